What follows belongs to an exercise in optimizing a design on an open flow for small area; a production flow would make more cautious choices.
Where RTL was checked, it was by simulation tests only, not by an equivalence proof against the original.
Order is by start time. A run may have started before the one above it ended, and the first run may already hold edits.
The series may have gaps, and a smaller design here may also do less where the tests do not look.
Function not checked in runs 5, 6, 18, 20 and 21: the RTL went through the layout flow alone.

--- flow/config.mk ---
export PLATFORM = sky130hd
export DESIGN_NAME = raiden_core
export DESIGN_NICKNAME = raiden_core
export VERILOG_FILES = /design/flow/design.v
export SDC_FILE = /design/flow/constraint.sdc
export NUM_CORES = 4
export LEC_CHECK = 0
export CAP_MARGIN = 20
export CORE_MARGIN = 2
export CORE_UTILIZATION = 40
export SLEW_MARGIN = 20
--- flow/run.sh ---
#!/bin/bash
# synth_recipe.tcl (not shown) runs the flow's synth.tcl, then flattens the netlist and writes it again
# the make line also repeats each setting of config.mk as NAME=value (left out here)
make -C /OpenROAD-flow-scripts/flow DESIGN_CONFIG=/design/flow/config.mk WORK_HOME=/design/flow/orfs CLKGATE_MAP_FILE= SYNTH_SCRIPT=/design/flow/synth_recipe.tcl finish
--- flow/design.v ---
module raiden_core (
    input  wire        clk,
    input  wire        rst,           
    input  wire        req_valid,
    input  wire        req_we,
    input  wire [7:0]  req_addr,
    input  wire [31:0] req_wdata,
    output wire        rsp_valid,
    output wire [31:0] rsp_rdata,
    output wire        rsp_err,
    input  wire [7:0]  trig_in,
    input  wire        uart_rx,
    output wire        out_o,
    output wire        out_oe,
    output wire        outn_o,
    output wire        outn_oe,
    output wire        armed_o,
    output wire        fired_o,
    output wire [15:0] pull_o
);
    localparam integer P_FLOOR         = 4;
    localparam integer P_DEBOUNCE      = 4;
    localparam integer P_NUM_PINS      = 8;
    localparam [31:0]  P_UARTDIV_RESET = 32'd16;
    localparam integer KW              = $clog2(P_DEBOUNCE + 1);
    localparam [7:0] A_CMD      = 8'h00;
    localparam [7:0] A_STATUS   = 8'h04;
    localparam [7:0] A_PAUSE    = 8'h08;
    localparam [7:0] A_WIDTH    = 8'h0C;
    localparam [7:0] A_GAP      = 8'h10;
    localparam [7:0] A_COUNT    = 8'h14;
    localparam [7:0] A_TRIGKIND = 8'h18;
    localparam [7:0] A_TRIGPIN  = 8'h1C;
    localparam [7:0] A_TRIGBYTE = 8'h20;
    localparam [7:0] A_GCOUNT   = 8'h24;
    localparam [7:0] A_FLAGS    = 8'h28;
    localparam [7:0] A_OUTCTL   = 8'h2C;
    localparam [7:0] A_UARTDIV  = 8'h30;
    localparam [31:0] C_ARM     = 32'd1;
    localparam [31:0] C_DISARM  = 32'd2;
    localparam [31:0] C_EXECUTE = 32'd3;
    localparam [31:0] C_RESET   = 32'd4;
    localparam [31:0] C_POLL    = 32'd5;
    localparam [2:0] R_OK          = 3'd0;
    localparam [2:0] R_ERR_STATE   = 3'd1;
    localparam [2:0] R_ERR_CONFIG  = 3'd3;
    localparam [2:0] R_ERR_ILLEGAL = 3'd4;
    localparam [2:0] PG_STOPPED = 3'd0;
    localparam [2:0] PG_WAIT    = 3'd1;
    localparam [2:0] PG_PAUSE   = 3'd2;
    localparam [2:0] PG_HIGH    = 3'd3;
    localparam [2:0] PG_LOW     = 3'd4;
    localparam [2:0] G_OFF         = 3'd0;
    localparam [2:0] G_WAIT_IDLE   = 3'd1;
    localparam [2:0] G_WAIT_ACTIVE = 3'd2;
    localparam [2:0] G_QUAL        = 3'd3;
    localparam [2:0] G_DONE        = 3'd4;
    localparam [2:0] U_OFF        = 3'd0;
    localparam [2:0] U_WAIT_IDLE  = 3'd1;
    localparam [2:0] U_WAIT_START = 3'd2;
    localparam [2:0] U_START      = 3'd3;
    localparam [2:0] U_DATA       = 3'd4;
    localparam [2:0] U_DONE       = 3'd5;
    localparam [1:0] K_NONE = 2'd0;
    localparam [1:0] K_GPIO = 2'd1;
    localparam [1:0] K_UART = 2'd2;
    reg [31:0] cfg_pause, cfg_width, cfg_gap, cfg_count, cfg_uartdiv;
    reg [1:0]  cfg_kind;
    reg [7:0]  cfg_pin;
    reg        cfg_edge;
    reg [7:0]  cfg_byte;
    reg        cfg_out_en, cfg_inv_en;
    reg        armed, fired, release_f;
    reg [31:0] q_word0, q_word1, q_word2, q_word3;
    reg [2:0]  q_level;
    reg [2:0]  pg_st;
    reg [31:0] pg_cnt, pg_reps, pg_w, pg_g;
    reg [2:0]  gd_st;
    reg [KW-1:0] gd_k;
    reg [2:0]  ud_st;
    reg [31:0] ud_tc;
    reg [3:0]  ud_k;
    reg [2:0]  ud_i;
    reg [7:0]  ud_sh;
    reg [1:0]  resident;
    reg [7:0]  lat_pin;
    reg        lat_edge;
    reg [7:0]  lat_byte;
    reg [31:0] lat_div;
    reg [31:0] gcount;
    reg [3:0]  aux;
    reg [2:0]  result;
    reg        rq_valid, rq_we;
    reg [7:0]  rq_addr;
    reg [31:0] n_cfg_pause, n_cfg_width, n_cfg_gap, n_cfg_count, n_cfg_uartdiv;
    reg [1:0]  n_cfg_kind;
    reg [7:0]  n_cfg_pin;
    reg        n_cfg_edge;
    reg [7:0]  n_cfg_byte;
    reg        n_cfg_out_en, n_cfg_inv_en;
    reg        n_armed, n_fired, n_release;
    reg [31:0] n_q_word0, n_q_word1, n_q_word2, n_q_word3;
    reg [2:0]  n_q_level;
    reg [2:0]  n_pg_st;
    reg [31:0] n_pg_cnt, n_pg_reps, n_pg_w, n_pg_g;
    reg [2:0]  n_gd_st;
    reg [KW-1:0] n_gd_k;
    reg [2:0]  n_ud_st;
    reg [31:0] n_ud_tc;
    reg [3:0]  n_ud_k;
    reg [2:0]  n_ud_i;
    reg [7:0]  n_ud_sh;
    reg [1:0]  n_resident;
    reg [7:0]  n_lat_pin;
    reg        n_lat_edge;
    reg [7:0]  n_lat_byte;
    reg [31:0] n_lat_div;
    reg [31:0] n_gcount;
    reg [3:0]  n_aux;
    reg [2:0]  n_result;
    wire [7:0] trig_shifted = trig_in >> lat_pin;
    wire       gpio_s       = trig_shifted[0];
    wire       gpio_a       = ~lat_edge;
    wire [31:0] sq_w    = (q_word2 < P_FLOOR) ? P_FLOOR : q_word2;
    wire [31:0] sq_g    = (q_word3 < P_FLOOR) ? P_FLOOR : q_word3;
    wire [31:0] sq_reps = q_word1 + 32'd1;
    reg  [2:0]  sq_st;
    reg  [31:0] sq_cnt;
    always @* begin
        if (q_word0 != 32'd0) begin
            sq_st  = PG_PAUSE;
            sq_cnt = q_word0;
        end else if (sq_reps != 32'd0) begin
            sq_st  = PG_HIGH;
            sq_cnt = sq_w;
        end else begin
            sq_st  = PG_STOPPED;
            sq_cnt = 32'd0;
        end
    end
    wire mapped = (req_addr[1:0] == 2'b00) && (req_addr <= A_UARTDIV);
    wire ro_reg = (req_addr == A_STATUS) || (req_addr == A_GCOUNT);
    wire do_wr  = req_valid && req_we && mapped && !ro_reg;
    reg fire, consumed, disarm_fx;
    always @* begin
        n_cfg_pause   = cfg_pause;
        n_cfg_width   = cfg_width;
        n_cfg_gap     = cfg_gap;
        n_cfg_count   = cfg_count;
        n_cfg_uartdiv = cfg_uartdiv;
        n_cfg_kind    = cfg_kind;
        n_cfg_pin     = cfg_pin;
        n_cfg_edge    = cfg_edge;
        n_cfg_byte    = cfg_byte;
        n_cfg_out_en  = cfg_out_en;
        n_cfg_inv_en  = cfg_inv_en;
        n_armed       = armed;
        n_q_word0     = q_word0;
        n_q_word1     = q_word1;
        n_q_word2     = q_word2;
        n_q_word3     = q_word3;
        n_q_level     = q_level;
        n_pg_st       = pg_st;
        n_pg_cnt      = pg_cnt;
        n_pg_reps     = pg_reps;
        n_pg_w        = pg_w;
        n_pg_g        = pg_g;
        n_gd_st       = gd_st;
        n_gd_k        = gd_k;
        n_ud_st       = ud_st;
        n_ud_tc       = ud_tc;
        n_ud_k        = ud_k;
        n_ud_i        = ud_i;
        n_ud_sh       = ud_sh;
        n_resident    = resident;
        n_lat_pin     = lat_pin;
        n_lat_edge    = lat_edge;
        n_lat_byte    = lat_byte;
        n_lat_div     = lat_div;
        n_gcount      = gcount;
        n_aux         = aux;
        n_result      = result;
        fire          = 1'b0;
        consumed      = 1'b0;
        disarm_fx     = 1'b0;
        case (gd_st)
            G_WAIT_IDLE:
                if (gpio_s != gpio_a)
                    n_gd_st = G_WAIT_ACTIVE;
            G_WAIT_ACTIVE:
                if (gpio_s == gpio_a) begin
                    if (P_DEBOUNCE == 1) begin
                        fire    = 1'b1;
                        n_gd_st = G_DONE;
                    end else begin
                        n_gd_st = G_QUAL;
                        n_gd_k  = 1;
                    end
                end
            G_QUAL:
                if (gpio_s == gpio_a) begin
                    n_gd_k = gd_k + 1'b1;
                    if (gd_k + 1 == P_DEBOUNCE) begin
                        fire    = 1'b1;
                        n_gd_st = G_DONE;
                    end
                end else begin
                    n_gd_st = G_WAIT_ACTIVE;
                    n_gd_k  = 0;
                end
            default: ;
        endcase
        if (ud_st != U_OFF && ud_st != U_DONE) begin
            n_ud_tc = (ud_tc == lat_div - 32'd1) ? 32'd0 : ud_tc + 32'd1;
            if (ud_tc == 32'd0) begin
                case (ud_st)
                    U_WAIT_IDLE:
                        if (uart_rx)
                            n_ud_st = U_WAIT_START;
                    U_WAIT_START:
                        if (!uart_rx) begin
                            n_ud_st = U_START;
                            n_ud_k  = 4'd0;
                        end
                    U_START: begin
                        n_ud_k = ud_k + 4'd1;
                        if (ud_k + 4'd1 == 4'd4) begin
                            if (!uart_rx) begin
                                n_ud_st = U_DATA;
                                n_ud_i  = 3'd0;
                                n_ud_k  = 4'd0;
                                n_ud_sh = 8'd0;
                            end else begin
                                n_ud_st = U_WAIT_START;
                            end
                        end
                    end
                    U_DATA: begin
                        n_ud_k = ud_k + 4'd1;
                        if (ud_k + 4'd1 == 4'd8) begin
                            n_ud_sh[ud_i] = uart_rx;
                            n_ud_k = 4'd0;
                            if (ud_i == 3'd7) begin
                                if (n_ud_sh == lat_byte) begin
                                    fire    = 1'b1;
                                    n_ud_st = U_DONE;
                                end else begin
                                    n_ud_st = U_WAIT_IDLE;
                                end
                            end else begin
                                n_ud_i = ud_i + 3'd1;
                            end
                        end
                    end
                    default: ;
                endcase
            end
        end
        case (pg_st)
            PG_WAIT:
                if (release_f) begin
                    consumed  = 1'b1;
                    n_q_level = 3'd0;
                    n_pg_w    = sq_w;
                    n_pg_g    = sq_g;
                    n_pg_reps = sq_reps;
                    n_pg_st   = sq_st;
                    n_pg_cnt  = sq_cnt;
                end
            PG_PAUSE: begin
                n_pg_cnt = pg_cnt - 32'd1;
                if (pg_cnt == 32'd1) begin
                    if (pg_reps != 32'd0) begin
                        n_pg_st  = PG_HIGH;
                        n_pg_cnt = pg_w;
                    end else begin
                        n_pg_st  = PG_STOPPED;
                        n_pg_cnt = 32'd0;
                    end
                end
            end
            PG_HIGH: begin
                n_pg_cnt = pg_cnt - 32'd1;
                if (pg_cnt == 32'd1) begin
                    n_pg_st  = PG_LOW;
                    n_pg_cnt = pg_g;
                end
            end
            PG_LOW: begin
                n_pg_cnt = pg_cnt - 32'd1;
                if (pg_cnt == 32'd1) begin
                    n_pg_reps = pg_reps - 32'd1;
                    if (pg_reps != 32'd1) begin
                        n_pg_st  = PG_HIGH;
                        n_pg_cnt = pg_w;
                    end else begin
                        n_pg_st  = PG_STOPPED;
                    end
                end
            end
            default: ;
        endcase
        n_release = (release_f & ~consumed) | fire;
        n_fired   = fired | fire;
        if (do_wr) begin
            case (req_addr)
                A_CMD: begin
                    if (req_wdata == C_ARM) begin
                        if (n_armed) begin
                            n_result = R_ERR_STATE;
                        end else if (cfg_kind == K_GPIO && cfg_pin >= P_NUM_PINS) begin
                            n_result = R_ERR_CONFIG;
                        end else begin
                            n_fired    = 1'b0;
                            n_release  = 1'b0;
                            n_resident = cfg_kind;
                            n_lat_pin  = cfg_pin;
                            n_lat_edge = cfg_edge;
                            n_lat_byte = cfg_byte;
                            n_lat_div  = cfg_uartdiv;
                            n_pg_cnt   = 32'd0;
                            n_pg_reps  = 32'd0;
                            n_pg_w     = 32'd0;
                            n_pg_g     = 32'd0;
                            n_q_word0  = cfg_pause;
                            n_q_word1  = cfg_count - 32'd1;
                            n_q_word2  = cfg_width;
                            n_q_word3  = cfg_gap;
                            n_q_level  = 3'd4;
                            n_pg_st    = PG_WAIT;
                            n_gd_st    = (cfg_kind == K_GPIO) ? G_WAIT_IDLE : G_OFF;
                            n_gd_k     = 0;
                            n_ud_st    = (cfg_kind == K_UART) ? U_WAIT_IDLE : U_OFF;
                            n_ud_tc    = 32'd0;
                            n_ud_k     = 4'd0;
                            n_ud_i     = 3'd0;
                            n_ud_sh    = 8'd0;
                            n_armed    = 1'b1;
                            n_result   = R_OK;
                        end
                    end else if (req_wdata == C_DISARM) begin
                        disarm_fx = n_armed;
                        n_result  = R_OK;
                    end else if (req_wdata == C_EXECUTE) begin
                        if (!n_armed) begin
                            n_result = R_ERR_STATE;
                        end else begin
                            n_fired = 1'b1;
                            if (n_pg_st == PG_WAIT) begin
                                n_q_level = 3'd0;
                                n_pg_w    = sq_w;
                                n_pg_g    = sq_g;
                                n_pg_reps = sq_reps;
                                n_pg_st   = sq_st;
                                n_pg_cnt  = sq_cnt;
                            end
                            n_gcount  = n_gcount + 32'd1;
                            disarm_fx = 1'b1;
                            n_result  = R_OK;
                        end
                    end else if (req_wdata == C_RESET) begin
                        disarm_fx     = n_armed;
                        n_cfg_pause   = 32'd0;
                        n_cfg_width   = 32'd100;
                        n_cfg_gap     = 32'd100;
                        n_cfg_count   = 32'd1;
                        n_cfg_kind    = K_NONE;
                        n_cfg_pin     = 8'hFF;
                        n_cfg_edge    = 1'b0;
                        n_cfg_byte    = 8'h00;
                        n_cfg_uartdiv = P_UARTDIV_RESET;
                        n_cfg_out_en  = 1'b1;
                        n_cfg_inv_en  = 1'b0;
                        n_aux         = 4'd0;
                        n_gcount      = 32'd0;
                        n_fired       = 1'b0;
                        n_result      = R_OK;
                    end else if (req_wdata == C_POLL) begin
                        if (n_armed && n_q_level == 3'd0) begin
                            n_gcount  = n_gcount + 32'd1;
                            disarm_fx = 1'b1;
                        end
                        n_result = R_OK;
                    end else begin
                        n_result = R_ERR_ILLEGAL;
                    end
                end
                A_PAUSE:    n_cfg_pause = req_wdata;
                A_WIDTH:    n_cfg_width = req_wdata;
                A_GAP:      n_cfg_gap   = req_wdata;
                A_COUNT:    n_cfg_count = req_wdata;
                A_TRIGKIND: if (req_wdata[1:0] != 2'd3) n_cfg_kind = req_wdata[1:0];
                A_TRIGPIN: begin
                    n_cfg_pin  = req_wdata[7:0];
                    n_cfg_edge = req_wdata[8];
                end
                A_TRIGBYTE: n_cfg_byte = req_wdata[7:0];
                A_FLAGS:    n_aux      = req_wdata[3:0];
                A_OUTCTL: begin
                    n_cfg_out_en = req_wdata[0];
                    n_cfg_inv_en = req_wdata[1];
                end
                A_UARTDIV:  if (req_wdata != 32'd0) n_cfg_uartdiv = req_wdata;
                default: ;
            endcase
        end
        if (disarm_fx) begin
            n_armed   = 1'b0;
            n_gd_st   = G_OFF;
            n_gd_k    = 0;
            n_ud_st   = U_OFF;
            n_ud_tc   = 32'd0;
            n_ud_k    = 4'd0;
            n_ud_i    = 3'd0;
            n_ud_sh   = 8'd0;
            if (n_pg_st == PG_WAIT)
                n_pg_st = PG_STOPPED;
            n_q_level = 3'd0;
            n_release = 1'b0;
        end
    end
    always @(posedge clk) begin
        if (rst) begin
            cfg_pause   <= 32'd0;
            cfg_width   <= 32'd100;
            cfg_gap     <= 32'd100;
            cfg_count   <= 32'd1;
            cfg_uartdiv <= P_UARTDIV_RESET;
            cfg_kind    <= K_NONE;
            cfg_pin     <= 8'hFF;
            cfg_edge    <= 1'b0;
            cfg_byte    <= 8'h00;
            cfg_out_en  <= 1'b1;
            cfg_inv_en  <= 1'b0;
            armed       <= 1'b0;
            fired       <= 1'b0;
            release_f   <= 1'b0;
            q_word0     <= 32'd0;
            q_word1     <= 32'd0;
            q_word2     <= 32'd0;
            q_word3     <= 32'd0;
            q_level     <= 3'd0;
            pg_st       <= PG_STOPPED;
            pg_cnt      <= 32'd0;
            pg_reps     <= 32'd0;
            pg_w        <= 32'd0;
            pg_g        <= 32'd0;
            gd_st       <= G_OFF;
            gd_k        <= 0;
            ud_st       <= U_OFF;
            ud_tc       <= 32'd0;
            ud_k        <= 4'd0;
            ud_i        <= 3'd0;
            ud_sh       <= 8'd0;
            resident    <= K_NONE;
            lat_pin     <= 8'hFF;
            lat_edge    <= 1'b0;
            lat_byte    <= 8'h00;
            lat_div     <= P_UARTDIV_RESET;
            gcount      <= 32'd0;
            aux         <= 4'd0;
            result      <= R_OK;
            rq_valid    <= 1'b0;
            rq_we       <= 1'b0;
            rq_addr     <= 8'd0;
        end else begin
            cfg_pause   <= n_cfg_pause;
            cfg_width   <= n_cfg_width;
            cfg_gap     <= n_cfg_gap;
            cfg_count   <= n_cfg_count;
            cfg_uartdiv <= n_cfg_uartdiv;
            cfg_kind    <= n_cfg_kind;
            cfg_pin     <= n_cfg_pin;
            cfg_edge    <= n_cfg_edge;
            cfg_byte    <= n_cfg_byte;
            cfg_out_en  <= n_cfg_out_en;
            cfg_inv_en  <= n_cfg_inv_en;
            armed       <= n_armed;
            fired       <= n_fired;
            release_f   <= n_release;
            q_word0     <= n_q_word0;
            q_word1     <= n_q_word1;
            q_word2     <= n_q_word2;
            q_word3     <= n_q_word3;
            q_level     <= n_q_level;
            pg_st       <= n_pg_st;
            pg_cnt      <= n_pg_cnt;
            pg_reps     <= n_pg_reps;
            pg_w        <= n_pg_w;
            pg_g        <= n_pg_g;
            gd_st       <= n_gd_st;
            gd_k        <= n_gd_k;
            ud_st       <= n_ud_st;
            ud_tc       <= n_ud_tc;
            ud_k        <= n_ud_k;
            ud_i        <= n_ud_i;
            ud_sh       <= n_ud_sh;
            resident    <= n_resident;
            lat_pin     <= n_lat_pin;
            lat_edge    <= n_lat_edge;
            lat_byte    <= n_lat_byte;
            lat_div     <= n_lat_div;
            gcount      <= n_gcount;
            aux         <= n_aux;
            result      <= n_result;
            rq_valid    <= req_valid;
            rq_we       <= req_we;
            rq_addr     <= req_addr;
        end
    end
    wire rq_mapped = (rq_addr[1:0] == 2'b00) && (rq_addr <= A_UARTDIV);
    wire rq_ro     = (rq_addr == A_STATUS) || (rq_addr == A_GCOUNT);
    reg [31:0] rd_val;
    always @* begin
        case (rq_addr)
            A_STATUS:   rd_val = {18'd0, resident, 1'b0, q_level, 2'b00,
                                  fired, armed, 1'b0, result};
            A_PAUSE:    rd_val = cfg_pause;
            A_WIDTH:    rd_val = cfg_width;
            A_GAP:      rd_val = cfg_gap;
            A_COUNT:    rd_val = cfg_count;
            A_TRIGKIND: rd_val = {30'd0, cfg_kind};
            A_TRIGPIN:  rd_val = {23'd0, cfg_edge, cfg_pin};
            A_TRIGBYTE: rd_val = {24'd0, cfg_byte};
            A_GCOUNT:   rd_val = gcount;
            A_FLAGS:    rd_val = {27'd0, armed, aux};
            A_OUTCTL:   rd_val = {30'd0, cfg_inv_en, cfg_out_en};
            A_UARTDIV:  rd_val = cfg_uartdiv;
            default:    rd_val = 32'd0;
        endcase
    end
    assign rsp_valid = rq_valid;
    assign rsp_err   = rq_valid && (!rq_mapped || (rq_we && rq_ro));
    assign rsp_rdata = (rq_valid && !rq_we && rq_mapped) ? rd_val : 32'd0;
    wire active = (pg_st == PG_HIGH);
    assign out_oe  = cfg_out_en;
    assign out_o   = cfg_out_en & active;
    assign outn_oe = cfg_inv_en;
    assign outn_o  = cfg_inv_en & ~active;
    assign armed_o = armed;
    assign fired_o = fired;
    genvar p;
    generate
        for (p = 0; p < P_NUM_PINS; p = p + 1) begin : g_pull
            wire sel = (resident == K_GPIO) && (lat_pin == p);
            assign pull_o[2*p]   = sel & ~lat_edge;    
            assign pull_o[2*p+1] = sel &  lat_edge;    
        end
    endgenerate
endmodule
--- flow/constraint.sdc ---
create_clock -name core_clock -period 10.0 [get_ports {clk}]
set_input_delay 2.0000 -clock core_clock [delete_from_list [all_inputs] [get_ports {clk}]]
set_output_delay 2.0000 -clock core_clock [all_outputs]
set_load 0.01 [all_outputs]
==> impl_metrics.env, run 1 <==
export IMPL_initial_core_util_pct=40.2
export IMPL_cts_resized_gates=0
export IMPL_htreeDepth=3
export IMPL_clkSinkCount=602
export IMPL_netlist_area_um2=30400
export IMPL_synth_main_ff_cell="dfxtp_1"
export IMPL_die_h_um=280
export IMPL_hold_class="reg2reg"
export IMPL_synth_seq_cells=602
export IMPL_fmax_ghz=0.158
export IMPL_syn_avg_cell_area_um2=7.84
export IMPL_worstPathCellList="clkdlybuf4s50_1 -> nor4_1 -> nand4_1 -> or3_1 -> nor4_1 -> nand4_1 -> nor3_2 -> nand4_1 -> xor2_1 -> nor2_1"
export IMPL_gr_total_overflow=0
export IMPL_worst_path_max_delay_cell="nor4_1"
export IMPL_gp_congestion=0.968
export IMPL_post_cts_buffers=0
export IMPL_worstPathArrival_ns=6.81
export IMPL_met3_usage_pct=5.53
export IMPL_grt_max_degree=226
export IMPL_timing_final_crit_share_pct=63.1
export IMPL_synth_most_common_cell="dfxtp_1"
export IMPL_tritoncts="built"
export IMPL_drc_errors=0
export IMPL_worst_setup_path_end_kind="register"
export IMPL_post_drt_wl_per_cell_um=23.4
export IMPL_finalHoldViolCount=0
export IMPL_critical_path_max_fanout=9
export IMPL_yosysUniqueCellTypes=90
export IMPL_max_cap_viol_count=0
export IMPL_grt_pass1_wl_mm=172
export IMPL_first_iter_violations=3384
export IMPL_synth_top_cell_area_share_pct=39.6
export IMPL_rsz0062_at_grt="no"
export IMPL_drv_slew=0
export IMPL_path_class="in2reg"
export IMPL_clk_latency_ns=0.63
export IMPL_grt_pass1_vias=27100
export IMPL_crit_path_frequent_cell="nand4_1"
export IMPL_outcome="finished clean"
export IMPL_nFillCells=7539
export IMPL_setup_tns_ns=0
export IMPL_io_pins=109
export IMPL_die_width_um=280
export IMPL_worst_slew_pin_slew_ns=1.11
export IMPL_synth_common_cells="602 x dfxtp_1, 566 x nand2_1, 380 x a21oi_1"
export IMPL_num_antenna_cells=0
export IMPL_crit_buf_inv=1
export IMPL_cts_hold_buffers=0
export IMPL_via_per_inst=6.13
export IMPL_critPathLaunchType="input port"
export IMPL_yosysWarnings=1
export IMPL_cts_max_path_buffers=3
export IMPL_core_area_um2=75600
export IMPL_required_ns=10.49
export IMPL_num_rows=101
export IMPL_synth_seq_area_share_pct=39.6
export IMPL_numPortBuffers=108
export IMPL_relSlewSlack_pct=26.3
export IMPL_die_area_um2=78200
export IMPL_ys_top_cells_by_area="dfxtp_1 40%, nand2_1 7.0%, a21oi_1 6.3%, nor2_1 4.7%, clkbuf_1 3.2%"
export IMPL_final_nets=3890
export IMPL_fin_skew_ns=0.0251
export IMPL_ant_nets=0
export IMPL_synth_top_cell_by_area="dfxtp_1"
export IMPL_top_usage_layer="met2"
export IMPL_cpLargestDelayFamily="simple AND/OR/NAND/NOR gates"
export IMPL_via_count=29700
export IMPL_drt_total_wl_mm=113
export IMPL_clock_root_buffer="clkbuf_16"
export IMPL_fin_crit_ns=6.31
export IMPL_drive_above_1_share_pct=6.05
export IMPL_numCtsBuffers=71
export IMPL_critPathMaxStageDelay_ns=0.86
export IMPL_synth_edf_count=0
export IMPL_dr_pass1_iters=9
export IMPL_grtUsageMet1_pct=38.7
export IMPL_clkTransAtPathRegs_ns=0.06
export IMPL_area_delta_synth_final_pct=13.6
export IMPL_grt_met2_usage_pct=43.3
export IMPL_async_flop_share_pct=0
export IMPL_hpwl_mm=77.8
export IMPL_track_usage_pct=28.1
export IMPL_postSynthCellCount=3879
export IMPL_syn_nets=3950
export IMPL_setup_viol_count_final=0
export IMPL_antenna_found_initial=5
-- layout by cell type, fill, tap and decap left out, types with 40 or more instances in the layout --
cell and instances:
nor3_1 101, nor2_1 371, o21ai_0 164, a21oi_1 379, buf_4 55, nand2b_1 40
nor4_1 78, nand2_1 566, a22o_1 65, clkbuf_16 72, and3_1 47, a211oi_1 41
nand3_1 164, xor2_1 91, a22oi_1 95, nand4_1 54, clkdlybuf4s50_1 107, a222oi_1 55
dfxtp_1 601, mux2i_1 47, xnor2_1 95
-- stage by stage --
step                      util (%)  cells  instance area [µm²]  setup WS [ns]  hold slack (ns)
after floorplan                  -   3879                30400           4.81            0.425
after global placement        42.5   4724                32100           3.21            0.438
after detailed placement      42.5   4724                32100           3.13            0.448
after CTS                     45.7   4848                34500           3.78            0.459
after global routing          45.7   4848                34500           3.46            0.482
final                         45.7   4848                34500           3.69            0.459
-- final cells by class --
| type | instances | area, µm² | area share [%] |
|---|---|---|---|
| clock buffer | 91 | 1960 | 5.68 |
| inverter | 38 | 143 | 0.413 |
| clock inverter | 33 | 490 | 1.42 |
| timing repair buffer | 165 | 1540 | 4.46 |
| sequential | 602 | 12100 | 34.9 |
| tap | 978 | 1220 | 3.54 |
| multi-input combinational | 2941 | 17100 | 49.6 |
-- logic make-up after synthesis --
kind of cell,synth area share [%]
simple gates,25.1
compound gates,23.0
flops,39.6
buf+inv,4.41
xor+xnor,5.39
mux,1.77
fa+ha+maj,0.741
-- tightest hold or removal path: stages (launching register included) --
cell and delay, ns:
dfxtp_1 0.32, nand2_1 0.06, a21oi_1 0.05
-- path summary, 6_finish.rpt --
kind	startpoint	to	slack (ns)	cells past startpoint
max	req_wdata[17]	gcount[25]$_SDFFE_PP0P_	3.69	10
min	cfg_width[15]$_SDFFE_PP0P_	q_word2[15]$_SDFFE_PP0P_	0.46	2
max reg2reg	q_word1[0]$_SDFFE_PP0P_	pg_st[0]$_SDFF_PP0_	4.73	11
min reg2reg	cfg_width[15]$_SDFFE_PP0P_	q_word2[15]$_SDFFE_PP0P_	0.46	2
-- per-layer routing --
layer	vias up	wire length (µm)	part of all wire [%]
li1	14000	-	-
met1	14100	48700	43
met2	1374	50200	44
met3	244	10300	9.1
met4	6	4170	3.7
met5	-	38	0.034
Power of run 1 is not shown: the default activity estimate is doubtful for this run.
==> run 2: changes to the inputs <==
==> flow/design.v (replaced) <==
module raiden_core (
    input  wire        clk,
    input  wire        rst,
    input  wire        req_valid,
    input  wire        req_we,
    input  wire [7:0]  req_addr,
    input  wire [31:0] req_wdata,
    output wire        rsp_valid,
    output wire [31:0] rsp_rdata,
    output wire        rsp_err,
    input  wire [7:0]  trig_in,
    input  wire        uart_rx,
    output wire        out_o,
    output wire        out_oe,
    output wire        outn_o,
    output wire        outn_oe,
    output wire        armed_o,
    output wire        fired_o,
    output wire [15:0] pull_o
);
    localparam [2:0] PG_STOPPED = 3'd0;
    localparam [2:0] PG_WAIT    = 3'd1;
    localparam [2:0] PG_PAUSE   = 3'd2;
    localparam [2:0] PG_HIGH    = 3'd3;
    localparam [2:0] PG_LOW     = 3'd4;
    localparam [2:0] D_OFF  = 3'd0;    
    localparam [2:0] D_IDLE = 3'd1;    
    localparam [2:0] D_W2   = 3'd2;    
    localparam [2:0] D_Q    = 3'd3;    
    localparam [2:0] D_DATA = 3'd4;    
    reg [31:0] cfg_pause, cfg_width, cfg_gap, cfg_count, cfg_div;
    reg [1:0]  cfg_kind;
    reg [7:0]  cfg_pin;
    reg        cfg_edge;
    reg [7:0]  cfg_byte;
    reg        cfg_out_en, cfg_inv_en;
    reg        armed, fired, rel;
    reg [2:0]  pg_st;
    reg [31:0] pg_cnt, pg_reps, pg_w, pg_g;
    reg [2:0]  det_st;
    reg [5:0]  dk;
    reg        match;
    reg [31:0] tc;
    reg [1:0]  resident;
    reg [7:0]  lat_byte;           
    reg [31:0] lat_div;
    reg [31:0] gcount;
    reg [3:0]  aux;
    reg [2:0]  result;
    reg        rq_valid, rq_err;
    reg [3:0]  rq_sel;
    wire [2:0] lat_pin  = lat_byte[2:0];
    wire       lat_edge = lat_byte[3];
    wire       gpio_hit = trig_in[lat_pin] ^ lat_edge;    
    wire       tick     = (tc == 32'd1);
    wire       bit_ok   = (uart_rx == lat_byte[dk[5:3]]);
    wire cnt_hi0  = (pg_cnt[31:1] == 31'd0);
    wire cnt0     = cnt_hi0 & ~pg_cnt[0];
    wire cnt1     = cnt_hi0 &  pg_cnt[0];
    wire reps_hi0 = (pg_reps[31:1] == 31'd0);
    wire reps0    = reps_hi0 & ~pg_reps[0];
    wire reps1    = reps_hi0 &  pg_reps[0];
    wire uart_run = (det_st != D_OFF) && !resident[0];
    wire [31:0] dec = (uart_run ? tc : (cnt1 ? pg_reps : pg_cnt)) - 32'd1;
    wire mapped  = (req_addr[1:0] == 2'b00) && (req_addr <= 8'h30);
    wire ro_reg  = (req_addr == 8'h04) || (req_addr == 8'h24);
    wire do_wr   = req_valid && req_we && mapped && !ro_reg;
    wire wr_cmd  = do_wr && (req_addr == 8'h00);
    wire wd_small = (req_wdata[31:3] == 29'd0);
    wire c_arm   = wr_cmd && wd_small && (req_wdata[2:0] == 3'd1);
    wire c_dis   = wr_cmd && wd_small && (req_wdata[2:0] == 3'd2);
    wire c_exe   = wr_cmd && wd_small && (req_wdata[2:0] == 3'd3);
    wire c_rst   = wr_cmd && wd_small && (req_wdata[2:0] == 3'd4);
    wire c_poll  = wr_cmd && wd_small && (req_wdata[2:0] == 3'd5);
    wire c_ill   = wr_cmd && !(wd_small && req_wdata[2:0] != 3'd0 &&
                               req_wdata[2:0] <= 3'd5);
    wire in_wait  = (pg_st == PG_WAIT);
    wire arm_cfg_bad = (cfg_kind == 2'd1) && (cfg_pin[7:3] != 5'd0);
    wire arm_ok   = c_arm && !armed && !arm_cfg_bad;
    wire exe_ok   = c_exe && armed;
    wire poll_ok  = c_poll && armed && !(in_wait && !rel);
    wire disarm   = exe_ok || poll_ok || ((c_dis || c_rst) && armed);
    wire do_start = in_wait && (rel || exe_ok);
    wire cfg_rst  = rst || c_rst;
    reg        fire;
    reg [2:0]  n_det_st;
    reg [5:0]  n_dk;
    reg        n_match;
    reg [2:0]  n_pg_st;
    reg [31:0] n_pg_cnt, n_pg_reps, n_pg_w, n_pg_g;
    reg        n_rel;
    reg [2:0]  n_result;
    always @* begin
        fire     = 1'b0;
        n_det_st = det_st;
        n_dk     = dk;
        n_match  = match;
        if (det_st != D_OFF) begin
            if (resident[0]) begin
                case (det_st)
                    D_IDLE: if (!gpio_hit) n_det_st = D_W2;
                    D_W2:   if (gpio_hit) begin n_det_st = D_Q; n_dk = 6'd0; end
                    D_Q:
                        if (gpio_hit) begin
                            if (dk[1:0] == 2'd2) begin
                                fire     = 1'b1;
                                n_det_st = D_OFF;
                            end else begin
                                n_dk = dk + 6'd1;
                            end
                        end else begin
                            n_det_st = D_W2;
                        end
                    default: ;
                endcase
            end else if (tick) begin
                case (det_st)
                    D_IDLE: if (uart_rx) n_det_st = D_W2;
                    D_W2:   if (!uart_rx) begin n_det_st = D_Q; n_dk = 6'd0; end
                    D_Q:
                        if (dk[1:0] == 2'd3) begin
                            if (!uart_rx) begin
                                n_det_st = D_DATA;
                                n_dk     = 6'd0;
                                n_match  = 1'b1;
                            end else begin
                                n_det_st = D_W2;
                            end
                        end else begin
                            n_dk = dk + 6'd1;
                        end
                    D_DATA: begin
                        n_dk = dk + 6'd1;
                        if (dk[2:0] == 3'd7) begin
                            n_match = match & bit_ok;
                            if (dk[5:3] == 3'd7) begin
                                if (match & bit_ok) begin
                                    fire     = 1'b1;
                                    n_det_st = D_OFF;
                                end else begin
                                    n_det_st = D_IDLE;
                                end
                            end
                        end
                    end
                    default: ;
                endcase
            end
        end
        n_pg_st   = pg_st;
        n_pg_cnt  = pg_cnt;
        n_pg_reps = pg_reps;
        n_pg_w    = pg_w;
        n_pg_g    = pg_g;
        if (do_start) begin
            if (!cnt0) begin
                n_pg_st = PG_PAUSE;
            end else if (!reps0) begin
                n_pg_st  = PG_HIGH;
                n_pg_cnt = pg_w;
            end else begin
                n_pg_st = PG_STOPPED;
            end
        end else begin
            case (pg_st)
                PG_PAUSE:
                    if (cnt1) begin
                        if (!reps0) begin
                            n_pg_st  = PG_HIGH;
                            n_pg_cnt = pg_w;
                        end else begin
                            n_pg_st = PG_STOPPED;
                        end
                    end else begin
                        n_pg_cnt = dec;
                    end
                PG_HIGH:
                    if (cnt1) begin
                        n_pg_st  = PG_LOW;
                        n_pg_cnt = pg_g;
                    end else begin
                        n_pg_cnt = dec;
                    end
                PG_LOW:
                    if (cnt1) begin
                        n_pg_reps = dec;
                        if (!reps1) begin
                            n_pg_st  = PG_HIGH;
                            n_pg_cnt = pg_w;
                        end else begin
                            n_pg_st = PG_STOPPED;
                        end
                    end else begin
                        n_pg_cnt = dec;
                    end
                default: ;
            endcase
        end
        n_rel = (rel & ~in_wait) | fire;
        if (arm_ok) begin
            n_det_st  = (cfg_kind != 2'd0) ? D_IDLE : D_OFF;
            n_pg_st   = PG_WAIT;
            n_pg_cnt  = cfg_pause;
            n_pg_reps = cfg_count;
            n_pg_w    = (cfg_width[31:2] == 30'd0) ? 32'd4 : cfg_width;
            n_pg_g    = (cfg_gap[31:2]   == 30'd0) ? 32'd4 : cfg_gap;
            n_rel     = 1'b0;
        end
        if (disarm) begin
            n_det_st = D_OFF;
            if (n_pg_st == PG_WAIT)
                n_pg_st = PG_STOPPED;
            n_rel = 1'b0;
        end
        n_result = result;
        if (c_arm)
            n_result = armed ? 3'd1 : (arm_cfg_bad ? 3'd3 : 3'd0);
        else if (c_exe)
            n_result = armed ? 3'd0 : 3'd1;
        else if (c_ill)
            n_result = 3'd4;
        else if (c_dis || c_rst || c_poll)
            n_result = 3'd0;
    end
    always @(posedge clk) begin
        if (cfg_rst) begin
            cfg_pause  <= 32'd0;
            cfg_width  <= 32'd100;
            cfg_gap    <= 32'd100;
            cfg_count  <= 32'd1;
            cfg_div    <= 32'd16;
            cfg_kind   <= 2'd0;
            cfg_pin    <= 8'hFF;
            cfg_edge   <= 1'b0;
            cfg_byte   <= 8'h00;
            cfg_out_en <= 1'b1;
            cfg_inv_en <= 1'b0;
            aux        <= 4'd0;
            gcount     <= 32'd0;
        end else begin
            if (do_wr) begin
                case (req_addr)
                    8'h08: cfg_pause <= req_wdata;
                    8'h0C: cfg_width <= req_wdata;
                    8'h10: cfg_gap   <= req_wdata;
                    8'h14: cfg_count <= req_wdata;
                    8'h18: if (req_wdata[1:0] != 2'd3) cfg_kind <= req_wdata[1:0];
                    8'h1C: begin
                        cfg_pin  <= req_wdata[7:0];
                        cfg_edge <= req_wdata[8];
                    end
                    8'h20: cfg_byte <= req_wdata[7:0];
                    8'h28: aux <= req_wdata[3:0];
                    8'h2C: begin
                        cfg_out_en <= req_wdata[0];
                        cfg_inv_en <= req_wdata[1];
                    end
                    8'h30: if (req_wdata != 32'd0) cfg_div <= req_wdata;
                    default: ;
                endcase
            end
            if (exe_ok || poll_ok)
                gcount <= gcount + 32'd1;
        end
    end
    always @(posedge clk) begin
        if (rst) begin
            armed    <= 1'b0;
            fired    <= 1'b0;
            rel      <= 1'b0;
            pg_st    <= PG_STOPPED;
            det_st   <= D_OFF;
            resident <= 2'd0;
            result   <= 3'd0;
            rq_valid <= 1'b0;
            rq_err   <= 1'b0;
            rq_sel   <= 4'd0;
        end else begin
            if (arm_ok)
                armed <= 1'b1;
            else if (disarm)
                armed <= 1'b0;
            if (arm_ok || c_rst)
                fired <= 1'b0;
            else if (fire || exe_ok)
                fired <= 1'b1;
            rel    <= n_rel;
            pg_st  <= n_pg_st;
            det_st <= n_det_st;
            if (arm_ok)
                resident <= cfg_kind;
            result   <= n_result;
            rq_valid <= req_valid;
            rq_err   <= req_valid && (!mapped || (req_we && ro_reg));
            rq_sel   <= (req_valid && !req_we && mapped) ? req_addr[5:2] : 4'd0;
        end
    end
    always @(posedge clk) begin
        pg_cnt  <= n_pg_cnt;
        pg_reps <= n_pg_reps;
        pg_w    <= n_pg_w;
        pg_g    <= n_pg_g;
        dk      <= n_dk;
        match   <= n_match;
        tc      <= arm_ok ? 32'd1 : (tick ? lat_div : dec);
        if (arm_ok) begin
            lat_byte <= (cfg_kind == 2'd1) ? {4'd0, cfg_edge, cfg_pin[2:0]} : cfg_byte;
            lat_div  <= cfg_div;
        end
    end
    reg [31:0] rd_val;
    always @* begin
        case (rq_sel)
            4'd1:  rd_val = {18'd0, resident, 1'b0, in_wait, 4'b0000,
                             fired, armed, 1'b0, result};
            4'd2:  rd_val = cfg_pause;
            4'd3:  rd_val = cfg_width;
            4'd4:  rd_val = cfg_gap;
            4'd5:  rd_val = cfg_count;
            4'd6:  rd_val = {30'd0, cfg_kind};
            4'd7:  rd_val = {23'd0, cfg_edge, cfg_pin};
            4'd8:  rd_val = {24'd0, cfg_byte};
            4'd9:  rd_val = gcount;
            4'd10: rd_val = {27'd0, armed, aux};
            4'd11: rd_val = {30'd0, cfg_inv_en, cfg_out_en};
            4'd12: rd_val = cfg_div;
            default: rd_val = 32'd0;
        endcase
    end
    assign rsp_valid = rq_valid;
    assign rsp_err   = rq_err;
    assign rsp_rdata = rd_val;
    wire active = (pg_st == PG_HIGH);
    assign out_oe  = cfg_out_en;
    assign out_o   = cfg_out_en & active;
    assign outn_oe = cfg_inv_en;
    assign outn_o  = cfg_inv_en & ~active;
    assign armed_o = armed;
    assign fired_o = fired;
    genvar p;
    generate
        for (p = 0; p < 8; p = p + 1) begin : g_pull
            wire sel = (resident == 2'd1) && (lat_pin == p);
            assign pull_o[2*p]   = sel & ~lat_edge;
            assign pull_o[2*p+1] = sel &  lat_edge;
        end
    endgenerate
endmodule
==> run 2 against run 1 <==
Net effect:
- flip-flop and latch count decreased by 158
- utilization increased by 0.44 points
- first-iteration DRC count decreased by 19%
- cell count decreased by 36%
- worst hold slack improved by 0.015 ns
- register-to-register slack improved by 0.77 ns
- maximum frequency decreased by 6.4%
==> impl_metrics.env, run 2 <==
export IMPL_hold_class="reg2reg"
export IMPL_clock_root_buffer="clkbuf_16"
export IMPL_worst_setup_path_end_kind="register"
export IMPL_antenna_found_initial=1
export IMPL_rsz0062_at_grt="no"
export IMPL_grtUsageMet1_pct=40.3
export IMPL_worst_slew_pin_slew_ns=1.12
export IMPL_met3_usage_pct=6.37
export IMPL_htreeDepth=2
export IMPL_finalHoldViolCount=0
export IMPL_drc_errors=0
export IMPL_crit_path_frequent_cell="buf_4"
export IMPL_worst_path_max_delay_cell="buf_4"
export IMPL_clk_latency_ns=0.57
export IMPL_outcome="finished clean"
export IMPL_num_rows=84
export IMPL_critical_path_max_fanout=88
export IMPL_gr_total_overflow=0
export IMPL_grt_max_degree=154
export IMPL_cts_hold_buffers=0
export IMPL_syn_nets=2454
export IMPL_final_cells=3095
export IMPL_dr_pass1_iters=7
export IMPL_via_per_inst=6.09
export IMPL_track_usage_pct=26.8
export IMPL_setup_viol_count_final=0
export IMPL_netlist_area_um2=21400
export IMPL_relSlewSlack_pct=24.6
export IMPL_layout_commonest_cell="nand2_1"
export IMPL_worstPathCellList="clkdlybuf4s50_1 -> nor4_1 -> nand2_1 -> or4_1 -> nor2_1 -> nand3_2 -> buf_4 -> inv_6 -> buf_4 -> nor3_1 -> a21oi_1 -> o21ai_1"
export IMPL_grt_pass1_vias=17100
export IMPL_critPathLaunchType="input port"
export IMPL_hpwl_mm=54.4
export IMPL_yosysUniqueCellTypes=85
export IMPL_max_cap_viol_count=0
export IMPL_path_class="in2reg"
export IMPL_clkSinkCount=444
export IMPL_worstPathArrival_ns=7.05
export IMPL_cts_max_path_buffers=3
export IMPL_area_delta_synth_final_pct=13.6
export IMPL_gp_congestion=0.950
export IMPL_die_area_um2=55500
export IMPL_yosysWarnings=1
export IMPL_io_pins=109
export IMPL_die_width_um=236
export IMPL_post_drt_wl_per_cell_um=24.8
export IMPL_post_cts_buffers=0
export IMPL_via_count=18900
export IMPL_fin_crit_ns=6.75
export IMPL_synth_main_ff_cell="dfxtp_1"
export IMPL_required_ns=10.30
export IMPL_die_h_um=236
export IMPL_initial_core_util_pct=40.6
export IMPL_synth_edf_count=175
export IMPL_drt_total_wl_mm=76.7
export IMPL_synth_most_common_cell="nand2_1"
export IMPL_core_area_um2=52800
export IMPL_synth_seq_area_share_pct=49.6
export IMPL_tritoncts="built"
export IMPL_ant_nets=0
export IMPL_dp_cells=3011
export IMPL_postSynthCellCount=2396
export IMPL_final_cell_mix="441 x nand2_1, 269 x dfxtp_1, 226 x a21oi_1, 199 x nor2_1, 175 x edfxtp_1"
export IMPL_setup_tns_ns=0
export IMPL_synth_common_cells="444 x nand2_1, 269 x dfxtp_1, 226 x a21oi_1"
export IMPL_grt_met2_usage_pct=37.4
export IMPL_fmax_ghz=0.148
export IMPL_synth_top_cell_by_area="dfxtp_1"
export IMPL_syn_avg_cell_area_um2=8.95
export IMPL_grt_pass1_wl_mm=113
export IMPL_final_nets=2430
export IMPL_numCtsBuffers=46
export IMPL_async_flop_share_pct=0
export IMPL_fin_skew_ns=0.0162
export IMPL_critPathMaxStageDelay_ns=0.73
export IMPL_ys_top_cells_by_area="dfxtp_1 25%, edfxtp_1 25%, nand2_1 7.8%, a21oi_1 5.3%, mux2i_1 4.5%"
export IMPL_clkTransAtPathRegs_ns=0.06
export IMPL_drv_slew=0
export IMPL_timing_final_crit_share_pct=67.5
export IMPL_num_antenna_cells=0
export IMPL_drive_above_1_share_pct=7.69
export IMPL_synth_top_cell_area_share_pct=25.1
export IMPL_top_usage_layer="met1"
export IMPL_first_iter_violations=2755
export IMPL_synth_seq_cells=444
export IMPL_numPortBuffers=108
export IMPL_cts_resized_gates=0
## run 2: critical path, delay by kind of cell
kind            cells  cell delay, ns
buf+inv             4            2.24
simple gates        6            2.51
compound gates      2            0.22
## run 2: cell families (layout without fill, tap and decap cells)
kind of cell	after synthesis	in the layout	synth area share [%]
and+or+nand+nor	995	995	21.4
AOI/OAI and AO/OA	535	535	15.9
DFF	444	444	49.6
buffers and inverters	239	250	4.40
muxes	124	124	6.17
xor gates and xnor gates	54	54	2.21
adders and majority gates	5	5	0.292
## run 2: final cells by class
cell class | instances | area [µm²]
Clock inverter | 13 | 119
Multi-Input combinational cell | 1713 | 9940
Clock buffer | 70 | 1330
Timing Repair Buffer | 144 | 1360
Inverter | 23 | 91.3
Tap cell | 688 | 861
Fill cell | 5100 | 28400
Sequential cell | 444 | 10600
## run 2: per-layer routing
metal / part of all wire, % / routed length [µm] / up-vias
met1: 44 / 33800 / 9036
met4: 3.1 / 2380 / 2
met5: 0.017 / 13 / -
met3: 12 / 8950 / 135
met2: 41 / 31500 / 1152
li1: - / - / 8525
## run 2: path summary, 6_finish.rpt
kind         cells past startpoint  slack, ns                    endpoint                  startpoint
min reg2reg                      2       0.47  cfg_pause[28]$_SDFFE_PP0P_  cfg_pause[28]$_SDFFE_PP0P_
max reg2reg                     10       5.50       pg_reps[31]$_DFFE_PP_    resident[0]$_SDFFE_PP0P_
max                             12       3.25        pg_cnt[26]$_DFFE_PP_               req_wdata[25]
min                              2       0.47  cfg_pause[28]$_SDFFE_PP0P_  cfg_pause[28]$_SDFFE_PP0P_
## run 2: stage by stage
step           utilization [%]  cell area (µm²)  worst slack [ns]  hold WS, ns
3_3_place_gp              43.4            22900              2.99        0.457
5_1_grt                   46.2            24300              3.00        0.499
4_1_cts                   46.1            24300              3.47        0.472
3_5_place_dp              43.4            22900              2.89        0.452
6_report                  46.2            24300              3.25        0.474
2_1_floorplan                -            21400              2.48        0.428
Power of run 2 is not shown: the default activity estimate is doubtful for this run.
==> run 3: changes to the inputs <==
==> flow/config.mk (replaced) <==
export PLATFORM = sky130hd
export DESIGN_NAME = raiden_core
export DESIGN_NICKNAME = raiden_core
export VERILOG_FILES = /design/flow/design.v
export SDC_FILE = /design/flow/constraint.sdc
export NUM_CORES = 4
export LEC_CHECK = 0
export CAP_MARGIN = 0
export CORE_MARGIN = 2
export CORE_UTILIZATION = 60
export SLEW_MARGIN = 0
==> run 3 against run 2 <==
Net effect:
- first-iteration DRC count increased by 12%
- routed wire length decreased by 2.8%
- register-to-register slack got worse by 0.18 ns
- clock skew increased by 0.015 ns
- maximum frequency increased by 5.8%
- highest routed layer unchanged
==> impl_metrics.env, run 3 <==
export IMPL_postPlaceCellArea_um2=22500
export IMPL_rsz0062_at_grt="no"
export IMPL_gr_total_overflow=0
export IMPL_syn_nets=2454
export IMPL_required_ns=10.31
export IMPL_drv_slew=0
export IMPL_final_nets=2422
export IMPL_via_per_inst=6.69
export IMPL_yosysWarnings=1
export IMPL_antenna_found_initial=2
export IMPL_grt_max_degree=96
export IMPL_layout_commonest_cell="nand2_1"
export IMPL_netlist_area_um2=21400
export IMPL_synth_edf_count=175
export IMPL_outcome="finished clean"
export IMPL_num_rows=69
export IMPL_post_cts_buffers=0
export IMPL_clkTransAtPathRegs_ns=0.06
export IMPL_cts_resized_gates=0
export IMPL_async_flop_share_pct=0
export IMPL_clkSinkCount=444
export IMPL_synth_most_common_cell="nand2_1"
export IMPL_tritoncts="built"
export IMPL_worst_setup_path_end_kind="register"
export IMPL_fin_crit_ns=6.38
export IMPL_final_cell_mix="441 x nand2_1, 269 x dfxtp_1, 226 x a21oi_1, 199 x nor2_1, 175 x edfxtp_1"
export IMPL_htreeDepth=2
export IMPL_io_pins=109
export IMPL_synth_top_cell_by_area="dfxtp_1"
export IMPL_die_area_um2=37300
export IMPL_grt_pass1_wl_mm=110
export IMPL_fmax_ghz=0.157
export IMPL_die_width_um=193
export IMPL_timing_final_crit_share_pct=63.8
export IMPL_gp_congestion=1.02
export IMPL_multiInputGateArea_um2=9950
export IMPL_worstPathArrival_ns=6.69
export IMPL_max_cap_viol_count=0
export IMPL_synth_main_ff_cell="dfxtp_1"
export IMPL_die_h_um=193
export IMPL_final_cells=2864
export IMPL_seqCellArea_um2=10600
export IMPL_track_usage_pct=39.8
export IMPL_core_area_um2=35400
export IMPL_via_count=19200
export IMPL_synth_seq_cells=444
export IMPL_numCtsBuffers=47
export IMPL_drc_errors=0
export IMPL_critPathLaunchType="input port"
export IMPL_synth_common_cells="444 x nand2_1, 269 x dfxtp_1, 226 x a21oi_1"
export IMPL_syn_avg_cell_area_um2=8.95
export IMPL_final_util_pct=68.1
export IMPL_clk_latency_ns=0.60
export IMPL_dr_pass1_iters=7
export IMPL_critical_path_max_fanout=95
export IMPL_drive_above_1_share_pct=7.78
export IMPL_dp_cells=2776
export IMPL_yosysUniqueCellTypes=85
export IMPL_postSynthCellCount=2396
export IMPL_ys_top_cells_by_area="dfxtp_1 25%, edfxtp_1 25%, nand2_1 7.8%, a21oi_1 5.3%, mux2i_1 4.5%"
export IMPL_cts_hold_buffers=0
export IMPL_nFillCells=2828
export IMPL_grt_pass1_vias=17100
export IMPL_post_drt_wl_per_cell_um=26.0
export IMPL_cts_max_path_buffers=3
export IMPL_synth_top_cell_area_share_pct=25.1
export IMPL_num_antenna_cells=0
export IMPL_finalHoldViolCount=0
export IMPL_first_iter_violations=3096
export IMPL_hold_class="reg2reg"
export IMPL_clock_root_buffer="clkbuf_16"
export IMPL_worst_slew_pin_slew_ns=1.34
export IMPL_ant_nets=0
export IMPL_path_class="in2reg"
export IMPL_area_delta_synth_final_pct=12.4
export IMPL_setup_viol_count_final=0
export IMPL_hpwl_mm=52.2
export IMPL_relSlewSlack_pct=9.88
export IMPL_design_area_um2=24100
export IMPL_fin_skew_ns=0.0314
export IMPL_setup_tns_ns=0
export IMPL_numPortBuffers=108
export IMPL_synth_seq_area_share_pct=49.6
export IMPL_drt_total_wl_mm=74.5
export IMPL_initial_core_util_pct=60.6
[run 3: cell types whose count changed in the layout (fill, tap and decap cells not counted), moves of 2 or more]
cell,previous run,this run
buf_4,34,27
bufinv_16,2,4
clkbuf_1,17,11
clkinv_2,5,11
inv_16,0,2
[run 3: final cells by class]
type	count	share of cell area, %
timing repair buffer	135	5.33
inverter	23	0.379
multi-input combinational	1713	41.3
sequential	444	44.2
clock buffer	64	5.39
clock inverter	24	1.07
tap	461	2.39
[run 3: layer usage]
metal / track usage, % / share of wire, % / wire length (µm)
met1: 60.7 / 42 / 31200
met4: 11.8 / 3.0 / 2220
met5: 0 / 0.017 / 13
met2: 55.0 / 41 / 30300
met3: 10.7 / 14 / 10700
[run 3: path summary, 6_finish.rpt]
path                               from                     to  slack (ns)  depth (start not counted)
setup / recovery           req_wdata[3]    pg_cnt[3]$_DFFE_PP_        3.62                         12
hold / removal    lat_div[17]$_DFFE_PP_      tc[17]$_SDFF_PP0_        0.48                          2
setup reg to reg    pg_cnt[5]$_DFFE_PP_  pg_reps[30]$_DFFE_PP_        5.32                         13
hold reg to reg   lat_div[17]$_DFFE_PP_      tc[17]$_SDFF_PP0_        0.48                          2
[run 3: through the flow]
| step | setup slack (ns) | hold slack (ns) |
|---|---|---|
| 2_1_floorplan | 2.48 | 0.428 |
| 3_3_place_gp | 3.32 | 0.449 |
| 3_5_place_dp | 3.18 | 0.452 |
| 4_1_cts | 3.73 | 0.461 |
| 5_1_grt | 3.27 | 0.490 |
| 6_report | 3.62 | 0.479 |
[run 3: cells by family after synthesis]
family,Yosys count,share of synthesized area (%)
buffers and inverters,239,4.40
DFF,444,49.6
muxes,124,6.17
adders and majority gates,5,0.292
and+or+nand+nor,995,21.4
AOI/OAI and AO/OA,535,15.9
xor gates and xnor gates,54,2.21
[run 3: critical path, cell delays in order]
cell and delay, ns:
clkdlybuf4s50_1 0.59, nor4_2 0.54, nand2_1 0.12, or4_1 0.65, nor2_1 0.56, nand3_2 0.12
buf_4 0.36, inv_6 0.63, buf_4 0.64, nor3_1 0.13, a21oi_1 0.16, o21ai_0 0.10
Power of run 3 is not shown: the default activity estimate is doubtful for this run.
==> run 4: changes to the inputs <==
==> flow/flow/run.sh (new file) <==
#!/bin/bash
# Standard layout; the port buffers use the smallest buffer cell.
set -euo pipefail
bash standard.sh BUFFER_PORTS_ARGS="-buffer_cell sky130_fd_sc_hd__buf_1" finish > flow_standard.log 2>&1
==> flow/standard.sh (new file) <==
#!/bin/bash
# synth_recipe.tcl (not shown) runs the flow's synth.tcl, then flattens the netlist and writes it again
# the make line also repeats each setting of config.mk as NAME=value (left out here)
make -C /OpenROAD-flow-scripts/flow DESIGN_CONFIG=/design/flow/config.mk WORK_HOME=/design/flow/orfs CLKGATE_MAP_FILE= SYNTH_SCRIPT=/design/flow/synth_recipe.tcl "${@:-finish}"
==> flow/config.mk (replaced) <==
export PLATFORM = sky130hd
export DESIGN_NAME = raiden_core
export DESIGN_NICKNAME = raiden_core
export VERILOG_FILES = /design/flow/design.v
export SDC_FILE = /design/flow/constraint.sdc
export NUM_CORES = 4
export LEC_CHECK = 0
export CAP_MARGIN = 20
export CORE_MARGIN = 2
export CORE_UTILIZATION = 40
export SLEW_MARGIN = 20
removed: flow/run.sh
==> run 4 against run 3 <==
Net effect:
- sequential share of layout area up 0.67 points
- cell count up 8.2%
- die area up 49%
- maximum frequency up 0.45%
- via count down 1.2%
- critical path depth unchanged
- non-clock buffer count up 10
- routed wire length up 2.0%
- largest cell class unchanged
==> impl_metrics.env, run 4 <==
export IMPL_fin_crit_ns=6.35
export IMPL_post_drt_wl_per_cell_um=24.5
export IMPL_numCtsBuffers=45
export IMPL_cpLargestDelayFamily="simple AND/OR/NAND/NOR gates"
export IMPL_synth_edf_count=175
export IMPL_numPortBuffers=108
export IMPL_yosysUniqueCellTypes=85
export IMPL_finalHoldViolCount=0
export IMPL_relSlewSlack_pct=28.9
export IMPL_top_usage_layer="met1"
export IMPL_synth_seq_area_share_pct=49.6
export IMPL_critical_path_max_fanout=104
export IMPL_hold_class="reg2reg"
export IMPL_synth_main_ff_cell="dfxtp_1"
export IMPL_synth_top_cell_area_share_pct=25.1
export IMPL_timing_final_crit_share_pct=63.5
export IMPL_track_usage_pct=26.4
export IMPL_grt_pass1_vias=17300
export IMPL_io_pins=109
export IMPL_dr_pass1_iters=9
export IMPL_grt_max_degree=105
export IMPL_hold_end="cfg_width[0]$_SDFFE_PP0P_"
export IMPL_postSynthCellCount=2396
export IMPL_antenna_found_initial=1
export IMPL_layout_commonest_cell="nand2_1"
export IMPL_hp_start="cfg_width[0]$_SDFFE_PP0P_"
export IMPL_ant_nets=0
export IMPL_required_ns=10.30
export IMPL_critPathMaxStageDelay_ns=0.77
export IMPL_reg2reg_from="pg_cnt[4]$_DFFE_PP_"
export IMPL_path_class="in2reg"
export IMPL_gr_total_overflow=0
export IMPL_setup_viol_count_final=0
export IMPL_tritoncts="built"
export IMPL_met3_usage_pct=5.41
export IMPL_worst_slew_pin_slew_ns=1.06
export IMPL_holdPathStages=2
export IMPL_die_h_um=236
export IMPL_cts_max_path_buffers=3
export IMPL_final_cell_mix="442 x nand2_1, 269 x dfxtp_1, 226 x a21oi_1, 199 x nor2_1, 175 x edfxtp_1"
export IMPL_hpwl_mm=53.2
export IMPL_netlist_area_um2=21400
export IMPL_drc_errors=0
export IMPL_syn_nets=2454
export IMPL_synth_seq_cells=444
export IMPL_initial_core_util_pct=40.6
export IMPL_r2r_cells=12
export IMPL_final_nets=2430
export IMPL_htreeDepth=2
export IMPL_gp_congestion=0.954
export IMPL_worst_path_max_delay_cell="inv_6"
export IMPL_via_count=18900
export IMPL_crit_path_frequent_cell="buf_4"
export IMPL_num_rows=84
export IMPL_clkSinkCount=444
export IMPL_critPathLaunchType="input port"
export IMPL_crit_buf_inv=4
export IMPL_worstPathCellList="buf_1 -> nor4_1 -> nand2_1 -> or4_1 -> nor2_1 -> nand3_2 -> buf_4 -> inv_6 -> buf_4 -> nor3_1 -> a21oi_1 -> o21ai_1"
export IMPL_final_util_pct=45.0
export IMPL_first_iter_violations=2894
export IMPL_worstPathArrival_ns=6.66
export IMPL_fin_skew_ns=0.0232
export IMPL_drv_slew=0
export IMPL_drive_above_1_share_pct=7.72
export IMPL_yosysWarnings=1
export IMPL_clk_latency_ns=0.58
export IMPL_fmax_ghz=0.157
export IMPL_syn_avg_cell_area_um2=8.95
export IMPL_async_flop_share_pct=0
export IMPL_worst_setup_path_end_kind="register"
export IMPL_setup_tns_ns=0
export IMPL_area_delta_synth_final_pct=10.7
export IMPL_rr_endpoint="pg_reps[28]$_DFFE_PP_"
export IMPL_clock_root_buffer="clkbuf_16"
export IMPL_drt_total_wl_mm=76.0
export IMPL_max_cap_viol_count=0
export IMPL_cts_resized_gates=0
export IMPL_clkTransAtPathRegs_ns=0.06
export IMPL_grtUsageMet1_pct=39.4
export IMPL_synth_most_common_cell="nand2_1"
export IMPL_die_width_um=236
export IMPL_synth_common_cells="444 x nand2_1, 269 x dfxtp_1, 226 x a21oi_1"
export IMPL_die_area_um2=55500
export IMPL_synth_top_cell_by_area="dfxtp_1"
export IMPL_outcome="finished clean"
export IMPL_post_cts_buffers=0
export IMPL_ys_top_cells_by_area="dfxtp_1 25%, edfxtp_1 25%, nand2_1 7.8%, a21oi_1 5.3%, mux2i_1 4.5%"
export IMPL_via_per_inst=6.11
export IMPL_core_area_um2=52800
export IMPL_rsz0062_at_grt="no"
export IMPL_grt_met2_usage_pct=37.7
export IMPL_cts_hold_buffers=0
export IMPL_grt_pass1_wl_mm=113
export IMPL_reg2reg_setup_slack_ns=5.18
run 4: cell counts after synthesis:
Identical to the previous run, type by type.
run 4: layer usage:
metal	routed length (µm)	share of wire, %
met1	33000	43
met2	31800	42
met3	8730	11
met4	2470	3.3
met5	0	0
run 4: worst max path at each step:
stage | start | endpoint | slack (ns) | cells past startpoint
after global routing | req_wdata[25] | pg_cnt[23]$_DFFE_PP_ | 3.40 | 12
final | req_wdata[25] | pg_cnt[26]$_DFFE_PP_ | 3.65 | 12
after floorplan | req_wdata[4] | lat_byte[0]$_DFFE_PP_ | 2.48 | 10
after detailed placement | req_wdata[25] | pg_cnt[26]$_DFFE_PP_ | 3.18 | 12
after CTS | req_wdata[25] | pg_cnt[26]$_DFFE_PP_ | 3.77 | 12
after global placement | req_wdata[25] | pg_cnt[26]$_DFFE_PP_ | 3.18 | 12
run 4: cell families (layout without fill, tap and decap cells):
group	count (synthesis)	in the layout	share of synthesized area, %
AO/OA/AOI/OAI	535	535	15.9
XOR/XNOR	54	54	2.21
adder cells (fa/ha/maj)	5	5	0.292
buffers and inverters	239	252	4.40
flip-flops	444	444	49.6
multiplexers	124	124	6.17
other	0	3	0
AND/OR/NAND/NOR	995	995	21.4
run 4: stage by stage:
step	setup slack, ns	hold slack, ns	instances	cell area [µm²]
6_report	3.65	0.479	3100	23700
2_1_floorplan	2.48	0.428	2396	21400
3_3_place_gp	3.18	0.455	3013	22200
5_1_grt	3.40	0.498	3097	23700
4_1_cts	3.77	0.476	3097	23700
3_5_place_dp	3.18	0.464	3013	22200
run 4: tightest hold or removal path, delay by kind of cell (launching register included):
| family | cells | cell delay (ns) |
|---|---|---|
| flip-flops | 1 | 0.32 |
| AND/OR/NAND/NOR | 1 | 0.05 |
| AO/OA/AOI/OAI | 1 | 0.06 |
run 4: cell type report:
class / instances / area [µm²]
well taps: 688 / 861
clock inverters: 26 / 265
repair buffers: 145 / 683
diodes: 3 / 7.51
clock buffers: 58 / 1250
inverters: 23 / 91.3
fillers: 5102 / 29000
multi-input cells: 1713 / 9950
flip-flops and latches: 444 / 10600
Power of run 4 is not shown: the default activity estimate is doubtful for this run.
==> run 5: changes to the inputs <==
--- a/flow/design.v
+++ b/flow/design.v
@@ -61,7 +61,20 @@
     wire reps0    = reps_hi0 & ~pg_reps[0];
     wire reps1    = reps_hi0 &  pg_reps[0];
     wire uart_run = (det_st != D_OFF) && !resident[0];
-    wire [31:0] dec = (uart_run ? tc : (cnt1 ? pg_reps : pg_cnt)) - 32'd1;
+    wire [31:0] dec_in = uart_run ? tc : (cnt1 ? pg_reps : pg_cnt);
+    wire [31:0] dec    = dec_in ^ ~dec_nz;
+    wire [31:0] dec_nz;    
+    wire [31:0] inc_c;     
+    assign dec_nz[0] = 1'b0;
+    assign inc_c[0]  = 1'b1;
+    genvar ci;
+    generate
+        for (ci = 1; ci < 32; ci = ci + 1) begin : g_chain
+            assign dec_nz[ci] = dec_nz[ci-1] | dec_in[ci-1];
+            assign inc_c[ci]  = inc_c[ci-1] & gcount[ci-1];
+        end
+    endgenerate
+    wire [31:0] gcount_inc = gcount ^ inc_c;
     wire mapped  = (req_addr[1:0] == 2'b00) && (req_addr <= 8'h30);
     wire ro_reg  = (req_addr == 8'h04) || (req_addr == 8'h24);
     wire do_wr   = req_valid && req_we && mapped && !ro_reg;
@@ -222,46 +235,38 @@
         else if (c_dis || c_rst || c_poll)
             n_result = 3'd0;
     end
+    wire [7:0]  a        = req_addr;
+    wire        we_pause = do_wr && (a == 8'h08);
+    wire        we_width = do_wr && (a == 8'h0C);
+    wire        we_gap   = do_wr && (a == 8'h10);
+    wire        we_count = do_wr && (a == 8'h14);
+    wire        we_kind  = do_wr && (a == 8'h18) && (req_wdata[1:0] != 2'd3);
+    wire        we_pin   = do_wr && (a == 8'h1C);
+    wire        we_byte  = do_wr && (a == 8'h20);
+    wire        we_aux   = do_wr && (a == 8'h28);
+    wire        we_outc  = do_wr && (a == 8'h2C);
+    wire        we_div   = do_wr && (a == 8'h30) && (req_wdata != 32'd0);
+    wire        gc_inc   = exe_ok || poll_ok;
+    wire [31:0] rmask    = {32{cfg_rst}};
+    wire [31:0] wd_rst0  = req_wdata & ~rmask;
+    wire [31:0] wd_100   = (req_wdata & ~(rmask & ~32'd100)) | (rmask & 32'd100);
+    wire [31:0] wd_1     = (req_wdata & ~(rmask & ~32'd1))   | (rmask & 32'd1);
+    wire [31:0] wd_16    = (req_wdata & ~(rmask & ~32'd16))  | (rmask & 32'd16);
+    wire [8:0]  wd_pin   = req_wdata[8:0] | {1'b0, rmask[7:0]};
+    wire [8:0]  wd_pin_r = {wd_rst0[8], wd_pin[7:0]};
+    wire [1:0]  wd_outc  = {wd_rst0[1], req_wdata[0] | cfg_rst};
     always @(posedge clk) begin
-        if (cfg_rst) begin
-            cfg_pause  <= 32'd0;
-            cfg_width  <= 32'd100;
-            cfg_gap    <= 32'd100;
-            cfg_count  <= 32'd1;
-            cfg_div    <= 32'd16;
-            cfg_kind   <= 2'd0;
-            cfg_pin    <= 8'hFF;
-            cfg_edge   <= 1'b0;
-            cfg_byte   <= 8'h00;
-            cfg_out_en <= 1'b1;
-            cfg_inv_en <= 1'b0;
-            aux        <= 4'd0;
-            gcount     <= 32'd0;
-        end else begin
-            if (do_wr) begin
-                case (req_addr)
-                    8'h08: cfg_pause <= req_wdata;
-                    8'h0C: cfg_width <= req_wdata;
-                    8'h10: cfg_gap   <= req_wdata;
-                    8'h14: cfg_count <= req_wdata;
-                    8'h18: if (req_wdata[1:0] != 2'd3) cfg_kind <= req_wdata[1:0];
-                    8'h1C: begin
-                        cfg_pin  <= req_wdata[7:0];
-                        cfg_edge <= req_wdata[8];
-                    end
-                    8'h20: cfg_byte <= req_wdata[7:0];
-                    8'h28: aux <= req_wdata[3:0];
-                    8'h2C: begin
-                        cfg_out_en <= req_wdata[0];
-                        cfg_inv_en <= req_wdata[1];
-                    end
-                    8'h30: if (req_wdata != 32'd0) cfg_div <= req_wdata;
-                    default: ;
-                endcase
-            end
-            if (exe_ok || poll_ok)
-                gcount <= gcount + 32'd1;
-        end
+        if (we_pause || cfg_rst) cfg_pause <= wd_rst0;
+        if (we_width || cfg_rst) cfg_width <= wd_100;
+        if (we_gap   || cfg_rst) cfg_gap   <= wd_100;
+        if (we_count || cfg_rst) cfg_count <= wd_1;
+        if (we_div   || cfg_rst) cfg_div   <= wd_16;
+        if (we_kind  || cfg_rst) cfg_kind  <= wd_rst0[1:0];
+        if (we_pin   || cfg_rst) {cfg_edge, cfg_pin} <= wd_pin_r;
+        if (we_byte  || cfg_rst) cfg_byte  <= wd_rst0[7:0];
+        if (we_aux   || cfg_rst) aux       <= wd_rst0[3:0];
+        if (we_outc  || cfg_rst) {cfg_inv_en, cfg_out_en} <= wd_outc;
+        if (gc_inc   || cfg_rst) gcount    <= gcount_inc & ~rmask;
     end
     always @(posedge clk) begin
         if (rst) begin
==> flow/flow/run.sh (replaced) <==
#!/bin/bash
# Standard layout; port buffers use the smallest buffer cell; clock tree
# built from clkbuf_4/clkbuf_8 with no dummy loads.
set -euo pipefail
bash standard.sh BUFFER_PORTS_ARGS="-buffer_cell sky130_fd_sc_hd__buf_1" \
  CTS_ARGS="-sink_clustering_enable -repair_clock_nets -dont_use_dummy_load -buf_list {sky130_fd_sc_hd__clkbuf_4 sky130_fd_sc_hd__clkbuf_8} -sink_clustering_size 12 -sink_clustering_max_diameter 40" \
  finish > flow_standard.log 2>&1
==> run 5 against run 4 <==
Net effect:
- sequential share of layout area up 13 points
- synthesized area down 5.0%
- design area is 6.8% lower
- flip-flop and latch count unchanged
- non-clock buffer count shrank 6
- routed wire length down 19%
- critical endpoint is now pg_cnt[30]$_DFFE_PP_
- cell count shrank 22%
- synthesized cell count down 29%
- clock skew rose by 0.042 ns
==> impl_metrics.env, run 5 <==
export IMPL_outcome="finished clean"
export IMPL_track_usage_pct=23.2
export IMPL_netlist_area_um2=20400
export IMPL_fmax_ghz=0.115
export IMPL_synth_seq_area_share_pct=62.9
export IMPL_yosysUniqueCellTypes=69
export IMPL_crit_start="pg_cnt[11]$_DFFE_PP_"
export IMPL_final_cell_mix="392 x edfxtp_1, 203 x nor2_1, 203 x a21oi_1, 108 x buf_1, 83 x a22oi_1"
export IMPL_post_drt_wl_per_cell_um=25.7
export IMPL_layout_commonest_cell="edfxtp_1"
export IMPL_crit_buf_inv=1
export IMPL_reg2reg_setup_slack_ns=1.34
export IMPL_drv_slew=0
export IMPL_setup_tns_ns=0
export IMPL_max_cap_viol_count=0
export IMPL_clkSinkCount=444
export IMPL_clock_root_buffer="clkbuf_8"
export IMPL_r2r_cells=39
export IMPL_synth_most_common_cell="edfxtp_1"
export IMPL_core_area_um2=50200
export IMPL_synth_seq_cells=444
export IMPL_async_flop_share_pct=0
export IMPL_rr_endpoint="pg_cnt[30]$_DFFE_PP_"
export IMPL_cts_hold_buffers=0
export IMPL_syn_avg_cell_area_um2=12.0
export IMPL_num_rows=82
export IMPL_critical_path_max_fanout=36
export IMPL_post_cts_buffers=0
export IMPL_worst_path_max_delay_cell="nor4_4"
export IMPL_htreeDepth=2
export IMPL_clkTransAtPathRegs_ns=0.07
export IMPL_postSynthCellCount=1698
export IMPL_numCtsBuffers=56
export IMPL_numPortBuffers=108
export IMPL_io_pins=109
export IMPL_ant_nets=0
export IMPL_die_area_um2=52700
export IMPL_drc_errors=0
export IMPL_crit_path_frequent_cell="ha_1"
export IMPL_synth_common_cells="392 x edfxtp_1, 207 x nor2_1, 204 x a21oi_1"
export IMPL_ys_top_cells_by_area="edfxtp_1 58%, dfxtp_1 5.1%, a21oi_1 5.0%, ha_1 3.9%, nor2_1 3.8%"
export IMPL_drive_above_1_share_pct=9.40
export IMPL_final_nets=1852
export IMPL_synth_top_cell_by_area="edfxtp_1"
export IMPL_antenna_found_initial=3
export IMPL_required_ns=10.46
export IMPL_grt_pass1_vias=14200
export IMPL_setup_viol_count_final=0
export IMPL_clk_latency_ns=0.67
export IMPL_drt_total_wl_mm=61.8
export IMPL_setup_worst_path_end="pg_cnt[30]$_DFFE_PP_"
export IMPL_area_delta_synth_final_pct=8.68
export IMPL_critical_path_depth=39
export IMPL_initial_core_util_pct=40.6
export IMPL_critPathMaxStageDelay_ns=0.47
export IMPL_first_iter_violations=1480
export IMPL_via_per_inst=6.02
export IMPL_cts_max_path_buffers=3
export IMPL_worst_setup_path_end_kind="register"
export IMPL_finalHoldViolCount=0
export IMPL_path_class="reg2reg"
export IMPL_synth_main_ff_cell="edfxtp_1"
export IMPL_die_h_um=230
export IMPL_worstPathArrival_ns=9.12
export IMPL_cts_resized_gates=0
export IMPL_hp_start="cfg_div[16]$_DFFE_PP_"
export IMPL_syn_nets=1814
export IMPL_via_count=14500
export IMPL_rsz0062_at_grt="no"
export IMPL_die_width_um=230
export IMPL_worst_slew_pin_slew_ns=1.23
export IMPL_timing_final_crit_share_pct=86.6
export IMPL_dr_pass1_iters=5
export IMPL_gp_congestion=0.909
export IMPL_synth_edf_count=392
export IMPL_yosysWarnings=1
export IMPL_grt_pass1_wl_mm=92.0
export IMPL_fin_skew_ns=0.0656
export IMPL_fin_crit_ns=8.66
export IMPL_gr_total_overflow=0
export IMPL_relSlewSlack_pct=17.2
export IMPL_synth_top_cell_area_share_pct=57.8
export IMPL_cpLargestDelayFamily="adder cells"
export IMPL_critPathLaunchType="register"
export IMPL_tritoncts="built"
export IMPL_reg2reg_from="pg_cnt[11]$_DFFE_PP_"
export IMPL_hold_class="reg2reg"
export IMPL_grt_max_degree=91
export IMPL_hpwl_mm=41.4
run 5: worst reg2reg max path, delay by kind of cell (launching register included):
kind / cells / cell delay, ns
fa+ha+maj: 28 / 5.35
simple gates: 5 / 1.45
compound gates: 5 / 0.85
flops: 1 / 0.42
buf+inv: 1 / 0.41
run 5: layout make-up:
cell class / instances / area [µm²]
fill: 4637 / 28000
sequential: 444 / 12800
timing repair buffer: 139 / 658
multi-input combinational: 1082 / 7000
inverter: 13 / 53.8
clock buffer: 56 / 771
antenna: 1 / 2.50
tap: 672 / 841
run 5: worst min path at each step:
stage	endpoint	slack, ns	cells after the start
after floorplan	lat_div[1]$_DFFE_PP_	0.43	0
after global placement	lat_div[18]$_DFFE_PP_	0.43	0
after detailed placement	lat_div[23]$_DFFE_PP_	0.44	0
after CTS	lat_div[16]$_DFFE_PP_	0.44	0
after global routing	lat_div[1]$_DFFE_PP_	0.45	0
final	lat_div[16]$_DFFE_PP_	0.44	0
run 5: cell families after synthesis:
logic type | after synthesis | synth area share, %
AND/OR/NAND/NOR | 526 | 12.9
flip-flops | 444 | 62.9
AO/OA/AOI/OAI | 439 | 13.9
buffers and inverters | 172 | 3.39
adder cells (fa/ha/maj) | 63 | 3.87
multiplexers | 49 | 2.87
XOR/XNOR | 5 | 0.215
run 5: per-stage QoR:
step	utilization, %	setup WS (ns)	instances	cell area (µm²)	hold slack (ns)
2_1_floorplan	-	2.06	1698	20400	0.426
6_report	44.1	1.34	2407	22100	0.438
3_3_place_gp	42.5	1.61	2349	21300	0.433
4_1_cts	44.1	1.37	2406	22100	0.438
5_1_grt	44.1	0.809	2407	22100	0.449
3_5_place_dp	42.6	1.46	2350	21400	0.435
run 5: per-layer routing:
metal  vias to the layer above  global-route usage [%]  routed length (µm)
met3                       117                    4.60                4780
met5                         -                       0                  11
li1                       6465                       -                   -
met2                       652                    36.3               28300
met1                      7245                    32.5               26800
met4                         2                    7.71                1850
Power of run 5 is not shown: the default activity estimate is doubtful for this run.
==> run 6: changes to the inputs <==
==> flow/flow/run.sh (replaced) <==
#!/bin/bash
# Standard layout; port buffers use the smallest buffer cell; clock tree
# built from clkbuf_8 with larger sink clusters and no dummy loads.
set -euo pipefail
bash standard.sh BUFFER_PORTS_ARGS="-buffer_cell sky130_fd_sc_hd__buf_1" \
  CTS_ARGS="-sink_clustering_enable -repair_clock_nets -dont_use_dummy_load -buf_list sky130_fd_sc_hd__clkbuf_8 -sink_clustering_size 20 -sink_clustering_max_diameter 50" \
  finish > flow_standard.log 2>&1
==> run 6 against run 5 <==
Net effect:
- critical path depth stayed put
- via count fell by 0.61%
- die area unchanged
- register-to-register slack worse by 0.08 ns
- still clean
- cell count is 0.58% lower
- largest cell class unchanged
- non-clock buffer count is the same
- synthesized area stayed put
- sequential share of layout area increased by 0.51 points
==> impl_metrics.env, run 6 <==
export IMPL_synth_edf_count=392
export IMPL_postSynthCellCount=1698
export IMPL_syn_avg_cell_area_um2=12.0
export IMPL_drv_slew=0
export IMPL_gp_congestion=0.909
export IMPL_synth_seq_area_share_pct=62.9
export IMPL_clkSinkCount=444
export IMPL_grt_pass1_vias=14100
export IMPL_crit_path_frequent_cell="ha_1"
export IMPL_rsz0062_at_grt="no"
export IMPL_critPathLaunchType="register"
export IMPL_design_area_um2=21900
export IMPL_io_pins=109
export IMPL_netlist_area_um2=20400
export IMPL_final_cell_mix="392 x edfxtp_1, 203 x nor2_1, 203 x a21oi_1, 108 x buf_1, 83 x a22oi_1"
export IMPL_grt_max_degree=91
export IMPL_clock_root_buffer="clkbuf_8"
export IMPL_initial_core_util_pct=40.6
export IMPL_finalHoldViolCount=0
export IMPL_path_class="reg2reg"
export IMPL_gr_total_overflow=0
export IMPL_postPlaceCellArea_um2=21400
export IMPL_clkTransAtPathRegs_ns=0.12
export IMPL_async_flop_share_pct=0
export IMPL_clk_latency_ns=0.63
export IMPL_numCtsBuffers=42
export IMPL_via_count=14400
export IMPL_numPortBuffers=108
export IMPL_layout_commonest_cell="edfxtp_1"
export IMPL_fin_skew_ns=0.107
export IMPL_htreeDepth=2
export IMPL_antenna_found_initial=1
export IMPL_drt_total_wl_mm=61.3
export IMPL_multiInputGateArea_um2=7000
export IMPL_synth_most_common_cell="edfxtp_1"
export IMPL_setup_tns_ns=0
export IMPL_synth_top_cell_area_share_pct=57.8
export IMPL_relSlewSlack_pct=20.8
export IMPL_hpwl_mm=41.4
export IMPL_yosysUniqueCellTypes=69
export IMPL_ant_nets=0
export IMPL_die_h_um=230
export IMPL_worst_slew_pin_slew_ns=1.18
export IMPL_dr_pass1_iters=5
export IMPL_worst_setup_path_end_kind="register"
export IMPL_cts_max_path_buffers=3
export IMPL_critPathMaxStageDelay_ns=0.48
export IMPL_outcome="finished clean"
export IMPL_cts_hold_buffers=0
export IMPL_grt_pass1_wl_mm=91.4
export IMPL_synth_main_ff_cell="edfxtp_1"
export IMPL_ys_top_cells_by_area="edfxtp_1 58%, dfxtp_1 5.1%, a21oi_1 5.0%, ha_1 3.9%, nor2_1 3.8%"
export IMPL_seqCellArea_um2=12800
export IMPL_timing_final_crit_share_pct=87.4
export IMPL_die_width_um=230
export IMPL_synth_common_cells="392 x edfxtp_1, 207 x nor2_1, 204 x a21oi_1"
export IMPL_drc_errors=0
export IMPL_nFillCells=4627
export IMPL_track_usage_pct=23.0
export IMPL_fmax_ghz=0.114
export IMPL_num_rows=82
export IMPL_yosysWarnings=1
export IMPL_synth_top_cell_by_area="edfxtp_1"
export IMPL_first_iter_violations=1567
export IMPL_core_area_um2=50200
export IMPL_drive_above_1_share_pct=8.66
export IMPL_post_cts_buffers=0
export IMPL_fin_crit_ns=8.74
export IMPL_area_delta_synth_final_pct=7.73
export IMPL_tritoncts="built"
export IMPL_synth_seq_cells=444
export IMPL_required_ns=10.35
export IMPL_final_nets=1838
export IMPL_critical_path_max_fanout=36
export IMPL_cts_resized_gates=0
export IMPL_worstPathArrival_ns=9.09
export IMPL_post_drt_wl_per_cell_um=25.6
export IMPL_hold_class="reg2reg"
export IMPL_via_per_inst=6.01
export IMPL_worst_path_max_delay_cell="nor4_1"
export IMPL_syn_nets=1814
export IMPL_die_area_um2=52700
export IMPL_max_cap_viol_count=0
export IMPL_setup_viol_count_final=0
run 6: worst max-delay path, delay by kind of cell (launching register included):
kind	cells	cell delay (ns)
compound gates	5	0.84
fa+ha+maj	28	5.32
flops	1	0.44
simple gates	5	1.46
buf+inv	1	0.41
run 6: routing by layer:
layer	track usage [%]	part of all wire, %	vias to the layer above
li1	-	-	6444
met1	32.6	43	7186
met2	36.3	46	664
met3	3.30	7.6	99
met4	7.55	3.0	0
met5	0	0	-
run 6: area by class of cell:
type	instances	share of cell area [%]
flip-flops and latches	444	58.4
clock buffers	42	2.63
multi-input cells	1082	31.9
well taps	672	3.83
inverters	13	0.245
diodes	1	0.0114
repair buffers	139	3.00
run 6: final timing paths:
path	cells past startpoint	end	from	slack, ns
setup / recovery	39	pg_cnt[30]$_DFFE_PP_	pg_cnt[4]$_DFFE_PP_	1.26
hold / removal	0	lat_div[23]$_DFFE_PP_	cfg_div[23]$_DFFE_PP_	0.43
setup reg to reg	39	pg_cnt[30]$_DFFE_PP_	pg_cnt[4]$_DFFE_PP_	1.26
hold reg to reg	0	lat_div[23]$_DFFE_PP_	cfg_div[23]$_DFFE_PP_	0.43
run 6: cell families (layout without fill, tap and decap cells):
| group | count (synthesis) | in the layout | synth area share [%] |
|---|---|---|---|
| flops | 444 | 444 | 62.9 |
| simple gates | 526 | 526 | 12.9 |
| fa+ha+maj | 63 | 63 | 3.87 |
| buf+inv | 172 | 194 | 3.39 |
| mux | 49 | 49 | 2.87 |
| xor+xnor | 5 | 5 | 0.215 |
| compound gates | 439 | 439 | 13.9 |
| other cells | 0 | 1 | 0 |
run 6: stage by stage:
stage / hold WS [ns] / instances / utilization, % / worst slack (ns)
finish: 0.429 / 2393 / 43.7 / 1.26
global route: 0.442 / 2393 / 43.7 / 0.725
CTS: 0.437 / 2392 / 43.7 / 1.28
detailed placement: 0.435 / 2350 / 42.6 / 1.46
global placement: 0.433 / 2349 / 42.5 / 1.61
floorplan: 0.426 / 1698 / - / 2.06
Power of run 6 is not shown: the default activity estimate is doubtful for this run.
==> run 7: changes to the inputs <==
--- a/flow/design.v
+++ b/flow/design.v
@@ -166,49 +166,21 @@
         n_pg_w    = pg_w;
         n_pg_g    = pg_g;
         if (do_start) begin
-            if (!cnt0) begin
-                n_pg_st = PG_PAUSE;
-            end else if (!reps0) begin
-                n_pg_st  = PG_HIGH;
-                n_pg_cnt = pg_w;
-            end else begin
-                n_pg_st = PG_STOPPED;
-            end
-        end else begin
+            if (!cnt0)       n_pg_st = PG_PAUSE;
+            else if (!reps0) n_pg_st = PG_HIGH;
+            else             n_pg_st = PG_STOPPED;
+        end else if (cnt1) begin
             case (pg_st)
-                PG_PAUSE:
-                    if (cnt1) begin
-                        if (!reps0) begin
-                            n_pg_st  = PG_HIGH;
-                            n_pg_cnt = pg_w;
-                        end else begin
-                            n_pg_st = PG_STOPPED;
-                        end
-                    end else begin
-                        n_pg_cnt = dec;
-                    end
-                PG_HIGH:
-                    if (cnt1) begin
-                        n_pg_st  = PG_LOW;
-                        n_pg_cnt = pg_g;
-                    end else begin
-                        n_pg_cnt = dec;
-                    end
-                PG_LOW:
-                    if (cnt1) begin
-                        n_pg_reps = dec;
-                        if (!reps1) begin
-                            n_pg_st  = PG_HIGH;
-                            n_pg_cnt = pg_w;
-                        end else begin
-                            n_pg_st = PG_STOPPED;
-                        end
-                    end else begin
-                        n_pg_cnt = dec;
-                    end
+                PG_PAUSE: n_pg_st = reps0 ? PG_STOPPED : PG_HIGH;
+                PG_HIGH:  n_pg_st = PG_LOW;
+                PG_LOW:   n_pg_st = reps1 ? PG_STOPPED : PG_HIGH;
                 default: ;
             endcase
         end
+        if (!in_wait || (do_start && cnt0))
+            n_pg_cnt = (cnt1 || in_wait) ? ((pg_st == PG_HIGH) ? pg_g : pg_w) : dec;
+        if (pg_st == PG_LOW && cnt1)
+            n_pg_reps = dec;
         n_rel = (rel & ~in_wait) | fire;
         if (arm_ok) begin
             n_det_st  = (cfg_kind != 2'd0) ? D_IDLE : D_OFF;
==> flow/flow/run.sh (replaced) <==
#!/bin/bash
# Standard layout; port buffers use the smallest buffer cell; clock tree
# built from clkbuf_4/clkbuf_8 with no dummy loads.
set -euo pipefail
bash standard.sh BUFFER_PORTS_ARGS="-buffer_cell sky130_fd_sc_hd__buf_1" \
  CTS_ARGS="-sink_clustering_enable -repair_clock_nets -dont_use_dummy_load -buf_list {sky130_fd_sc_hd__clkbuf_4 sky130_fd_sc_hd__clkbuf_8} -sink_clustering_size 12 -sink_clustering_max_diameter 40" \
  finish > flow_standard.log 2>&1
==> run 7 against run 6 <==
Net effect:
- still clean on timing, DRC and antenna
- synthesized area decreased by 2.8%
- maximum frequency increased by 6.7%
- routed wire length decreased by 7.4%
- via count decreased by 5.4%
- cell count decreased by 2.5%
- setup slack improved by 0.55 ns
- clock skew decreased by 0.051 ns
- critical path depth unchanged
- first-iteration DRC count increased by 18%
- register-to-register slack improved by 0.55 ns
- critical path type unchanged
- largest cell class unchanged
==> impl_metrics.env, run 7 <==
export IMPL_gr_total_overflow=0
export IMPL_layout_commonest_cell="edfxtp_1"
export IMPL_core_area_um2=49000
export IMPL_yosysUniqueCellTypes=68
export IMPL_htreeDepth=2
export IMPL_hpwl_mm=38.1
export IMPL_hold_class="reg2reg"
export IMPL_final_cell_mix="392 x edfxtp_1, 180 x nor2_1, 147 x a21oi_1, 128 x nand2_1, 108 x buf_1"
export IMPL_max_cap_viol_count=0
export IMPL_drive_above_1_share_pct=9.23
export IMPL_outcome="finished clean"
export IMPL_cts_hold_buffers=0
export IMPL_critPathLaunchType="register"
export IMPL_synth_top_cell_by_area="edfxtp_1"
export IMPL_grt_pass1_vias=13200
export IMPL_timing_final_crit_share_pct=81.9
export IMPL_numPortBuffers=108
export IMPL_worst_path_max_delay_cell="dfxtp_1"
export IMPL_worstPathArrival_ns=8.64
export IMPL_setup_tns_ns=0
export IMPL_first_iter_violations=1845
export IMPL_crit_start="det_st[1]$_SDFFE_PP0P_"
export IMPL_numCtsBuffers=50
export IMPL_dr_pass1_iters=7
export IMPL_clock_root_buffer="clkbuf_8"
export IMPL_num_rows=81
export IMPL_io_pins=109
export IMPL_async_flop_share_pct=0
export IMPL_post_drt_wl_per_cell_um=24.3
export IMPL_initial_core_util_pct=40.5
export IMPL_relSlewSlack_pct=30.1
export IMPL_nFillCells=4510
export IMPL_fin_crit_ns=8.19
export IMPL_synth_top_cell_area_share_pct=59.4
export IMPL_drv_slew=0
export IMPL_ys_top_cells_by_area="edfxtp_1 59%, dfxtp_1 5.3%, ha_1 4.0%, a21oi_1 3.7%, nor2_1 3.5%"
export IMPL_synth_most_common_cell="edfxtp_1"
export IMPL_synth_seq_cells=444
export IMPL_cts_resized_gates=0
export IMPL_syn_avg_cell_area_um2=12.2
export IMPL_yosysWarnings=1
export IMPL_synth_common_cells="392 x edfxtp_1, 186 x nor2_1, 147 x a21oi_1"
export IMPL_post_cts_buffers=0
export IMPL_clkSinkCount=444
export IMPL_drc_errors=0
export IMPL_worst_setup_path_end_kind="register"
export IMPL_grt_pass1_wl_mm=83.8
export IMPL_gp_congestion=0.909
export IMPL_fmax_ghz=0.122
export IMPL_antenna_found_initial=1
export IMPL_via_count=13600
export IMPL_drt_total_wl_mm=56.7
export IMPL_final_nets=1786
export IMPL_synth_main_ff_cell="edfxtp_1"
export IMPL_rsz0062_at_grt="no"
export IMPL_required_ns=10.45
export IMPL_grt_max_degree=64
export IMPL_hp_start="cfg_div[26]$_DFFE_PP_"
export IMPL_reg2reg_from="det_st[1]$_SDFFE_PP0P_"
export IMPL_seqCellArea_um2=12800
export IMPL_clk_latency_ns=0.63
export IMPL_cts_max_path_buffers=3
export IMPL_critical_path_max_fanout=38
export IMPL_die_h_um=227
export IMPL_finalHoldViolCount=0
export IMPL_fin_skew_ns=0.0560
export IMPL_postSynthCellCount=1629
export IMPL_clkTransAtPathRegs_ns=0.08
export IMPL_worst_slew_pin_slew_ns=1.05
export IMPL_critPathMaxStageDelay_ns=0.49
export IMPL_crit_path_frequent_cell="ha_1"
export IMPL_setup_viol_count_final=0
export IMPL_multiInputGateArea_um2=6520
export IMPL_via_per_inst=5.83
export IMPL_area_delta_synth_final_pct=8.57
export IMPL_track_usage_pct=22.0
export IMPL_netlist_area_um2=19800
export IMPL_ant_nets=0
export IMPL_die_area_um2=51300
export IMPL_tritoncts="built"
export IMPL_path_class="reg2reg"
export IMPL_synth_edf_count=392
export IMPL_die_width_um=227
export IMPL_synth_seq_area_share_pct=64.7
export IMPL_syn_nets=1745
run 7: changes by cell type after synthesis, sizes merged, moves of 26 or more:
cell / previous run / this run
o21ai: 30 / 84
nand3: 42 / 16
a221oi: 40 / 5
a22oi: 83 / 15
nand2: 57 / 132
a211oi: 32 / 3
a222oi: 7 / 50
a21oi: 205 / 147
run 7: worst paths after layout:
check                          end  slack, ns  depth (start not counted)
max           pg_cnt[31]$_DFFE_PP_       1.81                         39
min          lat_div[26]$_DFFE_PP_       0.44                          0
max reg2reg   pg_cnt[31]$_DFFE_PP_       1.81                         39
min reg2reg  lat_div[26]$_DFFE_PP_       0.44                          0
run 7: logic make-up after synthesis:
kind of cell	share of synthesized area (%)
mux	3.07
simple gates	13.8
xor+xnor	0.259
compound gates	11.1
flops	64.7
buf+inv	3.08
fa+ha+maj	3.98
run 7: critical path, delay by kind of cell, from the launching register on:
family / cells / cell delay [ns]
mux: 1 / 0.12
buf+inv: 2 / 0.52
simple gates: 4 / 0.87
compound gates: 1 / 0.16
xor+xnor: 1 / 0.27
flops: 1 / 0.49
fa+ha+maj: 30 / 5.58
run 7: through the flow:
stage                     cell area (µm²)  std cells  worst slack (ns)  utilization (%)  hold slack, ns
after floorplan                     19800       1629              2.47                -           0.420
after global placement              20800       2282              2.04             42.5           0.430
after detailed placement            20800       2282              1.87             42.5           0.438
after CTS                           21500       2332              1.87             43.9           0.431
after global routing                21500       2333              1.33             43.9           0.449
final                               21500       2333              1.81             43.9           0.445
run 7: final cells by class:
type	instances	area share (%)
flip-flops and latches	444	59.6
multi-input cells	1026	30.3
well taps	664	3.86
clock buffers	50	3.20
repair buffers	134	2.79
inverters	14	0.256
diodes	1	0.0116
run 7: layer usage:
| layer | part of all wire [%] | wire (µm) | global-route usage (%) |
|---|---|---|---|
| met2 | 48 | 27100 | 36.5 |
| met1 | 42 | 24000 | 30.1 |
| met5 | 0 | 0 | 0 |
| met4 | 3.0 | 1730 | 7.26 |
| met3 | 6.8 | 3880 | 2.76 |
Power of run 7 is not shown: the default activity estimate is doubtful for this run.
==> run 8: changes to the inputs <==
--- a/flow/design.v
+++ b/flow/design.v
@@ -36,11 +36,10 @@
     reg        cfg_out_en, cfg_inv_en;
     reg        armed, fired, rel;
     reg [2:0]  pg_st;
-    reg [31:0] pg_cnt, pg_reps, pg_w, pg_g;
+    reg [31:0] pg_cnt, pg_reps, pg_w, pg_g, pg_p;
     reg [2:0]  det_st;
     reg [5:0]  dk;
     reg        match;
-    reg [31:0] tc;
     reg [1:0]  resident;
     reg [7:0]  lat_byte;           
     reg [31:0] lat_div;
@@ -52,16 +51,15 @@
     wire [2:0] lat_pin  = lat_byte[2:0];
     wire       lat_edge = lat_byte[3];
     wire       gpio_hit = trig_in[lat_pin] ^ lat_edge;    
-    wire       tick     = (tc == 32'd1);
     wire       bit_ok   = (uart_rx == lat_byte[dk[5:3]]);
     wire cnt_hi0  = (pg_cnt[31:1] == 31'd0);
-    wire cnt0     = cnt_hi0 & ~pg_cnt[0];
-    wire cnt1     = cnt_hi0 &  pg_cnt[0];
+    wire p0       = (pg_p == 32'd0);
+    wire cnt1     = cnt_hi0 &  pg_cnt[0];    
+    wire tick     = cnt1;
     wire reps_hi0 = (pg_reps[31:1] == 31'd0);
     wire reps0    = reps_hi0 & ~pg_reps[0];
     wire reps1    = reps_hi0 &  pg_reps[0];
-    wire uart_run = (det_st != D_OFF) && !resident[0];
-    wire [31:0] dec_in = uart_run ? tc : (cnt1 ? pg_reps : pg_cnt);
+    wire [31:0] dec_in = cnt1 ? pg_reps : pg_cnt;
     wire [31:0] dec    = dec_in ^ ~dec_nz;
     wire [31:0] dec_nz;    
     wire [31:0] inc_c;     
@@ -166,7 +164,7 @@
         n_pg_w    = pg_w;
         n_pg_g    = pg_g;
         if (do_start) begin
-            if (!cnt0)       n_pg_st = PG_PAUSE;
+            if (!p0)         n_pg_st = PG_PAUSE;
             else if (!reps0) n_pg_st = PG_HIGH;
             else             n_pg_st = PG_STOPPED;
         end else if (cnt1) begin
@@ -177,15 +175,19 @@
                 default: ;
             endcase
         end
-        if (!in_wait || (do_start && cnt0))
-            n_pg_cnt = (cnt1 || in_wait) ? ((pg_st == PG_HIGH) ? pg_g : pg_w) : dec;
+        if (do_start)
+            n_pg_cnt = p0 ? pg_w : pg_p;
+        else if (cnt1)
+            n_pg_cnt = in_wait ? lat_div : ((pg_st == PG_HIGH) ? pg_g : pg_w);
+        else
+            n_pg_cnt = dec;
         if (pg_st == PG_LOW && cnt1)
             n_pg_reps = dec;
         n_rel = (rel & ~in_wait) | fire;
         if (arm_ok) begin
             n_det_st  = (cfg_kind != 2'd0) ? D_IDLE : D_OFF;
             n_pg_st   = PG_WAIT;
-            n_pg_cnt  = cfg_pause;
+            n_pg_cnt  = 32'd1;
             n_pg_reps = cfg_count;
             n_pg_w    = (cfg_width[31:2] == 30'd0) ? 32'd4 : cfg_width;
             n_pg_g    = (cfg_gap[31:2]   == 30'd0) ? 32'd4 : cfg_gap;
@@ -279,7 +281,8 @@
         pg_g    <= n_pg_g;
         dk      <= n_dk;
         match   <= n_match;
-        tc      <= arm_ok ? 32'd1 : (tick ? lat_div : dec);
+        if (arm_ok)
+            pg_p <= cfg_pause;
         if (arm_ok) begin
             lat_byte <= (cfg_kind == 2'd1) ? {4'd0, cfg_edge, cfg_pin[2:0]} : cfg_byte;
             lat_div  <= cfg_div;
==> run 8 against run 7 <==
Net effect:
- still clean on timing, DRC and antenna
- maximum frequency is 2.4% higher
- critical path depth fell by 1
- clock skew down 0.019 ns
- routed wire length decreased by 1.8%
- utilization down 0.20 points
- synthesized cell count decreased by 5.3%
- sequential share of layout area up 0.64 points
- die area decreased by 0.99%
- cell count shrank 5.5%
- via count fell by 3.0%
- register-to-register slack better by 0.19 ns
==> impl_metrics.env, run 8 <==
export IMPL_wl_met1_mm=24.0
export IMPL_synth_top_cell_area_share_pct=60.0
export IMPL_fin_skew_ns=0.0371
export IMPL_layout_commonest_cell="edfxtp_1"
export IMPL_setup_worst_path_end="pg_cnt[31]$_SDFF_PP0_"
export IMPL_setup_viol_count_final=0
export IMPL_clkSinkCount=444
export IMPL_relSlewSlack_pct=18.5
export IMPL_via_count=13200
export IMPL_gr_total_overflow=0
export IMPL_first_iter_violations=1565
export IMPL_synth_seq_cells=444
export IMPL_drv_slew=0
export IMPL_area_delta_synth_final_pct=8.51
export IMPL_final_cell_mix="392 x edfxtp_1, 140 x a21oi_1, 108 x buf_1, 100 x nand2_1, 83 x a22oi_1"
export IMPL_fin_crit_ns=8.00
export IMPL_top_layer_used="met5"
export IMPL_synth_main_ff_cell="edfxtp_1"
export IMPL_setup_tns_ns=0
export IMPL_fmax_ghz=0.125
export IMPL_cts_resized_gates=0
export IMPL_max_cap_viol_count=0
export IMPL_worst_slew_pin_slew_ns=1.21
export IMPL_core_area_um2=48600
export IMPL_post_cts_buffers=0
export IMPL_r2r_cells=38
export IMPL_synth_top_cell_by_area="edfxtp_1"
export IMPL_hold_class="reg2reg"
export IMPL_numCtsBuffers=51
export IMPL_grt_pass1_wl_mm=82.8
export IMPL_initial_core_util_pct=40.3
export IMPL_drt_total_wl_mm=55.7
export IMPL_post_drt_wl_per_cell_um=25.3
export IMPL_crit_start="pg_cnt[31]$_SDFF_PP0_"
export IMPL_grt_pass1_vias=12800
export IMPL_holdWs_ns=0.421
export IMPL_drc_errors=0
export IMPL_die_h_um=225
export IMPL_htreeDepth=2
export IMPL_worst_setup_path_end_kind="register"
export IMPL_grt_max_degree=91
export IMPL_synth_most_common_cell="edfxtp_1"
export IMPL_gp_congestion=0.866
export IMPL_clkTransAtPathRegs_ns=0.08
export IMPL_die_area_um2=50800
export IMPL_cpLargestDelayFamily="adder cells"
export IMPL_reg2reg_setup_slack_ns=2.00
export IMPL_reg2reg_from="pg_cnt[31]$_SDFF_PP0_"
export IMPL_synth_edf_count=392
export IMPL_clock_root_buffer="clkbuf_8"
export IMPL_drive_above_1_share_pct=7.77
export IMPL_required_ns=10.47
export IMPL_io_pins=109
export IMPL_cts_max_path_buffers=3
export IMPL_via_per_inst=5.98
export IMPL_path_class="reg2reg"
export IMPL_critical_path_depth=38
export IMPL_wl_met2_mm=25.1
export IMPL_final_nets=1700
export IMPL_finalHoldViolCount=0
export IMPL_syn_avg_cell_area_um2=12.7
export IMPL_yosysUniqueCellTypes=65
export IMPL_final_util_pct=43.7
export IMPL_outcome="finished clean"
export IMPL_worstPathArrival_ns=8.47
export IMPL_rr_endpoint="pg_cnt[31]$_SDFF_PP0_"
export IMPL_die_width_um=225
export IMPL_ant_nets=0
export IMPL_synth_common_cells="392 x edfxtp_1, 140 x a21oi_1, 124 x clkbuf_1"
export IMPL_worst_path_max_delay_cell="or2_2"
export IMPL_tritoncts="built"
export IMPL_rsz0062_at_grt="no"
export IMPL_yosysWarnings=1
export IMPL_critPathMaxStageDelay_ns=0.80
export IMPL_syn_nets=1659
export IMPL_critical_path_max_fanout=43
export IMPL_ys_top_cells_by_area="edfxtp_1 60%, dfxtp_1 5.3%, ha_1 4.0%, a21oi_1 3.6%, a22oi_1 3.2%"
export IMPL_num_rows=81
export IMPL_crit_buf_inv=0
export IMPL_timing_final_crit_share_pct=80.0
export IMPL_dr_pass1_iters=6
export IMPL_cts_hold_buffers=0
export IMPL_netlist_area_um2=19600
export IMPL_critPathLaunchType="register"
export IMPL_met3_length_mm=5.01
export IMPL_crit_path_frequent_cell="ha_1"
export IMPL_postSynthCellCount=1543
export IMPL_clk_latency_ns=0.62
export IMPL_track_usage_pct=22.0
export IMPL_synth_seq_area_share_pct=65.3
export IMPL_hpwl_mm=37.8
export IMPL_async_flop_share_pct=0
export IMPL_antenna_found_initial=1
export IMPL_numPortBuffers=108
-- run 8: changes by cell type in the layout (fill, tap and decap cells not counted), moves of 30 or more --
cell,previous run,this run
o21ai_0,56,22
mux2_2,36,6
a22oi_1,15,83
a222oi_1,50,6
nor2_1,180,74
a211oi_1,3,33
-- run 8: kinds of logic (layout without fill, tap and decap cells) --
| logic type | Yosys count | after routing | synth area share, % |
|---|---|---|---|
| simple gates | 457 | 457 | 12.3 |
| mux | 47 | 47 | 2.69 |
| compound gates | 367 | 367 | 12.1 |
| buf+inv | 157 | 196 | 3.15 |
| flops | 444 | 444 | 65.3 |
| xor+xnor | 8 | 8 | 0.357 |
| other cells | 0 | 1 | 0 |
| fa+ha+maj | 63 | 63 | 4.02 |
-- run 8: through the flow --
stage               cell area [µm²]  setup slack, ns  instances
floorplan                     19600             2.47       1543
detailed placement            20600             2.02       2153
global route                  21300             1.55       2204
finish                        21300             2.00       2205
CTS                           21300             1.98       2204
global placement              20600             2.13       2153
-- run 8: worst min-delay path by stage --
stage,from,endpoint,slack [ns],cells after the start
floorplan,cfg_div[10]$_DFFE_PP_,lat_div[10]$_DFFE_PP_,0.43,0
global placement,cfg_div[29]$_DFFE_PP_,lat_div[29]$_DFFE_PP_,0.43,0
finish,cfg_div[16]$_DFFE_PP_,lat_div[16]$_DFFE_PP_,0.42,0
detailed placement,cfg_div[31]$_DFFE_PP_,lat_div[31]$_DFFE_PP_,0.44,0
global route,cfg_div[16]$_DFFE_PP_,lat_div[16]$_DFFE_PP_,0.44,0
CTS,cfg_div[16]$_DFFE_PP_,lat_div[16]$_DFFE_PP_,0.42,0
-- run 8: area by class of cell --
class	count	area [µm²]
Antenna cell	1	2.50
Clock buffer	51	702
Fill cell	4460	27400
Inverter	11	46.3
Multi-Input combinational cell	942	6340
Sequential cell	444	12800
Tap cell	622	778
Timing Repair Buffer	134	601
-- run 8: worst reg2reg max path, delay by kind of cell, from the launching register on --
family | cells | cell delay (ns)
AO/OA/AOI/OAI | 3 | 0.49
XOR/XNOR | 1 | 0.15
adder cells (fa/ha/maj) | 30 | 5.66
flip-flops | 1 | 0.38
AND/OR/NAND/NOR | 4 | 1.19
-- run 8: per-layer routing --
| layer | vias to the layer above | track usage [%] |
|---|---|---|
| li1 | 5929 | - |
| met1 | 6545 | 31.7 |
| met2 | 630 | 33.6 |
| met3 | 90 | 4.25 |
| met4 | 2 | 7.05 |
| met5 | - | 0 |
Power of run 8 is not shown: the default activity estimate is doubtful for this run.
==> run 9: changes to the inputs <==
==> flow/flow/run.sh (replaced) <==
#!/bin/bash
# Standard layout with three changes: ABC maps the logic with an
# area-oriented script (flow/area.abc, via flow/synth.tcl which wraps the standard flow's
# own synthesis script); port buffers use the smallest buffer cell; the clock
# tree is built from clkbuf_4/clkbuf_8 with no dummy loads.
set -euo pipefail
export MY_ABC_SCRIPT="$PWD/flow/area.abc"
export FLOW_SYNTH_TCL="$PWD/synth_recipe.tcl"
bash standard.sh SYNTH_SCRIPT="$PWD/flow/synth.tcl" \
  BUFFER_PORTS_ARGS="-buffer_cell sky130_fd_sc_hd__buf_1" \
  CTS_ARGS="-sink_clustering_enable -repair_clock_nets -dont_use_dummy_load -buf_list {sky130_fd_sc_hd__clkbuf_4 sky130_fd_sc_hd__clkbuf_8} -sink_clustering_size 12 -sink_clustering_max_diameter 40" \
  finish > flow_standard.log 2>&1
==> flow/flow/area.abc (new file) <==
&get -n
&st
&dc2
&dch -f
&nf -R 1000
&st
&dc2
&dch -f
&nf -R 1000
&put
topo
dnsize -c
==> flow/flow/synth.tcl (new file) <==
# The standard synthesis script (synth_recipe.tcl), with the ABC logic
# mapping run from flow/area.abc (an area-oriented script) instead of
# ORFS's speed script. Flip-flop mapping, flattening and naming are unchanged.
proc abc {args} {
  set i [lsearch -exact $args -script]
  if {$i >= 0} {
    lset args [expr {$i + 1}] $::env(MY_ABC_SCRIPT)
  }
  yosys abc {*}$args
}
source $::env(FLOW_SYNTH_TCL)
==> run 9 against run 8 <==
Net effect:
- first-iteration DRC count up 11%
- design area down 1.6%
- critical path type unchanged
- largest cell class unchanged
- register-to-register slack got worse by 0.50 ns
- synthesized area decreased by 3.9%
- still clean on timing, DRC and antenna
- cell count about the same
==> impl_metrics.env, run 9 <==
export IMPL_fin_crit_ns=8.49
export IMPL_critPathMaxStageDelay_ns=0.57
export IMPL_holdPathStages=0
export IMPL_numCtsBuffers=54
export IMPL_post_cts_buffers=0
export IMPL_nFillCells=4196
export IMPL_reg2reg_setup_slack_ns=1.51
export IMPL_setup_tns_ns=0
export IMPL_track_usage_pct=21.9
export IMPL_yosysWarnings=1
export IMPL_synth_seq_area_share_pct=68.0
export IMPL_hpwl_mm=36.1
export IMPL_postSynthCellCount=1460
export IMPL_clk_latency_ns=0.66
export IMPL_path_class="reg2reg"
export IMPL_outcome="finished clean"
export IMPL_gp_congestion=0.867
export IMPL_worstPathArrival_ns=9.04
export IMPL_hold_class="reg2reg"
export IMPL_clock_root_buffer="clkbuf_8"
export IMPL_synth_top_cell_area_share_pct=62.5
export IMPL_die_h_um=221
export IMPL_clkTransAtPathRegs_ns=0.07
export IMPL_rr_endpoint="pg_cnt[31]$_SDFF_PP0_"
export IMPL_timing_final_crit_share_pct=84.9
export IMPL_syn_nets=1576
export IMPL_required_ns=10.55
export IMPL_clkSinkCount=444
export IMPL_cts_max_path_buffers=3
export IMPL_ys_top_cells_by_area="edfxtp_1 62%, dfxtp_1 5.5%, ha_1 4.2%, a21oi_1 3.6%, a222oi_1 3.4%"
export IMPL_cts_hold_buffers=0
export IMPL_core_area_um2=46600
export IMPL_layout_commonest_cell="edfxtp_1"
export IMPL_drv_slew=0
export IMPL_tritoncts="built"
export IMPL_via_count=13100
export IMPL_synth_seq_cells=444
export IMPL_synth_common_cells="392 x edfxtp_1, 167 x nand2_1, 136 x a21oi_1"
export IMPL_rsz0062_at_grt="no"
export IMPL_io_pins=109
export IMPL_fin_skew_ns=0.0411
export IMPL_final_cell_mix="392 x edfxtp_1, 166 x nand2_1, 136 x a21oi_1, 116 x o21ai_0, 108 x buf_1"
export IMPL_antenna_found_initial=3
export IMPL_synth_top_cell_by_area="edfxtp_1"
export IMPL_syn_avg_cell_area_um2=12.9
export IMPL_setup_viol_count_final=0
export IMPL_final_cells=2203
export IMPL_cts_resized_gates=0
export IMPL_max_cap_viol_count=0
export IMPL_drc_errors=0
export IMPL_initial_core_util_pct=40.5
export IMPL_critical_path_max_fanout=51
export IMPL_ant_nets=0
export IMPL_r2r_cells=40
export IMPL_num_rows=79
export IMPL_worst_slew_pin_slew_ns=0.978
export IMPL_fmax_ghz=0.118
export IMPL_grt_pass1_vias=13100
export IMPL_drive_above_1_share_pct=6.65
export IMPL_setup_worst_path_end="pg_cnt[31]$_SDFF_PP0_"
export IMPL_grt_pass1_wl_mm=81.6
export IMPL_reg2reg_from="pg_cnt[16]$_SDFF_PP0_"
export IMPL_netlist_area_um2=18800
export IMPL_via_per_inst=5.95
export IMPL_relSlewSlack_pct=34.4
export IMPL_die_width_um=221
export IMPL_finalHoldViolCount=0
export IMPL_dp_cells=2148
export IMPL_critPathLaunchType="register"
export IMPL_synth_most_common_cell="edfxtp_1"
export IMPL_die_area_um2=48900
export IMPL_htreeDepth=2
export IMPL_drt_total_wl_mm=53.8
export IMPL_final_nets=1713
export IMPL_numPortBuffers=108
export IMPL_worst_setup_path_end_kind="register"
export IMPL_synth_main_ff_cell="edfxtp_1"
export IMPL_grt_max_degree=106
export IMPL_first_iter_violations=1740
export IMPL_crit_path_frequent_cell="ha_1"
export IMPL_worst_path_max_delay_cell="nor4_1"
export IMPL_yosysUniqueCellTypes=50
export IMPL_crit_start="pg_cnt[16]$_SDFF_PP0_"
export IMPL_async_flop_share_pct=0
export IMPL_synth_edf_count=392
export IMPL_post_drt_wl_per_cell_um=24.4
export IMPL_area_delta_synth_final_pct=11.1
export IMPL_dr_pass1_iters=6
export IMPL_gr_total_overflow=0
run 9: changes by cell type in the layout (fill, tap and decap cells not counted), sizes merged, moves of 10 or more:
| cell | before | now |
|---|---|---|
| o21ai | 27 | 119 |
| a211oi | 33 | 4 |
| nand2 | 100 | 167 |
| nand3 | 42 | 28 |
| o22ai | 2 | 29 |
| o211ai | 32 | 4 |
| nand2b | 23 | 10 |
| or3 | 1 | 13 |
| inv | 11 | 1 |
| nor2 | 78 | 65 |
| a222oi | 6 | 64 |
| a22oi | 83 | 6 |
| mux2i | 37 | 2 |
run 9: logic make-up (layout without fill, tap and decap cells):
family          after synthesis  count (layout)  share of synthesized area (%)
buf+inv                      67             202                           1.33
other cells                   0               1                              0
fa+ha+maj                    63              63                           4.18
simple gates                475             475                           12.5
flops                       444             444                           68.0
mux                           8               8                          0.584
compound gates              397             397                           13.2
xor+xnor                      6               6                          0.279
run 9: per-stage QoR:
step	utilization (%)	hold slack [ns]	instance area (µm²)	worst slack (ns)
floorplan	-	0.425	18800	0.0877
global placement	43.3	0.433	20200	1.71
detailed placement	43.3	0.434	20200	1.57
CTS	44.9	0.443	20900	1.53
global route	45.0	0.446	20900	1.15
finish	45.0	0.439	20900	1.51
run 9: worst max-delay path, delay by kind of cell (launching register included):
family	cells	cell delay, ns
compound gates	3	0.44
xor+xnor	1	0.17
fa+ha+maj	30	5.53
buf+inv	1	0.46
flops	1	0.31
simple gates	5	1.47
run 9: metal layers:
metal	global-route usage [%]	part of all wire (%)	vias to the layer above
met3	3.13	7.1	92
li1	-	-	5966
met5	0	0.024	-
met2	35.8	48	568
met1	29.6	42	6488
met4	8.14	3.0	2
run 9: how the worst min path moves through the flow:
stage | endpoint | slack [ns] | start
2_1_floorplan | lat_div[31]$_DFFE_PP_ | 0.43 | cfg_div[31]$_DFFE_PP_
4_1_cts | pg_p[8]$_DFFE_PP_ | 0.44 | cfg_pause[8]$_DFFE_PP_
6_report | lat_div[8]$_DFFE_PP_ | 0.44 | cfg_div[8]$_DFFE_PP_
3_5_place_dp | pg_p[29]$_DFFE_PP_ | 0.43 | cfg_pause[29]$_DFFE_PP_
3_3_place_gp | pg_p[28]$_DFFE_PP_ | 0.43 | cfg_pause[28]$_DFFE_PP_
5_1_grt | lat_div[8]$_DFFE_PP_ | 0.45 | cfg_div[8]$_DFFE_PP_
run 9: final cells by class:
cell class / count / area [µm²] / area share (%)
Tap cell: 607 / 759 / 3.63
Sequential cell: 444 / 12800 / 61.2
Antenna cell: 1 / 2.50 / 0.0120
Multi-Input combinational cell: 949 / 5910 / 28.2
Timing Repair Buffer: 139 / 663 / 3.17
Clock buffer: 54 / 743 / 3.55
Inverter: 9 / 38.8 / 0.185
Power of run 9 is not shown: the default activity estimate is doubtful for this run.
==> run 10: changes to the inputs <==
--- a/flow/config.mk
+++ b/flow/config.mk
@@ -8,4 +8,5 @@
 export CAP_MARGIN = 20
 export CORE_MARGIN = 2
 export CORE_UTILIZATION = 40
+export GPL_TIMING_DRIVEN = 0
 export SLEW_MARGIN = 20
==> run 10 against run 9 <==
Net effect:
- still clean on timing, DRC and antenna
- register-to-register slack got worse by 0.58 ns
- count of clock-buffer cells in the layout is 1 lower
- synthesized area unchanged
- critical path depth decreased by 1
- setup slack lost 0.58 ns
- via count grew 2.7%
- synthesized cell count stayed put
- maximum frequency fell by 6.4%
- critical path type unchanged
==> impl_metrics.env, run 10 <==
export IMPL_outcome="finished clean"
export IMPL_area_delta_synth_final_pct=15.2
export IMPL_cts_resized_gates=0
export IMPL_critPathMaxStageDelay_ns=0.79
export IMPL_synth_seq_area_share_pct=68.0
export IMPL_first_iter_violations=1701
export IMPL_synth_edf_count=392
export IMPL_synth_top_cell_area_share_pct=62.5
export IMPL_hold_class="reg2reg"
export IMPL_antenna_found_initial=1
export IMPL_drt_total_wl_mm=54.6
export IMPL_critPathLaunchType="register"
export IMPL_die_width_um=221
export IMPL_initial_core_util_pct=40.5
export IMPL_clkTransAtPathRegs_ns=0.07
export IMPL_postPlaceCellArea_um2=21000
export IMPL_grt_pass1_wl_mm=81.1
export IMPL_ant_nets=0
export IMPL_synth_most_common_cell="edfxtp_1"
export IMPL_die_h_um=221
export IMPL_setup_tns_ns=0
export IMPL_ys_top_cells_by_area="edfxtp_1 62%, dfxtp_1 5.5%, ha_1 4.2%, a21oi_1 3.6%, a222oi_1 3.4%"
export IMPL_die_area_um2=48900
export IMPL_clock_root_buffer="clkbuf_8"
export IMPL_cts_max_path_buffers=3
export IMPL_fmax_ghz=0.110
export IMPL_required_ns=10.52
export IMPL_yosysWarnings=1
export IMPL_htreeDepth=2
export IMPL_fin_skew_ns=0.0502
export IMPL_dr_pass1_iters=7
export IMPL_crit_path_frequent_cell="ha_1"
export IMPL_netlist_area_um2=18800
export IMPL_synth_common_cells="392 x edfxtp_1, 167 x nand2_1, 136 x a21oi_1"
export IMPL_grt_max_degree=77
export IMPL_drc_errors=0
export IMPL_final_nets=1791
export IMPL_grt_pass1_vias=13200
export IMPL_worst_setup_path_end_kind="register"
export IMPL_final_util_pct=46.6
export IMPL_relSlewSlack_pct=31.1
export IMPL_fin_crit_ns=9.08
export IMPL_core_area_um2=46600
export IMPL_syn_nets=1576
export IMPL_final_cell_mix="392 x edfxtp_1, 165 x buf_1, 163 x nand2_1, 136 x a21oi_1, 115 x o21ai_0"
export IMPL_numCtsBuffers=53
export IMPL_clk_latency_ns=0.65
export IMPL_timing_final_crit_share_pct=90.8
export IMPL_syn_avg_cell_area_um2=12.9
export IMPL_max_cap_viol_count=0
export IMPL_rsz0062_at_grt="no"
export IMPL_synth_main_ff_cell="edfxtp_1"
export IMPL_num_rows=79
export IMPL_layout_commonest_cell="edfxtp_1"
export IMPL_finalHoldViolCount=0
export IMPL_design_area_um2=21700
export IMPL_gr_total_overflow=0
export IMPL_yosysUniqueCellTypes=50
export IMPL_path_class="reg2reg"
export IMPL_drive_above_1_share_pct=8.01
export IMPL_cts_hold_buffers=0
export IMPL_postSynthCellCount=1460
export IMPL_io_pins=109
export IMPL_async_flop_share_pct=0
export IMPL_post_cts_buffers=0
export IMPL_clkSinkCount=444
export IMPL_gp_congestion=0.849
export IMPL_synth_top_cell_by_area="edfxtp_1"
export IMPL_hpwl_mm=39.6
export IMPL_tritoncts="built"
export IMPL_setup_viol_count_final=0
export IMPL_critical_path_max_fanout=14
export IMPL_via_count=13500
export IMPL_drv_slew=0
export IMPL_via_per_inst=5.90
export IMPL_track_usage_pct=21.8
export IMPL_numPortBuffers=108
export IMPL_synth_seq_cells=444
export IMPL_worst_slew_pin_slew_ns=1.02
export IMPL_worst_path_max_delay_cell="nor4_1"
export IMPL_reg2reg_setup_slack_ns=0.92
export IMPL_worstPathArrival_ns=9.59
export IMPL_post_drt_wl_per_cell_um=23.9
[run 10: cell type report]
class	count	area, µm²
diodes	1	2.50
plain buffers	58	218
flip-flops and latches	444	12800
fillers	4144	24800
clock buffers	53	729
multi-input cells	949	5950
well taps	607	759
inverters	9	38.8
repair buffers	160	1200
[run 10: logic make-up after synthesis]
| group | after synthesis | synth area share (%) |
|---|---|---|
| xor+xnor | 6 | 0.279 |
| mux | 8 | 0.584 |
| compound gates | 397 | 13.2 |
| simple gates | 475 | 12.5 |
| fa+ha+maj | 63 | 4.18 |
| flops | 444 | 68.0 |
| buf+inv | 67 | 1.33 |
[run 10: per-stage QoR]
step,cells,setup WS (ns),hold slack (ns)
finish,2281,0.921,0.433
global route,2281,0.522,0.448
CTS,2280,0.922,0.435
detailed placement,2227,0.997,0.434
global placement,2175,-5.43,0.431
floorplan,1460,0.0877,0.425
[run 10: metal layers]
metal / up-vias / track usage [%] / wire length [µm]
met1: 6644 / 28.2 / 22300
met5: - / 0 / 0
li1: 6129 / - / -
met2: 600 / 37.0 / 26800
met3: 94 / 2.95 / 3710
met4: 0 / 8.62 / 1790
[run 10: worst paths after layout]
| check | startpoint | to | depth (start not counted) |
|---|---|---|---|
| max | pg_cnt[16]$_SDFF_PP0_ | pg_cnt[31]$_SDFF_PP0_ | 39 |
| min | cfg_pause[30]$_DFFE_PP_ | pg_p[30]$_DFFE_PP_ | 0 |
| max reg2reg | pg_cnt[16]$_SDFF_PP0_ | pg_cnt[31]$_SDFF_PP0_ | 39 |
| min reg2reg | cfg_pause[30]$_DFFE_PP_ | pg_p[30]$_DFFE_PP_ | 0 |
[run 10: worst max-delay path: cells and delay by family, from the launching register on]
family / cells / cell delay, ns
AO/OA/AOI/OAI: 3 / 0.43
flip-flops: 1 / 0.32
XOR/XNOR: 1 / 0.17
AND/OR/NAND/NOR: 5 / 2.21
adder cells (fa/ha/maj): 30 / 5.82
Power of run 10 is not shown: the default activity estimate is doubtful for this run.
==> run 11: changes to the inputs <==
==> flow/flow/run.sh (replaced) <==
#!/bin/bash
# Standard layout with three changes: ABC maps the logic with an
# area-oriented script (flow/area.abc, via flow/synth.tcl which wraps the standard flow's
# own synthesis script); port buffers use the smallest buffer cell; the clock
# tree is built from clkbuf_4 with no dummy loads.
set -euo pipefail
export MY_ABC_SCRIPT="$PWD/flow/area.abc"
export FLOW_SYNTH_TCL="$PWD/synth_recipe.tcl"
bash standard.sh SYNTH_SCRIPT="$PWD/flow/synth.tcl" \
  BUFFER_PORTS_ARGS="-buffer_cell sky130_fd_sc_hd__buf_1" \
  CTS_ARGS="-sink_clustering_enable -repair_clock_nets -dont_use_dummy_load -buf_list sky130_fd_sc_hd__clkbuf_4 -sink_clustering_size 10 -sink_clustering_max_diameter 30" \
  finish > flow_standard.log 2>&1
--- a/flow/config.mk
+++ b/flow/config.mk
@@ -8,5 +8,4 @@
 export CAP_MARGIN = 20
 export CORE_MARGIN = 2
 export CORE_UTILIZATION = 40
-export GPL_TIMING_DRIVEN = 0
 export SLEW_MARGIN = 20
==> run 11 against run 10 <==
Net effect:
- first-iteration DRC count is 1.1% lower
- sequential share of layout area is 2.5 points higher
- routed wire length is 1.1% lower
- utilization is 1.9 points lower
- still clean
- design area is 4.1% lower
- global-route usage is 0.23 points higher
==> impl_metrics.env, run 11 <==
export IMPL_cts_hold_buffers=0
export IMPL_wl_met1_mm=22.6
export IMPL_final_cell_mix="392 x edfxtp_1, 166 x nand2_1, 136 x a21oi_1, 116 x o21ai_0, 108 x buf_1"
export IMPL_synth_main_ff_cell="edfxtp_1"
export IMPL_yosysUniqueCellTypes=50
export IMPL_first_iter_violations=1683
export IMPL_clock_root_buffer="clkbuf_4"
export IMPL_clkTransAtPathRegs_ns=0.10
export IMPL_cts_max_path_buffers=3
export IMPL_grt_pass1_vias=13200
export IMPL_syn_avg_cell_area_um2=12.9
export IMPL_fin_skew_ns=0.0728
export IMPL_worst_path_max_delay_cell="nor4_1"
export IMPL_critical_path_max_fanout=51
export IMPL_drv_slew=0
export IMPL_worst_setup_path_end_kind="register"
export IMPL_core_area_um2=46600
export IMPL_postPlaceCellArea_um2=20200
export IMPL_required_ns=10.67
export IMPL_grt_max_degree=106
export IMPL_cts_resized_gates=0
export IMPL_timing_final_crit_share_pct=85.3
export IMPL_worst_slew_pin_slew_ns=0.983
export IMPL_area_delta_synth_final_pct=10.5
export IMPL_postSynthCellCount=1460
export IMPL_num_rows=79
export IMPL_syn_nets=1576
export IMPL_layout_commonest_cell="edfxtp_1"
export IMPL_netlist_area_um2=18800
export IMPL_synth_edf_count=392
export IMPL_met3_length_mm=3.98
export IMPL_nFillCells=4224
export IMPL_setup_tns_ns=0
export IMPL_yosysWarnings=1
export IMPL_antenna_found_initial=2
export IMPL_clk_latency_ns=0.80
export IMPL_hpwl_mm=36.1
export IMPL_wl_met2_mm=25.9
export IMPL_die_area_um2=48900
export IMPL_via_per_inst=5.99
export IMPL_final_nets=1744
export IMPL_async_flop_share_pct=0
export IMPL_fmax_ghz=0.117
export IMPL_crit_buf_inv=1
export IMPL_ys_top_cells_by_area="edfxtp_1 62%, dfxtp_1 5.5%, ha_1 4.2%, a21oi_1 3.6%, a222oi_1 3.4%"
export IMPL_max_cap_viol_count=0
export IMPL_setup_viol_count_final=0
export IMPL_grt_pass1_wl_mm=82.0
export IMPL_tritoncts="built"
export IMPL_via_count=13400
export IMPL_drc_errors=0
export IMPL_initial_core_util_pct=40.5
export IMPL_design_area_um2=20800
export IMPL_path_class="reg2reg"
export IMPL_synth_top_cell_by_area="edfxtp_1"
export IMPL_rsz0062_at_grt="no"
export IMPL_die_width_um=221
export IMPL_synth_seq_area_share_pct=68.0
export IMPL_cpLargestDelayFamily="adder cells"
export IMPL_die_h_um=221
export IMPL_clkSinkCount=444
export IMPL_critPathLaunchType="register"
export IMPL_top_layer_used="met4"
export IMPL_htreeDepth=3
export IMPL_finalHoldViolCount=0
export IMPL_numCtsBuffers=85
export IMPL_ant_nets=0
export IMPL_fin_crit_ns=8.53
export IMPL_post_drt_wl_per_cell_um=24.2
export IMPL_synth_most_common_cell="edfxtp_1"
export IMPL_gr_total_overflow=0
export IMPL_critPathMaxStageDelay_ns=0.58
export IMPL_outcome="finished clean"
export IMPL_dr_pass1_iters=9
export IMPL_numPortBuffers=108
export IMPL_relSlewSlack_pct=34.1
export IMPL_worstPathArrival_ns=9.20
export IMPL_drive_above_1_share_pct=8.43
export IMPL_crit_path_frequent_cell="ha_1"
export IMPL_hold_class="reg2reg"
export IMPL_track_usage_pct=22.0
export IMPL_drt_total_wl_mm=54.0
export IMPL_synth_top_cell_area_share_pct=62.5
export IMPL_io_pins=109
export IMPL_synth_common_cells="392 x edfxtp_1, 167 x nand2_1, 136 x a21oi_1"
export IMPL_post_cts_buffers=0
export IMPL_gp_congestion=0.867
export IMPL_synth_seq_cells=444
[run 11: metal layers]
layer / track usage, % / vias to the layer above
li1: - / 6070
met1: 29.8 / 6604
met2: 35.9 / 623
met3: 3.13 / 86
met4: 8.40 / 0
met5: 0 / -
[run 11: layout make-up]
cell class / count / area [µm²] / area share, %
multi-input combinational: 949 / 5910 / 28.4
inverter: 9 / 38.8 / 0.186
clock buffer: 85 / 638 / 3.06
tap: 607 / 759 / 3.65
antenna: 1 / 2.50 / 0.0120
timing repair buffer: 139 / 663 / 3.18
sequential: 444 / 12800 / 61.5
[run 11: per-stage QoR]
step,hold WS (ns),worst slack (ns),instances,utilization (%)
floorplan,0.425,0.0877,1460,-
global placement,0.433,1.71,2147,43.3
detailed placement,0.434,1.57,2148,43.3
CTS,0.430,1.49,2233,44.7
global route,0.434,1.09,2234,44.7
finish,0.427,1.47,2234,44.7
[run 11: logic make-up (layout without fill, tap and decap cells)]
group	after synthesis	in the layout	share of synthesized area, %
DFF	444	444	68.0
other	0	1	0
muxes	8	8	0.584
buffers and inverters	67	233	1.33
and+or+nand+nor	475	475	12.5
xor gates and xnor gates	6	6	0.279
AOI/OAI and AO/OA	397	397	13.2
adders and majority gates	63	63	4.18
[run 11: final timing paths]
check | start | to | slack, ns | cells after the start
worst max-delay path | pg_cnt[16]$_SDFF_PP0_ | pg_cnt[31]$_SDFF_PP0_ | 1.47 | 40
worst min-delay path | cfg_div[13]$_DFFE_PP_ | lat_div[13]$_DFFE_PP_ | 0.43 | 0
worst min register to register | cfg_div[13]$_DFFE_PP_ | lat_div[13]$_DFFE_PP_ | 0.43 | 0
worst max register to register | pg_cnt[16]$_SDFF_PP0_ | pg_cnt[31]$_SDFF_PP0_ | 1.47 | 40
Power of run 11 is not shown: the default activity estimate is doubtful for this run.
==> run 12: changes to the inputs <==
--- a/flow/flow/run.sh
+++ b/flow/flow/run.sh
@@ -8,5 +8,5 @@
 export FLOW_SYNTH_TCL="$PWD/synth_recipe.tcl"
 bash standard.sh SYNTH_SCRIPT="$PWD/flow/synth.tcl" \
   BUFFER_PORTS_ARGS="-buffer_cell sky130_fd_sc_hd__buf_1" \
-  CTS_ARGS="-sink_clustering_enable -repair_clock_nets -dont_use_dummy_load -buf_list sky130_fd_sc_hd__clkbuf_4 -sink_clustering_size 10 -sink_clustering_max_diameter 30" \
+  CTS_ARGS="-sink_clustering_enable -repair_clock_nets -dont_use_dummy_load -buf_list sky130_fd_sc_hd__clkbuf_4 -sink_clustering_size 10 -sink_clustering_max_diameter 60" \
   finish > flow_standard.log 2>&1
==> run 12 against run 11 <==
Net effect:
- die area unchanged
- count of clock-buffer cells in the layout is 35 lower
- via count fell by 1.5%
- flip-flop and latch count stayed put
- global-route usage is 0.29 points lower
- clock skew shrank 0.0095 ns
- critical path type unchanged
- still clean on timing, DRC and antenna
==> impl_metrics.env, run 12 <==
export IMPL_outcome="finished clean"
export IMPL_drt_total_wl_mm=53.7
export IMPL_synth_top_cell_by_area="edfxtp_1"
export IMPL_hold_end="lat_div[13]$_DFFE_PP_"
export IMPL_nFillCells=4255
export IMPL_die_area_um2=48900
export IMPL_dp_slack_ns=1.57
export IMPL_finalWorstSetupSlack_ns=1.51
export IMPL_met3_length_mm=3.95
export IMPL_critical_path_max_fanout=51
export IMPL_synth_main_ff_cell="edfxtp_1"
export IMPL_io_pins=109
export IMPL_die_width_um=221
export IMPL_synth_seq_area_share_pct=68.0
export IMPL_area_delta_synth_final_pct=9.12
export IMPL_synth_seq_cells=444
export IMPL_rr_endpoint="pg_cnt[31]$_SDFF_PP0_"
export IMPL_tritoncts="built"
export IMPL_critPathMaxStageDelay_ns=0.57
export IMPL_yosysWarnings=1
export IMPL_syn_avg_cell_area_um2=12.9
export IMPL_antenna_found_initial=3
export IMPL_synth_top_cell_area_share_pct=62.5
export IMPL_grt_pass1_vias=13000
export IMPL_post_drt_wl_per_cell_um=24.4
export IMPL_gr_total_overflow=0
export IMPL_fin_crit_ns=8.49
export IMPL_first_iter_violations=1632
export IMPL_yosysUniqueCellTypes=50
export IMPL_relSlewSlack_pct=33.2
export IMPL_async_flop_share_pct=0
export IMPL_required_ns=10.66
export IMPL_via_count=13200
export IMPL_wl_met2_mm=25.6
export IMPL_htreeDepth=2
export IMPL_synth_edf_count=392
export IMPL_reg2reg_setup_slack_ns=1.51
export IMPL_cts_max_path_buffers=3
export IMPL_syn_nets=1576
export IMPL_finalHoldViolCount=0
export IMPL_grt_max_degree=106
export IMPL_core_area_um2=46600
export IMPL_die_h_um=221
export IMPL_clock_root_buffer="clkbuf_4"
export IMPL_worst_slew_pin_slew_ns=0.996
export IMPL_hold_class="reg2reg"
export IMPL_ys_top_cells_by_area="edfxtp_1 62%, dfxtp_1 5.5%, ha_1 4.2%, a21oi_1 3.6%, a222oi_1 3.4%"
export IMPL_drc_errors=0
export IMPL_rsz0062_at_grt="no"
export IMPL_final_cell_mix="392 x edfxtp_1, 166 x nand2_1, 136 x a21oi_1, 116 x o21ai_0, 108 x buf_1"
export IMPL_ant_nets=0
export IMPL_top_layer_used="met4"
export IMPL_worstPathArrival_ns=9.15
export IMPL_grt_pass1_wl_mm=81.4
export IMPL_design_area_um2=20600
export IMPL_gp_congestion=0.867
export IMPL_final_util_pct=44.2
export IMPL_clkTransAtPathRegs_ns=0.11
export IMPL_cts_resized_gates=0
export IMPL_max_cap_viol_count=0
export IMPL_initial_core_util_pct=40.5
export IMPL_drv_slew=0
export IMPL_postSynthCellCount=1460
export IMPL_cts_hold_buffers=0
export IMPL_worst_path_max_delay_cell="nor4_1"
export IMPL_via_per_inst=5.99
export IMPL_synth_common_cells="392 x edfxtp_1, 167 x nand2_1, 136 x a21oi_1"
export IMPL_track_usage_pct=21.7
export IMPL_wl_met1_mm=22.5
export IMPL_final_nets=1709
export IMPL_layout_commonest_cell="edfxtp_1"
export IMPL_fin_skew_ns=0.0633
export IMPL_clkSinkCount=444
export IMPL_hp_start="cfg_div[13]$_DFFE_PP_"
export IMPL_clk_latency_ns=0.79
export IMPL_num_rows=79
export IMPL_hpwl_mm=36.1
export IMPL_drive_above_1_share_pct=6.41
export IMPL_critPathLaunchType="register"
export IMPL_netlist_area_um2=18800
export IMPL_crit_path_frequent_cell="ha_1"
export IMPL_postPlaceCellArea_um2=20200
export IMPL_reg2reg_from="pg_cnt[16]$_SDFF_PP0_"
export IMPL_synth_most_common_cell="edfxtp_1"
export IMPL_setup_tns_ns=0
export IMPL_holdPathStages=0
export IMPL_dr_pass1_iters=6
export IMPL_fmax_ghz=0.118
export IMPL_numCtsBuffers=50
export IMPL_path_class="reg2reg"
export IMPL_timing_final_crit_share_pct=84.9
export IMPL_numPortBuffers=108
export IMPL_r2r_cells=40
export IMPL_setup_viol_count_final=0
export IMPL_worst_setup_path_end_kind="register"
export IMPL_post_cts_buffers=0
==> run 12: cell counts after synthesis <==
Identical to the previous run, type by type.
==> run 12: worst max-delay path by stage <==
stage                                from                    end  depth (start not counted)
floorplan           pg_cnt[28]$_SDFF_PP0_  pg_cnt[31]$_SDFF_PP0_                         39
global placement    pg_cnt[16]$_SDFF_PP0_  pg_cnt[31]$_SDFF_PP0_                         40
detailed placement  pg_cnt[16]$_SDFF_PP0_  pg_cnt[31]$_SDFF_PP0_                         40
CTS                 pg_cnt[16]$_SDFF_PP0_  pg_cnt[31]$_SDFF_PP0_                         40
global route        pg_cnt[16]$_SDFF_PP0_  pg_cnt[31]$_SDFF_PP0_                         40
finish              pg_cnt[16]$_SDFF_PP0_  pg_cnt[31]$_SDFF_PP0_                         40
==> run 12: final cells by class <==
class / count / area, µm² / share of cell area (%)
Sequential cell: 444 / 12800 / 62.3
Multi-Input combinational cell: 949 / 5910 / 28.7
Tap cell: 607 / 759 / 3.69
Timing Repair Buffer: 139 / 663 / 3.23
Clock buffer: 50 / 375 / 1.83
Inverter: 9 / 38.8 / 0.189
Antenna cell: 2 / 5.00 / 0.0243
==> run 12: layer usage <==
metal / vias to the layer above / track usage, %
met5: - / 0
met4: 0 / 7.32
met3: 100 / 2.78
met2: 592 / 35.6
met1: 6510 / 29.9
li1: 5978 / -
==> run 12: critical path, delay by kind of cell, from the launching register on <==
kind	cells	cell delay, ns
adders and majority gates	30	5.56
AOI/OAI and AO/OA	3	0.43
buffers and inverters	1	0.46
xor gates and xnor gates	1	0.17
and+or+nand+nor	5	1.47
DFF	1	0.32
==> run 12: stage by stage <==
step                hold slack (ns)  instances
detailed placement            0.434       2148
floorplan                     0.425       1460
finish                        0.431       2200
global placement              0.433       2147
CTS                           0.434       2198
global route                  0.445       2200
==> run 12: kinds of logic (layout without fill, tap and decap cells) <==
family          count (synthesis)  in the layout  share of synthesized area, %
compound gates                397            397                          13.2
xor+xnor                        6              6                         0.279
fa+ha+maj                      63             63                          4.18
buf+inv                        67            198                          1.33
flops                         444            444                          68.0
mux                             8              8                         0.584
other cells                     0              2                             0
simple gates                  475            475                          12.5
Power of run 12 is not shown: the default activity estimate is doubtful for this run.
==> run 13: changes to the inputs <==
--- a/flow/flow/run.sh
+++ b/flow/flow/run.sh
@@ -8,5 +8,5 @@
 export FLOW_SYNTH_TCL="$PWD/synth_recipe.tcl"
 bash standard.sh SYNTH_SCRIPT="$PWD/flow/synth.tcl" \
   BUFFER_PORTS_ARGS="-buffer_cell sky130_fd_sc_hd__buf_1" \
-  CTS_ARGS="-sink_clustering_enable -repair_clock_nets -dont_use_dummy_load -buf_list sky130_fd_sc_hd__clkbuf_4 -sink_clustering_size 10 -sink_clustering_max_diameter 60" \
+  CTS_ARGS="-sink_clustering_enable -repair_clock_nets -dont_use_dummy_load -buf_list sky130_fd_sc_hd__clkbuf_4 -sink_clustering_size 8 -sink_clustering_max_diameter 60" \
   finish > flow_standard.log 2>&1
==> run 13 against run 12 <==
Net effect:
- still clean
- non-clock buffer count unchanged
- synthesized area stayed put
- synthesized cell count stayed put
- critical path depth stayed put
- flip-flop and latch count unchanged
- critical path type unchanged
- largest cell class unchanged
==> impl_metrics.env, run 13 <==
export IMPL_outcome="finished clean"
export IMPL_io_pins=109
export IMPL_rsz0062_at_grt="no"
export IMPL_clock_root_buffer="clkbuf_4"
export IMPL_drt_total_wl_mm=53.7
export IMPL_synth_top_cell_by_area="edfxtp_1"
export IMPL_initial_core_util_pct=40.5
export IMPL_synth_seq_cells=444
export IMPL_ant_nets=0
export IMPL_cts_resized_gates=0
export IMPL_synth_most_common_cell="edfxtp_1"
export IMPL_postSynthCellCount=1460
export IMPL_first_iter_violations=1657
export IMPL_drv_slew=0
export IMPL_syn_avg_cell_area_um2=12.9
export IMPL_synth_seq_area_share_pct=68.0
export IMPL_antenna_found_initial=2
export IMPL_cpLargestDelayFamily="adder cells"
export IMPL_cts_max_path_buffers=3
export IMPL_final_cell_mix="392 x edfxtp_1, 166 x nand2_1, 136 x a21oi_1, 116 x o21ai_0, 108 x buf_1"
export IMPL_post_cts_buffers=0
export IMPL_syn_nets=1576
export IMPL_via_count=13200
export IMPL_crit_path_frequent_cell="ha_1"
export IMPL_tritoncts="built"
export IMPL_htreeDepth=2
export IMPL_path_class="reg2reg"
export IMPL_critPathMaxStageDelay_ns=0.60
export IMPL_final_nets=1720
export IMPL_critPathLaunchType="register"
export IMPL_grt_pass1_wl_mm=81.6
export IMPL_clk_latency_ns=0.77
export IMPL_worst_setup_path_end_kind="register"
export IMPL_critical_path_max_fanout=51
export IMPL_yosysUniqueCellTypes=50
export IMPL_hpwl_mm=36.1
export IMPL_drive_above_1_share_pct=7.05
export IMPL_clkTransAtPathRegs_ns=0.10
export IMPL_required_ns=10.66
export IMPL_relSlewSlack_pct=34.9
export IMPL_synth_main_ff_cell="edfxtp_1"
export IMPL_dr_pass1_iters=8
export IMPL_ys_top_cells_by_area="edfxtp_1 62%, dfxtp_1 5.5%, ha_1 4.2%, a21oi_1 3.6%, a222oi_1 3.4%"
export IMPL_die_area_um2=48900
export IMPL_finalHoldViolCount=0
export IMPL_fmax_ghz=0.117
export IMPL_numPortBuffers=108
export IMPL_dp_cells=2148
export IMPL_final_util_pct=44.3
export IMPL_gr_total_overflow=0
export IMPL_post_drt_wl_per_cell_um=24.3
export IMPL_yosysWarnings=1
export IMPL_nFillCells=4247
export IMPL_cts_hold_buffers=0
export IMPL_drc_errors=0
export IMPL_synth_top_cell_area_share_pct=62.5
export IMPL_worstPathArrival_ns=9.21
export IMPL_fin_skew_ns=0.0446
export IMPL_synth_edf_count=392
export IMPL_numCtsBuffers=61
export IMPL_crit_buf_inv=1
export IMPL_layout_commonest_cell="edfxtp_1"
export IMPL_gp_congestion=0.867
export IMPL_netlist_area_um2=18800
export IMPL_track_usage_pct=21.7
export IMPL_holdWs_ns=0.450
export IMPL_via_per_inst=5.99
export IMPL_hold_class="reg2reg"
export IMPL_setup_tns_ns=0
export IMPL_setup_viol_count_final=0
export IMPL_max_cap_viol_count=0
export IMPL_worst_path_max_delay_cell="nor4_1"
export IMPL_grt_max_degree=106
export IMPL_async_flop_share_pct=0
export IMPL_area_delta_synth_final_pct=9.55
export IMPL_die_width_um=221
export IMPL_grt_pass1_vias=13100
export IMPL_clkSinkCount=444
export IMPL_final_cells=2210
export IMPL_synth_common_cells="392 x edfxtp_1, 167 x nand2_1, 136 x a21oi_1"
export IMPL_timing_final_crit_share_pct=85.5
export IMPL_die_h_um=221
export IMPL_core_area_um2=46600
export IMPL_num_rows=79
export IMPL_worst_slew_pin_slew_ns=0.972
export IMPL_fin_crit_ns=8.55
-- run 13: final timing paths --
check | start | to | slack, ns | depth (start not counted)
hold / removal | cfg_pause[0]$_DFFE_PP_ | pg_p[0]$_DFFE_PP_ | 0.45 | 0
setup reg to reg | pg_cnt[16]$_SDFF_PP0_ | pg_cnt[31]$_SDFF_PP0_ | 1.45 | 40
setup / recovery | pg_cnt[16]$_SDFF_PP0_ | pg_cnt[31]$_SDFF_PP0_ | 1.45 | 40
hold reg to reg | cfg_pause[0]$_DFFE_PP_ | pg_p[0]$_DFFE_PP_ | 0.45 | 0
-- run 13: final cells by class --
cell class / instances / area, µm² / area share [%]
flip-flops and latches: 444 / 12800 / 62.1
multi-input cells: 949 / 5910 / 28.6
well taps: 607 / 759 / 3.68
repair buffers: 139 / 663 / 3.21
clock buffers: 61 / 458 / 2.22
inverters: 9 / 38.8 / 0.188
diodes: 1 / 2.50 / 0.0121
-- run 13: cells by family after synthesis --
family / Yosys count / share of synthesized area, %
AO/OA/AOI/OAI: 397 / 13.2
XOR/XNOR: 6 / 0.279
adder cells (fa/ha/maj): 63 / 4.18
buffers and inverters: 67 / 1.33
flip-flops: 444 / 68.0
multiplexers: 8 / 0.584
AND/OR/NAND/NOR: 475 / 12.5
-- run 13: metal layers --
metal,GRT usage (%),vias up,part of all wire (%)
met5,0,-,0
met4,6.84,0,2.6
met3,2.75,80,7.4
met2,36.1,607,48
met1,29.8,6552,42
li1,-,5998,-
-- run 13: worst reg2reg max path, delay by kind of cell (launching register included) --
family / cells / cell delay [ns]
AO/OA/AOI/OAI: 3 / 0.44
XOR/XNOR: 1 / 0.17
adder cells (fa/ha/maj): 30 / 5.56
buffers and inverters: 1 / 0.46
flip-flops: 1 / 0.31
AND/OR/NAND/NOR: 5 / 1.50
-- run 13: per-stage QoR --
step / cell area, µm² / worst slack [ns]
after CTS: 20600 / 1.49
after floorplan: 18800 / 0.0877
after global routing: 20600 / 1.10
after detailed placement: 20200 / 1.57
final: 20600 / 1.45
after global placement: 20200 / 1.71
Power of run 13 is not shown: the default activity estimate is doubtful for this run.
==> run 14: changes to the inputs <==
--- a/flow/flow/run.sh
+++ b/flow/flow/run.sh
@@ -8,5 +8,5 @@
 export FLOW_SYNTH_TCL="$PWD/synth_recipe.tcl"
 bash standard.sh SYNTH_SCRIPT="$PWD/flow/synth.tcl" \
   BUFFER_PORTS_ARGS="-buffer_cell sky130_fd_sc_hd__buf_1" \
-  CTS_ARGS="-sink_clustering_enable -repair_clock_nets -dont_use_dummy_load -buf_list sky130_fd_sc_hd__clkbuf_4 -sink_clustering_size 8 -sink_clustering_max_diameter 60" \
+  CTS_ARGS="-sink_clustering_enable -repair_clock_nets -dont_use_dummy_load -buf_list sky130_fd_sc_hd__clkbuf_4 -sink_clustering_size 9 -sink_clustering_max_diameter 45" \
   finish > flow_standard.log 2>&1
==> run 14 against run 13 <==
Net effect:
- die area stayed put
- non-clock buffer count is the same
- utilization is essentially flat
- sequential share of layout area rose by 0.068 points
- global-route usage about the same
- maximum frequency is 0.15% higher
- critical path depth did not move
- setup slack better by 0.012 ns
- clock skew rose by 0.032 ns
- flip-flop and latch count is the same
- critical path type unchanged
==> impl_metrics.env, run 14 <==
export IMPL_worst_path_max_delay_cell="nor4_1"
export IMPL_via_count=13200
export IMPL_r2r_cells=40
export IMPL_hpwl_mm=36.1
export IMPL_top_usage_layer="met2"
export IMPL_critPathLaunchType="register"
export IMPL_grt_met2_usage_pct=35.8
export IMPL_initial_core_util_pct=40.5
export IMPL_die_h_um=221
export IMPL_synth_top_cell_area_share_pct=62.5
export IMPL_hold_class="reg2reg"
export IMPL_critPathMaxStageDelay_ns=0.58
export IMPL_post_cts_buffers=0
export IMPL_final_cell_mix="392 x edfxtp_1, 166 x nand2_1, 136 x a21oi_1, 116 x o21ai_0, 108 x buf_1"
export IMPL_ys_top_cells_by_area="edfxtp_1 62%, dfxtp_1 5.5%, ha_1 4.2%, a21oi_1 3.6%, a222oi_1 3.4%"
export IMPL_crit_buf_inv=1
export IMPL_die_width_um=221
export IMPL_final_nets=1717
export IMPL_drt_total_wl_mm=53.8
export IMPL_die_area_um2=48900
export IMPL_synth_seq_cells=444
export IMPL_postSynthCellCount=1460
export IMPL_crit_path_frequent_cell="ha_1"
export IMPL_synth_main_ff_cell="edfxtp_1"
export IMPL_drc_errors=0
export IMPL_grt_pass1_vias=13100
export IMPL_setup_viol_count_final=0
export IMPL_met3_usage_pct=3.01
export IMPL_area_delta_synth_final_pct=9.43
export IMPL_syn_nets=1576
export IMPL_fin_crit_ns=8.54
export IMPL_worst_setup_path_end_kind="register"
export IMPL_fmax_ghz=0.117
export IMPL_reg2reg_from="pg_cnt[17]$_SDFF_PP0_"
export IMPL_nFillCells=4266
export IMPL_cts_resized_gates=0
export IMPL_finalHoldViolCount=0
export IMPL_clk_latency_ns=0.78
export IMPL_hold_end="pg_p[31]$_DFFE_PP_"
export IMPL_hp_start="cfg_pause[31]$_DFFE_PP_"
export IMPL_tritoncts="built"
export IMPL_track_usage_pct=21.7
export IMPL_postPlaceCellArea_um2=20200
export IMPL_yosysUniqueCellTypes=50
export IMPL_clkSinkCount=444
export IMPL_dr_pass1_iters=9
export IMPL_worst_slew_pin_slew_ns=0.964
export IMPL_drive_above_1_share_pct=6.88
export IMPL_numCtsBuffers=58
export IMPL_synth_common_cells="392 x edfxtp_1, 167 x nand2_1, 136 x a21oi_1"
export IMPL_gr_total_overflow=0
export IMPL_netlist_area_um2=18800
export IMPL_max_cap_viol_count=0
export IMPL_clock_root_buffer="clkbuf_4"
export IMPL_io_pins=109
export IMPL_yosysWarnings=1
export IMPL_design_area_um2=20600
export IMPL_grtUsageMet1_pct=29.6
export IMPL_rsz0062_at_grt="no"
export IMPL_layout_commonest_cell="edfxtp_1"
export IMPL_via_per_inst=5.99
export IMPL_critical_path_max_fanout=51
export IMPL_rr_endpoint="pg_cnt[31]$_SDFF_PP0_"
export IMPL_synth_top_cell_by_area="edfxtp_1"
export IMPL_required_ns=10.67
export IMPL_grt_pass1_wl_mm=81.5
export IMPL_drv_slew=0
export IMPL_post_drt_wl_per_cell_um=24.4
export IMPL_syn_avg_cell_area_um2=12.9
export IMPL_path_class="reg2reg"
export IMPL_grt_max_degree=106
export IMPL_timing_final_crit_share_pct=85.4
export IMPL_setup_tns_ns=0
export IMPL_ant_nets=0
export IMPL_synth_most_common_cell="edfxtp_1"
export IMPL_cts_hold_buffers=0
export IMPL_core_area_um2=46600
export IMPL_cts_max_path_buffers=3
export IMPL_worstPathArrival_ns=9.21
export IMPL_cpLargestDelayFamily="adder cells"
export IMPL_htreeDepth=2
export IMPL_holdPathStages=0
export IMPL_outcome="finished clean"
export IMPL_numPortBuffers=108
export IMPL_clkTransAtPathRegs_ns=0.11
export IMPL_relSlewSlack_pct=35.4
export IMPL_reg2reg_setup_slack_ns=1.46
export IMPL_holdWs_ns=0.445
export IMPL_synth_seq_area_share_pct=68.0
export IMPL_async_flop_share_pct=0
export IMPL_first_iter_violations=1517
export IMPL_gp_congestion=0.867
export IMPL_synth_edf_count=392
export IMPL_antenna_found_initial=3
export IMPL_num_rows=79
export IMPL_fin_skew_ns=0.0770
run 14: cell counts after synthesis:
No cell type changed its count.
run 14: per-stage QoR:
step / utilization [%] / std cells / worst slack (ns)
3_3_place_gp: 43.3 / 2147 / 1.71
4_1_cts: 44.3 / 2206 / 1.50
5_1_grt: 44.3 / 2207 / 1.10
3_5_place_dp: 43.3 / 2148 / 1.57
6_report: 44.3 / 2207 / 1.46
2_1_floorplan: - / 1460 / 0.0877
run 14: layout make-up:
cell class                      count  area (µm²)  share of cell area (%)
Inverter                            9        38.8                   0.188
Antenna cell                        1        2.50                  0.0121
Tap cell                          607         759                    3.68
Multi-Input combinational cell    949        5910                    28.7
Sequential cell                   444       12800                    62.1
Clock buffer                       58         435                    2.11
Timing Repair Buffer              139         663                    3.22
run 14: worst max path at each step:
stage                          startpoint                    end  slack (ns)  cells past startpoint
floorplan           pg_cnt[28]$_SDFF_PP0_  pg_cnt[31]$_SDFF_PP0_        0.09                     39
global placement    pg_cnt[16]$_SDFF_PP0_  pg_cnt[31]$_SDFF_PP0_        1.71                     40
detailed placement  pg_cnt[16]$_SDFF_PP0_  pg_cnt[31]$_SDFF_PP0_        1.57                     40
CTS                 pg_cnt[17]$_SDFF_PP0_  pg_cnt[31]$_SDFF_PP0_        1.50                     40
global route        pg_cnt[17]$_SDFF_PP0_  pg_cnt[31]$_SDFF_PP0_        1.10                     40
finish              pg_cnt[17]$_SDFF_PP0_  pg_cnt[31]$_SDFF_PP0_        1.46                     40
run 14: logic make-up after synthesis:
| family | Yosys count | synth area share, % |
|---|---|---|
| XOR/XNOR | 6 | 0.279 |
| multiplexers | 8 | 0.584 |
| flip-flops | 444 | 68.0 |
| AND/OR/NAND/NOR | 475 | 12.5 |
| adder cells (fa/ha/maj) | 63 | 4.18 |
| AO/OA/AOI/OAI | 397 | 13.2 |
| buffers and inverters | 67 | 1.33 |
run 14: routing by layer:
layer | up-vias | part of all wire [%]
li1 | 6007 | -
met4 | 2 | 2.8
met2 | 577 | 48
met5 | - | 0.022
met3 | 91 | 7.2
met1 | 6538 | 42
Power of run 14 is not shown: the default activity estimate is doubtful for this run.
==> run 15: changes to the inputs <==
==> flow/flow/run.sh (replaced) <==
#!/bin/bash
# Standard layout with three changes: ABC maps the logic with an
# area-oriented script (flow/area.abc, via flow/synth.tcl which wraps the standard flow's
# own synthesis script); port buffers use the smallest buffer cell; the clock
# tree is built from clkbuf_4 (sink clusters of up to 8) with no dummy loads.
set -euo pipefail
export MY_ABC_SCRIPT="$PWD/flow/area.abc"
export FLOW_SYNTH_TCL="$PWD/synth_recipe.tcl"
bash standard.sh SYNTH_SCRIPT="$PWD/flow/synth.tcl" \
  BUFFER_PORTS_ARGS="-buffer_cell sky130_fd_sc_hd__buf_1" \
  CTS_ARGS="-sink_clustering_enable -repair_clock_nets -dont_use_dummy_load -buf_list sky130_fd_sc_hd__clkbuf_4 -sink_clustering_size 8 -sink_clustering_max_diameter 60" \
  finish > flow_standard.log 2>&1
==> run 15 against run 14 <==
Net effect:
- still clean on timing, DRC and antenna
- synthesized cell count unchanged
- flip-flop and latch count is the same
- count of clock-buffer cells in the layout is 3 higher
- maximum frequency shrank 0.15%
- non-clock buffer count stayed put
- die area unchanged
- design area grew 0.11%
- critical path type unchanged
==> impl_metrics.env, run 15 <==
export IMPL_required_ns=10.66
export IMPL_cts_max_path_buffers=3
export IMPL_layout_commonest_cell="edfxtp_1"
export IMPL_yosysWarnings=1
export IMPL_outcome="finished clean"
export IMPL_worst_slew_pin_slew_ns=0.972
export IMPL_max_cap_viol_count=0
export IMPL_clkTransAtPathRegs_ns=0.10
export IMPL_drc_errors=0
export IMPL_die_h_um=221
export IMPL_synth_edf_count=392
export IMPL_initial_core_util_pct=40.5
export IMPL_worst_setup_path_end_kind="register"
export IMPL_critPathLaunchType="register"
export IMPL_finalHoldViolCount=0
export IMPL_drive_above_1_share_pct=7.05
export IMPL_post_drt_wl_per_cell_um=24.3
export IMPL_die_width_um=221
export IMPL_drv_slew=0
export IMPL_via_count=13200
export IMPL_final_cell_mix="392 x edfxtp_1, 166 x nand2_1, 136 x a21oi_1, 116 x o21ai_0, 108 x buf_1"
export IMPL_numPortBuffers=108
export IMPL_setup_tns_ns=0
export IMPL_synth_common_cells="392 x edfxtp_1, 167 x nand2_1, 136 x a21oi_1"
export IMPL_grt_pass1_wl_mm=81.6
export IMPL_syn_avg_cell_area_um2=12.9
export IMPL_numCtsBuffers=61
export IMPL_ant_nets=0
export IMPL_core_area_um2=46600
export IMPL_synth_seq_area_share_pct=68.0
export IMPL_timing_final_crit_share_pct=85.5
export IMPL_htreeDepth=2
export IMPL_grt_max_degree=106
export IMPL_path_class="reg2reg"
export IMPL_rsz0062_at_grt="no"
export IMPL_hpwl_mm=36.1
export IMPL_clk_latency_ns=0.77
export IMPL_worstPathArrival_ns=9.21
export IMPL_ys_top_cells_by_area="edfxtp_1 62%, dfxtp_1 5.5%, ha_1 4.2%, a21oi_1 3.6%, a222oi_1 3.4%"
export IMPL_synth_seq_cells=444
export IMPL_via_per_inst=5.99
export IMPL_drt_total_wl_mm=53.7
export IMPL_r2r_cells=40
export IMPL_critPathMaxStageDelay_ns=0.60
export IMPL_fmax_ghz=0.117
export IMPL_track_usage_pct=21.7
export IMPL_antenna_found_initial=2
export IMPL_synth_top_cell_area_share_pct=62.5
export IMPL_synth_most_common_cell="edfxtp_1"
export IMPL_critical_path_max_fanout=51
export IMPL_final_nets=1720
export IMPL_gp_congestion=0.867
export IMPL_synth_main_ff_cell="edfxtp_1"
export IMPL_io_pins=109
export IMPL_syn_nets=1576
export IMPL_clock_root_buffer="clkbuf_4"
export IMPL_hold_end="pg_p[0]$_DFFE_PP_"
export IMPL_async_flop_share_pct=0
export IMPL_reg2reg_setup_slack_ns=1.45
export IMPL_fin_skew_ns=0.0446
export IMPL_post_cts_buffers=0
export IMPL_reg2reg_from="pg_cnt[16]$_SDFF_PP0_"
export IMPL_postSynthCellCount=1460
export IMPL_finalWorstSetupSlack_ns=1.45
export IMPL_crit_path_frequent_cell="ha_1"
export IMPL_yosysUniqueCellTypes=50
export IMPL_hold_class="reg2reg"
export IMPL_cts_resized_gates=0
export IMPL_tritoncts="built"
export IMPL_setup_viol_count_final=0
export IMPL_synth_top_cell_by_area="edfxtp_1"
export IMPL_num_rows=79
export IMPL_relSlewSlack_pct=34.9
export IMPL_rr_endpoint="pg_cnt[31]$_SDFF_PP0_"
export IMPL_cts_hold_buffers=0
export IMPL_first_iter_violations=1657
export IMPL_grt_pass1_vias=13100
export IMPL_fin_crit_ns=8.55
export IMPL_hp_start="cfg_pause[0]$_DFFE_PP_"
export IMPL_dr_pass1_iters=8
export IMPL_gr_total_overflow=0
export IMPL_final_util_pct=44.3
export IMPL_holdPathStages=0
export IMPL_area_delta_synth_final_pct=9.55
export IMPL_dp_slack_ns=1.57
export IMPL_clkSinkCount=444
export IMPL_die_area_um2=48900
export IMPL_worst_path_max_delay_cell="nor4_1"
export IMPL_netlist_area_um2=18800
-- run 15: metal layers --
| metal | track usage [%] | routed length, µm |
|---|---|---|
| met2 | 36.1 | 25900 |
| met1 | 29.8 | 22500 |
| met3 | 2.75 | 3970 |
| met4 | 6.84 | 1380 |
| met5 | 0 | 0 |
-- run 15: cell type report --
| cell class | count | area (µm²) |
|---|---|---|
| Fill cell | 4247 | 25900 |
| Antenna cell | 1 | 2.50 |
| Inverter | 9 | 38.8 |
| Sequential cell | 444 | 12800 |
| Clock buffer | 61 | 458 |
| Timing Repair Buffer | 139 | 663 |
| Multi-Input combinational cell | 949 | 5910 |
| Tap cell | 607 | 759 |
-- run 15: worst max-delay path: cells and delay by family (launching register included) --
family / cells / cell delay, ns
simple gates: 5 / 1.50
fa+ha+maj: 30 / 5.55
xor+xnor: 1 / 0.17
flops: 1 / 0.31
compound gates: 3 / 0.43
buf+inv: 1 / 0.46
-- run 15: logic make-up (layout without fill, tap and decap cells) --
logic type	Yosys count	count (layout)	share of synthesized area [%]
buf+inv	67	209	1.33
other cells	0	1	0
mux	8	8	0.584
flops	444	444	68.0
xor+xnor	6	6	0.279
fa+ha+maj	63	63	4.18
compound gates	397	397	13.2
simple gates	475	475	12.5
-- run 15: worst max-delay path by stage --
stage | cells after the start | startpoint | end
floorplan | 39 | pg_cnt[28]$_SDFF_PP0_ | pg_cnt[31]$_SDFF_PP0_
global placement | 40 | pg_cnt[16]$_SDFF_PP0_ | pg_cnt[31]$_SDFF_PP0_
detailed placement | 40 | pg_cnt[16]$_SDFF_PP0_ | pg_cnt[31]$_SDFF_PP0_
CTS | 40 | pg_cnt[16]$_SDFF_PP0_ | pg_cnt[31]$_SDFF_PP0_
global route | 40 | pg_cnt[16]$_SDFF_PP0_ | pg_cnt[31]$_SDFF_PP0_
finish | 40 | pg_cnt[16]$_SDFF_PP0_ | pg_cnt[31]$_SDFF_PP0_
-- run 15: metrics by stage --
step / cells / hold slack, ns / cell area (µm²)
global placement: 2147 / 0.433 / 20200
floorplan: 1460 / 0.425 / 18800
global route: 2210 / 0.456 / 20600
CTS: 2209 / 0.448 / 20600
finish: 2210 / 0.450 / 20600
detailed placement: 2148 / 0.434 / 20200
Power of run 15 is not shown: the default activity estimate is doubtful for this run.
==> run 16: changes to the inputs <==
--- a/flow/config.mk
+++ b/flow/config.mk
@@ -7,5 +7,5 @@
 export LEC_CHECK = 0
 export CAP_MARGIN = 20
 export CORE_MARGIN = 2
-export CORE_UTILIZATION = 40
+export CORE_UTILIZATION = 65
 export SLEW_MARGIN = 20
==> run 16 against run 15 <==
Net effect:
- still clean
- synthesized area is the same
- setup slack better by 0.11 ns
- synthesized cell count unchanged
- worst hold slack got worse by 0.0013 ns
- global-route usage is 13 points higher
- largest cell class unchanged
==> impl_metrics.env, run 16 <==
export IMPL_outcome="finished clean"
export IMPL_fin_crit_ns=8.44
export IMPL_nFillCells=2042
export IMPL_area_delta_synth_final_pct=7.98
export IMPL_cts_max_path_buffers=3
export IMPL_critPathLaunchType="register"
export IMPL_clk_latency_ns=0.74
export IMPL_clock_root_buffer="clkbuf_4"
export IMPL_drc_errors=0
export IMPL_final_nets=1720
export IMPL_grt_max_degree=141
export IMPL_final_cell_mix="392 x edfxtp_1, 166 x nand2_1, 136 x a21oi_1, 116 x o21ai_0, 108 x buf_1"
export IMPL_drt_total_wl_mm=51.7
export IMPL_yosysWarnings=1
export IMPL_dp_cells=1925
export IMPL_htreeDepth=2
export IMPL_synth_edf_count=392
export IMPL_crit_path_frequent_cell="ha_1"
export IMPL_postPlaceCellArea_um2=19900
export IMPL_worstPathArrival_ns=9.06
export IMPL_initial_core_util_pct=65.8
export IMPL_async_flop_share_pct=0
export IMPL_io_pins=109
export IMPL_via_count=13600
export IMPL_max_cap_viol_count=0
export IMPL_gp_congestion=0.918
export IMPL_critical_path_max_fanout=50
export IMPL_timing_final_crit_share_pct=84.4
export IMPL_setup_viol_count_final=0
export IMPL_seqCellArea_um2=12800
export IMPL_die_h_um=174
export IMPL_layout_commonest_cell="edfxtp_1"
export IMPL_grt_pass1_vias=13200
export IMPL_first_iter_violations=2175
export IMPL_synth_common_cells="392 x edfxtp_1, 167 x nand2_1, 136 x a21oi_1"
export IMPL_fin_skew_ns=0.0517
export IMPL_numCtsBuffers=61
export IMPL_final_cells=1987
export IMPL_fmax_ghz=0.119
export IMPL_post_drt_wl_per_cell_um=26.0
export IMPL_drive_above_1_share_pct=6.99
export IMPL_syn_avg_cell_area_um2=12.9
export IMPL_tritoncts="built"
export IMPL_syn_nets=1576
export IMPL_worst_setup_path_end_kind="register"
export IMPL_num_rows=62
export IMPL_multiInputGateArea_um2=5900
export IMPL_clkTransAtPathRegs_ns=0.09
export IMPL_cts_hold_buffers=0
export IMPL_core_area_um2=28600
export IMPL_hpwl_mm=33.7
export IMPL_synth_seq_cells=444
export IMPL_antenna_found_initial=1
export IMPL_synth_top_cell_area_share_pct=62.5
export IMPL_post_cts_buffers=0
export IMPL_synth_main_ff_cell="edfxtp_1"
export IMPL_worst_slew_pin_slew_ns=1.19
export IMPL_synth_seq_area_share_pct=68.0
export IMPL_ant_nets=0
export IMPL_numPortBuffers=108
export IMPL_gr_total_overflow=0
export IMPL_die_width_um=174
export IMPL_relSlewSlack_pct=20.4
export IMPL_synth_most_common_cell="edfxtp_1"
export IMPL_required_ns=10.62
export IMPL_finalHoldViolCount=0
export IMPL_setup_tns_ns=0
export IMPL_synth_top_cell_by_area="edfxtp_1"
export IMPL_design_area_um2=20300
export IMPL_via_per_inst=6.84
export IMPL_grt_pass1_wl_mm=78.2
export IMPL_yosysUniqueCellTypes=50
export IMPL_cts_resized_gates=0
export IMPL_critPathMaxStageDelay_ns=0.49
export IMPL_hold_class="reg2reg"
export IMPL_ys_top_cells_by_area="edfxtp_1 62%, dfxtp_1 5.5%, ha_1 4.2%, a21oi_1 3.6%, a222oi_1 3.4%"
export IMPL_netlist_area_um2=18800
export IMPL_postSynthCellCount=1460
export IMPL_worst_path_max_delay_cell="nor4_1"
export IMPL_drv_slew=0
export IMPL_track_usage_pct=34.3
export IMPL_die_area_um2=30400
export IMPL_clkSinkCount=444
export IMPL_path_class="reg2reg"
export IMPL_rsz0062_at_grt="no"
export IMPL_dr_pass1_iters=9
[run 16: cell counts after synthesis]
Identical to the previous run, type by type.
[run 16: cell type report]
cell class / instances / share of cell area [%]
well taps: 384 / 2.36
inverters: 9 / 0.191
flip-flops and latches: 444 / 63.0
repair buffers: 139 / 3.22
multi-input cells: 949 / 29.0
clock buffers: 61 / 2.25
diodes: 1 / 0.0123
[run 16: kinds of logic (layout without fill, tap and decap cells)]
| family | after synthesis | count (layout) | share of synthesized area [%] |
|---|---|---|---|
| flip-flops | 444 | 444 | 68.0 |
| other | 0 | 1 | 0 |
| AO/OA/AOI/OAI | 397 | 397 | 13.2 |
| multiplexers | 8 | 8 | 0.584 |
| XOR/XNOR | 6 | 6 | 0.279 |
| AND/OR/NAND/NOR | 475 | 475 | 12.5 |
| adder cells (fa/ha/maj) | 63 | 63 | 4.18 |
| buffers and inverters | 67 | 209 | 1.33 |
[run 16: metrics by stage]
stage                     hold slack (ns)  setup WS [ns]  util (%)
after floorplan                     0.425         0.0877         -
after detailed placement            0.432           1.63      69.5
final                               0.448           1.56      71.1
after CTS                           0.449           1.58      71.1
after global routing                0.455           1.18      71.1
after global placement              0.428           1.87      69.4
[run 16: final timing paths]
path,start,to,slack (ns),cells past startpoint
hold reg to reg,cfg_pause[17]$_DFFE_PP_,pg_p[17]$_DFFE_PP_,0.45,0
setup / recovery,pg_cnt[16]$_SDFF_PP0_,pg_cnt[31]$_SDFF_PP0_,1.56,40
hold / removal,cfg_pause[17]$_DFFE_PP_,pg_p[17]$_DFFE_PP_,0.45,0
setup reg to reg,pg_cnt[16]$_SDFF_PP0_,pg_cnt[31]$_SDFF_PP0_,1.56,40
[run 16: critical path: cells and delay by family (launching register included)]
family	cells	cell delay [ns]
XOR/XNOR	1	0.17
AO/OA/AOI/OAI	3	0.46
AND/OR/NAND/NOR	5	1.31
flip-flops	1	0.33
buffers and inverters	1	0.46
adder cells (fa/ha/maj)	30	5.60
[run 16: routing by layer]
| metal | vias up | track usage [%] | part of all wire (%) |
|---|---|---|---|
| li1 | 6007 | - | - |
| met1 | 6604 | 47.7 | 38 |
| met2 | 861 | 55.2 | 48 |
| met3 | 129 | 7.09 | 11 |
| met4 | 0 | 10.4 | 3.0 |
| met5 | - | 0 | 0 |
Power of run 16 is not shown: the default activity estimate is doubtful for this run.
==> run 17: changes to the inputs <==
--- a/flow/flow/run.sh
+++ b/flow/flow/run.sh
@@ -8,5 +8,5 @@
 export FLOW_SYNTH_TCL="$PWD/synth_recipe.tcl"
 bash standard.sh SYNTH_SCRIPT="$PWD/flow/synth.tcl" \
   BUFFER_PORTS_ARGS="-buffer_cell sky130_fd_sc_hd__buf_1" \
-  CTS_ARGS="-sink_clustering_enable -repair_clock_nets -dont_use_dummy_load -buf_list sky130_fd_sc_hd__clkbuf_4 -sink_clustering_size 8 -sink_clustering_max_diameter 60" \
+  CTS_ARGS="-sink_clustering_enable -repair_clock_nets -dont_use_dummy_load -buf_list sky130_fd_sc_hd__clkbuf_4 -sink_clustering_size 10 -sink_clustering_max_diameter 40" \
   finish > flow_standard.log 2>&1
==> run 17 against run 16 <==
Net effect:
- clock skew rose by 0.024 ns
- critical path depth did not move
- sequential share of layout area rose by 0.11 points
- register-to-register slack improved by 0.06 ns
- utilization fell by 0.12 points
- worst hold slack got worse by 0.049 ns
- routed wire length rose by 0.22%
- setup slack improved by 0.060 ns
- still clean
- via count fell by 0.14%
- design area fell by 0.17%
==> impl_metrics.env, run 17 <==
export IMPL_outcome="finished clean"
export IMPL_layout_commonest_cell="edfxtp_1"
export IMPL_cpLargestDelayFamily="adder cells"
export IMPL_fmax_ghz=0.119
export IMPL_fin_skew_ns=0.0755
export IMPL_track_usage_pct=34.1
export IMPL_path_class="reg2reg"
export IMPL_holdPathStages=0
export IMPL_worst_slew_pin_slew_ns=1.15
export IMPL_drive_above_1_share_pct=6.70
export IMPL_drt_total_wl_mm=51.8
export IMPL_hpwl_mm=33.7
export IMPL_synth_edf_count=392
export IMPL_clock_root_buffer="clkbuf_4"
export IMPL_die_h_um=174
export IMPL_critical_path_max_fanout=50
export IMPL_rr_endpoint="pg_cnt[31]$_SDFF_PP0_"
export IMPL_crit_buf_inv=1
export IMPL_cts_hold_buffers=0
export IMPL_gp_congestion=0.918
export IMPL_die_area_um2=30400
export IMPL_core_area_um2=28600
export IMPL_reg2reg_setup_slack_ns=1.62
export IMPL_cts_resized_gates=0
export IMPL_worst_path_max_delay_cell="nor4_1"
export IMPL_netlist_area_um2=18800
export IMPL_yosys_area_share_simple_pct=12.5
export IMPL_postSynthCellCount=1460
export IMPL_clk_latency_ns=0.77
export IMPL_post_drt_wl_per_cell_um=26.1
export IMPL_rsz0062_at_grt="no"
export IMPL_multiInputGateArea_um2=5900
export IMPL_drv_slew=0
export IMPL_hold_end="pg_p[4]$_DFFE_PP_"
export IMPL_final_nets=1715
export IMPL_reg2reg_from="pg_cnt[16]$_SDFF_PP0_"
export IMPL_synth_top_cell_area_share_pct=62.5
export IMPL_setup_tns_ns=0
export IMPL_synth_comb_area_leader="compound AO/OA/AOI/OAI gates"
export IMPL_finalHoldViolCount=0
export IMPL_synthXorXnorAreaFrac_pct=0.279
export IMPL_syn_avg_cell_area_um2=12.9
export IMPL_timing_final_crit_share_pct=83.8
export IMPL_clkTransAtPathRegs_ns=0.11
export IMPL_grt_max_degree=141
export IMPL_antenna_found_initial=1
export IMPL_crit_start="pg_cnt[16]$_SDFF_PP0_"
export IMPL_via_per_inst=6.85
export IMPL_synth_seq_area_share_pct=68.0
export IMPL_async_flop_share_pct=0
export IMPL_dr_pass1_iters=9
export IMPL_synth_common_cells="392 x edfxtp_1, 167 x nand2_1, 136 x a21oi_1"
export IMPL_ys_top_cells_by_area="edfxtp_1 62%, dfxtp_1 5.5%, ha_1 4.2%, a21oi_1 3.6%, a222oi_1 3.4%"
export IMPL_via_count=13600
export IMPL_worst_setup_path_end_kind="register"
export IMPL_cts_max_path_buffers=3
export IMPL_max_cap_viol_count=0
export IMPL_grt_pass1_vias=13200
export IMPL_finalWorstSetupSlack_ns=1.62
export IMPL_final_cell_mix="392 x edfxtp_1, 166 x nand2_1, 136 x a21oi_1, 116 x o21ai_0, 108 x buf_1"
export IMPL_drc_errors=0
export IMPL_tritoncts="built"
export IMPL_gr_total_overflow=0
export IMPL_yosysWarnings=1
export IMPL_r2r_cells=40
export IMPL_numCtsBuffers=56
export IMPL_yosysUniqueCellTypes=50
export IMPL_seqCellArea_um2=12800
export IMPL_ant_nets=0
export IMPL_synth_most_common_cell="edfxtp_1"
export IMPL_setup_viol_count_final=0
export IMPL_crit_path_frequent_cell="ha_1"
export IMPL_required_ns=10.63
export IMPL_synthAdderAreaFrac_pct=4.18
export IMPL_synth_compound_area_share_pct=13.2
export IMPL_critPathLaunchType="register"
export IMPL_hold_class="reg2reg"
export IMPL_muxShareOfSynthArea_pct=0.584
export IMPL_clkSinkCount=444
export IMPL_first_iter_violations=2198
export IMPL_synth_seq_cells=444
export IMPL_grt_pass1_wl_mm=77.8
export IMPL_numPortBuffers=108
export IMPL_initial_core_util_pct=65.8
export IMPL_relSlewSlack_pct=22.5
export IMPL_syn_nets=1576
export IMPL_area_delta_synth_final_pct=7.80
export IMPL_dp_slack_ns=1.63
export IMPL_post_cts_buffers=0
export IMPL_fin_crit_ns=8.38
export IMPL_worstPathArrival_ns=9.01
export IMPL_critPathMaxStageDelay_ns=0.48
export IMPL_die_width_um=174
export IMPL_synth_main_ff_cell="edfxtp_1"
export IMPL_num_rows=62
export IMPL_hp_start="cfg_pause[4]$_DFFE_PP_"
export IMPL_nFillCells=2048
export IMPL_synth_top_cell_by_area="edfxtp_1"
export IMPL_io_pins=109
export IMPL_htreeDepth=2
## run 17: cell counts after synthesis
No cell type changed its count.
## run 17: metrics by stage
stage / hold slack [ns] / instance area, µm² / utilization (%) / instances
2_1_floorplan: 0.425 / 18800 / - / 1460
3_3_place_gp: 0.428 / 19900 / 69.4 / 1924
3_5_place_dp: 0.432 / 19900 / 69.5 / 1925
4_1_cts: 0.427 / 20300 / 70.9 / 1981
5_1_grt: 0.428 / 20300 / 71.0 / 1983
6_report: 0.399 / 20300 / 71.0 / 1983
## run 17: logic make-up (layout without fill, tap and decap cells)
group | Yosys count | after routing
buffers and inverters | 67 | 204
adders and majority gates | 63 | 63
muxes | 8 | 8
AOI/OAI and AO/OA | 397 | 397
DFF | 444 | 444
xor gates and xnor gates | 6 | 6
other | 0 | 2
and+or+nand+nor | 475 | 475
## run 17: layout make-up
type	count	share of cell area [%]
antenna	2	0.0246
sequential	444	63.1
inverter	9	0.191
tap	384	2.37
timing repair buffer	139	3.22
multi-input combinational	949	29.1
clock buffer	56	2.07
## run 17: how the worst max path moves through the flow
| stage | end | slack [ns] | depth (start not counted) |
|---|---|---|---|
| global route | pg_cnt[31]$_SDFF_PP0_ | 1.21 | 40 |
| detailed placement | pg_cnt[31]$_SDFF_PP0_ | 1.63 | 40 |
| finish | pg_cnt[31]$_SDFF_PP0_ | 1.62 | 40 |
| global placement | pg_cnt[31]$_SDFF_PP0_ | 1.87 | 40 |
| floorplan | pg_cnt[31]$_SDFF_PP0_ | 0.09 | 39 |
| CTS | pg_cnt[31]$_SDFF_PP0_ | 1.60 | 40 |
## run 17: layer usage
layer / track usage, % / share of wire [%]
met1: 47.3 / 39
met2: 55.3 / 48
met3: 7.09 / 11
met4: 10.1 / 2.6
met5: 0 / 0
Power of run 17 is not shown: the default activity estimate is doubtful for this run.
==> run 18: changes to the inputs <==
--- a/flow/design.v
+++ b/flow/design.v
@@ -45,7 +45,7 @@
     reg [31:0] lat_div;
     reg [31:0] gcount;
     reg [3:0]  aux;
-    reg [2:0]  result;
+    reg [1:0]  result;
     reg        rq_valid, rq_err;
     reg [3:0]  rq_sel;
     wire [2:0] lat_pin  = lat_byte[2:0];
@@ -59,20 +59,23 @@
     wire reps_hi0 = (pg_reps[31:1] == 31'd0);
     wire reps0    = reps_hi0 & ~pg_reps[0];
     wire reps1    = reps_hi0 &  pg_reps[0];
-    wire [31:0] dec_in = cnt1 ? pg_reps : pg_cnt;
-    wire [31:0] dec    = dec_in ^ ~dec_nz;
+    wire        rep_dec = (pg_st == PG_LOW) && cnt1;    
     wire [31:0] dec_nz;    
-    wire [31:0] inc_c;     
+    wire [31:0] rb;        
+    wire [31:0] inc_p;     
     assign dec_nz[0] = 1'b0;
-    assign inc_c[0]  = 1'b1;
+    assign rb[0]     = rep_dec;
+    assign inc_p[0]  = 1'b1;
     genvar ci;
     generate
         for (ci = 1; ci < 32; ci = ci + 1) begin : g_chain
-            assign dec_nz[ci] = dec_nz[ci-1] | dec_in[ci-1];
-            assign inc_c[ci]  = inc_c[ci-1] & gcount[ci-1];
+            assign dec_nz[ci] = dec_nz[ci-1] | pg_cnt[ci-1];
+            assign rb[ci]     = rb[ci-1] & ~pg_reps[ci-1];
+            assign inc_p[ci]  = inc_p[ci-1] & gcount[ci-1];
         end
     endgenerate
-    wire [31:0] gcount_inc = gcount ^ inc_c;
+    wire [31:0] dec      = pg_cnt ^ ~dec_nz;    
+    wire [31:0] reps_dec = pg_reps ^ rb;        
     wire mapped  = (req_addr[1:0] == 2'b00) && (req_addr <= 8'h30);
     wire ro_reg  = (req_addr == 8'h04) || (req_addr == 8'h24);
     wire do_wr   = req_valid && req_we && mapped && !ro_reg;
@@ -100,7 +103,7 @@
     reg [2:0]  n_pg_st;
     reg [31:0] n_pg_cnt, n_pg_reps, n_pg_w, n_pg_g;
     reg        n_rel;
-    reg [2:0]  n_result;
+    reg [1:0]  n_result;
     always @* begin
         fire     = 1'b0;
         n_det_st = det_st;
@@ -181,8 +184,7 @@
             n_pg_cnt = in_wait ? lat_div : ((pg_st == PG_HIGH) ? pg_g : pg_w);
         else
             n_pg_cnt = dec;
-        if (pg_st == PG_LOW && cnt1)
-            n_pg_reps = dec;
+        n_pg_reps = reps_dec;
         n_rel = (rel & ~in_wait) | fire;
         if (arm_ok) begin
             n_det_st  = (cfg_kind != 2'd0) ? D_IDLE : D_OFF;
@@ -201,13 +203,13 @@
         end
         n_result = result;
         if (c_arm)
-            n_result = armed ? 3'd1 : (arm_cfg_bad ? 3'd3 : 3'd0);
+            n_result = armed ? 2'b01 : (arm_cfg_bad ? 2'b11 : 2'b00);
         else if (c_exe)
-            n_result = armed ? 3'd0 : 3'd1;
+            n_result = armed ? 2'b00 : 2'b01;
         else if (c_ill)
-            n_result = 3'd4;
+            n_result = 2'b10;
         else if (c_dis || c_rst || c_poll)
-            n_result = 3'd0;
+            n_result = 2'b00;
     end
     wire [7:0]  a        = req_addr;
     wire        we_pause = do_wr && (a == 8'h08);
@@ -221,6 +223,7 @@
     wire        we_outc  = do_wr && (a == 8'h2C);
     wire        we_div   = do_wr && (a == 8'h30) && (req_wdata != 32'd0);
     wire        gc_inc   = exe_ok || poll_ok;
+    wire [31:0] gcount_inc = gcount ^ (inc_p & {32{gc_inc}});    
     wire [31:0] rmask    = {32{cfg_rst}};
     wire [31:0] wd_rst0  = req_wdata & ~rmask;
     wire [31:0] wd_100   = (req_wdata & ~(rmask & ~32'd100)) | (rmask & 32'd100);
@@ -240,7 +243,7 @@
         if (we_byte  || cfg_rst) cfg_byte  <= wd_rst0[7:0];
         if (we_aux   || cfg_rst) aux       <= wd_rst0[3:0];
         if (we_outc  || cfg_rst) {cfg_inv_en, cfg_out_en} <= wd_outc;
-        if (gc_inc   || cfg_rst) gcount    <= gcount_inc & ~rmask;
+        gcount <= gcount_inc & ~rmask;
     end
     always @(posedge clk) begin
         if (rst) begin
@@ -250,7 +253,7 @@
             pg_st    <= PG_STOPPED;
             det_st   <= D_OFF;
             resident <= 2'd0;
-            result   <= 3'd0;
+            result   <= 2'b00;
             rq_valid <= 1'b0;
             rq_err   <= 1'b0;
             rq_sel   <= 4'd0;
@@ -292,7 +295,7 @@
     always @* begin
         case (rq_sel)
             4'd1:  rd_val = {18'd0, resident, 1'b0, in_wait, 4'b0000,
-                             fired, armed, 1'b0, result};
+                             fired, armed, 1'b0, result[1] & ~result[0], result[1] & result[0], result[0]};
             4'd2:  rd_val = cfg_pause;
             4'd3:  rd_val = cfg_width;
             4'd4:  rd_val = cfg_gap;
--- a/flow/flow/run.sh
+++ b/flow/flow/run.sh
@@ -8,5 +8,5 @@
 export FLOW_SYNTH_TCL="$PWD/synth_recipe.tcl"
 bash standard.sh SYNTH_SCRIPT="$PWD/flow/synth.tcl" \
   BUFFER_PORTS_ARGS="-buffer_cell sky130_fd_sc_hd__buf_1" \
-  CTS_ARGS="-sink_clustering_enable -repair_clock_nets -dont_use_dummy_load -buf_list sky130_fd_sc_hd__clkbuf_4 -sink_clustering_size 10 -sink_clustering_max_diameter 40" \
+  CTS_ARGS="-sink_clustering_enable -repair_clock_nets -dont_use_dummy_load -buf_list sky130_fd_sc_hd__clkbuf_4 -sink_clustering_size 8 -sink_clustering_max_diameter 60" \
   finish > flow_standard.log 2>&1
--- a/flow/config.mk
+++ b/flow/config.mk
@@ -7,5 +7,5 @@
 export LEC_CHECK = 0
 export CAP_MARGIN = 20
 export CORE_MARGIN = 2
-export CORE_UTILIZATION = 65
+export CORE_UTILIZATION = 40
 export SLEW_MARGIN = 20
==> run 18 against run 17 <==
Net effect:
- via count down 2.1%
- register-to-register slack better by 1.5 ns
- sequential share of layout area down 3.3 points
- global-route usage down 12 points
- flip-flop and latch count down 1
- still clean on timing, DRC and antenna
- synthesized cell count up 3.5%
- highest routed layer is now met5
==> impl_metrics.env, run 18 <==
export IMPL_outcome="finished clean"
export IMPL_synth_top_cell_by_area="edfxtp_1"
export IMPL_fmax_ghz=0.146
export IMPL_syn_nets=1629
export IMPL_fin_crit_ns=6.85
export IMPL_worstPathArrival_ns=7.47
export IMPL_die_h_um=220
export IMPL_die_area_um2=48300
export IMPL_nFillCells=4342
export IMPL_gr_total_overflow=0
export IMPL_synth_main_ff_cell="edfxtp_1"
export IMPL_grt_max_degree=113
export IMPL_via_count=13300
export IMPL_drv_slew=0
export IMPL_worst_path_max_delay_cell="dfxtp_1"
export IMPL_critical_path_max_fanout=2
export IMPL_yosys_area_share_simple_pct=13.9
export IMPL_synthXorXnorAreaFrac_pct=0.235
export IMPL_finalHoldViolCount=0
export IMPL_r2r_cells=38
export IMPL_dp_slack_ns=3.17
export IMPL_cts_max_path_buffers=3
export IMPL_final_cell_mix="328 x edfxtp_1, 130 x nor2_1, 115 x dfxtp_1, 108 x buf_1, 99 x a21oi_1"
export IMPL_track_usage_pct=22.5
export IMPL_syn_avg_cell_area_um2=12.3
export IMPL_muxShareOfSynthArea_pct=2.37
export IMPL_setup_viol_count_final=0
export IMPL_final_nets=1768
export IMPL_postPlaceCellArea_um2=19900
export IMPL_post_drt_wl_per_cell_um=24.3
export IMPL_worst_setup_path_end_kind="register"
export IMPL_synth_seq_cells=443
export IMPL_synth_most_common_cell="edfxtp_1"
export IMPL_numPortBuffers=108
export IMPL_via_per_inst=5.90
export IMPL_htreeDepth=2
export IMPL_timing_final_crit_share_pct=68.5
export IMPL_yosysUniqueCellTypes=47
export IMPL_clk_latency_ns=0.76
export IMPL_hpwl_mm=36.4
export IMPL_synth_common_cells="328 x edfxtp_1, 133 x nor2_1, 115 x dfxtp_1"
export IMPL_hold_end="pg_p[25]$_DFFE_PP_"
export IMPL_grt_pass1_vias=13100
export IMPL_setup_tns_ns=0
export IMPL_seqCellArea_um2=12200
export IMPL_clock_root_buffer="clkbuf_4"
export IMPL_die_width_um=220
export IMPL_area_delta_synth_final_pct=9.26
export IMPL_cts_hold_buffers=0
export IMPL_max_cap_viol_count=0
export IMPL_postSynthCellCount=1511
export IMPL_synth_top_cell_area_share_pct=52.9
export IMPL_netlist_area_um2=18600
export IMPL_synth_comb_area_leader="simple AND/OR/NAND/NOR gates"
export IMPL_fin_skew_ns=0.0613
export IMPL_ys_top_cells_by_area="edfxtp_1 53%, dfxtp_1 12%, ha_1 4.4%, a222oi_1 3.4%, nor3_1 2.7%"
export IMPL_clkSinkCount=443
export IMPL_async_flop_share_pct=0
export IMPL_first_iter_violations=1696
export IMPL_clkTransAtPathRegs_ns=0.09
export IMPL_synth_compound_area_share_pct=11.2
export IMPL_core_area_um2=46300
export IMPL_antenna_found_initial=2
export IMPL_ant_nets=0
export IMPL_crit_path_frequent_cell="ha_1"
export IMPL_required_ns=10.62
export IMPL_finalWorstSetupSlack_ns=3.15
export IMPL_drt_total_wl_mm=54.7
export IMPL_relSlewSlack_pct=21.6
export IMPL_holdPathStages=0
export IMPL_critPathLaunchType="register"
export IMPL_reg2reg_from="pg_cnt[18]$_SDFF_PP0_"
export IMPL_worst_slew_pin_slew_ns=1.17
export IMPL_rr_endpoint="pg_reps[31]$_DFF_P_"
export IMPL_layout_commonest_cell="edfxtp_1"
export IMPL_path_class="reg2reg"
export IMPL_initial_core_util_pct=40.2
export IMPL_rsz0062_at_grt="no"
export IMPL_synth_edf_count=328
export IMPL_num_rows=79
export IMPL_dr_pass1_iters=7
export IMPL_drc_errors=0
export IMPL_hold_class="reg2reg"
export IMPL_post_cts_buffers=0
export IMPL_synthAdderAreaFrac_pct=4.37
export IMPL_tritoncts="built"
export IMPL_grt_pass1_wl_mm=80.6
export IMPL_io_pins=109
export IMPL_yosysWarnings=1
export IMPL_critPathMaxStageDelay_ns=0.35
export IMPL_gp_congestion=0.863
export IMPL_cts_resized_gates=0
export IMPL_drive_above_1_share_pct=6.67
export IMPL_multiInputGateArea_um2=6090
export IMPL_reg2reg_setup_slack_ns=3.15
export IMPL_design_area_um2=20300
export IMPL_hp_start="cfg_pause[25]$_DFFE_PP_"
export IMPL_synth_seq_area_share_pct=65.3
export IMPL_numCtsBuffers=61
-- run 18: worst max-delay path: cells and delay by family, from the launching register on --
kind / cells / cell delay (ns)
XOR/XNOR: 1 / 0.13
flip-flops: 1 / 0.35
adder cells (fa/ha/maj): 31 / 5.64
AND/OR/NAND/NOR: 4 / 0.47
AO/OA/AOI/OAI: 1 / 0.08
buffers and inverters: 1 / 0.07
-- run 18: cells by family after synthesis --
group | after synthesis
mux | 41
buf+inv | 127
simple gates | 517
compound gates | 313
fa+ha+maj | 65
flops | 443
xor+xnor | 5
-- run 18: layer usage --
layer	share of wire, %	GRT usage (%)	wire length (µm)	vias up
met5	0.022	0	12	-
met4	2.8	7.52	1510	2
met3	9.1	4.20	4960	100
met2	47	36.5	25700	657
met1	41	30.6	22600	6472
li1	-	-	-	6072
-- run 18: how the worst max path moves through the flow --
stage / from / to / slack, ns / cells after the start
finish: pg_cnt[18]$_SDFF_PP0_ / pg_reps[31]$_DFF_P_ / 3.15 / 38
CTS: pg_cnt[20]$_SDFF_PP0_ / pg_reps[31]$_DFF_P_ / 3.14 / 38
global route: pg_cnt[21]$_SDFF_PP0_ / pg_reps[31]$_DFF_P_ / 2.73 / 38
global placement: pg_cnt[20]$_SDFF_PP0_ / pg_reps[31]$_DFF_P_ / 3.29 / 38
floorplan: pg_cnt[6]$_SDFF_PP0_ / pg_reps[31]$_DFF_P_ / 0.30 / 38
detailed placement: pg_cnt[20]$_SDFF_PP0_ / pg_reps[31]$_DFF_P_ / 3.17 / 38
-- run 18: metrics by stage --
stage,utilization (%),hold WS [ns],cells
floorplan,-,0.421,1511
global placement,43.0,0.429,2194
detailed placement,43.0,0.433,2194
CTS,43.9,0.443,2255
global route,43.9,0.451,2256
finish,43.9,0.445,2256
-- run 18: area by class of cell --
type	count	share of cell area, %
antenna	1	0.0123
clock buffer	61	2.25
inverter	69	1.30
multi-input combinational	941	30.0
sequential	443	59.8
tap	607	3.74
timing repair buffer	134	2.95
Power of run 18 is not shown: the default activity estimate is doubtful for this run.
==> run 19: changes to the inputs <==
--- a/flow/design.v
+++ b/flow/design.v
@@ -98,7 +98,7 @@
     wire cfg_rst  = rst || c_rst;
     reg        fire;
     reg [2:0]  n_det_st;
-    reg [5:0]  n_dk;
+    reg        dk_clr, dk_inc;
     reg        n_match;
     reg [2:0]  n_pg_st;
     reg [31:0] n_pg_cnt, n_pg_reps, n_pg_w, n_pg_g;
@@ -107,20 +107,21 @@
     always @* begin
         fire     = 1'b0;
         n_det_st = det_st;
-        n_dk     = dk;
+        dk_clr   = 1'b0;
+        dk_inc   = 1'b0;
         n_match  = match;
         if (det_st != D_OFF) begin
             if (resident[0]) begin
                 case (det_st)
                     D_IDLE: if (!gpio_hit) n_det_st = D_W2;
-                    D_W2:   if (gpio_hit) begin n_det_st = D_Q; n_dk = 6'd0; end
+                    D_W2:   if (gpio_hit) begin n_det_st = D_Q; dk_clr = 1'b1; end
                     D_Q:
                         if (gpio_hit) begin
                             if (dk[1:0] == 2'd2) begin
                                 fire     = 1'b1;
                                 n_det_st = D_OFF;
                             end else begin
-                                n_dk = dk + 6'd1;
+                                dk_inc = 1'b1;
                             end
                         end else begin
                             n_det_st = D_W2;
@@ -130,21 +131,21 @@
             end else if (tick) begin
                 case (det_st)
                     D_IDLE: if (uart_rx) n_det_st = D_W2;
-                    D_W2:   if (!uart_rx) begin n_det_st = D_Q; n_dk = 6'd0; end
+                    D_W2:   if (!uart_rx) begin n_det_st = D_Q; dk_clr = 1'b1; end
                     D_Q:
                         if (dk[1:0] == 2'd3) begin
                             if (!uart_rx) begin
                                 n_det_st = D_DATA;
-                                n_dk     = 6'd0;
+                                dk_clr   = 1'b1;
                                 n_match  = 1'b1;
                             end else begin
                                 n_det_st = D_W2;
                             end
                         end else begin
-                            n_dk = dk + 6'd1;
+                            dk_inc = 1'b1;
                         end
                     D_DATA: begin
-                        n_dk = dk + 6'd1;
+                        dk_inc = 1'b1;
                         if (dk[2:0] == 3'd7) begin
                             n_match = match & bit_ok;
                             if (dk[5:3] == 3'd7) begin
@@ -282,7 +283,7 @@
         pg_reps <= n_pg_reps;
         pg_w    <= n_pg_w;
         pg_g    <= n_pg_g;
-        dk      <= n_dk;
+        dk      <= (dk + {5'd0, dk_inc}) & ~{6{dk_clr}};
         match   <= n_match;
         if (arm_ok)
             pg_p <= cfg_pause;
==> run 19 against run 18 <==
Net effect:
- first-iteration DRC count is 11% lower
- non-clock buffer count is 2 lower
- cell count is 0.53% lower
- sequential share of layout area is 0.15 points higher
- routed wire length is 1.9% lower
- count of clock-buffer cells in the layout stayed put
- flip-flop and latch count stayed put
- die area is 0.89% lower
- utilization is 0.42 points higher
- still clean on timing, DRC and antenna
- synthesized cell count is 0.26% lower
==> impl_metrics.env, run 19 <==
export IMPL_cts_resized_gates=0
export IMPL_io_pins=109
export IMPL_fmax_ghz=0.130
export IMPL_netlist_area_um2=18400
export IMPL_crit_path_frequent_cell="ha_1"
export IMPL_synth_edf_count=322
export IMPL_fin_skew_ns=0.0798
export IMPL_area_delta_synth_final_pct=9.43
export IMPL_setup_viol_count_final=0
export IMPL_postSynthCellCount=1507
export IMPL_synthXorXnorAreaFrac_pct=0.285
export IMPL_yosysWarnings=1
export IMPL_drv_slew=0
export IMPL_required_ns=10.60
export IMPL_numCtsBuffers=61
export IMPL_worstPathArrival_ns=8.28
export IMPL_path_class="reg2reg"
export IMPL_clock_root_buffer="clkbuf_4"
export IMPL_outcome="finished clean"
export IMPL_first_iter_violations=1512
export IMPL_clk_latency_ns=0.80
export IMPL_final_util_pct=44.4
export IMPL_antenna_found_initial=3
export IMPL_drive_above_1_share_pct=6.64
export IMPL_syn_nets=1624
export IMPL_synthAdderAreaFrac_pct=4.34
export IMPL_worst_slew_pin_slew_ns=1.16
export IMPL_clkSinkCount=443
export IMPL_critPathLaunchType="register"
export IMPL_ant_nets=0
export IMPL_gp_congestion=0.901
export IMPL_clkTransAtPathRegs_ns=0.09
export IMPL_die_h_um=219
export IMPL_critPathMaxStageDelay_ns=0.83
export IMPL_post_drt_wl_per_cell_um=23.9
export IMPL_syn_avg_cell_area_um2=12.2
export IMPL_drt_total_wl_mm=53.7
export IMPL_multiInputGateArea_um2=6000
export IMPL_top_layer_used="met5"
export IMPL_cpLargestDelayFamily="adder cells"
export IMPL_async_flop_share_pct=0
export IMPL_worst_path_max_delay_cell="nor4_1"
export IMPL_dr_pass1_iters=6
export IMPL_cts_hold_buffers=0
export IMPL_num_rows=78
export IMPL_ys_top_cells_by_area="edfxtp_1 52%, dfxtp_1 13%, ha_1 4.3%, a222oi_1 3.3%, nor3_1 2.8%"
export IMPL_relSlewSlack_pct=22.6
export IMPL_critical_path_max_fanout=3
export IMPL_met3_length_mm=4.29
export IMPL_via_count=13000
export IMPL_timing_final_crit_share_pct=76.8
export IMPL_via_per_inst=5.79
export IMPL_max_cap_viol_count=0
export IMPL_wl_met2_mm=26.2
export IMPL_synth_seq_cells=443
export IMPL_wl_met1_mm=21.5
export IMPL_drc_errors=0
export IMPL_finalHoldViolCount=0
export IMPL_yosysUniqueCellTypes=48
export IMPL_hold_class="reg2reg"
export IMPL_synth_main_ff_cell="edfxtp_1"
export IMPL_tritoncts="built"
export IMPL_seqCellArea_um2=12100
export IMPL_grt_pass1_wl_mm=79.0
export IMPL_synth_seq_area_share_pct=65.6
export IMPL_track_usage_pct=22.5
export IMPL_cts_max_path_buffers=3
export IMPL_die_area_um2=47800
export IMPL_numPortBuffers=108
export IMPL_synth_compound_area_share_pct=11.1
export IMPL_layout_commonest_cell="edfxtp_1"
export IMPL_gr_total_overflow=0
export IMPL_nFillCells=4261
export IMPL_synth_most_common_cell="edfxtp_1"
export IMPL_rsz0062_at_grt="no"
export IMPL_synth_top_cell_by_area="edfxtp_1"
export IMPL_fin_crit_ns=7.68
export IMPL_synth_top_cell_area_share_pct=52.4
export IMPL_htreeDepth=2
export IMPL_die_width_um=219
export IMPL_post_cts_buffers=0
export IMPL_synth_comb_area_leader="simple AND/OR/NAND/NOR gates"
export IMPL_grt_max_degree=162
export IMPL_crit_buf_inv=0
export IMPL_core_area_um2=45500
export IMPL_hpwl_mm=35.1
export IMPL_grt_pass1_vias=12700
export IMPL_muxShareOfSynthArea_pct=1.99
export IMPL_yosys_area_share_simple_pct=14.1
export IMPL_final_cell_mix="322 x edfxtp_1, 121 x dfxtp_1, 110 x nand2_1, 108 x buf_1, 97 x nor3_1"
export IMPL_initial_core_util_pct=40.5
export IMPL_worst_setup_path_end_kind="register"
export IMPL_final_nets=1761
export IMPL_synth_common_cells="322 x edfxtp_1, 121 x dfxtp_1, 112 x nand2_1"
[run 19: area by class of cell]
type	instances	share of cell area [%]
repair buffers	132	3.03
multi-input cells	936	29.7
inverters	70	1.30
well taps	600	3.72
clock buffers	61	2.27
diodes	2	0.0248
flip-flops and latches	443	59.9
[run 19: worst reg2reg max path: cells and delay by family (launching register included)]
family,cells,cell delay (ns)
adder cells (fa/ha/maj),31,4.89
XOR/XNOR,1,0.13
AO/OA/AOI/OAI,1,0.09
AND/OR/NAND/NOR,4,2.04
flip-flops,1,0.33
[run 19: worst paths after layout]
kind                                       startpoint                     to  slack [ns]  cells after the start
worst max-delay path            pg_cnt[27]$_SDFF_PP0_    pg_reps[31]$_DFF_P_        2.32                     37
worst min-delay path            cfg_div[17]$_DFFE_PP_  lat_div[17]$_DFFE_PP_        0.44                      0
worst max register to register  pg_cnt[27]$_SDFF_PP0_    pg_reps[31]$_DFF_P_        2.32                     37
worst min register to register  cfg_div[17]$_DFFE_PP_  lat_div[17]$_DFFE_PP_        0.44                      0
[run 19: cells by family (layout without fill, tap and decap cells)]
family	Yosys count	count (layout)
compound gates	308	308
xor+xnor	6	6
fa+ha+maj	64	64
buf+inv	128	263
flops	443	443
mux	34	34
other cells	0	2
simple gates	524	524
[run 19: stage by stage]
stage,std cells,worst slack (ns),hold slack (ns),area (µm²),setup TNS (ns)
floorplan,1507,-1.82,0.425,18500,-14.86
global placement,2180,1.72,0.428,19700,0
detailed placement,2180,1.56,0.433,19700,0
CTS,2241,2.37,0.442,20200,0
global route,2243,1.77,0.455,20200,0
finish,2244,2.32,0.444,20200,0
[run 19: routing by layer]
layer	up-vias	global-route usage, %
li1	6030	-
met2	518	37.6
met5	-	0
met3	96	4.09
met4	2	8.24
met1	6352	29.2
Power of run 19 is not shown: the default activity estimate is doubtful for this run.
==> run 20: changes to the inputs <==
--- a/flow/design.v
+++ b/flow/design.v
@@ -36,7 +36,10 @@
     reg        cfg_out_en, cfg_inv_en;
     reg        armed, fired, rel;
     reg [2:0]  pg_st;
-    reg [31:0] pg_cnt, pg_reps, pg_w, pg_g, pg_p;
+    reg [31:0] pg_ncnt, pg_nreps;    
+    reg [31:0] pg_w, pg_g, pg_p;
+    wire [31:0] pg_cnt  = ~pg_ncnt;
+    wire [31:0] pg_reps = ~pg_nreps;
     reg [2:0]  det_st;
     reg [5:0]  dk;
     reg        match;
@@ -60,22 +63,22 @@
     wire reps0    = reps_hi0 & ~pg_reps[0];
     wire reps1    = reps_hi0 &  pg_reps[0];
     wire        rep_dec = (pg_st == PG_LOW) && cnt1;    
-    wire [31:0] dec_nz;    
-    wire [31:0] rb;        
+    wire [31:0] cc;        
+    wire [31:0] rc;        
     wire [31:0] inc_p;     
-    assign dec_nz[0] = 1'b0;
-    assign rb[0]     = rep_dec;
+    assign cc[0]     = 1'b1;
+    assign rc[0]     = rep_dec;
     assign inc_p[0]  = 1'b1;
     genvar ci;
     generate
         for (ci = 1; ci < 32; ci = ci + 1) begin : g_chain
-            assign dec_nz[ci] = dec_nz[ci-1] | pg_cnt[ci-1];
-            assign rb[ci]     = rb[ci-1] & ~pg_reps[ci-1];
+            assign cc[ci]     = cc[ci-1] & pg_ncnt[ci-1];
+            assign rc[ci]     = rc[ci-1] & pg_nreps[ci-1];
             assign inc_p[ci]  = inc_p[ci-1] & gcount[ci-1];
         end
     endgenerate
-    wire [31:0] dec      = pg_cnt ^ ~dec_nz;    
-    wire [31:0] reps_dec = pg_reps ^ rb;        
+    wire [31:0] dec      = ~(pg_ncnt ^ cc);     
+    wire [31:0] reps_dec = ~(pg_nreps ^ rc);    
     wire mapped  = (req_addr[1:0] == 2'b00) && (req_addr <= 8'h30);
     wire ro_reg  = (req_addr == 8'h04) || (req_addr == 8'h24);
     wire do_wr   = req_valid && req_we && mapped && !ro_reg;
@@ -96,6 +99,15 @@
     wire disarm   = exe_ok || poll_ok || ((c_dis || c_rst) && armed);
     wire do_start = in_wait && (rel || exe_ok);
     wire cfg_rst  = rst || c_rst;
+    wire is_high = (pg_st == PG_HIGH);
+    wire s_p   = do_start & ~p0;
+    wire s_w   = (do_start & p0) | (~do_start & cnt1 & ~in_wait & ~is_high);
+    wire s_g   = ~do_start & cnt1 & is_high;
+    wire s_d   = ~do_start & cnt1 & in_wait;
+    wire s_dec = ~do_start & ~cnt1;
+    wire [31:0] cnt_mux = ({32{s_p}} & pg_p) | ({32{s_w}} & pg_w) |
+                          ({32{s_g}} & pg_g) | ({32{s_d}} & lat_div) |
+                          ({32{s_dec}} & dec);
     reg        fire;
     reg [2:0]  n_det_st;
     reg        dk_clr, dk_inc;
@@ -179,12 +191,7 @@
                 default: ;
             endcase
         end
-        if (do_start)
-            n_pg_cnt = p0 ? pg_w : pg_p;
-        else if (cnt1)
-            n_pg_cnt = in_wait ? lat_div : ((pg_st == PG_HIGH) ? pg_g : pg_w);
-        else
-            n_pg_cnt = dec;
+        n_pg_cnt = cnt_mux;
         n_pg_reps = reps_dec;
         n_rel = (rel & ~in_wait) | fire;
         if (arm_ok) begin
@@ -279,8 +286,8 @@
         end
     end
     always @(posedge clk) begin
-        pg_cnt  <= n_pg_cnt;
-        pg_reps <= n_pg_reps;
+        pg_ncnt  <= ~n_pg_cnt;
+        pg_nreps <= ~n_pg_reps;
         pg_w    <= n_pg_w;
         pg_g    <= n_pg_g;
         dk      <= (dk + {5'd0, dk_inc}) & ~{6{dk_clr}};
==> run 20 against run 19 <==
Net effect:
- now fails the layout checks on slew limit
- worst hold slack got worse by 0.019 ns
- global-route usage increased by 0.25 points
- utilization increased by 0.14 points
- routed wire length about the same
- register-to-register slack improved by 0.33 ns
- via count decreased by 1.8%
- largest cell class unchanged
==> impl_metrics.env, run 20 <==
export IMPL_yosysWarnings=1
export IMPL_synth_seq_area_share_pct=67.4
export IMPL_layout_commonest_cell="edfxtp_1"
export IMPL_synth_top_cell_area_share_pct=53.9
export IMPL_initial_core_util_pct=40.6
export IMPL_clock_root_buffer="clkbuf_4"
export IMPL_required_ns=10.59
export IMPL_grt_pass1_vias=12400
export IMPL_synth_top_cell_by_area="edfxtp_1"
export IMPL_hold_class="reg2reg"
export IMPL_track_usage_pct=22.7
export IMPL_fin_skew_ns=0.0432
export IMPL_cts_resized_gates=0
export IMPL_critPathMaxStageDelay_ns=0.38
export IMPL_crit_path_frequent_cell="ha_1"
export IMPL_hpwl_mm=35.9
export IMPL_io_pins=109
export IMPL_path_class="reg2reg"
export IMPL_clk_latency_ns=0.76
export IMPL_tritoncts="built"
export IMPL_met3_usage_pct=3.62
export IMPL_max_cap_viol_count=0
export IMPL_synth_main_ff_cell="edfxtp_1"
export IMPL_dr_pass1_iters=8
export IMPL_reg2reg_setup_slack_ns=2.65
export IMPL_die_area_um2=46600
export IMPL_drt_total_wl_mm=53.7
export IMPL_relSlewSlack_pct=-4.28
export IMPL_grt_met2_usage_pct=37.1
export IMPL_critical_path_max_fanout=10
export IMPL_die_width_um=216
export IMPL_setup_viol_count_final=0
export IMPL_grt_max_degree=213
export IMPL_num_rows=77
export IMPL_drive_above_1_share_pct=7.07
export IMPL_grtUsageMet1_pct=31.2
export IMPL_synth_edf_count=322
export IMPL_via_count=12800
export IMPL_holdPathStages=0
export IMPL_fin_crit_ns=7.35
export IMPL_setup_tns_ns=0
export IMPL_multiInputGateArea_um2=5730
export IMPL_gr_total_overflow=0
export IMPL_postSynthCellCount=1402
export IMPL_grt_pass1_wl_mm=78.7
export IMPL_synth_seq_cells=443
export IMPL_async_flop_share_pct=0
export IMPL_crit_start="pg_ncnt[0]$_DFF_P_"
export IMPL_ys_top_cells_by_area="edfxtp_1 54%, dfxtp_1 13%, ha_1 4.5%, a222oi_1 4.0%, nand2_1 2.8%"
export IMPL_rr_endpoint="pg_nreps[31]$_DFF_P_"
export IMPL_hp_start="cfg_div[22]$_DFFE_PP_"
export IMPL_worst_setup_path_end_kind="register"
export IMPL_finalHoldViolCount=0
export IMPL_nFillCells=4056
export IMPL_fmax_ghz=0.136
export IMPL_cts_max_path_buffers=3
export IMPL_clkTransAtPathRegs_ns=0.09
export IMPL_syn_nets=1519
export IMPL_worst_slew_pin_slew_ns=1.56
export IMPL_antenna_found_initial=1
export IMPL_syn_avg_cell_area_um2=12.8
export IMPL_clkSinkCount=443
export IMPL_drc_errors=0
export IMPL_so_faults="slew limit"
export IMPL_yosysUniqueCellTypes=50
export IMPL_synth_most_common_cell="edfxtp_1"
export IMPL_top_usage_layer="met2"
export IMPL_netlist_area_um2=17900
export IMPL_area_delta_synth_final_pct=9.69
export IMPL_gp_congestion=0.888
export IMPL_timing_final_crit_share_pct=73.5
export IMPL_synth_common_cells="322 x edfxtp_1, 132 x nand2_1, 121 x dfxtp_1"
export IMPL_numPortBuffers=108
export IMPL_setup_worst_path_end="pg_nreps[31]$_DFF_P_"
export IMPL_worst_path_max_delay_cell="dfxtp_1"
export IMPL_die_h_um=216
export IMPL_htreeDepth=3
export IMPL_rsz0062_at_grt="no"
export IMPL_cts_hold_buffers=0
export IMPL_reg2reg_from="pg_ncnt[0]$_DFF_P_"
export IMPL_post_drt_wl_per_cell_um=25.2
export IMPL_worstPathArrival_ns=7.94
export IMPL_r2r_cells=39
export IMPL_seqCellArea_um2=12100
export IMPL_outcome="failed layout checks"
export IMPL_first_iter_violations=1587
export IMPL_final_nets=1660
export IMPL_ant_nets=0
export IMPL_drv_slew=84
export IMPL_core_area_um2=44200
export IMPL_critPathLaunchType="register"
export IMPL_post_cts_buffers=0
export IMPL_numCtsBuffers=66
export IMPL_final_cell_mix="322 x edfxtp_1, 132 x nand2_1, 121 x dfxtp_1, 108 x nor2_1, 108 x buf_1"
export IMPL_via_per_inst=5.98
==> run 20: cell types whose count changed in the layout (fill, tap and decap cells not counted), moves of 22 or more <==
cell,delta
mux2i_1,-30
clkinv_1,-62
nor3_1,-56
nand2_1,+22
o21ai_0,-53
nand3_1,+24
a211oi_1,-30
==> run 20: worst min-delay path by stage <==
| stage | end |
|---|---|
| 4_1_cts | pg_p[17]$_DFFE_PP_ |
| 5_1_grt | lat_div[22]$_DFFE_PP_ |
| 3_3_place_gp | lat_div[15]$_DFFE_PP_ |
| 2_1_floorplan | pg_ncnt[0]$_DFF_P_ |
| 6_report | lat_div[22]$_DFFE_PP_ |
| 3_5_place_dp | pg_ncnt[0]$_DFF_P_ |
==> run 20: metal layers <==
| metal | share of wire [%] | up-vias |
|---|---|---|
| li1 | - | 5761 |
| met1 | 42 | 6303 |
| met2 | 48 | 619 |
| met3 | 8.1 | 80 |
| met4 | 2.1 | 0 |
| met5 | 0 | - |
==> run 20: critical path: cells and delay by family, from the launching register on <==
kind            cells  cell delay [ns]
flops               1             0.38
simple gates        6             0.94
xor+xnor            1             0.14
compound gates      1             0.05
fa+ha+maj          31             5.73
==> run 20: layout make-up <==
class,instances,area share (%)
Antenna cell,1,0.0127
Clock buffer,66,2.52
Inverter,8,0.153
Multi-Input combinational cell,893,29.1
Sequential cell,443,61.4
Tap cell,592,3.76
Timing Repair Buffer,131,3.00
==> run 20: metrics by stage <==
stage	setup slack, ns	hold WS, ns	util [%]	cell area [µm²]	std cells
2_1_floorplan	0.0334	0.413	-	18000	1402
3_3_place_gp	2.72	0.431	43.4	19200	2067
3_5_place_dp	2.67	0.433	43.4	19200	2067
4_1_cts	2.65	0.420	44.5	19700	2133
5_1_grt	2.26	0.440	44.5	19700	2134
6_report	2.65	0.425	44.5	19700	2134
==> run 20: kinds of logic after synthesis <==
kind of cell	Yosys count	synth area share, %
xor gates and xnor gates	7	0.342
muxes	7	0.558
buffers and inverters	66	1.38
and+or+nand+nor	540	14.9
adders and majority gates	64	4.46
AOI/OAI and AO/OA	275	11.0
DFF	443	67.4
Power of run 20 is not shown: the default activity estimate is doubtful for this run.
==> run 21: changes to the inputs <==
--- a/flow/config.mk
+++ b/flow/config.mk
@@ -8,4 +8,4 @@
 export CAP_MARGIN = 20
 export CORE_MARGIN = 2
 export CORE_UTILIZATION = 40
-export SLEW_MARGIN = 20
+export SLEW_MARGIN = 40
==> run 21 against run 20 <==
Net effect:
- the run now finishes clean
- flip-flop and latch count did not move
- non-clock buffer count is 1 higher
- highest routed layer unchanged
- sequential share of layout area decreased by 0.11 points
- register-to-register slack lost 0.07 ns
- synthesized area did not move
- utilization up 0.079 points
- clock skew rose by 0.0055 ns
- critical path depth unchanged
==> impl_metrics.env, run 21 <==
export IMPL_io_pins=109
export IMPL_fin_skew_ns=0.0486
export IMPL_post_drt_wl_per_cell_um=25.1
export IMPL_post_cts_buffers=0
export IMPL_fmax_ghz=0.135
export IMPL_synth_top_cell_area_share_pct=53.9
export IMPL_grt_pass1_vias=12400
export IMPL_cts_max_path_buffers=3
export IMPL_grt_pass1_wl_mm=77.9
export IMPL_cts_resized_gates=0
export IMPL_async_flop_share_pct=0
export IMPL_via_count=12700
export IMPL_netlist_area_um2=17900
export IMPL_core_area_um2=44200
export IMPL_synth_seq_cells=443
export IMPL_synth_main_ff_cell="edfxtp_1"
export IMPL_area_delta_synth_final_pct=9.89
export IMPL_syn_avg_cell_area_um2=12.8
export IMPL_timing_final_crit_share_pct=74.2
export IMPL_ant_nets=0
export IMPL_drc_errors=0
export IMPL_first_iter_violations=1542
export IMPL_numCtsBuffers=61
export IMPL_htreeDepth=2
export IMPL_finalHoldViolCount=0
export IMPL_worst_setup_path_end_kind="register"
export IMPL_worst_path_max_delay_cell="dfxtp_1"
export IMPL_nFillCells=4097
export IMPL_setup_viol_count_final=0
export IMPL_holdWs_ns=0.432
export IMPL_relSlewSlack_pct=39.7
export IMPL_synth_top_cell_by_area="edfxtp_1"
export IMPL_critical_path_max_fanout=10
export IMPL_via_per_inst=5.97
export IMPL_design_area_um2=19700
export IMPL_drv_slew=0
export IMPL_ys_top_cells_by_area="edfxtp_1 54%, dfxtp_1 13%, ha_1 4.5%, a222oi_1 4.0%, nand2_1 2.8%"
export IMPL_clk_latency_ns=0.83
export IMPL_numPortBuffers=108
export IMPL_tritoncts="built"
export IMPL_final_cell_mix="322 x edfxtp_1, 132 x nand2_1, 121 x dfxtp_1, 108 x buf_1, 107 x nor2_1"
export IMPL_drt_total_wl_mm=53.5
export IMPL_yosysWarnings=1
export IMPL_yosys_area_share_simple_pct=14.9
export IMPL_clkSinkCount=443
export IMPL_synth_edf_count=322
export IMPL_outcome="finished clean"
export IMPL_syn_nets=1519
export IMPL_clkTransAtPathRegs_ns=0.10
export IMPL_required_ns=10.68
export IMPL_synth_common_cells="322 x edfxtp_1, 132 x nand2_1, 121 x dfxtp_1"
export IMPL_muxShareOfSynthArea_pct=0.558
export IMPL_gp_congestion=0.888
export IMPL_num_rows=77
export IMPL_yosysUniqueCellTypes=50
export IMPL_drive_above_1_share_pct=7.22
export IMPL_synth_comb_area_leader="simple AND/OR/NAND/NOR gates"
export IMPL_postSynthCellCount=1402
export IMPL_worstPathArrival_ns=8.10
export IMPL_synth_compound_area_share_pct=11.0
export IMPL_die_area_um2=46600
export IMPL_hpwl_mm=36.2
export IMPL_layout_commonest_cell="edfxtp_1"
export IMPL_antenna_found_initial=1
export IMPL_crit_path_frequent_cell="ha_1"
export IMPL_setup_tns_ns=0
export IMPL_synthAdderAreaFrac_pct=4.46
export IMPL_hold_class="reg2reg"
export IMPL_critPathMaxStageDelay_ns=0.39
export IMPL_max_cap_viol_count=0
export IMPL_track_usage_pct=22.6
export IMPL_grt_max_degree=114
export IMPL_synth_most_common_cell="edfxtp_1"
export IMPL_postPlaceCellArea_um2=19200
export IMPL_fin_crit_ns=7.42
export IMPL_worst_slew_pin_slew_ns=0.896
export IMPL_dr_pass1_iters=9
export IMPL_path_class="reg2reg"
export IMPL_rsz0062_at_grt="no"
export IMPL_clock_root_buffer="clkbuf_4"
export IMPL_synth_seq_area_share_pct=67.4
export IMPL_critPathLaunchType="register"
export IMPL_gr_total_overflow=0
export IMPL_die_h_um=216
export IMPL_final_nets=1656
export IMPL_cts_hold_buffers=0
export IMPL_die_width_um=216
export IMPL_initial_core_util_pct=40.6
export IMPL_synthXorXnorAreaFrac_pct=0.342
-- run 21: cell counts after synthesis --
No cell type changed its count.
-- run 21: cell families (layout without fill, tap and decap cells) --
| kind of cell | Yosys count | in the layout |
|---|---|---|
| simple gates | 540 | 540 |
| fa+ha+maj | 64 | 64 |
| other cells | 0 | 1 |
| buf+inv | 66 | 201 |
| flops | 443 | 443 |
| xor+xnor | 7 | 7 |
| mux | 7 | 7 |
| compound gates | 275 | 275 |
-- run 21: layer usage --
layer | part of all wire [%] | global-route usage, % | vias to the layer above
met5 | 0 | 0 | -
li1 | - | - | 5751
met4 | 2.9 | 8.76 | 0
met3 | 8.1 | 4.14 | 97
met2 | 47 | 36.4 | 601
met1 | 42 | 30.3 | 6268
-- run 21: metrics by stage --
stage / cells / setup WS, ns / utilization (%)
floorplan: 1402 / 0.0334 / -
global placement: 2067 / 2.72 / 43.4
detailed placement: 2068 / 2.62 / 43.5
CTS: 2129 / 2.58 / 44.6
global route: 2130 / 2.24 / 44.6
finish: 2130 / 2.58 / 44.6
-- run 21: worst max-delay path: cells and delay by family (launching register included) --
family	cells	cell delay, ns
adders and majority gates	31	5.70
AOI/OAI and AO/OA	1	0.05
and+or+nand+nor	6	1.03
DFF	1	0.39
xor gates and xnor gates	1	0.14
-- run 21: cell type report --
type | instances | area [µm²] | share of cell area [%]
Sequential cell | 443 | 12100 | 61.3
Inverter | 8 | 30.0 | 0.152
Multi-Input combinational cell | 893 | 5780 | 29.3
Clock buffer | 61 | 458 | 2.32
Tap cell | 592 | 741 | 3.76
Antenna cell | 1 | 2.50 | 0.0127
Timing Repair Buffer | 132 | 618 | 3.13
-- run 21: path summary, 6_finish.rpt --
kind,from,endpoint,slack [ns],depth (start not counted)
min,cfg_pause[15]$_DFFE_PP_,pg_p[15]$_DFFE_PP_,0.43,0
max reg2reg,pg_ncnt[0]$_DFF_P_,pg_nreps[31]$_DFF_P_,2.58,39
min reg2reg,cfg_pause[15]$_DFFE_PP_,pg_p[15]$_DFFE_PP_,0.43,0
max,pg_ncnt[0]$_DFF_P_,pg_nreps[31]$_DFF_P_,2.58,39
Power of run 21 is not shown: the default activity estimate is doubtful for this run.
==> run 22: changes to the inputs <==
--- a/flow/design.v
+++ b/flow/design.v
@@ -292,12 +292,12 @@
         pg_g    <= n_pg_g;
         dk      <= (dk + {5'd0, dk_inc}) & ~{6{dk_clr}};
         match   <= n_match;
+        if (!armed) begin
+            pg_p    <= cfg_pause;
+            lat_div <= cfg_div;
+        end
         if (arm_ok)
-            pg_p <= cfg_pause;
-        if (arm_ok) begin
             lat_byte <= (cfg_kind == 2'd1) ? {4'd0, cfg_edge, cfg_pin[2:0]} : cfg_byte;
-            lat_div  <= cfg_div;
-        end
     end
     reg [31:0] rd_val;
     always @* begin
--- a/flow/config.mk
+++ b/flow/config.mk
@@ -8,4 +8,4 @@
 export CAP_MARGIN = 20
 export CORE_MARGIN = 2
 export CORE_UTILIZATION = 40
-export SLEW_MARGIN = 40
+export SLEW_MARGIN = 20
==> run 22 against run 21 <==
Net effect:
- still clean on timing, DRC and antenna
- sequential share of layout area up 0.49 points
- first-iteration DRC count up 18%
- non-clock buffer count unchanged
- routed wire length up 2.5%
- worst hold slack better by 0.0026 ns
- die area down 0.51%
- synthesized cell count down 3.4%
- critical endpoint unchanged
- largest cell class unchanged
- highest routed layer unchanged
==> impl_metrics.env, run 22 <==
export IMPL_outcome="finished clean"
export IMPL_post_drt_wl_per_cell_um=26.3
export IMPL_reg2reg_from="pg_ncnt[0]$_DFF_P_"
export IMPL_yosys_area_share_simple_pct=13.7
export IMPL_grt_max_degree=132
export IMPL_synth_edf_count=322
export IMPL_dr_pass1_iters=7
export IMPL_gr_total_overflow=0
export IMPL_numPortBuffers=108
export IMPL_hold_class="reg2reg"
export IMPL_antenna_found_initial=2
export IMPL_worstPathArrival_ns=8.04
export IMPL_numCtsBuffers=61
export IMPL_critical_path_max_fanout=9
export IMPL_syn_nets=1472
export IMPL_grt_met2_usage_pct=37.9
export IMPL_cts_resized_gates=0
export IMPL_cts_hold_buffers=0
export IMPL_grt_pass1_wl_mm=80.7
export IMPL_final_cell_mix="322 x edfxtp_1, 121 x dfxtp_1, 110 x nand2_1, 108 x buf_1, 91 x nor2_1"
export IMPL_netlist_area_um2=17900
export IMPL_rsz0062_at_grt="no"
export IMPL_top_usage_layer="met2"
export IMPL_die_width_um=215
export IMPL_tritoncts="built"
export IMPL_grtUsageMet1_pct=32.2
export IMPL_reg2reg_setup_slack_ns=2.63
export IMPL_gp_congestion=0.870
export IMPL_async_flop_share_pct=0
export IMPL_synthAdderAreaFrac_pct=4.49
export IMPL_ys_top_cells_by_area="edfxtp_1 54%, dfxtp_1 14%, a222oi_1 4.6%, ha_1 4.5%, nand2_1 2.3%"
export IMPL_grt_pass1_vias=12400
export IMPL_ant_nets=0
export IMPL_fin_crit_ns=7.37
export IMPL_track_usage_pct=23.5
export IMPL_clkSinkCount=443
export IMPL_crit_path_frequent_cell="ha_1"
export IMPL_synthXorXnorAreaFrac_pct=0.343
export IMPL_area_delta_synth_final_pct=9.59
export IMPL_drv_slew=0
export IMPL_synth_common_cells="322 x edfxtp_1, 121 x dfxtp_1, 110 x nand2_1"
export IMPL_clk_latency_ns=0.85
export IMPL_cts_max_path_buffers=3
export IMPL_muxShareOfSynthArea_pct=0.673
export IMPL_yosysWarnings=1
export IMPL_max_cap_viol_count=0
export IMPL_post_cts_buffers=0
export IMPL_num_rows=77
export IMPL_synth_seq_cells=443
export IMPL_drc_errors=0
export IMPL_synth_seq_area_share_pct=67.7
export IMPL_die_area_um2=46300
export IMPL_critical_path_depth=40
export IMPL_synth_top_cell_by_area="edfxtp_1"
export IMPL_synth_comb_area_leader="simple AND/OR/NAND/NOR gates"
export IMPL_hpwl_mm=36.4
export IMPL_crit_buf_inv=1
export IMPL_initial_core_util_pct=40.5
export IMPL_required_ns=10.66
export IMPL_synth_main_ff_cell="edfxtp_1"
export IMPL_critPathMaxStageDelay_ns=0.35
export IMPL_worst_slew_pin_slew_ns=1.03
export IMPL_synth_top_cell_area_share_pct=54.2
export IMPL_postSynthCellCount=1355
export IMPL_via_per_inst=6.06
export IMPL_io_pins=109
export IMPL_clkTransAtPathRegs_ns=0.09
export IMPL_fin_skew_ns=0.0929
export IMPL_crit_start="pg_ncnt[0]$_DFF_P_"
export IMPL_worst_setup_path_end_kind="register"
export IMPL_setup_worst_path_end="pg_nreps[31]$_DFF_P_"
export IMPL_drive_above_1_share_pct=7.11
export IMPL_yosysUniqueCellTypes=50
export IMPL_finalHoldViolCount=0
export IMPL_fmax_ghz=0.136
export IMPL_via_count=12600
export IMPL_cpLargestDelayFamily="adder cells"
export IMPL_layout_commonest_cell="edfxtp_1"
export IMPL_met3_usage_pct=3.96
export IMPL_rr_endpoint="pg_nreps[31]$_DFF_P_"
export IMPL_timing_final_crit_share_pct=73.7
export IMPL_core_area_um2=44100
export IMPL_relSlewSlack_pct=30.8
export IMPL_drt_total_wl_mm=54.9
export IMPL_die_h_um=215
export IMPL_setup_viol_count_final=0
export IMPL_first_iter_violations=1823
export IMPL_critPathLaunchType="register"
export IMPL_syn_avg_cell_area_um2=13.2
export IMPL_path_class="reg2reg"
export IMPL_synth_compound_area_share_pct=11.7
export IMPL_clock_root_buffer="clkbuf_4"
export IMPL_final_nets=1609
export IMPL_worst_path_max_delay_cell="dfxtp_1"
export IMPL_r2r_cells=40
export IMPL_synth_most_common_cell="edfxtp_1"
export IMPL_htreeDepth=2
export IMPL_setup_tns_ns=0
-- run 22: cell types whose count changed in the layout (fill, tap and decap cells not counted), sizes merged, moves of 14 or more --
cell / change
nand3: -23
nand2: -22
nor2: -17
o211ai: +14
-- run 22: cell type report --
class                      count  area (µm²)
timing repair buffer         132         598
antenna                        2        5.00
multi-input combinational    845        5640
inverter                       9        33.8
tap                          592         741
clock buffer                  61         458
fill                        4064       24600
sequential                   443       12100
-- run 22: per-stage QoR --
step                      std cells  hold slack, ns  area, µm²  utilization (%)  worst slack [ns]
after floorplan                1355           0.398      17900                -              1.95
after global placement         2021           0.416      19100             43.3              2.77
after detailed placement       2021           0.412      19100             43.3              2.64
after CTS                      2082           0.428      19600             44.3              2.61
after global routing           2084           0.452      19600             44.3              2.31
final                          2084           0.435      19600             44.3              2.63
-- run 22: cells by family (layout without fill, tap and decap cells) --
logic type,count (synthesis),count (layout)
and+or+nand+nor,482,482
xor gates and xnor gates,7,7
buffers and inverters,67,202
muxes,9,9
AOI/OAI and AO/OA,283,283
adders and majority gates,64,64
other,0,2
DFF,443,443
-- run 22: how the worst min path moves through the flow --
stage	depth (start not counted)	startpoint	slack, ns	end
floorplan	1	pg_w[0]$_SDFFCE_PN0P_	0.40	pg_ncnt[0]$_DFF_P_
global route	1	pg_w[0]$_SDFFCE_PN0P_	0.45	pg_ncnt[0]$_DFF_P_
global placement	1	pg_w[0]$_SDFFCE_PN0P_	0.42	pg_ncnt[0]$_DFF_P_
finish	1	pg_w[0]$_SDFFCE_PN0P_	0.44	pg_ncnt[0]$_DFF_P_
CTS	1	pg_w[0]$_SDFFCE_PN0P_	0.43	pg_ncnt[0]$_DFF_P_
detailed placement	1	pg_w[0]$_SDFFCE_PN0P_	0.41	pg_ncnt[0]$_DFF_P_
-- run 22: per-layer routing --
layer,part of all wire [%],vias up
met2,47,711
met5,0,-
met3,9.1,109
li1,-,5637
met1,41,6180
met4,3.1,0
Power of run 22 is not shown: the default activity estimate is doubtful for this run.
==> run 23: changes to the inputs <==
--- a/flow/config.mk
+++ b/flow/config.mk
@@ -8,4 +8,4 @@
 export CAP_MARGIN = 20
 export CORE_MARGIN = 2
 export CORE_UTILIZATION = 40
-export SLEW_MARGIN = 20
+export SLEW_MARGIN = 40
==> run 23 against run 22 <==
Net effect:
- maximum frequency decreased by 0.15%
- count of clock-buffer cells in the layout unchanged
- critical path type unchanged
- die area unchanged
- highest routed layer unchanged
- routed wire length increased by 0.19%
- sequential share of layout area decreased by 0.13 points
- critical path depth unchanged
- still clean on timing, DRC and antenna
- cell count about the same
- setup slack got worse by 0.011 ns
- worst hold slack got worse by 0.00095 ns
- first-iteration DRC count increased by 3.7%
- clock skew decreased by 0.045 ns
==> impl_metrics.env, run 23 <==
export IMPL_outcome="finished clean"
export IMPL_clk_latency_ns=0.83
export IMPL_syn_nets=1472
export IMPL_hold_end="pg_ncnt[0]$_DFF_P_"
export IMPL_clkSinkCount=443
export IMPL_netlist_area_um2=17900
export IMPL_synth_seq_area_share_pct=67.7
export IMPL_hold_class="reg2reg"
export IMPL_holdPathStages=1
export IMPL_dp_slack_ns=2.63
export IMPL_fmax_ghz=0.135
export IMPL_synth_top_cell_area_share_pct=54.2
export IMPL_cts_resized_gates=0
export IMPL_numPortBuffers=108
export IMPL_critPathMaxStageDelay_ns=0.35
export IMPL_worst_slew_pin_slew_ns=0.835
export IMPL_fin_crit_ns=7.38
export IMPL_path_class="reg2reg"
export IMPL_initial_core_util_pct=40.5
export IMPL_drive_above_1_share_pct=7.51
export IMPL_synth_main_ff_cell="edfxtp_1"
export IMPL_postSynthCellCount=1355
export IMPL_numCtsBuffers=61
export IMPL_drc_errors=0
export IMPL_synth_most_common_cell="edfxtp_1"
export IMPL_gp_congestion=0.870
export IMPL_tritoncts="built"
export IMPL_core_area_um2=44100
export IMPL_via_count=12600
export IMPL_synth_top_cell_by_area="edfxtp_1"
export IMPL_antenna_found_initial=1
export IMPL_reg2reg_from="pg_ncnt[0]$_DFF_P_"
export IMPL_synth_edf_count=322
export IMPL_r2r_cells=40
export IMPL_required_ns=10.69
export IMPL_async_flop_share_pct=0
export IMPL_max_cap_viol_count=0
export IMPL_cts_hold_buffers=0
export IMPL_yosysUniqueCellTypes=50
export IMPL_post_cts_buffers=0
export IMPL_rsz0062_at_grt="no"
export IMPL_area_delta_synth_final_pct=9.82
export IMPL_die_h_um=215
export IMPL_synth_common_cells="322 x edfxtp_1, 121 x dfxtp_1, 110 x nand2_1"
export IMPL_htreeDepth=2
export IMPL_worstPathArrival_ns=8.07
export IMPL_finalHoldViolCount=0
export IMPL_syn_avg_cell_area_um2=13.2
export IMPL_yosysWarnings=1
export IMPL_rr_endpoint="pg_nreps[31]$_DFF_P_"
export IMPL_finalWorstSetupSlack_ns=2.62
export IMPL_clkTransAtPathRegs_ns=0.09
export IMPL_grt_max_degree=132
export IMPL_grt_pass1_wl_mm=80.1
export IMPL_fin_skew_ns=0.0476
export IMPL_hp_start="pg_w[0]$_SDFFCE_PN0P_"
export IMPL_first_iter_violations=1890
export IMPL_setup_viol_count_final=0
export IMPL_reg2reg_setup_slack_ns=2.62
export IMPL_cts_max_path_buffers=3
export IMPL_dr_pass1_iters=8
export IMPL_hpwl_mm=36.5
export IMPL_worst_path_max_delay_cell="dfxtp_1"
export IMPL_track_usage_pct=23.4
export IMPL_post_drt_wl_per_cell_um=26.4
export IMPL_via_per_inst=6.04
export IMPL_io_pins=109
export IMPL_clock_root_buffer="clkbuf_4"
export IMPL_grt_pass1_vias=12500
export IMPL_nFillCells=4110
export IMPL_timing_final_crit_share_pct=73.8
export IMPL_die_area_um2=46300
export IMPL_crit_path_frequent_cell="ha_1"
export IMPL_die_width_um=215
export IMPL_setup_tns_ns=0
export IMPL_holdWs_ns=0.434
export IMPL_gr_total_overflow=0
export IMPL_synth_seq_cells=443
export IMPL_ys_top_cells_by_area="edfxtp_1 54%, dfxtp_1 14%, a222oi_1 4.6%, ha_1 4.5%, nand2_1 2.3%"
export IMPL_worst_setup_path_end_kind="register"
export IMPL_relSlewSlack_pct=43.8
export IMPL_critical_path_max_fanout=9
export IMPL_critPathLaunchType="register"
export IMPL_layout_commonest_cell="edfxtp_1"
export IMPL_ant_nets=0
export IMPL_num_rows=77
export IMPL_drt_total_wl_mm=55.0
export IMPL_final_cell_mix="322 x edfxtp_1, 121 x dfxtp_1, 110 x nand2_1, 107 x buf_1, 90 x nor2_1"
export IMPL_drv_slew=0
export IMPL_final_nets=1610
run 23: cell count changes in the layout (fill, tap and decap cells not counted), sizes merged:
cell,change
buf,+1
run 23: worst max-delay path by stage:
stage / start / endpoint / slack (ns)
floorplan: req_addr[1] / det_st[0]$_SDFFE_PP0P_ / 1.95
global placement: pg_ncnt[0]$_DFF_P_ / pg_nreps[31]$_DFF_P_ / 2.77
detailed placement: pg_ncnt[0]$_DFF_P_ / pg_nreps[31]$_DFF_P_ / 2.63
CTS: pg_ncnt[0]$_DFF_P_ / pg_nreps[31]$_DFF_P_ / 2.58
global route: pg_ncnt[0]$_DFF_P_ / pg_nreps[31]$_DFF_P_ / 2.25
finish: pg_ncnt[0]$_DFF_P_ / pg_nreps[31]$_DFF_P_ / 2.62
run 23: worst max-delay path, delay by kind of cell (launching register included):
family	cells	cell delay [ns]
adders and majority gates	31	5.70
and+or+nand+nor	6	0.90
DFF	1	0.35
xor gates and xnor gates	1	0.14
buffers and inverters	1	0.11
AOI/OAI and AO/OA	1	0.05
run 23: kinds of logic (layout without fill, tap and decap cells):
family / count (synthesis) / count (layout) / synth area share, %
buf+inv: 67 / 203 / 1.41
flops: 443 / 443 / 67.7
mux: 9 / 9 / 0.673
compound gates: 283 / 283 / 11.7
xor+xnor: 7 / 7 / 0.343
other cells: 0 / 2 / 0
simple gates: 482 / 482 / 13.7
fa+ha+maj: 64 / 64 / 4.49
run 23: routing by layer:
| layer | track usage (%) | wire, µm |
|---|---|---|
| met3 | 4.63 | 5090 |
| met5 | 0 | 0 |
| met2 | 38.0 | 26000 |
| met1 | 31.3 | 22400 |
| met4 | 8.55 | 1490 |
run 23: cell type report:
type	count	area (µm²)	share of cell area (%)
Multi-Input combinational cell	845	5660	28.9
Tap cell	592	741	3.78
Timing Repair Buffer	133	614	3.13
Antenna cell	2	5.00	0.0255
Sequential cell	443	12100	61.7
Clock buffer	61	458	2.34
Inverter	9	33.8	0.172
run 23: through the flow:
| stage | utilization, % | cells | cell area, µm² |
|---|---|---|---|
| 3_5_place_dp | 43.4 | 2022 | 19100 |
| 4_1_cts | 44.4 | 2083 | 19600 |
| 6_report | 44.4 | 2085 | 19600 |
| 2_1_floorplan | - | 1355 | 17900 |
| 5_1_grt | 44.4 | 2084 | 19600 |
| 3_3_place_gp | 43.3 | 2021 | 19100 |
Power of run 23 is not shown: the default activity estimate is doubtful for this run.
==> run 24: changes to the inputs <==
--- a/flow/config.mk
+++ b/flow/config.mk
@@ -8,4 +8,5 @@
 export CAP_MARGIN = 20
 export CORE_MARGIN = 2
 export CORE_UTILIZATION = 40
-export SLEW_MARGIN = 40
+export PLACE_DENSITY = 0.75
+export SLEW_MARGIN = 20
==> run 24 against run 23 <==
Net effect:
- critical endpoint unchanged
- still clean on timing, DRC and antenna
- via count grew 1.8%
- critical path depth is the same
- largest cell class unchanged
- worst hold slack lost 0.094 ns
- synthesized area is the same
- highest routed layer unchanged
- maximum frequency shrank 0.94%
- utilization shrank 0.14 points
- die area is the same
- first-iteration DRC count grew 7.2%
- register-to-register slack lost 0.07 ns
- synthesized cell count is the same
- sequential share of layout area grew 0.20 points
==> impl_metrics.env, run 24 <==
export IMPL_fin_crit_ns=7.45
export IMPL_cts_resized_gates=0
export IMPL_grt_pass1_vias=12600
export IMPL_synth_main_ff_cell="edfxtp_1"
export IMPL_multiInputGateArea_um2=5640
export IMPL_tritoncts="built"
export IMPL_yosysWarnings=1
export IMPL_required_ns=10.65
export IMPL_grt_met2_usage_pct=35.6
export IMPL_max_cap_viol_count=0
export IMPL_finalHoldViolCount=0
export IMPL_ant_nets=0
export IMPL_synth_common_cells="322 x edfxtp_1, 121 x dfxtp_1, 110 x nand2_1"
export IMPL_clkTransAtPathRegs_ns=0.10
export IMPL_area_delta_synth_final_pct=9.47
export IMPL_outcome="finished clean"
export IMPL_fmax_ghz=0.134
export IMPL_track_usage_pct=21.7
export IMPL_hold_class="reg2reg"
export IMPL_relSlewSlack_pct=33.6
export IMPL_rsz0062_at_grt="no"
export IMPL_final_cell_mix="322 x edfxtp_1, 121 x dfxtp_1, 110 x nand2_1, 108 x buf_1, 91 x nor2_1"
export IMPL_via_count=12800
export IMPL_netlist_area_um2=17900
export IMPL_clkSinkCount=443
export IMPL_clock_root_buffer="clkbuf_4"
export IMPL_numPortBuffers=108
export IMPL_drt_total_wl_mm=51.1
export IMPL_antenna_found_initial=2
export IMPL_nFillCells=3990
export IMPL_syn_nets=1472
export IMPL_design_area_um2=19500
export IMPL_drv_slew=0
export IMPL_hpwl_mm=34.5
export IMPL_grt_pass1_wl_mm=76.7
export IMPL_cts_hold_buffers=0
export IMPL_dr_pass1_iters=7
export IMPL_seqCellArea_um2=12100
export IMPL_postSynthCellCount=1355
export IMPL_layout_commonest_cell="edfxtp_1"
export IMPL_worstPathArrival_ns=8.10
export IMPL_io_pins=109
export IMPL_worst_path_max_delay_cell="dfxtp_1"
export IMPL_synth_top_cell_area_share_pct=54.2
export IMPL_grt_max_degree=83
export IMPL_clk_latency_ns=0.79
export IMPL_synth_edf_count=322
export IMPL_yosysUniqueCellTypes=50
export IMPL_numCtsBuffers=61
export IMPL_synth_top_cell_by_area="edfxtp_1"
export IMPL_cts_max_path_buffers=3
export IMPL_drc_errors=0
export IMPL_gr_total_overflow=0
export IMPL_synth_seq_cells=443
export IMPL_num_rows=77
export IMPL_critical_path_max_fanout=9
export IMPL_top_usage_layer="met2"
export IMPL_timing_final_crit_share_pct=74.5
export IMPL_first_iter_violations=2026
export IMPL_setup_viol_count_final=0
export IMPL_ys_top_cells_by_area="edfxtp_1 54%, dfxtp_1 14%, a222oi_1 4.6%, ha_1 4.5%, nand2_1 2.3%"
export IMPL_die_h_um=215
export IMPL_die_area_um2=46300
export IMPL_worst_slew_pin_slew_ns=0.992
export IMPL_met3_usage_pct=4.23
export IMPL_post_drt_wl_per_cell_um=24.5
export IMPL_final_nets=1607
export IMPL_grtUsageMet1_pct=28.1
export IMPL_setup_tns_ns=0
export IMPL_postPlaceCellArea_um2=19100
export IMPL_die_width_um=215
export IMPL_post_cts_buffers=0
export IMPL_worst_setup_path_end_kind="register"
export IMPL_core_area_um2=44100
export IMPL_syn_avg_cell_area_um2=13.2
export IMPL_path_class="reg2reg"
export IMPL_critPathMaxStageDelay_ns=0.38
export IMPL_initial_core_util_pct=40.5
export IMPL_via_per_inst=6.16
export IMPL_drive_above_1_share_pct=7.06
export IMPL_async_flop_share_pct=0
export IMPL_htreeDepth=2
export IMPL_crit_path_frequent_cell="ha_1"
export IMPL_fin_skew_ns=0.0925
export IMPL_critPathLaunchType="register"
export IMPL_synth_most_common_cell="edfxtp_1"
export IMPL_gp_congestion=0.890
export IMPL_synth_seq_area_share_pct=67.7
## run 24: logic make-up (layout without fill, tap and decap cells)
kind of cell / after synthesis / in the layout / share of synthesized area (%)
other: 0 / 1 / 0
buffers and inverters: 67 / 200 / 1.41
DFF: 443 / 443 / 67.7
AOI/OAI and AO/OA: 283 / 283 / 11.7
and+or+nand+nor: 482 / 482 / 13.7
xor gates and xnor gates: 7 / 7 / 0.343
adders and majority gates: 64 / 64 / 4.49
muxes: 9 / 9 / 0.673
## run 24: cell type report
cell class | instances | area share (%)
Timing Repair Buffer | 130 | 2.92
Multi-Input combinational cell | 845 | 28.9
Antenna cell | 1 | 0.0128
Inverter | 9 | 0.173
Clock buffer | 61 | 2.34
Tap cell | 592 | 3.79
Sequential cell | 443 | 61.9
## run 24: through the flow
step	instances	worst slack [ns]	hold WS (ns)	util (%)
after floorplan	1355	1.95	0.398	-
after global placement	2019	2.78	0.405	43.2
after detailed placement	2019	2.67	0.415	43.2
after CTS	2080	2.60	0.358	44.3
after global routing	2081	2.12	0.362	44.3
final	2081	2.55	0.340	44.3
## run 24: path summary, 6_finish.rpt
check                   startpoint              endpoint  slack, ns  cells after the start
min          pg_w[0]$_SDFFCE_PN0P_    pg_ncnt[0]$_DFF_P_       0.34                      1
max             pg_ncnt[0]$_DFF_P_  pg_nreps[31]$_DFF_P_       2.55                     40
min reg2reg  pg_w[0]$_SDFFCE_PN0P_    pg_ncnt[0]$_DFF_P_       0.34                      1
max reg2reg     pg_ncnt[0]$_DFF_P_  pg_nreps[31]$_DFF_P_       2.55                     40
## run 24: critical path: cells and delay by family (launching register included)
family	cells	cell delay, ns
flip-flops	1	0.38
buffers and inverters	1	0.13
AND/OR/NAND/NOR	6	0.89
AO/OA/AOI/OAI	1	0.06
adder cells (fa/ha/maj)	31	5.72
XOR/XNOR	1	0.13
## run 24: per-layer routing
metal	vias up	share of wire (%)
li1	5627	-
met1	6129	37
met2	929	48
met3	139	12
met4	0	3.9
met5	-	0
Power of run 24 is not shown: the default activity estimate is doubtful for this run.
==> run 25: changes to the inputs <==
==> flow/flow/area.abc (replaced) <==
&get -n
&st
&dc2
&dch -f
&nf -R 1000
&st
&dc2
&dch -f
&nf -R 1000
&put
buffer -c
topo
upsize -c
dnsize -c
--- a/flow/config.mk
+++ b/flow/config.mk
@@ -8,5 +8,4 @@
 export CAP_MARGIN = 20
 export CORE_MARGIN = 2
 export CORE_UTILIZATION = 40
-export PLACE_DENSITY = 0.75
 export SLEW_MARGIN = 20
==> run 25 against run 24 <==
Net effect:
- critical endpoint unchanged
- cell count is 0.38% higher
- critical path depth stayed put
- count of clock-buffer cells in the layout stayed put
- synthesized cell count is 5.0% higher
- setup slack better by 0.19 ns
- die area is 2.0% higher
- flip-flop and latch count stayed put
- critical path type unchanged
==> impl_metrics.env, run 25 <==
export IMPL_outcome="finished clean"
export IMPL_clk_latency_ns=0.77
export IMPL_nFillCells=4081
export IMPL_worst_path_max_delay_cell="dfxtp_1"
export IMPL_fin_crit_ns=7.27
export IMPL_ys_top_cells_by_area="edfxtp_1 53%, dfxtp_1 13%, a222oi_1 4.5%, ha_1 4.4%, clkbuf_1 2.5%"
export IMPL_track_usage_pct=22.5
export IMPL_worstPathArrival_ns=7.89
export IMPL_worst_slew_pin_slew_ns=1.14
export IMPL_post_cts_buffers=0
export IMPL_htreeDepth=2
export IMPL_synth_main_ff_cell="edfxtp_1"
export IMPL_die_area_um2=47200
export IMPL_synthAdderAreaFrac_pct=4.40
export IMPL_drt_total_wl_mm=53.6
export IMPL_design_area_um2=19600
export IMPL_ant_nets=0
export IMPL_rsz0062_at_grt="no"
export IMPL_via_per_inst=6.09
export IMPL_max_cap_viol_count=0
export IMPL_path_class="reg2reg"
export IMPL_antenna_found_initial=2
export IMPL_gp_congestion=0.883
export IMPL_syn_avg_cell_area_um2=12.8
export IMPL_cts_max_path_buffers=3
export IMPL_post_drt_wl_per_cell_um=25.7
export IMPL_synth_edf_count=322
export IMPL_tritoncts="built"
export IMPL_setup_tns_ns=0
export IMPL_fin_skew_ns=0.0529
export IMPL_drv_slew=0
export IMPL_critPathMaxStageDelay_ns=0.35
export IMPL_clock_root_buffer="clkbuf_4"
export IMPL_postSynthCellCount=1423
export IMPL_postPlaceCellArea_um2=19200
export IMPL_crit_path_frequent_cell="ha_1"
export IMPL_synth_top_cell_area_share_pct=53.1
export IMPL_cts_hold_buffers=0
export IMPL_via_count=12700
export IMPL_grt_pass1_wl_mm=79.0
export IMPL_die_width_um=217
export IMPL_area_delta_synth_final_pct=7.78
export IMPL_muxShareOfSynthArea_pct=0.660
export IMPL_num_rows=78
export IMPL_yosys_area_share_simple_pct=13.8
export IMPL_crit_buf_inv=1
export IMPL_drc_errors=0
export IMPL_critical_path_max_fanout=9
export IMPL_numPortBuffers=108
export IMPL_timing_final_crit_share_pct=72.7
export IMPL_synth_seq_cells=443
export IMPL_reg2reg_setup_slack_ns=2.73
export IMPL_initial_core_util_pct=40.3
export IMPL_synth_comb_area_leader="simple AND/OR/NAND/NOR gates"
export IMPL_synth_compound_area_share_pct=11.6
export IMPL_dr_pass1_iters=12
export IMPL_relSlewSlack_pct=23.6
export IMPL_syn_nets=1540
export IMPL_setup_viol_count_final=0
export IMPL_hpwl_mm=37.1
export IMPL_critPathLaunchType="register"
export IMPL_numCtsBuffers=61
export IMPL_synth_common_cells="322 x edfxtp_1, 123 x clkbuf_1, 121 x dfxtp_1"
export IMPL_die_h_um=217
export IMPL_worst_setup_path_end_kind="register"
export IMPL_async_flop_share_pct=0
export IMPL_final_nets=1607
export IMPL_grt_max_degree=88
export IMPL_grt_pass1_vias=11900
export IMPL_yosysUniqueCellTypes=65
export IMPL_synth_most_common_cell="edfxtp_1"
export IMPL_finalHoldViolCount=0
export IMPL_cts_resized_gates=0
export IMPL_fmax_ghz=0.138
export IMPL_cpLargestDelayFamily="adder cells"
export IMPL_gr_total_overflow=0
export IMPL_synth_top_cell_by_area="edfxtp_1"
export IMPL_final_cell_mix="322 x edfxtp_1, 121 x dfxtp_1, 110 x nand2_1, 108 x buf_1, 91 x nor2_1"
export IMPL_clkSinkCount=443
export IMPL_netlist_area_um2=18200
export IMPL_synth_seq_area_share_pct=66.4
export IMPL_required_ns=10.62
export IMPL_layout_commonest_cell="edfxtp_1"
export IMPL_drive_above_1_share_pct=8.60
export IMPL_hold_class="reg2reg"
export IMPL_synthXorXnorAreaFrac_pct=0.337
export IMPL_io_pins=109
export IMPL_yosysWarnings=1
export IMPL_core_area_um2=45200
export IMPL_first_iter_violations=1981
export IMPL_clkTransAtPathRegs_ns=0.09
## run 25: layout make-up
| class | instances | area [µm²] | area share (%) |
|---|---|---|---|
| clock buffer | 61 | 458 | 2.33 |
| sequential | 443 | 12100 | 61.6 |
| timing repair buffer | 130 | 571 | 2.91 |
| tap | 600 | 751 | 3.83 |
| multi-input combinational | 845 | 5720 | 29.1 |
| inverter | 9 | 33.8 | 0.172 |
| antenna | 1 | 2.50 | 0.0128 |
## run 25: path summary, 6_finish.rpt
check	start	endpoint	cells after the start
min reg2reg	cfg_pause[31]$_DFFE_PP_	pg_p[31]$_DFFE_PN_	0
max reg2reg	pg_ncnt[0]$_DFF_P_	pg_nreps[31]$_DFF_P_	40
min	cfg_pause[31]$_DFFE_PP_	pg_p[31]$_DFFE_PN_	0
max	pg_ncnt[0]$_DFF_P_	pg_nreps[31]$_DFF_P_	40
## run 25: per-stage QoR
step / setup WS [ns] / util (%) / std cells / hold slack [ns]
floorplan: 3.14 / - / 1423 / 0.398
global placement: 2.77 / 42.4 / 2027 / 0.429
detailed placement: 2.72 / 42.4 / 2027 / 0.434
CTS: 2.73 / 43.4 / 2088 / 0.451
global route: 2.29 / 43.4 / 2089 / 0.458
finish: 2.73 / 43.4 / 2089 / 0.455
## run 25: kinds of logic (layout without fill, tap and decap cells)
| kind of cell | count (synthesis) | after routing |
|---|---|---|
| AND/OR/NAND/NOR | 482 | 482 |
| flip-flops | 443 | 443 |
| AO/OA/AOI/OAI | 283 | 283 |
| buffers and inverters | 135 | 200 |
| adder cells (fa/ha/maj) | 64 | 64 |
| multiplexers | 9 | 9 |
| XOR/XNOR | 7 | 7 |
| other | 0 | 1 |
## run 25: routing by layer
layer	vias up	wire length (µm)	global-route usage, %
li1	5638	-	-
met2	734	23700	34.0
met1	6255	23200	34.1
met3	85	5470	3.31
met5	-	0	0
met4	0	1200	5.48
## run 25: worst reg2reg max path, delay by kind of cell (launching register included)
family,cells,cell delay [ns]
fa+ha+maj,31,5.71
buf+inv,1,0.09
simple gates,6,0.80
xor+xnor,1,0.14
flops,1,0.35
compound gates,1,0.05
Power of run 25 is not shown: the default activity estimate is doubtful for this run.
==> run 26: changes to the inputs <==
--- a/flow/design.v
+++ b/flow/design.v
@@ -100,14 +100,14 @@
     wire do_start = in_wait && (rel || exe_ok);
     wire cfg_rst  = rst || c_rst;
     wire is_high = (pg_st == PG_HIGH);
-    wire s_p   = do_start & ~p0;
-    wire s_w   = (do_start & p0) | (~do_start & cnt1 & ~in_wait & ~is_high);
-    wire s_g   = ~do_start & cnt1 & is_high;
-    wire s_d   = ~do_start & cnt1 & in_wait;
-    wire s_dec = ~do_start & ~cnt1;
+    wire s_p   = ~arm_ok & do_start & ~p0;
+    wire s_w   = ~arm_ok & ((do_start & p0) | (~do_start & cnt1 & ~in_wait & ~is_high));
+    wire s_g   = ~arm_ok & ~do_start & cnt1 & is_high;
+    wire s_d   = ~arm_ok & ~do_start & cnt1 & in_wait;
+    wire s_dec = ~arm_ok & ~do_start & ~cnt1;
     wire [31:0] cnt_mux = ({32{s_p}} & pg_p) | ({32{s_w}} & pg_w) |
                           ({32{s_g}} & pg_g) | ({32{s_d}} & lat_div) |
-                          ({32{s_dec}} & dec);
+                          ({32{s_dec}} & dec) | {31'd0, arm_ok};
     reg        fire;
     reg [2:0]  n_det_st;
     reg        dk_clr, dk_inc;
@@ -197,7 +197,6 @@
         if (arm_ok) begin
             n_det_st  = (cfg_kind != 2'd0) ? D_IDLE : D_OFF;
             n_pg_st   = PG_WAIT;
-            n_pg_cnt  = 32'd1;
             n_pg_reps = cfg_count;
             n_pg_w    = (cfg_width[31:2] == 30'd0) ? 32'd4 : cfg_width;
             n_pg_g    = (cfg_gap[31:2]   == 30'd0) ? 32'd4 : cfg_gap;
==> flow/flow/area.abc (replaced) <==
&get -n
&st
&dc2
&dch -f
&nf -R 1000
&st
&dc2
&dch -f
&nf -R 1000
&put
topo
dnsize -c
==> run 26 against run 25 <==
Net effect:
- design area shrank 0.90%
- synthesized cell count shrank 5.6%
- largest cell class unchanged
- flip-flop and latch count is the same
- critical endpoint unchanged
- utilization grew 0.74 points
- maximum frequency shrank 2.4%
- highest routed layer unchanged
==> impl_metrics.env, run 26 <==
export IMPL_worst_setup_path_end_kind="register"
export IMPL_synth_edf_count=322
export IMPL_rsz0062_at_grt="no"
export IMPL_clock_root_buffer="clkbuf_4"
export IMPL_final_cell_mix="322 x edfxtp_1, 134 x nand2_1, 121 x dfxtp_1, 108 x buf_1, 81 x nor2_1"
export IMPL_ys_top_cells_by_area="edfxtp_1 54%, dfxtp_1 14%, ha_1 4.5%, a222oi_1 3.5%, nand2_1 2.8%"
export IMPL_reg2reg_from="pg_ncnt[0]$_DFF_P_"
export IMPL_wl_met1_mm=21.1
export IMPL_io_pins=109
export IMPL_max_cap_viol_count=0
export IMPL_clkSinkCount=443
export IMPL_syn_avg_cell_area_um2=13.2
export IMPL_numCtsBuffers=61
export IMPL_drv_slew=0
export IMPL_antenna_found_initial=2
export IMPL_finalHoldViolCount=0
export IMPL_cts_resized_gates=0
export IMPL_post_cts_buffers=0
export IMPL_syn_nets=1461
export IMPL_dp_cells=2009
export IMPL_synth_common_cells="322 x edfxtp_1, 134 x nand2_1, 121 x dfxtp_1"
export IMPL_drt_total_wl_mm=51.8
export IMPL_reg2reg_setup_slack_ns=2.55
export IMPL_cts_max_path_buffers=3
export IMPL_setup_viol_count_final=0
export IMPL_fmax_ghz=0.134
export IMPL_cts_hold_buffers=0
export IMPL_layout_commonest_cell="edfxtp_1"
export IMPL_crit_path_frequent_cell="ha_1"
export IMPL_clk_latency_ns=0.83
export IMPL_core_area_um2=44000
export IMPL_yosysUniqueCellTypes=46
export IMPL_netlist_area_um2=17800
export IMPL_grt_pass1_vias=11800
export IMPL_drc_errors=0
export IMPL_dp_slack_ns=1.81
export IMPL_fin_skew_ns=0.0680
export IMPL_synth_top_cell_area_share_pct=54.4
export IMPL_worst_path_max_delay_cell="dfxtp_1"
export IMPL_grt_max_degree=69
export IMPL_final_cells=2071
export IMPL_relSlewSlack_pct=21.6
export IMPL_dr_pass1_iters=8
export IMPL_die_width_um=215
export IMPL_critPathMaxStageDelay_ns=0.36
export IMPL_drive_above_1_share_pct=7.10
export IMPL_top_layer_used="met4"
export IMPL_synth_seq_area_share_pct=68.0
export IMPL_synth_main_ff_cell="edfxtp_1"
export IMPL_die_area_um2=46200
export IMPL_postSynthCellCount=1344
export IMPL_critPathLaunchType="register"
export IMPL_via_per_inst=5.97
export IMPL_first_iter_violations=1352
export IMPL_synth_top_cell_by_area="edfxtp_1"
export IMPL_outcome="finished clean"
export IMPL_worst_slew_pin_slew_ns=1.17
export IMPL_setup_tns_ns=0
export IMPL_hpwl_mm=34.3
export IMPL_clkTransAtPathRegs_ns=0.11
export IMPL_numPortBuffers=108
export IMPL_holdWs_ns=0.404
export IMPL_gp_congestion=0.846
export IMPL_tritoncts="built"
export IMPL_nFillCells=4077
export IMPL_die_h_um=215
export IMPL_gr_total_overflow=0
export IMPL_timing_final_crit_share_pct=74.5
export IMPL_fin_crit_ns=7.45
export IMPL_wl_met2_mm=25.0
export IMPL_num_rows=77
export IMPL_r2r_cells=40
export IMPL_synth_most_common_cell="edfxtp_1"
export IMPL_area_delta_synth_final_pct=9.38
export IMPL_finalWorstSetupSlack_ns=2.55
export IMPL_worstPathArrival_ns=8.15
export IMPL_met3_length_mm=4.40
export IMPL_critical_path_max_fanout=6
export IMPL_rr_endpoint="pg_nreps[31]$_DFF_P_"
export IMPL_final_nets=1597
export IMPL_initial_core_util_pct=40.4
export IMPL_path_class="reg2reg"
export IMPL_synth_seq_cells=443
export IMPL_ant_nets=0
export IMPL_hold_class="reg2reg"
export IMPL_required_ns=10.70
export IMPL_post_drt_wl_per_cell_um=25.0
export IMPL_yosysWarnings=1
export IMPL_track_usage_pct=22.1
export IMPL_htreeDepth=2
export IMPL_grt_pass1_wl_mm=75.9
export IMPL_setup_worst_path_end="pg_nreps[31]$_DFF_P_"
export IMPL_crit_start="pg_ncnt[0]$_DFF_P_"
export IMPL_async_flop_share_pct=0
export IMPL_via_count=12400
## run 26: cell types whose count changed after synthesis, moves of 11 or more
cell      before  now
clkbuf_1     123    0
and2_0         0   49
nand2_1      110  134
o21ai_0       47   69
nor2_1        94   83
a21oi_1       66   29
and2_1        46    0
a221oi_1       3   34
a222oi_1      82   63
buf_1          1   58
## run 26: kinds of logic after synthesis
logic type / share of synthesized area, %
compound gates: 11.4
simple gates: 13.9
mux: 0.366
fa+ha+maj: 4.50
xor+xnor: 0.394
buf+inv: 1.39
flops: 68.0
## run 26: worst min-delay path by stage
stage | startpoint | endpoint | slack, ns | cells past startpoint
5_1_grt | pg_g[14]$_SDFFCE_PN0P_ | pg_ncnt[14]$_DFF_P_ | 0.42 | 1
3_3_place_gp | lat_div[28]$_DFFE_PN_ | pg_ncnt[28]$_DFF_P_ | 0.42 | 1
4_1_cts | pg_g[14]$_SDFFCE_PN0P_ | pg_ncnt[14]$_DFF_P_ | 0.40 | 1
3_5_place_dp | pg_g[18]$_SDFFCE_PN0P_ | pg_ncnt[18]$_DFF_P_ | 0.42 | 1
2_1_floorplan | lat_div[13]$_DFFE_PN_ | pg_ncnt[13]$_DFF_P_ | 0.41 | 1
6_report | cfg_div[19]$_DFFE_PP_ | lat_div[19]$_DFFE_PN_ | 0.40 | 0
## run 26: layer usage
layer | track usage [%] | vias up
met5 | 0 | -
met4 | 7.01 | 0
met3 | 3.71 | 90
met2 | 37.4 | 579
met1 | 29.1 | 6127
li1 | - | 5572
## run 26: metrics by stage
stage | utilization [%] | instance area [µm²]
after detailed placement | 43.1 | 19000
final | 44.2 | 19400
after CTS | 44.2 | 19400
after global placement | 43.1 | 19000
after floorplan | - | 17800
after global routing | 44.2 | 19400
## run 26: final cells by class
type                            instances  area (µm²)  share of cell area, %
Timing Repair Buffer                  131         578                   2.97
Clock buffer                           61         458                   2.35
Multi-Input combinational cell        835        5550                   28.5
Sequential cell                       443       12100                   62.2
Tap cell                              592         741                   3.81
Inverter                                8        31.3                  0.161
Antenna cell                            1        2.50                 0.0129
## run 26: worst max-delay path, delay by kind of cell (launching register included)
family | cells | cell delay, ns
fa+ha+maj | 31 | 5.77
simple gates | 6 | 0.82
flops | 1 | 0.36
compound gates | 1 | 0.07
xor+xnor | 1 | 0.13
buf+inv | 1 | 0.14
Power of run 26 is not shown: the default activity estimate is doubtful for this run.

[static timing again, ports no longer ideal]
The flow's constraints put no driver on any port. The routed layouts listed below were extracted and timed again, unchanged, in two steps.
Step 1 assumes that a clkbuf_16 drives the clock port and a buf_2 every other input.
Step 2 also shifts input and output timing later by t, the mid clock arrival at the registers, as if the neighbouring blocks saw the same clock.
Three values: ideal ports, drivers, drivers and shift; two values: the first two.
run	t (ns)	setup WS [ns]	worst setup path at the end	clock arrival spread, ns	slew at the worst register clock pin (ns)
run 1	0.682	3.685 / 3.644 / 3.049	input to register	0.026 / 0.026	0.06 / 0.06
run 2	0.615	3.251 / 3.281 / 2.666	input to register	0.016 / 0.016	0.06 / 0.06
run 3	0.637	3.619 / 3.647 / 3.010	input to register	0.032 / 0.033	0.06 / 0.06
run 4	0.621	3.648 / 3.680 / 3.058	input to register	0.025 / 0.025	0.07 / 0.07
run 5	0.689	1.342 / 1.342 / 1.342	register to register	0.071 / 0.072	0.09 / 0.09
run 6	0.621	1.264 / 1.264 / 1.264	register to register	0.107 / 0.108	0.12 / 0.12
run 7	0.649	1.813 / 1.813 / 1.813	register to register	0.056 / 0.056	0.08 / 0.08
run 8	0.658	2.002 / 2.002 / 2.002	register to register	0.039 / 0.038	0.08 / 0.08
run 9	0.684	1.506 / 1.506 / 1.506	register to register	0.042 / 0.041	0.08 / 0.08
run 10	0.673	0.921 / 0.921 / 0.921	register to register	0.051 / 0.050	0.08 / 0.08
run 11	0.813	1.472 / 1.472 / 1.472	register to register	0.085 / 0.084	0.10 / 0.10
run 12	0.797	1.508 / 1.508 / 1.508	register to register	0.063 / 0.063	0.12 / 0.12
run 13	0.797	1.450 / 1.450 / 1.450	register to register	0.045 / 0.045	0.11 / 0.11
run 14	0.796	1.462 / 1.462 / 1.462	register to register	0.077 / 0.077	0.11 / 0.11
run 15	0.797	1.450 / 1.450 / 1.450	register to register	0.045 / 0.045	0.11 / 0.11
run 16	0.762	1.564 / 1.564 / 1.564	register to register	0.052 / 0.052	0.10 / 0.10
run 17	0.764	1.624 / 1.624 / 1.624	register to register	0.095 / 0.095	0.11 / 0.11
run 18	0.786	3.152 / 3.152 / 3.152	register to register	0.067 / 0.068	0.10 / 0.10
run 19	0.814	2.318 / 2.318 / 1.617	input to register	0.080 / 0.080	0.10 / 0.10
run 20	0.782	2.646 / 2.646 / 2.646	register to register	0.047 / 0.047	0.10 / 0.10
run 21	0.849	2.580 / 2.580 / 2.580	register to register	0.051 / 0.051	0.10 / 0.10
run 22	0.854	2.626 / 2.626 / 2.626	register to register	0.095 / 0.095	0.11 / 0.11
run 23	0.856	2.615 / 2.615 / 2.615	register to register	0.048 / 0.048	0.10 / 0.10
run 24	0.786	2.545 / 2.545 / 2.545	register to register	0.093 / 0.093	0.10 / 0.10
run 25	0.792	2.731 / 2.731 / 2.731	register to register	0.053 / 0.053	0.10 / 0.10
run 26	0.852	2.550 / 2.550 / 1.740	input to register	0.070 / 0.070	0.11 / 0.11
The setup slack of run 26, which loses most, moves by 0.000 ns with the drivers and by -0.810 ns with both steps.
